What follows belongs to an exercise in optimizing a design on an open flow for small area, a short achievable clock period and few clock cycles; a production flow would make more cautious choices.
RTL that was checked went through simulation tests only; none was proved equivalent to the original.
Runs are listed by start time; runs that overlapped did not see each other's results, and the first one shown may already differ from the original design.
Some runs may be left out. An edit can pass the tests and still lose a function that they never use.
Only the layout flow was run in runs 5 and 6; the RTL was not checked for function there.
No activity file was given, so power comes from the tool's default toggle rates.

File: flow/run.sh
#!/bin/bash
# synth_recipe.tcl (not shown) runs the flow's synth.tcl, then flattens the netlist and writes it again
# the make line also repeats each setting of config.mk as NAME=value (left out here)
make -C /OpenROAD-flow-scripts/flow DESIGN_CONFIG=/design/flow/config.mk WORK_HOME=/design/flow/orfs CLKGATE_MAP_FILE= SYNTH_SCRIPT=/design/flow/synth_recipe.tcl finish
File: flow/config.mk
export PLATFORM = sky130hd
export DESIGN_NAME = sla_layer_codec
export DESIGN_NICKNAME = sla_layer_codec
export VERILOG_FILES = /design/flow/design.v
export SDC_FILE = /design/flow/constraint.sdc
export NUM_CORES = 4
export LEC_CHECK = 0
export CAP_MARGIN = 20
export CORE_MARGIN = 2
export CORE_UTILIZATION = 40
export PLACE_DENSITY = 0.6
export SLEW_MARGIN = 20
File: flow/constraint.sdc
create_clock -name core_clock -period 10.0 [get_ports {clk}]
set_input_delay 2.0000 -clock core_clock [delete_from_list [all_inputs] [get_ports {clk}]]
set_output_delay 2.0000 -clock core_clock [all_outputs]
set_load 0.01 [all_outputs]
File: flow/design.v
module sla_layer_codec (
    input  wire        clk,
    input  wire        rst,
    input  wire        cmd_valid,
    output wire        cmd_ready,
    input  wire        cmd_op,        
    input  wire [7:0]  cmd_w,
    input  wire [7:0]  cmd_h,
    input  wire [3:0]  cmd_n,         
    input  wire [19:0] cmd_len,       
    output reg         mem_re,
    output reg         mem_we,
    output reg  [15:0] mem_addr,
    output reg  [7:0]  mem_wdata,
    input  wire [7:0]  mem_rdata,
    output reg         tok_out_valid,
    input  wire        tok_out_ready,
    output reg  [7:0]  tok_out_data,
    input  wire        tok_in_valid,
    output wire        tok_in_ready,
    input  wire [7:0]  tok_in_data,
    output wire        done,
    output wire        done_fail,
    output wire [3:0]  done_code,
    output wire [31:0] done_word
);
    localparam [3:0] CODE_BAD_BIT_DEPTH    = 4'd6;
    localparam [3:0] CODE_LENGTH_NOT_MULT  = 4'd8;
    localparam [3:0] CODE_ZERO_PLANE       = 4'd13;
    localparam [4:0]
        S_IDLE   = 5'd0,
        S_SCHK   = 5'd1,    
        S_SPL    = 5'd2,    
        S_SRD    = 5'd3,    
        S_SBIT   = 5'd4,    
        S_SEMIT  = 5'd5,    
        S_SFLUSH = 5'd6,    
        S_MTIN   = 5'd7,    
        S_MBIT   = 5'd8,    
        S_MADD   = 5'd9,    
        S_MDIVS  = 5'd10,   
        S_MDIV   = 5'd11,   
        S_MDCHK  = 5'd12,   
        S_MGST   = 5'd13,   
        S_MGRD   = 5'd14,   
        S_MGWR   = 5'd15,   
        S_DONE   = 5'd16;
    reg [4:0]  state;
    reg [15:0] npix;         
    reg [3:0]  depth;        
    reg [19:0] bytes_left;   
    reg [3:0]  plane;
    reg [7:0]  thr;
    reg [15:0] idx;
    reg        cur;
    reg [6:0]  pend;
    reg        bit_r;
    reg [31:0] tok_count;
    reg        tok_val;
    reg [6:0]  tok_len;
    reg        first_plane;
    reg [31:0] dlen;         
    reg [31:0] div_q;        
    reg [16:0] div_r;        
    reg [15:0] div_d;        
    reg [5:0]  div_cnt;
    reg        div_second;   
    reg [31:0] nout;
    reg [7:0]  scale;        
    reg        res_fail;
    reg [3:0]  res_code;
    reg [31:0] res_word;
    assign cmd_ready    = (state == S_IDLE);
    assign tok_in_ready = (state == S_MTIN) && (bytes_left != 20'd0);
    assign done         = (state == S_DONE);
    assign done_fail    = res_fail;
    assign done_code    = res_code;
    assign done_word    = res_word;
    wire depth_ok = (depth == 4'd1) || (depth == 4'd2) || (depth == 4'd4) || (depth == 4'd8);
    reg [7:0] thr_calc;
    always @(*) begin
        case (depth)
            4'd1:    thr_calc = 8'd128;
            4'd2:    thr_calc = {plane[0], 7'd0} + 8'd64;
            4'd4:    thr_calc = {plane[1:0], 6'd0} + 8'd32;
            default: thr_calc = {plane[2:0], 5'd0} + 8'd16;
        endcase
    end
    wire       pix_bit  = (mem_rdata >= thr);
    wire       last_pix = (idx == npix - 16'd1);
    wire [16:0] div_shift = {div_r[15:0], div_q[31]};
    wire        div_ge    = (div_shift >= {1'b0, div_d});
    wire [15:0] gray_prod = mem_rdata * scale;
    always @(*) begin
        mem_re        = 1'b0;
        mem_we        = 1'b0;
        mem_addr      = idx;
        mem_wdata     = 8'd0;
        tok_out_valid = 1'b0;
        tok_out_data  = {cur, pend};
        case (state)
            S_SRD:    mem_re = 1'b1;
            S_SEMIT:  tok_out_valid = 1'b1;
            S_SFLUSH: tok_out_valid = (pend != 7'd0);
            S_MBIT: begin
                if (tok_len != 7'd0 && npix != 16'd0) begin
                    if (first_plane) begin
                        mem_we    = 1'b1;
                        mem_wdata = {7'd0, tok_val};
                    end else begin
                        mem_re    = 1'b1;
                    end
                end
            end
            S_MADD: begin
                mem_we    = 1'b1;
                mem_wdata = mem_rdata + {7'd0, tok_val};
            end
            S_MGRD:   mem_re = 1'b1;
            S_MGWR: begin
                mem_we    = 1'b1;
                mem_wdata = gray_prod[7:0];
            end
            default: ;
        endcase
    end
    always @(posedge clk) begin
        if (rst) begin
            state <= S_IDLE;
        end else begin
            case (state)
                S_IDLE: begin
                    if (cmd_valid) begin
                        npix       <= cmd_w * cmd_h;
                        depth      <= cmd_n;
                        bytes_left <= cmd_len;
                        tok_count  <= 32'd0;
                        dlen       <= 32'd0;
                        idx        <= 16'd0;
                        first_plane <= 1'b1;
                        state      <= cmd_op ? S_MTIN : S_SCHK;
                    end
                end
                S_SCHK: begin
                    if (!depth_ok) begin
                        res_fail <= 1'b1;
                        res_code <= CODE_BAD_BIT_DEPTH;
                        res_word <= {28'd0, depth};
                        state    <= S_DONE;
                    end else begin
                        plane <= 4'd0;
                        state <= S_SPL;
                    end
                end
                S_SPL: begin
                    if (plane == depth) begin
                        res_fail <= 1'b0;
                        res_code <= 4'd0;
                        res_word <= tok_count;
                        state    <= S_DONE;
                    end else begin
                        thr   <= thr_calc;
                        idx   <= 16'd0;
                        pend  <= 7'd0;
                        state <= (npix == 16'd0) ? S_SFLUSH : S_SRD;
                    end
                end
                S_SRD: state <= S_SBIT;
                S_SBIT: begin
                    if (pend == 7'd0) begin
                        cur  <= pix_bit;
                        pend <= 7'd1;
                        idx  <= idx + 16'd1;
                        state <= last_pix ? S_SFLUSH : S_SRD;
                    end else if (pix_bit == cur && pend != 7'd125) begin
                        pend <= pend + 7'd1;
                        idx  <= idx + 16'd1;
                        state <= last_pix ? S_SFLUSH : S_SRD;
                    end else begin
                        bit_r <= pix_bit;
                        state <= S_SEMIT;
                    end
                end
                S_SEMIT: begin
                    if (tok_out_ready) begin
                        tok_count <= tok_count + 32'd1;
                        cur   <= bit_r;
                        pend  <= 7'd1;
                        idx   <= idx + 16'd1;
                        state <= last_pix ? S_SFLUSH : S_SRD;
                    end
                end
                S_SFLUSH: begin
                    if (pend == 7'd0 || tok_out_ready) begin
                        if (pend != 7'd0)
                            tok_count <= tok_count + 32'd1;
                        pend  <= 7'd0;
                        plane <= plane + 4'd1;
                        state <= S_SPL;
                    end
                end
                S_MTIN: begin
                    if (bytes_left == 20'd0) begin
                        state <= S_MDIVS;
                    end else if (tok_in_valid) begin
                        tok_val    <= tok_in_data[7];
                        tok_len    <= tok_in_data[6:0];
                        bytes_left <= bytes_left - 20'd1;
                        state      <= S_MBIT;
                    end
                end
                S_MBIT: begin
                    if (tok_len == 7'd0) begin
                        state <= S_MTIN;
                    end else if (npix == 16'd0) begin
                        dlen    <= dlen + 32'd1;
                        tok_len <= tok_len - 7'd1;
                    end else if (first_plane) begin
                        dlen    <= dlen + 32'd1;
                        tok_len <= tok_len - 7'd1;
                        if (last_pix) begin
                            idx         <= 16'd0;
                            first_plane <= 1'b0;
                        end else begin
                            idx <= idx + 16'd1;
                        end
                    end else begin
                        state <= S_MADD;
                    end
                end
                S_MADD: begin
                    dlen    <= dlen + 32'd1;
                    tok_len <= tok_len - 7'd1;
                    idx     <= last_pix ? 16'd0 : idx + 16'd1;
                    state   <= S_MBIT;
                end
                S_MDIVS: begin
                    if (npix == 16'd0) begin
                        res_fail <= 1'b1;
                        res_code <= CODE_ZERO_PLANE;
                        res_word <= 32'd0;
                        state    <= S_DONE;
                    end else begin
                        div_q      <= dlen;
                        div_r      <= 17'd0;
                        div_d      <= npix;
                        div_cnt    <= 6'd32;
                        div_second <= 1'b0;
                        state      <= S_MDIV;
                    end
                end
                S_MDIV: begin
                    if (div_cnt == 6'd0) begin
                        state <= div_second ? S_MGST : S_MDCHK;
                    end else begin
                        div_r   <= div_ge ? (div_shift - {1'b0, div_d}) : div_shift;
                        div_q   <= {div_q[30:0], div_ge};
                        div_cnt <= div_cnt - 6'd1;
                    end
                end
                S_MDCHK: begin
                    if (div_r != 17'd0) begin
                        res_fail <= 1'b1;
                        res_code <= CODE_LENGTH_NOT_MULT;
                        res_word <= dlen;
                        state    <= S_DONE;
                    end else if (dlen == 32'd0) begin
                        res_fail <= 1'b1;
                        res_code <= CODE_ZERO_PLANE;
                        res_word <= 32'd0;
                        state    <= S_DONE;
                    end else begin
                        nout       <= div_q;
                        div_q      <= 32'd255;
                        div_r      <= 17'd0;
                        div_d      <= (div_q > 32'd255) ? 16'hFFFF : div_q[15:0];
                        div_cnt    <= 6'd32;
                        div_second <= 1'b1;
                        state      <= S_MDIV;
                    end
                end
                S_MGST: begin
                    scale <= div_q[7:0];
                    idx   <= 16'd0;
                    state <= S_MGRD;
                end
                S_MGRD: state <= S_MGWR;
                S_MGWR: begin
                    if (last_pix) begin
                        res_fail <= 1'b0;
                        res_code <= 4'd0;
                        res_word <= nout;
                        state    <= S_DONE;
                    end else begin
                        idx   <= idx + 16'd1;
                        state <= S_MGRD;
                    end
                end
                S_DONE: state <= S_IDLE;
                default: state <= S_IDLE;
            endcase
        end
    end
endmodule
==> qor.txt, run 1 <==
Syn avg cell area -> 10.58 sq um
Routed vias -> 13,930
Fin Clk Skew -> 0.03256 ns
Worst path slowest cell -> clkdlybuf4s50_1
Cell Int Power -> 2.988 mW
Crit-path cells -> clkdlybuf4s50_1 -> nand2_1 -> fa_1 -> fa_1 -> fa_1 -> fa_1 -> inv_1 -> ha_1 -> a21oi_1 -> xnor2_1 -> xnor2_1 -> o22ai_1 -> clkdlybuf4s50_1
Worst hold margin -> 0.4842 ns
Final GP Congestion -> 0.8831
Post-CTS Hold Buffers -> 0
Number of synthesized flops with an enable pin -> 295
DR pass1 iterations -> 8
Type of origin of the critical path -> primary input
Initial Util -> 40.51%
TritonCTS Buffers -> 35
Port Buffers -> 136
CTS root buf -> clkbuf_16
Outcome -> timing/DRC/antenna clean
Vias/cell -> 5.472
Flop pwr share -> 42.9%
Setup violation total in the final timing report -> 0
Fin. max-slew vios -> 0
RSZ-0062 raised after global routing -> no
Antenna viol nets, final -> 0
CTS max path bufs -> 3
Fin. Hold Viols -> 0
Cell family with most CP delay -> adder cells
Sequential share of the synthesized area -> 47.50%
Mapped Area -> 18,860 sq um
Core area -> 46,560 sq um
Leakage power -> 8.310 nW
Reg clk slew, reported paths -> 0.06 ns
Routed len/inst -> 18.69 microns
Worst-Margin Slew -> 1.091 ns
Final worst path period need -> 8.376 ns
Num ports -> 137
Yosys top cell area share -> 46.97%
Synth cell types -> 77
NetSw -> 1.483 mW
Synthesized flop and latch total -> 300
Clock latency on the worst-skew pair -> 0.56 ns
Switch share -> 33.18%
Die height -> 221.1 microns
F_max -> 119.4 MHz
Max VDD drop -> 0.1443 mV
First-pass GRT wire length -> 77,250 microns
Largest net degree at the start of global routing -> 50
WP data required -> 8.00 ns
Comb power frac -> 27.8%
Gr ovfl total -> 0
Power Dens Cells -> 201.9 nW/um^2
Total track usage -> 19.49%
Post-DP HPWL -> 34,520 microns
Area Overhead vs Synth -> 17.42%
CTS tree -> done
Synth Flop Type -> edfxtp_1
WL final -> 47,560 microns
Critical path capture point type -> primary output
Max FO, Critical Path -> 10
# DRC -> 0
CP max stage delay -> 0.71 ns
Post-CTS setup buffer count -> 0
CP most frequent cell -> fa_1
WP buf/inv -> 3
Period utilization -> 83.76%
Vias in the first global route -> 14,040
WS Path Type -> in2out
WP data arrival -> 6.38 ns
Worst Hold Class -> reg2reg
Die width -> 221.1 microns
Yosys top cell by area -> edfxtp_1
Slew HR -> 26.98%
Clk pwr share -> 29.3%
PostCTS Resize Cnt -> 0
FP Rows -> 79
Top-count cell post-synth -> edfxtp_1
Initial antenna violation count -> 0
Clock sinks -> 300
Ys async rst share -> 0%
H-tree depth -> 2
Synth top area cells -> edfxtp_1 (47%), ha_1 (5.8%), fa_1 (5.2%)
Synth warnings -> 1
1st-iter DRT viols -> 1,176
Fillers -> 4,318
Cells after synthesis -> 1,783
Synth cell count leaders -> edfxtp_1 (295), nor2_1 (173), inv_1 (158)
Setup TNS -> 0 ns
Ant. Diodes -> 0
Max-capacitance violation count -> 0
Layout Nets -> 2,110
Share of layout cells above drive strength 1 -> 5.831%
Die area -> 48,910 sq um
## flip-flops by register name, summed over array words and instances (netlist names), 4 cells and up
register    count
dlen           32
bytes_left     20
state           5
npix           16
res_code        4
pend            7
tok_len         7
div_q          32
idx            16
res_word       32
plane           4
div_d          16
thr             4
scale           8
depth           4
nout           32
div_r          17
div_cnt         6
tok_count      32
## cell type report
type	count	area, sq um	share of cell area, %
multi-input cells	1261	9150	41.32
flip-flops and latches	300	8959	40.45
repair buffers	154	1504	6.791
clock buffers	44	909.6	4.107
well taps	607	759.5	3.429
inverters	159	596.8	2.695
clock inverters	20	267.8	1.209
## power groups by stage
stage	sequential (mW)	clock [mW]	combinational, mW
after floorplan	1.85	0	0.857
after detailed placement	1.94	0	1.24
after global placement	1.94	0	1.22
after CTS	1.92	1.34	1.25
final	1.92	1.31	1.24
after global routing	1.94	1.39	1.39
## final timing paths
check,from,to,slack [ns],depth (start not counted)
setup / recovery,mem_rdata[1],mem_wdata[7],1.62,13
hold reg to reg,div_q[24]$_DFFE_PP_,nout[24]$_DFFE_PP_,0.48,0
hold / removal,div_q[24]$_DFFE_PP_,nout[24]$_DFFE_PP_,0.48,0
setup reg to reg,state[0]$_SDFFE_PP0P_,div_cnt[1]$_SDFFCE_PN0P_,5.81,7
## worst register-to-register path, delay by kind of cell (launching register included)
kind	cells	cell delay, ns
and+or+nand+nor	2	0.68
DFF	1	0.74
AOI/OAI and AO/OA	3	1.26
buffers and inverters	2	1.12
## per-layer routing
layer  routed length [microns]  up-vias  track usage (%)
li1                          -     6670                -
met5                         0        -                0
met2                     23240      395            32.66
met1                     20880     6777            26.23
met3                      2264       85            2.669
met4                      1180        0            5.997
## metrics by stage
step                power [mW]  setup slack, ns  cell area [sq um]  cells  util (%)
global route             4.720            1.406              22150   2545     47.57
detailed placement       3.182            1.620              20940   2481     44.99
finish                   4.471            1.624              22150   2545     47.57
floorplan                2.711            2.774              18860   1783         -
CTS                      4.513            1.595              22120   2545     47.52
global placement         3.162            1.667              20930   2480     44.95
## layout by cell type, fill, tap and decap left out, types with 10 or more instances in the layout
cell / count
edfxtp_1: 295
nor2_1: 169
inv_1: 158
nand2_1: 145
clkdlybuf4s50_1: 136
xnor2_1: 89
ha_1: 88
xor2_1: 73
o21ai_0: 72
and2_1: 70
a21oi_1: 66
nand3_1: 52
fa_1: 49
and3_1: 35
clkbuf_16: 35
a222oi_1: 32
a22o_1: 29
nor3_1: 27
nor4_1: 23
or3_1: 17
buf_4: 17
mux2i_1: 15
nand4_1: 15
nor2b_1: 14
nor2_2: 14
o21a_1: 14
a21o_1: 11
or4_1: 10
## logic make-up after synthesis
group	share of synthesized area (%)
compound gates	11.42
fa+ha+maj	11.04
flops	47.50
buf+inv	4.577
mux	0.8558
xor+xnor	7.523
simple gates	17.08
Testbench counts, summed over its fixed seeds: cycles 1,297,509.
==> run 2: changes to the inputs <==
==> flow/design.v (replaced) <==
module sla_layer_codec (
    input  wire        clk,
    input  wire        rst,
    input  wire        cmd_valid,
    output wire        cmd_ready,
    input  wire        cmd_op,        
    input  wire [7:0]  cmd_w,
    input  wire [7:0]  cmd_h,
    input  wire [3:0]  cmd_n,         
    input  wire [19:0] cmd_len,       
    output reg         mem_re,
    output reg         mem_we,
    output reg  [15:0] mem_addr,
    output reg  [7:0]  mem_wdata,
    input  wire [7:0]  mem_rdata,
    output reg         tok_out_valid,
    input  wire        tok_out_ready,
    output reg  [7:0]  tok_out_data,
    input  wire        tok_in_valid,
    output wire        tok_in_ready,
    input  wire [7:0]  tok_in_data,
    output wire        done,
    output wire        done_fail,
    output wire [3:0]  done_code,
    output wire [31:0] done_word
);
    localparam [3:0]
        ST_IDLE  = 4'd0,
        ST_MUL   = 4'd1,    
        ST_SRUN  = 4'd2,    
        ST_SFIN  = 4'd3,    
        ST_MSTR  = 4'd4,    
        ST_MRMW  = 4'd5,    
        ST_MCHK  = 4'd6,    
        ST_MGRP  = 4'd7,    
        ST_MTAIL = 4'd8,    
        ST_MSCL  = 4'd9,    
        ST_MSLOW = 4'd10,   
        ST_DONE  = 4'd11;
    reg [3:0]  st;
    reg        op;
    reg        pz;           
    reg [7:0]  wreg;
    reg [7:0]  hreg;
    reg [3:0]  nreg;
    reg [2:0]  mcnt;
    reg [15:0] P;
    reg [15:0] idx;
    reg [26:0] pl;           
    reg [26:0] D;            
    reg [19:0] blft;
    reg        blz;
    reg        rfail;
    reg [3:0]  rcode;
    reg        wsel;         
    reg        rvalid;       
    reg [3:0]  tg1, tg2;     
    reg [3:0]  fb, fl;       
    reg [2:0]  fcnt;
    reg        cur;
    reg [6:0]  pend;
    reg        sfl;          
    reg [3:0]  cpl;          
    reg        tv;
    reg [6:0]  trem;
    reg        tvalid;
    reg        newtok;
    reg [7:0]  acc;
    reg        conv;         
    reg        fin;          
    reg [1:0]  ph;
    reg [31:0] cnt;          
    assign cmd_ready    = (st == ST_IDLE);
    assign done         = (st == ST_DONE);
    assign done_fail    = rfail;
    assign done_code    = rcode;
    assign done_word    = {5'd0, wsel ? pl : D};
    assign tok_in_ready = (st == ST_MSTR) && !tvalid && !blz;
    wire n_ok = (nreg == 4'd1) || (nreg == 4'd2) || (nreg == 4'd4) || (nreg == 4'd8);
    reg rbit;
    always @(*) begin
        case (nreg)
            4'd1:    rbit = mem_rdata[7];
            4'd2:    rbit = (mem_rdata[7:6] >= {tg2[0], 1'b1});
            4'd4:    rbit = (mem_rdata[7:5] >= {tg2[1:0], 1'b1});
            default: rbit = (mem_rdata[7:4] >= {tg2[2:0], 1'b1});
        endcase
    end
    wire [16:0] idx_inc  = {1'b0, idx} + 17'd1;
    wire        idx_last = (idx_inc[15:0] == P);
    wire        rd_more  = (pl[3:0] != nreg);
    wire [2:0]  credit   = fcnt + {2'd0, rvalid} + {2'd0, mem_re};
    wire        s_issue  = (st == ST_SRUN) && rd_more && (credit <= 3'd3);
    wire out_free = !tok_out_valid || tok_out_ready;
    wire hv = (fcnt != 3'd0);
    wire hb = fb[0];
    wire hl = fl[0];
    reg s_pop, s_emit;
    always @(*) begin
        s_pop  = 1'b0;
        s_emit = 1'b0;
        if (st == ST_SRUN) begin
            if (sfl) begin
                if (out_free) begin
                    s_emit = 1'b1;
                    s_pop  = hv;
                end
            end else if (hv) begin
                if (pend == 7'd0 || (hb == cur && pend != 7'd125)) begin
                    s_pop = 1'b1;
                end else if (out_free) begin
                    s_pop  = 1'b1;
                    s_emit = 1'b1;
                end
            end
        end
    end
    wire s_push = (st == ST_SRUN) && rvalid;
    wire [2:0]  pos     = idx[2:0];
    wire [3:0]  avail   = 4'd8 - {1'b0, pos};
    wire        tfits   = ({1'b0, trem} < {4'd0, avail});
    wire [3:0]  tstep   = tfits ? trem[3:0] : avail;
    wire [3:0]  pend_hi = {1'b0, pos} + tstep;       
    wire        in_tail = (idx[15:3] == P[15:3]);
    wire        pl_hi   = (pl[26:3] != 24'd0);       
    wire        bitwise = in_tail || conv;
    wire [12:0] g_inc   = idx[15:3] + 13'd1;
    wire        g_last  = (g_inc == P[15:3]);
    reg  [7:0]  acc_new;
    integer k;
    always @(*) begin
        for (k = 0; k < 8; k = k + 1)
            acc_new[k] = ((k >= pos) && (k < pend_hi)) ? tv : acc[k];
    end
    function [7:0] f_lut;
        input [3:0] n;
        input [3:0] c;
        begin
            case ({n, c})
            8'h10: f_lut = 8'd0;
            8'h11: f_lut = 8'd255;
            8'h20: f_lut = 8'd0;
            8'h21: f_lut = 8'd127;
            8'h22: f_lut = 8'd254;
            8'h30: f_lut = 8'd0;
            8'h31: f_lut = 8'd85;
            8'h32: f_lut = 8'd170;
            8'h33: f_lut = 8'd255;
            8'h40: f_lut = 8'd0;
            8'h41: f_lut = 8'd63;
            8'h42: f_lut = 8'd126;
            8'h43: f_lut = 8'd189;
            8'h44: f_lut = 8'd252;
            8'h50: f_lut = 8'd0;
            8'h51: f_lut = 8'd51;
            8'h52: f_lut = 8'd102;
            8'h53: f_lut = 8'd153;
            8'h54: f_lut = 8'd204;
            8'h55: f_lut = 8'd255;
            8'h60: f_lut = 8'd0;
            8'h61: f_lut = 8'd42;
            8'h62: f_lut = 8'd84;
            8'h63: f_lut = 8'd126;
            8'h64: f_lut = 8'd168;
            8'h65: f_lut = 8'd210;
            8'h66: f_lut = 8'd252;
            8'h70: f_lut = 8'd0;
            8'h71: f_lut = 8'd36;
            8'h72: f_lut = 8'd72;
            8'h73: f_lut = 8'd108;
            8'h74: f_lut = 8'd144;
            8'h75: f_lut = 8'd180;
            8'h76: f_lut = 8'd216;
            8'h77: f_lut = 8'd252;
            8'h80: f_lut = 8'd0;
            8'h81: f_lut = 8'd31;
            8'h82: f_lut = 8'd62;
            8'h83: f_lut = 8'd93;
            8'h84: f_lut = 8'd124;
            8'h85: f_lut = 8'd155;
            8'h86: f_lut = 8'd186;
            8'h87: f_lut = 8'd217;
            8'h88: f_lut = 8'd248;
            default: f_lut = 8'd0;
            endcase
        end
    endfunction
    wire [3:0] cnt_sel = cnt[{idx[2:0], 2'b00} +: 4];
    wire [7:0] gval    = fin ? f_lut(pl[3:0], cnt_sel) : {4'd0, cnt_sel};
    wire [3:0] gmax    = fin ? (pl[3:0] - 4'd1) : 4'd7;    
    always @(posedge clk) begin
        if (rst) begin
            st            <= ST_IDLE;
            mem_re        <= 1'b0;
            mem_we        <= 1'b0;
            rvalid        <= 1'b0;
            tok_out_valid <= 1'b0;
            tvalid        <= 1'b0;
        end else begin
            mem_re <= 1'b0;
            mem_we <= 1'b0;
            rvalid <= mem_re;
            if (tok_out_ready)
                tok_out_valid <= 1'b0;
            case (st)
                ST_IDLE: begin
                    if (cmd_valid) begin
                        op     <= cmd_op;
                        pz     <= (cmd_w == 8'd0) || (cmd_h == 8'd0);
                        wreg   <= cmd_w;
                        hreg   <= cmd_h;
                        nreg   <= cmd_n;
                        blft   <= cmd_len;
                        blz    <= (cmd_len == 20'd0);
                        P      <= 16'd0;
                        mcnt   <= 3'd0;
                        idx    <= 16'd0;
                        pl     <= 27'd0;
                        D      <= 27'd0;
                        rfail  <= 1'b0;
                        rcode  <= 4'd0;
                        wsel   <= 1'b0;
                        st     <= ST_MUL;
                    end
                end
                ST_MUL: begin
                    P    <= {P[14:0], 1'b0} + (hreg[7] ? {8'd0, wreg} : 16'd0);
                    hreg <= {hreg[6:0], 1'b0};
                    mcnt <= mcnt + 3'd1;
                    if (mcnt == 3'd7) begin
                        fcnt   <= 3'd0;
                        sfl    <= 1'b0;
                        pend   <= 7'd0;
                        cpl    <= 4'd0;
                        tvalid <= 1'b0;
                        newtok <= 1'b0;
                        conv   <= 1'b0;
                        fin    <= 1'b0;
                        ph     <= 2'd0;
                        cnt    <= 32'd0;
                        if (op) begin
                            st <= ST_MSTR;
                        end else if (!n_ok) begin
                            rfail <= 1'b1;
                            rcode <= 4'd6;
                            D     <= {23'd0, nreg};
                            st    <= ST_DONE;
                        end else if (pz) begin
                            st <= ST_DONE;
                        end else begin
                            st <= ST_SRUN;
                        end
                    end
                end
                ST_SRUN: begin
                    if (s_issue) begin
                        mem_re   <= 1'b1;
                        mem_addr <= idx;
                        tg1      <= {idx_last, pl[2:0]};
                        if (idx_last) begin
                            idx <= 16'd0;
                            pl  <= pl + 27'd1;
                        end else begin
                            idx <= idx_inc[15:0];
                        end
                    end
                    tg2 <= tg1;
                    if (s_pop) begin
                        fb <= {1'b0, fb[3:1]};
                        fl <= {1'b0, fl[3:1]};
                    end
                    if (s_push) begin
                        fb[fcnt - {2'd0, s_pop}] <= rbit;
                        fl[fcnt - {2'd0, s_pop}] <= tg2[3];
                    end
                    fcnt <= fcnt + {2'd0, s_push} - {2'd0, s_pop};
                    if (s_emit) begin
                        tok_out_valid <= 1'b1;
                        tok_out_data  <= {cur, pend};
                        D             <= D + 27'd1;
                    end
                    if (sfl) begin
                        if (out_free) begin
                            cpl <= cpl + 4'd1;
                            if (hv) begin
                                cur  <= hb;
                                pend <= 7'd1;
                                sfl  <= hl;
                            end else begin
                                pend <= 7'd0;
                                sfl  <= 1'b0;
                            end
                        end
                    end else if (s_pop) begin
                        sfl <= hl;
                        if (pend == 7'd0 || s_emit) begin
                            cur  <= hb;
                            pend <= 7'd1;
                        end else begin
                            pend <= pend + 7'd1;
                        end
                    end
                    if (cpl == nreg)
                        st <= ST_SFIN;
                end
                ST_SFIN: begin
                    if (out_free)
                        st <= ST_DONE;
                end
                ST_MSTR: begin
                    if (tok_in_ready && tok_in_valid) begin
                        tv     <= tok_in_data[7];
                        trem   <= tok_in_data[6:0];
                        tvalid <= 1'b1;
                        blft   <= blft - 20'd1;
                        blz    <= (blft == 20'd1);
                    end
                    newtok <= tok_in_ready && tok_in_valid;
                    if (newtok && !pz)
                        D <= D + {20'd0, trem};
                    if (tvalid) begin
                        if (trem == 7'd0 || pz) begin
                            tvalid <= 1'b0;
                        end else if (pl_hi && !conv) begin
                            fin <= 1'b0;
                            ph  <= 2'd0;
                            cnt <= 32'd0;
                            st  <= (P[15:3] == 13'd0) ? ST_MSTR : ST_MGRP;
                            if (P[15:3] == 13'd0)
                                conv <= 1'b1;
                        end else if (bitwise) begin
                            mem_addr <= idx;
                            if (pl == 27'd0) begin
                                mem_we    <= 1'b1;
                                mem_wdata <= {7'd0, tv};
                            end
                            if (pl != 27'd0 && tv) begin
                                mem_re <= 1'b1;
                                st     <= ST_MRMW;
                            end else begin
                                trem <= trem - 7'd1;
                                if (trem == 7'd1)
                                    tvalid <= 1'b0;
                                if (idx_last) begin
                                    idx <= 16'd0;
                                    pl  <= pl + 27'd1;
                                end else begin
                                    idx <= idx_inc[15:0];
                                end
                            end
                        end else begin
                            acc  <= acc_new;
                            trem <= trem - {3'd0, tstep};
                            if (tfits)
                                tvalid <= 1'b0;
                            if (pend_hi[3]) begin
                                mem_we    <= 1'b1;
                                mem_addr  <= {idx[15:3], pl[2:0]};
                                mem_wdata <= acc_new;
                                if (g_last && P[2:0] == 3'd0) begin
                                    idx <= 16'd0;
                                    pl  <= pl + 27'd1;
                                end else begin
                                    idx <= {g_inc, 3'd0};
                                end
                            end else begin
                                idx[2:0] <= pend_hi[2:0];
                            end
                        end
                    end else if (blz && !newtok) begin
                        st <= ST_MCHK;
                    end
                end
                ST_MRMW: begin
                    if (rvalid) begin
                        mem_we    <= 1'b1;
                        mem_wdata <= mem_rdata + 8'd1;
                        trem      <= trem - 7'd1;
                        if (trem == 7'd1)
                            tvalid <= 1'b0;
                        if (idx_last) begin
                            idx <= 16'd0;
                            pl  <= pl + 27'd1;
                        end else begin
                            idx <= idx_inc[15:0];
                        end
                        st <= ST_MSTR;
                    end
                end
                ST_MCHK: begin
                    ph  <= 2'd0;
                    cnt <= 32'd0;
                    fin <= 1'b1;
                    if (pz) begin
                        rfail <= 1'b1;
                        rcode <= 4'd13;
                        st    <= ST_DONE;
                    end else if (idx != 16'd0) begin
                        rfail <= 1'b1;
                        rcode <= 4'd8;
                        st    <= ST_DONE;
                    end else if (pl == 27'd0) begin
                        rfail <= 1'b1;
                        rcode <= 4'd13;
                        st    <= ST_DONE;
                    end else begin
                        wsel <= 1'b1;
                        if (conv)
                            st <= ST_MSCL;
                        else if (P[15:3] != 13'd0)
                            st <= ST_MGRP;
                        else
                            st <= ST_MTAIL;
                    end
                end
                ST_MGRP: begin
                    if (rvalid) begin
                        for (k = 0; k < 8; k = k + 1)
                            cnt[4*k +: 4] <= cnt[4*k +: 4] + {3'd0, mem_rdata[k]};
                    end
                    case (ph)
                        2'd0: begin
                            mem_re   <= 1'b1;
                            mem_addr <= idx;
                            if ({1'b0, idx[2:0]} == gmax) begin
                                idx[2:0] <= 3'd0;
                                ph       <= 2'd1;
                            end else begin
                                idx[2:0] <= idx[2:0] + 3'd1;
                            end
                        end
                        2'd1: begin
                            if (!mem_re && !rvalid)
                                ph <= 2'd2;
                        end
                        default: begin
                            mem_we    <= 1'b1;
                            mem_addr  <= idx;
                            mem_wdata <= gval;
                            if (idx[2:0] == 3'd7) begin
                                cnt <= 32'd0;
                                ph  <= 2'd0;
                                if (g_last) begin
                                    if (fin) begin
                                        idx <= {g_inc, 3'd0};
                                        st  <= (P[2:0] == 3'd0) ? ST_DONE : ST_MTAIL;
                                    end else begin
                                        idx  <= 16'd0;
                                        conv <= 1'b1;
                                        st   <= ST_MSTR;
                                    end
                                end else begin
                                    idx <= {g_inc, 3'd0};
                                end
                            end else begin
                                idx[2:0] <= idx[2:0] + 3'd1;
                            end
                        end
                    endcase
                end
                ST_MTAIL: begin
                    case (ph)
                        2'd0: begin
                            mem_re   <= 1'b1;
                            mem_addr <= idx;
                            ph       <= 2'd1;
                        end
                        2'd1: begin
                            if (rvalid) begin
                                cnt[3:0] <= mem_rdata[3:0];
                                ph       <= 2'd2;
                            end
                        end
                        default: begin
                            mem_we    <= 1'b1;
                            mem_addr  <= idx;
                            mem_wdata <= f_lut(pl[3:0], cnt[3:0]);
                            ph        <= 2'd0;
                            if (idx_last)
                                st <= ST_DONE;
                            else
                                idx <= idx_inc[15:0];
                        end
                    endcase
                end
                ST_MSCL: begin
                    if (ph == 2'd0) begin
                        cnt[7:0]  <= 8'd0;
                        cnt[15:8] <= 8'd255;
                        if (pl[26:8] != 19'd0)
                            st <= ST_MSLOW;
                        else
                            ph <= 2'd1;
                    end else if (cnt[15:8] >= pl[7:0]) begin
                        cnt[15:8] <= cnt[15:8] - pl[7:0];
                        cnt[7:0]  <= cnt[7:0] + 8'd1;
                    end else begin
                        ph <= 2'd0;
                        st <= ST_MSLOW;
                    end
                end
                ST_MSLOW: begin
                    case (ph)
                        2'd0: begin
                            mem_re   <= 1'b1;
                            mem_addr <= idx;
                            ph       <= 2'd1;
                        end
                        2'd1: begin
                            if (rvalid) begin
                                cnt[23:16] <= mem_rdata;
                                cnt[15:8]  <= 8'd0;
                                ph         <= 2'd2;
                            end
                        end
                        default: begin
                            if (cnt[23:16] != 8'd0) begin
                                cnt[23:16] <= cnt[23:16] - 8'd1;
                                cnt[15:8]  <= cnt[15:8] + cnt[7:0];
                            end else begin
                                mem_we    <= 1'b1;
                                mem_addr  <= idx;
                                mem_wdata <= cnt[15:8];
                                ph        <= 2'd0;
                                if (idx_last)
                                    st <= ST_DONE;
                                else
                                    idx <= idx_inc[15:0];
                            end
                        end
                    endcase
                end
                ST_DONE: st <= ST_IDLE;
                default: st <= ST_IDLE;
            endcase
        end
    end
endmodule
==> run 2 against run 1 <==
First-iteration DRC count rose by 66%. Final cell count increased by 14%. Maximum frequency grew 47%. Worst hold slack lost 0.062 ns. Largest power group is now combinational logic. Still clean on timing, DRC and antenna. Clock skew down 0.017 ns. Global-route usage increased by 4.9 points. Register-to-register slack got worse by 1.3 ns. Count of clock-buffer cells in the layout decreased by 6. Clock power is 11% lower.
==> qor.txt, run 2 <==
Vias/cell -> 6.077 (+11%)
Worst Hold Class -> reg2reg
Post-CTS Hold Buffers -> 0 (unchanged)
Max-capacitance violation count -> 0 (unchanged)
Clock latency on the worst-skew pair -> 0.58 ns (+0.02 ns)
# DRC -> 0 (unchanged)
PostCTS Resize Cnt -> 0 (unchanged)
Commonest non-fill, non-tap cells in the layout -> edfxtp_1 (255), nand2_1 (241), nor2_1 (174)
Final GP Congestion -> 0.9272 (+5.0%)
Setup TNS -> 0 ns (unchanged)
Fin Clk Skew -> 0.01572 ns (-0.01684 ns)
Post-Layout Cell Count -> 2,913 (+14%)
Clock sinks -> 264 (-12%)
Sequential share of the synthesized area -> 39.76% (-7.7 points)
Die area -> 51,070 sq um (+4.4%)
F_max -> 175.2 MHz (+47%)
Ant. Diodes -> 0 (unchanged)
Reg with most FFs -> cnt
First-pass GRT wire length -> 98,240 microns (+27%)
Synth warnings -> 1 (unchanged)
Clk pwr share -> 20.1% (-9.2 points)
Multi-input gate area -> 11,150 sq um (+22%)
Cells after synthesis -> 2,155 (+21%)
Switch share -> 42.92% (+9.7 points)
Layout Nets -> 2,391 (+13%)
Routed len/inst -> 21.78 microns (+17%)
Dpl cells -> 2,858 (+15%)
NetSw -> 2.484 mW (+67%)
Port Buffers -> 131 (-3.7%)
Initial Util -> 40.44% (-0.074 points)
RSZ-0062 raised after global routing -> no
Synth cell count leaders -> edfxtp_1 (255), nand2_1 (241), nor2_1 (175)
Ys async rst share -> 0% (unchanged)
Register area -> 7839 sq um (-12%)
Antenna viol nets, final -> 0 (unchanged)
Gr ovfl total -> 0 (unchanged)
Final worst path period need -> 5.707 ns (-2.669 ns)
Num ports -> 137 (unchanged)
Period utilization -> 57.07% (-27 points)
1st-iter DRT viols -> 1,956 (+66%)
Fin. Hold Viols -> 0 (unchanged)
CTS root buf -> clkbuf_16
Worst-Margin Slew -> 1.059 ns (-0.03128 ns)
Number of synthesized flops with an enable pin -> 255 (-14%)
Outcome -> timing/DRC/antenna clean
Initial antenna violation count -> 2 (+2)
Syn avg cell area -> 9.147 sq um (-14%)
CTS tree -> done
Leakage power -> 8.045 nW (-3.2%)
WL final -> 63,440 microns (+33%)
H-tree depth -> 1 (-1)
Total track usage -> 24.43% (+4.9 points)
Post-CTS setup buffer count -> 0 (unchanged)
Util after Layout -> 46.49% (-1.1 points)
Synth top area cells -> edfxtp_1 (39%), ha_1 (6.0%), nand2_1 (4.6%)
TritonCTS Buffers -> 30 (-14%)
Synth Flop Type -> edfxtp_1
Die width -> 226.0 microns (+2.2%)
Setup violation total in the final timing report -> 0 (unchanged)
FP Rows -> 81 (+2.5%)
Routed vias -> 17,700 (+27%)
Cell Int Power -> 3.304 mW (+11%)
Mapped Area -> 19,710 sq um (+4.5%)
Fin. max-slew vios -> 0 (unchanged)
Core area -> 48,750 sq um (+4.7%)
Flop pwr share -> 34.5% (-8.4 points)
Critical path capture point type -> primary output
Number of flip-flops under the largest register name -> 32
Top-count cell post-synth -> edfxtp_1
Overall power -> 5.788 mW (+29%)
Design area -> 22,660 sq um (+2.3%)
Share of layout cells above drive strength 1 -> 7.070% (+1.2 points)
Power Dens Cells -> 255.4 nW/um^2 (+27%)
Biggest regs -> cnt: 32 flops, D: 27 flops, pl: 27 flops
DR pass1 iterations -> 8 (unchanged)
Max VDD drop -> 0.1659 mV (+15%)
Type of origin of the critical path -> flop
Vias in the first global route -> 16,890 (+20%)
Synth cell types -> 92 (+19%)
Area Overhead vs Synth -> 14.97%
Die height -> 226.0 microns (+2.2%)
WP data required -> 8.00 ns (about the same)
Comb power frac -> 45.5% (+18 points)
Yosys top cell by area -> edfxtp_1
CTS max path bufs -> 3 (unchanged)
WS Path Type -> reg2out
Slew HR -> 29.12% (+2.1 points)
Post-DP HPWL -> 46,510 microns (+35%)
Largest net degree at the start of global routing -> 51 (+2.0%)
Yosys top cell area share -> 38.84% (-8.1 points)
Fillers -> 4,641 (+7.5%)
Max FO, Critical Path -> 50 (+40)
Synthesized flop and latch total -> 264 (-12%)
Reg clk slew, reported paths -> 0.06 ns (about the same)
Most common cell after layout, fill and taps aside -> edfxtp_1
Placed Area -> 21,630 sq um (+3.3%)
WP data arrival -> 3.71 ns (-2.67 ns)
## run 2: cell type report
class                           count  area share [%]
Inverter                           79           1.308
Clock buffer                       38           3.583
Tap cell                          664           3.666
Timing Repair Buffer              161           6.813
Sequential cell                   264           34.59
Clock inverter                     16          0.8613
Multi-Input combinational cell   1691           49.18
## run 2: layer usage
layer / part of all wire (%) / global-route usage (%) / wire length, microns / vias up
met4: 2.8 / 7.733 / 1751 / 2
met2: 45 / 38.52 / 28720 / 805
li1: - / - / - / 8234
met1: 44 / 34.60 / 28050 / 8541
met5: 0.020 / 0 / 13 / -
met3: 7.7 / 3.409 / 4901 / 119
## run 2: worst paths after layout
kind              cells past startpoint          startpoint               end  slack (ns)
setup / recovery                      3  st[2]$_SDFFE_PP0P_      tok_in_ready        4.29
hold / removal                        0    tg1[3]$_DFFE_PP_  tg2[3]$_DFFE_PP_        0.42
setup reg to reg                     16    idx[1]$_DFFE_PP_  idx[7]$_DFFE_PP_        4.51
hold reg to reg                       0    tg1[3]$_DFFE_PP_  tg2[3]$_DFFE_PP_        0.42
## run 2: cell families (layout without fill, tap and decap cells)
kind of cell	after synthesis	in the layout	share of synthesized area [%]
multiplexers	70	70	4.272
other	1	5	0.01902
flip-flops	264	264	39.76
buffers and inverters	204	294	4.189
AO/OA/AOI/OAI	573	573	18.82
adder cells (fa/ha/maj)	102	102	6.779
AND/OR/NAND/NOR	806	806	20.17
XOR/XNOR	135	135	5.998
## run 2: worst max-delay path, stage by stage (launching register included)
cell and delay (ns):
dfxtp_1 0.97, or4b_2 1.08, nor3_1 0.38, clkdlybuf4s50_1 0.67
## run 2: metrics by stage
step           hold slack (ns)  setup slack, ns
2_1_floorplan           0.4003            3.950
4_1_cts                 0.4230            4.247
3_5_place_dp            0.4066            4.263
5_1_grt                 0.4331            4.085
6_report                0.4219            4.293
3_3_place_gp            0.4185            4.410
## run 2: power groups by stage
stage | Clock [mW] | Sequential [mW] | Combinational, mW
after floorplan | 0 | 1.79 | 1.88
after global placement | 0 | 2.00 | 2.53
after detailed placement | 0 | 2.01 | 2.56
after CTS | 1.18 | 1.99 | 2.59
after global routing | 1.21 | 2.04 | 2.89
final | 1.16 | 2.00 | 2.63
Testbench counts for the RTL of run 2, summed over its fixed seeds: cycles 482,756.
==> run 3: changes to the inputs <==
--- a/flow/config.mk
+++ b/flow/config.mk
@@ -6,7 +6,9 @@
 export NUM_CORES = 4
 export LEC_CHECK = 0
+export ABC_CLOCK_PERIOD_IN_PS = 3500
 export CAP_MARGIN = 20
 export CORE_MARGIN = 2
 export CORE_UTILIZATION = 40
 export PLACE_DENSITY = 0.6
+export SETUP_SLACK_MARGIN = 5
 export SLEW_MARGIN = 20
==> run 3 against run 2 <==
Critical path type unchanged. Sequential power about the same. Still clean. Sequential share of layout area down 0.24 points. Combinational power up 3%. Clock power hardly changed. First-iteration DRC count grew 9.0%. Maximum frequency is 17% higher. Clock skew rose by 0.0071 ns. Count of clock-buffer cells in the layout is 7 higher. Synthesized cell count is the same.
==> qor.txt, run 3 <==
Outcome -> timing/DRC/antenna clean
Synth cell count leaders -> edfxtp_1 (255), nand2_1 (241), nor2_1 (175)
Worst-Margin Slew -> 1.098 ns (+0.03860 ns)
Design area -> 22,830 sq um (+0.76%)
Synth top area cells -> edfxtp_1 (39%), ha_1 (6.0%), nand2_1 (4.6%)
Routed len/inst -> 21.74 microns (-0.16%)
Post-CTS Hold Buffers -> 0 (unchanged)
Ys async rst share -> 0% (unchanged)
Clock sinks -> 264 (unchanged)
Number of flip-flops under the largest register name -> 32 (unchanged)
Port Buffers -> 131 (unchanged)
Gr ovfl total -> 0 (unchanged)
Fin Clk Skew -> 0.02281 ns (+0.007087 ns)
Placed Area -> 21,620 sq um (about the same)
Layout Nets -> 2,406 (+0.63%)
Final GP Congestion -> 0.9434 (+1.7%)
Biggest regs -> cnt: 32 flops, D: 27 flops, pl: 27 flops
WP data arrival -> 2.90 ns (-0.81 ns)
Initial antenna violation count -> 1 (-1)
Vias in the first global route -> 16,890 (-0.0059%)
Synthesized flop and latch total -> 264 (unchanged)
Fin. Hold Viols -> 0 (unchanged)
Leakage power -> 8.113 nW (+0.85%)
Synth Flop Type -> edfxtp_1
Syn avg cell area -> 9.147 sq um (unchanged)
DR pass1 iterations -> 5 (-3)
RSZ-0062 raised after global routing -> no
Reg clk slew, reported paths -> 0.06 ns (about the same)
WS Path Type -> reg2out
Antenna viol nets, final -> 0 (unchanged)
Slew HR -> 26.54% (-2.6 points)
Critical path capture point type -> primary output
Total track usage -> 24.65% (+0.22 points)
Sequential share of the synthesized area -> 39.76% (unchanged)
WP data required -> 8.00 ns (about the same)
F_max -> 204.2 MHz (+17%)
WL final -> 63,730 microns (+0.46%)
1st-iter DRT viols -> 2,133 (+9.0%)
H-tree depth -> 2 (+1)
Die area -> 51,070 sq um (unchanged)
Reg with most FFs -> cnt
Max FO, Critical Path -> 50 (unchanged)
Share of layout cells above drive strength 1 -> 7.679% (+0.61 points)
CTS max path bufs -> 3 (unchanged)
Worst Hold Class -> reg2reg
Post-route setup slack -> 5.102 ns (+0.8088 ns)
Area Overhead vs Synth -> 15.84%
Synth cell types -> 92 (unchanged)
First-pass GRT wire length -> 98,450 microns (+0.22%)
Yosys top cell area share -> 38.84% (unchanged)
Routed vias -> 17,760 (+0.33%)
Number of synthesized flops with an enable pin -> 255 (unchanged)
Yosys top cell by area -> edfxtp_1
Fillers -> 4,657 (+0.34%)
Post-DP HPWL -> 46,620 microns (+0.24%)
Register area -> 7843 sq um (about the same)
Type of origin of the critical path -> flop
CTS tree -> done
Setup TNS -> 0 ns (unchanged)
Period utilization -> 48.98% (-8.1 points)
CTS root buf -> clkbuf_16
Mapped Area -> 19,710 sq um (unchanged)
Top-count cell post-synth -> edfxtp_1
Synth warnings -> 1 (unchanged)
Worst slack at placement -> 4.168 ns (-0.09503 ns)
Post-Layout Cell Count -> 2,931 (+0.62%)
Fin. max-slew vios -> 0 (unchanged)
Dpl cells -> 2,857 (-0.035%)
Vias/cell -> 6.059 (-0.29%)
Setup violation total in the final timing report -> 0 (unchanged)
Most common cell after layout, fill and taps aside -> edfxtp_1
Largest net degree at the start of global routing -> 51 (unchanged)
Max VDD drop -> 0.1378 mV (-17%)
Die width -> 226.0 microns (unchanged)
Power Dens Cells -> 256.8 nW/um^2 (+0.55%)
Die height -> 226.0 microns (unchanged)
TritonCTS Buffers -> 34 (+13%)
Multi-input gate area -> 11,180 sq um (+0.30%)
FP Rows -> 81 (unchanged)
# DRC -> 0 (unchanged)
Commonest non-fill, non-tap cells in the layout -> edfxtp_1 (255), nand2_1 (241), nor2_1 (174)
Clock latency on the worst-skew pair -> 0.57 ns (about the same)
Core area -> 48,750 sq um (unchanged)
Final worst path period need -> 4.898 ns (-0.8088 ns)
Cells after synthesis -> 2,155 (unchanged)
Num ports -> 137 (unchanged)
Max-capacitance violation count -> 0 (unchanged)
Initial Util -> 40.44% (unchanged)
-- run 3: cell counts after synthesis --
Identical to the previous run, type by type.
-- run 3: cell type report --
type,count,share of cell area [%]
diodes,1,0.01096
clock buffers,45,3.907
clock inverters,15,0.6630
inverters,79,1.299
multi-input cells,1691,48.96
flip-flops and latches,264,34.35
well taps,664,3.638
repair buffers,172,7.178
-- run 3: kinds of logic (layout without fill, tap and decap cells) --
family / Yosys count / after routing / synth area share, %
other cells: 1 / 6 / 0.01902
simple gates: 806 / 806 / 20.17
buf+inv: 204 / 311 / 4.189
xor+xnor: 135 / 135 / 5.998
fa+ha+maj: 102 / 102 / 6.779
mux: 70 / 70 / 4.272
compound gates: 573 / 573 / 18.82
flops: 264 / 264 / 39.76
-- run 3: final timing paths --
path / from / end / slack [ns] / depth (start not counted)
setup reg to reg: idx[0]$_DFFE_PP_ / pl[24]$_DFFE_PP_ / 5.37 / 16
hold reg to reg: tg1[0]$_DFFE_PP_ / tg2[0]$_DFFE_PP_ / 0.42 / 0
setup / recovery: st[1]$_SDFFE_PP0P_ / tok_in_ready / 5.10 / 3
hold / removal: tg1[0]$_DFFE_PP_ / tg2[0]$_DFFE_PP_ / 0.42 / 0
-- run 3: what timing repair did --
item | CTS | global route
setup endpoints to repair | 78 | 70
setup buffers | 9 | 3
resized for setup | 6 | 3
pin swaps | 1 | 0
-- run 3: report_power, final --
| part | switching (mW) | internal, mW | leakage, nW |
|---|---|---|---|
| sequential | 0.374 | 1.60 | 2.46 |
| clock | 0.508 | 0.665 | 0.497 |
| combinational | 1.65 | 1.06 | 5.16 |
| total | 2.53 | 3.33 | 8.11 |
-- run 3: stage by stage --
step                      utilization, %  power [mW]  hold WS, ns
after global placement             44.34       4.544       0.4114
final                              46.84       5.864       0.4239
after floorplan                        -       3.675       0.4003
after detailed placement           44.35       4.586       0.4114
after CTS                          46.73       5.824       0.4244
after global routing               46.84       6.210       0.4327
-- run 3: worst max-delay path: stages (launching register included) --
cell,delay [ns]
dfxtp_1,0.54
or4b_4,0.84
nor3_1,0.33
clkdlybuf4s50_1,0.60
-- run 3: layer usage --
metal / vias up / GRT usage, % / wire length (microns)
met5: - / 0 / 17
met2: 784 / 39.09 / 29130
met4: 2 / 6.858 / 1483
met1: 8595 / 34.85 / 28510
met3: 102 / 3.851 / 4586
li1: 8276 / - / -
==> run 4: changes to the inputs <==
--- a/flow/config.mk
+++ b/flow/config.mk
@@ -6,9 +6,8 @@
 export NUM_CORES = 4
 export LEC_CHECK = 0
-export ABC_CLOCK_PERIOD_IN_PS = 3500
+export ABC_AREA = 1
 export CAP_MARGIN = 20
 export CORE_MARGIN = 2
 export CORE_UTILIZATION = 40
 export PLACE_DENSITY = 0.6
-export SETUP_SLACK_MARGIN = 5
 export SLEW_MARGIN = 20
==> run 4 against run 3 <==
Via count up 13%. Global-route usage up 1.7 points. Routed wire length up 12%. Largest cell class unchanged. Highest routed layer unchanged.
==> qor.txt, run 4 <==
Most common cell after layout, fill and taps aside -> nand2_1
Die area -> 53,470 sq um (+4.7%)
RSZ-0062 raised after global routing -> no
CP most frequent cell -> nand2_1
Worst-Margin Slew -> 0.9211 ns (-0.1767 ns)
Top sig layer -> met5
Crit-path cells -> inv_2 -> ha_1 -> ha_1 -> inv_1 -> ha_1 -> a21oi_1 -> nand2_1 -> nand2_1 -> nand2_1 -> o21ai_0 -> ha_1 -> a31oi_1 -> inv_1 -> nand2_1 -> nand2_1 -> nor2_1 -> inv_1 -> nand4_1 -> inv_2
Synthesized flop and latch total -> 264 (unchanged)
Number of flip-flops under the largest register name -> 32 (unchanged)
Number of synthesized flops with an enable pin -> 255 (unchanged)
First-pass GRT wire length -> 110,000 microns (+12%)
Num ports -> 137 (unchanged)
Sequential share of the synthesized area -> 37.95% (-1.8 points)
Setup violation total in the final timing report -> 0 (unchanged)
Port Buffers -> 131 (unchanged)
F_max -> 185.1 MHz (-9.3%)
M1 WL -> 32,120 microns (+13%)
Vias/cell -> 5.501 (-9.2%)
Yosys top cell by area -> edfxtp_1
WL met2 -> 31,520 microns (+8.2%)
TritonCTS Buffers -> 36 (+5.9%)
WL final -> 71,170 microns (+12%)
Worst path slowest cell -> edfxtp_1
Max VDD drop -> 0.1199 mV (-13%)
Synth warnings -> 1 (unchanged)
Share of layout cells above drive strength 1 -> 4.835% (-2.8 points)
Synth top area cells -> edfxtp_1 (37%), nand2_1 (13%), nor2_1 (7.3%)
Total track usage -> 26.34% (+1.7 points)
PostCTS Resize Cnt -> 0 (-6)
Leakage power -> 10.21 nW (+26%)
WP data required -> 10.22 ns (+2.22 ns)
1st-iter DRT viols -> 1,752 (-18%)
Mapped Area -> 20,650 sq um (+4.8%)
Layout Nets -> 3,118 (+30%)
CP max stage delay -> 0.92 ns (+0.08 ns)
Syn avg cell area -> 7.293 sq um (-20%)
Max FO, Critical Path -> 27 (-46%)
Die width -> 231.2 microns (+2.3%)
Max-capacitance violation count -> 0 (unchanged)
Cells after synthesis -> 2,832 (+31%)
CTS root buf -> clkbuf_16
Routed len/inst -> 19.46 microns (-11%)
# DRC -> 0 (unchanged)
Critical path capture point type -> flop
Design area -> 23,830 sq um (+4.4%)
Overall power -> 6.166 mW (+5.2%)
DR pass1 iterations -> 6 (+1)
Synth cell count leaders -> nand2_1 (718), nor2_1 (401), inv_1 (332)
Synth cell types -> 60 (-35%)
H-tree depth -> 2 (unchanged)
Power Dens Cells -> 258.7 nW/um^2 (+0.75%)
Outcome -> timing/DRC/antenna clean
Antenna viol nets, final -> 0 (unchanged)
Yosys top cell area share -> 37.08% (-1.8 points)
Ys async rst share -> 0% (unchanged)
Gr ovfl total -> 0 (unchanged)
Core area -> 51,200 sq um (+5.0%)
Met3 wire length -> 5334 microns (+16%)
Placed Area -> 22,680 sq um (+4.9%)
Biggest regs -> cnt: 32 flops, D: 27 flops, pl: 27 flops
Worst Hold Class -> reg2reg
Reg with most FFs -> cnt
FP Rows -> 83 (+2.5%)
Reg clk slew, reported paths -> 0.06 ns (about the same)
Slew HR -> 38.59% (+12 points)
Setup TNS -> 0 ns (unchanged)
Routed vias -> 20,120 (+13%)
Commonest non-fill, non-tap cells in the layout -> nand2_1 (718), nor2_1 (399), inv_1 (331)
Final GP Congestion -> 0.9833 (+4.2%)
Initial Util -> 40.34% (-0.097 points)
WS Path Type -> reg2reg
Synth Flop Type -> edfxtp_1
Vias in the first global route -> 19,040 (+13%)
Final worst path period need -> 5.402 ns (+0.5041 ns)
Clock sinks -> 264 (unchanged)
Initial antenna violation count -> 3 (+2)
Largest net degree at the start of global routing -> 55 (+7.8%)
Area Overhead vs Synth -> 15.39%
Clock latency on the worst-skew pair -> 0.56 ns (about the same)
Fin Clk Skew -> 0.01463 ns (-0.008177 ns)
Fin. Hold Viols -> 0 (unchanged)
Ant. Diodes -> 0 (-1)
Post-DP HPWL -> 55,140 microns (+18%)
Post-CTS setup buffer count -> 0 (-9)
Top-count cell post-synth -> nand2_1
Fin. max-slew vios -> 0 (unchanged)
Post-CTS Hold Buffers -> 0 (unchanged)
WP data arrival -> 5.62 ns (+2.72 ns)
Die height -> 231.2 microns (+2.3%)
Type of origin of the critical path -> flop
Period utilization -> 54.02% (+5.0 points)
CTS tree -> done
CTS max path bufs -> 3 (unchanged)
[run 4: cell count changes after synthesis, moves of 29 or more]
cell / previous run / this run
nand3_1: 59 / 184
nand4_1: 28 / 59
o21ai_0: 140 / 174
nand2_1: 241 / 718
clkbuf_1: 99 / 35
nor2_1: 175 / 401
xnor2_1: 66 / 29
and3_1: 39 / 1
mux2i_1: 29 / 0
mux2_2: 33 / 0
inv_1: 76 / 332
[run 4: path summary, 6_finish.rpt]
| check | startpoint | slack, ns | depth (start not counted) | endpoint |
|---|---|---|---|---|
| setup / recovery | idx[0]$_DFFE_PP_ | 4.60 | 19 | pl[21]$_DFFE_PP_ |
| hold reg to reg | tg1[1]$_DFFE_PP_ | 0.42 | 0 | tg2[1]$_DFFE_PP_ |
| hold / removal | tg1[1]$_DFFE_PP_ | 0.42 | 0 | tg2[1]$_DFFE_PP_ |
| setup reg to reg | idx[0]$_DFFE_PP_ | 4.60 | 19 | pl[21]$_DFFE_PP_ |
[run 4: per-stage QoR]
step / util (%) / setup slack, ns / std cells / hold WS (ns)
after floorplan: - / 2.647 / 2836 / 0.4003
after global placement: 44.29 / 4.445 / 3596 / 0.4059
after detailed placement: 44.29 / 4.347 / 3596 / 0.4093
after CTS: 46.52 / 4.328 / 3658 / 0.4227
after global routing: 46.55 / 3.972 / 3658 / 0.4391
final: 46.55 / 4.598 / 3658 / 0.4231
[run 4: logic make-up (layout without fill, tap and decap cells)]
| family | Yosys count | after routing | synth area share [%] |
|---|---|---|---|
| compound gates | 429 | 429 | 11.61 |
| fa+ha+maj | 102 | 102 | 6.470 |
| xor+xnor | 114 | 114 | 4.871 |
| buf+inv | 417 | 559 | 7.924 |
| flops | 264 | 264 | 37.95 |
| other cells | 1 | 5 | 0.01816 |
| simple gates | 1505 | 1505 | 31.16 |
[run 4: worst max-delay path, delay by kind of cell (launching register included)]
kind,cells,cell delay [ns]
compound gates,3,0.85
fa+ha+maj,4,1.27
buf+inv,5,0.98
flops,1,0.92
simple gates,7,1.02
[run 4: layer usage]
layer | global-route usage, % | up-vias
met1 | 37.18 | 9509
met3 | 4.318 | 127
li1 | - | 9728
met5 | 0 | -
met4 | 7.984 | 6
met2 | 41.28 | 754
[run 4: power breakdown]
| group | leakage (nW) | internal, mW | switching (mW) |
|---|---|---|---|
| Combinational | 7.21 | 0.949 | 1.97 |
| Clock | 0.548 | 0.742 | 0.530 |
| Sequential | 2.45 | 1.64 | 0.337 |
[run 4: cell type report]
class                      count  area [sq um]
clock buffer                  47         972.2
timing repair buffer         153          1476
fill                        5181         27370
multi-input combinational   2155         11240
clock inverter                15         166.4
sequential                   264          7838
tap                          680         850.8
inverter                     344          1292
==> run 5: changes to the inputs <==
--- a/flow/design.v
+++ b/flow/design.v
@@ -14,7 +14,7 @@
     output reg  [7:0]  mem_wdata,
     input  wire [7:0]  mem_rdata,
-    output reg         tok_out_valid,
+    output wire        tok_out_valid,
     input  wire        tok_out_ready,
-    output reg  [7:0]  tok_out_data,
+    output wire [7:0]  tok_out_data,
     input  wire        tok_in_valid,
     output wire        tok_in_ready,
@@ -29,5 +29,4 @@
         ST_MUL   = 4'd1,    
         ST_SRUN  = 4'd2,    
-        ST_SFIN  = 4'd3,    
         ST_MSTR  = 4'd4,    
         ST_MRMW  = 4'd5,    
@@ -41,6 +40,4 @@
     reg        op;
     reg        pz;           
-    reg [7:0]  wreg;
-    reg [7:0]  hreg;
     reg [3:0]  nreg;
     reg [2:0]  mcnt;
@@ -66,9 +63,9 @@
     reg        tvalid;
     reg        newtok;
-    reg [7:0]  acc;
     reg        conv;         
     reg        fin;          
     reg [1:0]  ph;
     reg [31:0] cnt;          
+    wire [7:0] acc = cnt[7:0];
     assign cmd_ready    = (st == ST_IDLE);
     assign done         = (st == ST_DONE);
@@ -87,4 +84,5 @@
         endcase
     end
+    wire [8:0]  mul_sum  = {1'b0, P[15:8]} + (P[0] ? {1'b0, D[7:0]} : 9'd0);
     wire [16:0] idx_inc  = {1'b0, idx} + 17'd1;
     wire        idx_last = (idx_inc[15:0] == P);
@@ -92,28 +90,12 @@
     wire [2:0]  credit   = fcnt + {2'd0, rvalid} + {2'd0, mem_re};
     wire        s_issue  = (st == ST_SRUN) && rd_more && (credit <= 3'd3);
-    wire out_free = !tok_out_valid || tok_out_ready;
     wire hv = (fcnt != 3'd0);
     wire hb = fb[0];
     wire hl = fl[0];
-    reg s_pop, s_emit;
-    always @(*) begin
-        s_pop  = 1'b0;
-        s_emit = 1'b0;
-        if (st == ST_SRUN) begin
-            if (sfl) begin
-                if (out_free) begin
-                    s_emit = 1'b1;
-                    s_pop  = hv;
-                end
-            end else if (hv) begin
-                if (pend == 7'd0 || (hb == cur && pend != 7'd125)) begin
-                    s_pop = 1'b1;
-                end else if (out_free) begin
-                    s_pop  = 1'b1;
-                    s_emit = 1'b1;
-                end
-            end
-        end
-    end
+    wire s_ext = (pend == 7'd0) || (hb == cur && pend != 7'd125);
+    assign tok_out_valid = (st == ST_SRUN) && (sfl || (hv && !s_ext));
+    assign tok_out_data  = {cur, pend};
+    wire s_take = tok_out_valid && tok_out_ready;
+    wire s_pop  = (st == ST_SRUN) && hv && (sfl ? tok_out_ready : (s_ext || tok_out_ready));
     wire s_push = (st == ST_SRUN) && rvalid;
     wire [2:0]  pos     = idx[2:0];
@@ -195,5 +177,4 @@
             mem_we        <= 1'b0;
             rvalid        <= 1'b0;
-            tok_out_valid <= 1'b0;
             tvalid        <= 1'b0;
         end else begin
@@ -201,6 +182,4 @@
             mem_we <= 1'b0;
             rvalid <= mem_re;
-            if (tok_out_ready)
-                tok_out_valid <= 1'b0;
             case (st)
                 ST_IDLE: begin
@@ -208,14 +187,12 @@
                         op     <= cmd_op;
                         pz     <= (cmd_w == 8'd0) || (cmd_h == 8'd0);
-                        wreg   <= cmd_w;
-                        hreg   <= cmd_h;
                         nreg   <= cmd_n;
                         blft   <= cmd_len;
                         blz    <= (cmd_len == 20'd0);
-                        P      <= 16'd0;
+                        P      <= {8'd0, cmd_h};
                         mcnt   <= 3'd0;
                         idx    <= 16'd0;
                         pl     <= 27'd0;
-                        D      <= 27'd0;
+                        D      <= {19'd0, cmd_w};
                         rfail  <= 1'b0;
                         rcode  <= 4'd0;
@@ -225,8 +202,8 @@
                 end
                 ST_MUL: begin
-                    P    <= {P[14:0], 1'b0} + (hreg[7] ? {8'd0, wreg} : 16'd0);
-                    hreg <= {hreg[6:0], 1'b0};
+                    P    <= {mul_sum, P[7:1]};
                     mcnt <= mcnt + 3'd1;
                     if (mcnt == 3'd7) begin
+                        D      <= 27'd0;
                         fcnt   <= 3'd0;
                         sfl    <= 1'b0;
@@ -275,12 +252,11 @@
                     end
                     fcnt <= fcnt + {2'd0, s_push} - {2'd0, s_pop};
-                    if (s_emit) begin
-                        tok_out_valid <= 1'b1;
-                        tok_out_data  <= {cur, pend};
-                        D             <= D + 27'd1;
-                    end
+                    if (s_take)
+                        D <= D + 27'd1;
                     if (sfl) begin
-                        if (out_free) begin
+                        if (tok_out_ready) begin
                             cpl <= cpl + 4'd1;
+                            if (cpl + 4'd1 == nreg)
+                                st <= ST_DONE;
                             if (hv) begin
                                 cur  <= hb;
@@ -294,17 +270,11 @@
                     end else if (s_pop) begin
                         sfl <= hl;
-                        if (pend == 7'd0 || s_emit) begin
+                        if (s_ext && pend != 7'd0) begin
+                            pend <= pend + 7'd1;
+                        end else begin
                             cur  <= hb;
                             pend <= 7'd1;
-                        end else begin
-                            pend <= pend + 7'd1;
                         end
                     end
-                    if (cpl == nreg)
-                        st <= ST_SFIN;
-                end
-                ST_SFIN: begin
-                    if (out_free)
-                        st <= ST_DONE;
                 end
                 ST_MSTR: begin
@@ -350,5 +320,5 @@
                             end
                         end else begin
-                            acc  <= acc_new;
+                            cnt[7:0] <= acc_new;
                             trem <= trem - {3'd0, tstep};
                             if (tfits)
@@ -468,5 +438,5 @@
                         2'd1: begin
                             if (rvalid) begin
-                                cnt[3:0] <= mem_rdata[3:0];
+                                cnt <= {8{mem_rdata[3:0]}};
                                 ph       <= 2'd2;
                             end
@@ -475,5 +445,5 @@
                             mem_we    <= 1'b1;
                             mem_addr  <= idx;
-                            mem_wdata <= f_lut(pl[3:0], cnt[3:0]);
+                            mem_wdata <= gval;
                             ph        <= 2'd0;
                             if (idx_last)
==> flow/flow/run.sh (new file) <==
#!/bin/bash
# Standard layout, with the timing repair aiming further below the clock period.
set -euo pipefail
bash standard.sh SETUP_SLACK_MARGIN=6 finish > flow.log 2>&1
==> flow/standard.sh (new file) <==
#!/bin/bash
# synth_recipe.tcl (not shown) runs the flow's synth.tcl, then flattens the netlist and writes it again
# the make line also repeats each setting of config.mk as NAME=value (left out here)
make -C /OpenROAD-flow-scripts/flow DESIGN_CONFIG=/design/flow/config.mk WORK_HOME=/design/flow/orfs CLKGATE_MAP_FILE= SYNTH_SCRIPT=/design/flow/synth_recipe.tcl "${@:-finish}"
--- a/flow/config.mk
+++ b/flow/config.mk
@@ -6,8 +6,8 @@
 export NUM_CORES = 4
 export LEC_CHECK = 0
-export ABC_AREA = 1
 export CAP_MARGIN = 20
 export CORE_MARGIN = 2
 export CORE_UTILIZATION = 40
 export PLACE_DENSITY = 0.6
+export SETUP_SLACK_MARGIN = 5
 export SLEW_MARGIN = 20
removed: flow/run.sh
==> run 5 against run 4 <==
Critical path depth fell by 15. Combinational power fell by 7%. Cell area fell by 6.4%. Final cell count fell by 24%. Critical path type is now reg2out. Still clean. Clock skew fell by 0.00054 ns.
==> qor.txt, run 5 <==
Worst path slowest cell -> edfxtp_1
CTS tree -> done
Outcome -> timing/DRC/antenna clean
Power Dens Cells -> 250.6 nW/um^2 (-3.1%)
Port Buffers -> 131 (unchanged)
1st-iter DRT viols -> 1,614 (-7.9%)
Synth top area cells -> edfxtp_1 (36%), ha_1 (6.2%), nand2_1 (4.5%)
Die area -> 47,610 sq um (-11%)
Slew HR -> 32.52% (-6.1 points)
WP buf/inv -> 3 (-2)
Total track usage -> 25.97% (-0.37 points)
Synth Flop Type -> edfxtp_1
CP max stage delay -> 0.40 ns (-0.52 ns)
Fin. Hold Viols -> 0 (unchanged)
Yosys top cell by area -> edfxtp_1
Leakage power -> 8.114 nW (-21%)
Share of layout cells above drive strength 1 -> 13.54% (+8.7 points)
Worst-Margin Slew -> 1.008 ns (+0.08728 ns)
FP Rows -> 78 (-6.0%)
Die width -> 218.2 microns (-5.6%)
Clock sinks -> 231 (-13%)
Fin. max-slew vios -> 0 (unchanged)
F_max -> 253.7 MHz (+37%)
Dpl cells -> 2,668 (-26%)
Die height -> 218.2 microns (-5.6%)
Synthesized flop and latch total -> 231 (-13%)
Design area -> 22,320 sq um (-6.4%)
First-pass GRT wire length -> 96,530 microns (-12%)
Top-count cell post-synth -> edfxtp_1
WP data required -> 8.00 ns (-2.22 ns)
WL final -> 63,120 microns (-11%)
Sequential share of the synthesized area -> 37.36% (-0.58 points)
Post-Layout Cell Count -> 2,786 (-24%)
CTS max path bufs -> 3 (unchanged)
Max VDD drop -> 0.1294 mV (+8.0%)
Crit-path cells -> buf_4 -> buf_12 -> mux2_2 -> dlygate4sd2_1
Reg clk slew, reported paths -> 0.06 ns (about the same)
Largest net degree at the start of global routing -> 51 (-7.3%)
Commonest non-fill, non-tap cells in the layout -> edfxtp_1 (223), nand2_1 (218), nor2_1 (146)
Final worst path period need -> 3.941 ns (-1.461 ns)
Initial antenna violation count -> 0 (-3)
Antenna viol nets, final -> 0 (unchanged)
Biggest regs -> cnt: 32 flops, D: 27 flops, pl: 27 flops
Setup TNS -> 0 ns (unchanged)
Worst slack at placement -> 4.828 ns (+0.4813 ns)
# DRC -> 0 (unchanged)
Routed vias -> 17,120 (-15%)
Max-capacitance violation count -> 0 (unchanged)
Period utilization -> 39.41% (-15 points)
Ant. Diodes -> 0 (unchanged)
Cell family with most CP delay -> buffers and inverters
Overall power -> 5.594 mW (-9.3%)
Clock latency on the worst-skew pair -> 0.57 ns (about the same)
Type of origin of the critical path -> flop
Number of flip-flops under the largest register name -> 32 (unchanged)
CTS root buf -> clkbuf_16
Cells after synthesis -> 2,022 (-29%)
Core area -> 45,280 sq um (-12%)
Synth cell types -> 94 (+57%)
Post-synthesis compound-gate area fraction -> 19.49% (+7.9 points)
Post-DP HPWL -> 45,400 microns (-18%)
Reg with most FFs -> cnt
Fin Clk Skew -> 0.01409 ns (-0.0005409 ns)
Routed len/inst -> 22.66 microns (+16%)
Critical path capture point type -> primary output
Vias in the first global route -> 16,620 (-13%)
Mapped Area -> 18,350 sq um (-11%)
Synth cell count leaders -> edfxtp_1 (223), nand2_1 (220), nor2_1 (156)
H-tree depth -> 1 (-1)
Layout Nets -> 2,325 (-25%)
Most common cell after layout, fill and taps aside -> edfxtp_1
Number of synthesized flops with an enable pin -> 223 (-13%)
Post-synthesis simple-gate area fraction -> 19.60% (-12 points)
Mux cell area share after synthesis -> 5.564% (+5.6 points)
Post-route setup slack -> 6.059 ns (+1.461 ns)
Yosys top cell area share -> 36.49% (-0.59 points)
Worst hold margin -> 0.4236 ns (+0.0005460 ns)
Area Overhead vs Synth -> 21.61%
Largest family of logic cells by synthesized area -> simple AND/OR/NAND/NOR gates
WP data arrival -> 1.94 ns (-3.68 ns)
Setup violation total in the final timing report -> 0 (unchanged)
Max FO, Critical Path -> 14 (-48%)
DR pass1 iterations -> 6 (unchanged)
Synth warnings -> 1 (unchanged)
Xor and xnor fraction of the mapped netlist area -> 6.279% (+1.4 points)
Placed Area -> 20,300 sq um (-10%)
Util after Layout -> 49.28% (+2.7 points)
Num ports -> 137 (unchanged)
Syn avg cell area -> 9.076 sq um (+24%)
RSZ-0062 raised after global routing -> yes
Gr ovfl total -> 0 (unchanged)
WS Path Type -> reg2out
Vias/cell -> 6.144 (+12%)
Ys async rst share -> 0% (unchanged)
Initial Util -> 40.53% (+0.18 points)
Adder-Cell Fraction of Synth Area -> 7.138% (+0.67 points)
TritonCTS Buffers -> 29 (-19%)
Final GP Congestion -> 0.9406 (-4.3%)
Worst Hold Class -> reg2reg
run 5: path summary, 6_finish.rpt:
check	startpoint	end	slack (ns)	depth (start not counted)
worst max-delay path	wsel$_DFFE_PP_	done_word[0]	6.06	4
worst min-delay path	tg1[0]$_DFFE_PP_	tg2[0]$_DFFE_PP_	0.42	0
worst max register to register	idx[1]$_DFFE_PP_	mem_wdata[4]$_DFFE_PP_	6.07	18
worst min register to register	tg1[0]$_DFFE_PP_	tg2[0]$_DFFE_PP_	0.42	0
run 5: cell families (layout without fill, tap and decap cells):
logic type | count (synthesis) | count (layout)
compound gates | 544 | 544
xor+xnor | 129 | 129
fa+ha+maj | 100 | 100
buf+inv | 198 | 357
flops | 231 | 231
mux | 87 | 87
other cells | 1 | 5
simple gates | 732 | 733
run 5: routing by layer:
layer | up-vias | track usage [%] | wire length, microns
li1 | 7869 | - | -
met1 | 8261 | 35.17 | 26970
met2 | 818 | 41.41 | 28650
met3 | 168 | 4.175 | 4971
met4 | 0 | 10.39 | 2529
met5 | - | 0 | 0
run 5: worst reg2reg max path: cells and delay by family (launching register included):
| family | cells | cell delay, ns |
|---|---|---|
| compound gates | 8 | 1.33 |
| fa+ha+maj | 4 | 0.85 |
| buf+inv | 4 | 0.53 |
| flops | 1 | 0.47 |
| simple gates | 2 | 0.45 |
run 5: what timing repair did:
item / CTS / global route
setup buffers: 48 / 13
hold buffers: 0 / 0
pin swaps: 16 / 20
setup endpoints to repair: 197 / 157
cloned: 3 / 1
resized for setup: 74 / 51
run 5: report_power, final:
part | switching, mW | total [mW] | leakage [nW] | internal [mW]
clock network | 0.436 | 1.15 | 0.493 | 0.710
logic | 1.60 | 2.72 | 5.47 | 1.13
registers | 0.329 | 1.72 | 2.15 | 1.39
total | 2.36 | 5.59 | 8.11 | 3.23
run 5: area by class of cell:
class,count,area (sq um)
repair buffers,217,2140
clock buffers,35,748.2
well taps,600,750.7
flip-flops and latches,231,6869
multi-input cells,1598,11200
fillers,4280,22970
inverters,87,341.6
clock inverters,18,266.5
==> run 6: changes to the inputs <==
==> flow/flow/run.sh (replaced) <==
#!/bin/bash
# Standard layout, with the timing repair aiming further below the clock period.
set -euo pipefail
bash standard.sh SETUP_SLACK_MARGIN=7 finish > flow.log 2>&1
==> run 6 against run 5 <==
Global-route usage rose by 2.8 points. Maximum frequency fell by 4.1%. Via count rose by 8.0%. Combinational power rose by 33%. Setup slack got worse by 0.17 ns. Critical path depth rose by 4. Clock power barely moved. Sequential power barely moved. Routed wire length rose by 13%. Clock skew rose by 0.021 ns. Synthesized area did not move. Worst hold slack got worse by 0.0013 ns. Critical path type unchanged. Highest routed layer unchanged.
==> qor.txt, run 6 <==
Outcome -> timing/DRC/antenna clean
Vias in the first global route -> 17,810 (+7.1%)
Routed len/inst -> 24.05 microns (+6.1%)
Final worst path period need -> 4.112 ns (+0.1703 ns)
Num ports -> 137 (unchanged)
CTS tree -> done
Worst-Margin Slew -> 1.061 ns (+0.05243 ns)
Synth top area cells -> edfxtp_1 (36%), ha_1 (6.2%), nand2_1 (4.5%)
Gr ovfl total -> 0 (unchanged)
Setup TNS -> 0 ns (unchanged)
Critical path capture point type -> primary output
Die height -> 218.2 microns (unchanged)
TritonCTS Buffers -> 30 (+3.4%)
Layout Nets -> 2,514 (+8.1%)
# DRC -> 0 (unchanged)
Top-count cell post-synth -> edfxtp_1
Total stage count of the critical path -> 8 (+4)
Yosys top cell by area -> edfxtp_1
Area Overhead vs Synth -> 41.60%
Power Dens Cells -> 248.2 nW/um^2 (-0.96%)
Synth Flop Type -> edfxtp_1
Hold Path Stages -> 0 (unchanged)
Mapped Area -> 18,350 sq um (unchanged)
Biggest regs -> cnt: 32 flops, D: 27 flops, pl: 27 flops
WP data required -> 8.00 ns (about the same)
WP data arrival -> 2.11 ns (+0.17 ns)
F_max -> 243.2 MHz (-4.1%)
Most common cell after layout, fill and taps aside -> edfxtp_1
Port Buffers -> 131 (unchanged)
Placed Area -> 20,690 sq um (+1.9%)
Max-capacitance violation count -> 0 (unchanged)
WP buf/inv -> 3 (unchanged)
Yosys top cell area share -> 36.49% (unchanged)
Syn avg cell area -> 9.076 sq um (unchanged)
Vias/cell -> 6.213 (+1.1%)
Synthesized flop and latch total -> 231 (unchanged)
First-pass GRT wire length -> 106,500 microns (+10%)
Reg with most FFs -> cnt
CTS root buf -> clkbuf_16
H-tree depth -> 1 (unchanged)
Post-CTS Hold Buffers -> 0 (unchanged)
1st-iter DRT viols -> 1,862 (+15%)
WL final -> 71,570 microns (+13%)
Initial antenna violation count -> 0 (unchanged)
Cell family with most CP delay -> flip-flops
CTS max path bufs -> 3 (unchanged)
Reg clk slew, reported paths -> 0.06 ns (about the same)
Slew HR -> 28.62% (-3.9 points)
Max VDD drop -> 0.1864 mV (+44%)
Die area -> 47,610 sq um (unchanged)
RSZ-0062 raised after global routing -> yes
WS Path Type -> reg2out
Synth cell types -> 94 (unchanged)
FF-to-FF path depth -> 25 (+7)
Crit-path cells -> inv_1 -> ha_1 -> nor4b_4 -> nand2_1 -> buf_4 -> a21oi_4 -> nor2_2 -> buf_2
Leakage power -> 9.639 nW (+19%)
Die width -> 218.2 microns (unchanged)
Ys async rst share -> 0% (unchanged)
Commonest non-fill, non-tap cells in the layout -> edfxtp_1 (223), nand2_1 (201), buf_4 (164)
Cells after synthesis -> 2,022 (unchanged)
Fin Clk Skew -> 0.03471 ns (+0.02062 ns)
Final GP Congestion -> 0.9323 (-0.88%)
Worst path slowest cell -> edfxtp_1
Worst hold margin -> 0.4223 ns (-0.001279 ns)
DR pass1 iterations -> 7 (+1)
Worst Hold Class -> reg2reg
FP Rows -> 78 (unchanged)
Largest net degree at the start of global routing -> 45 (-12%)
CP max stage delay -> 0.45 ns (+0.05 ns)
Antenna viol nets, final -> 0 (unchanged)
Core area -> 45,280 sq um (unchanged)
Setup violation total in the final timing report -> 0 (unchanged)
Clock sinks -> 231 (unchanged)
Synth cell count leaders -> edfxtp_1 (223), nand2_1 (220), nor2_1 (156)
Design area -> 25,980 sq um (+16%)
Initial Util -> 40.53% (unchanged)
Max FO, Critical Path -> 5 (-9)
Clock latency on the worst-skew pair -> 0.62 ns (+0.05 ns)
Share of layout cells above drive strength 1 -> 32.28% (+19 points)
Synth warnings -> 1 (unchanged)
Post-DP HPWL -> 45,490 microns (+0.21%)
Total track usage -> 28.74% (+2.8 points)
Fin. max-slew vios -> 0 (unchanged)
Ant. Diodes -> 0 (unchanged)
Type of origin of the critical path -> flop
Number of synthesized flops with an enable pin -> 223 (unchanged)
Number of flip-flops under the largest register name -> 32 (unchanged)
Period utilization -> 41.12% (+1.7 points)
Sequential share of the synthesized area -> 37.36% (unchanged)
Routed vias -> 18,490 (+8.0%)
Fin. Hold Viols -> 0 (unchanged)
-- run 6: worst register-to-register path, delay by kind of cell (launching register included) --
| kind | cells | cell delay (ns) |
|---|---|---|
| muxes | 1 | 0.09 |
| DFF | 1 | 0.45 |
| AOI/OAI and AO/OA | 1 | 0.38 |
| adders and majority gates | 1 | 0.15 |
| buffers and inverters | 19 | 2.28 |
| and+or+nand+nor | 3 | 0.34 |
-- run 6: path summary, 6_finish.rpt --
kind	from	endpoint	slack, ns
worst min register to register	tg1[0]$_DFFE_PP_	tg2[0]$_DFFE_PP_	0.42
worst max register to register	pend[0]$_SDFFCE_PN0P_	cur$_DFFE_PP_	5.96
worst min-delay path	tg1[0]$_DFFE_PP_	tg2[0]$_DFFE_PP_	0.42
worst max-delay path	pend[0]$_SDFFCE_PN0P_	tok_out_valid	5.89
-- run 6: metal layers --
metal	share of wire (%)	vias up	track usage, %
met5	0	-	0
met4	5.5	0	13.24
met3	8.6	227	5.303
met2	45	962	44.94
met1	41	8997	38.57
li1	-	8303	-
-- run 6: final cells by class --
type | instances | area [sq um]
Clock buffer | 33 | 762.0
Tap cell | 600 | 750.7
Inverter | 87 | 369.1
Timing Repair Buffer | 397 | 4065
Multi-Input combinational cell | 1606 | 12910
Fill cell | 3859 | 19300
Sequential cell | 231 | 6880
Clock inverter | 22 | 249.0
-- run 6: where the power goes --
group	switching (mW)	leakage, nW	internal, mW
Clock	0.473	0.488	0.656
Sequential	0.313	2.15	1.39
Combinational	1.99	7.00	1.62
Total	2.78	9.64	3.67
-- run 6: kinds of logic after synthesis --
group                      Yosys count  share of synthesized area [%]
muxes                               87                          5.563
AOI/OAI and AO/OA                  544                          19.49
and+or+nand+nor                    732                          19.60
DFF                                231                          37.36
buffers and inverters              198                          4.541
adders and majority gates          100                          7.138
xor gates and xnor gates           129                          6.279
other                                1                        0.02043
-- run 6: timing repair --
action / CTS / global route
setup buffers: 167 / 62
endpoints found under the setup margin: 380 / 313
resized for setup: 625 / 167
cloned: 21 / 4
pin swaps: 137 / 107
-- run 6: stage by stage --
stage	power (mW)	util, %	worst slack (ns)	std cells
final	6.450	57.38	5.888	2976
after global routing	6.750	57.38	5.813	2976
after CTS	6.054	54.44	6.014	2910
after detailed placement	4.215	45.70	5.176	2667
after global placement	4.188	45.70	5.284	2667
after floorplan	3.380	-	5.932	2026
==> run 7: changes to the inputs <==
--- a/flow/design.v
+++ b/flow/design.v
@@ -42,5 +42,5 @@
     reg [3:0]  nreg;
     reg [2:0]  mcnt;
-    reg [15:0] P;
+    reg [15:0] pm1;          
     reg [15:0] idx;
     reg [26:0] pl;           
@@ -63,4 +63,6 @@
     reg        tvalid;
     reg        newtok;
+    reg [7:0]  bdat;         
+    reg        bv;
     reg        conv;         
     reg        fin;          
@@ -73,5 +75,5 @@
     assign done_code    = rcode;
     assign done_word    = {5'd0, wsel ? pl : D};
-    assign tok_in_ready = (st == ST_MSTR) && !tvalid && !blz;
+    assign tok_in_ready = (st == ST_MSTR) && !bv && !blz;
     wire n_ok = (nreg == 4'd1) || (nreg == 4'd2) || (nreg == 4'd4) || (nreg == 4'd8);
     reg rbit;
@@ -84,7 +86,9 @@
         endcase
     end
-    wire [8:0]  mul_sum  = {1'b0, P[15:8]} + (P[0] ? {1'b0, D[7:0]} : 9'd0);
+    wire [8:0]  mul_sum  = {1'b0, pm1[15:8]} + (pm1[0] ? {1'b0, D[7:0]} : 9'd0);
+    wire        lastg    = (idx[15:3] == pm1[15:3]);    
+    wire        has_tail = (pm1[2:0] != 3'd7);          
     wire [16:0] idx_inc  = {1'b0, idx} + 17'd1;
-    wire        idx_last = (idx_inc[15:0] == P);
+    wire        idx_last = lastg && (idx[2:0] == pm1[2:0]);
     wire        rd_more  = (pl[3:0] != nreg);
     wire [2:0]  credit   = fcnt + {2'd0, rvalid} + {2'd0, mem_re};
@@ -104,9 +108,8 @@
     wire [3:0]  tstep   = tfits ? trem[3:0] : avail;
     wire [3:0]  pend_hi = {1'b0, pos} + tstep;       
-    wire        in_tail = (idx[15:3] == P[15:3]);
+    wire        in_tail = lastg && has_tail;
     wire        pl_hi   = (pl[26:3] != 24'd0);       
     wire        bitwise = in_tail || conv;
     wire [12:0] g_inc   = idx[15:3] + 13'd1;
-    wire        g_last  = (g_inc == P[15:3]);
     reg  [7:0]  acc_new;
     integer k;
@@ -115,4 +118,21 @@
             acc_new[k] = ((k >= pos) && (k < pend_hi)) ? tv : acc[k];
     end
+    reg t_free;
+    always @(*) begin
+        t_free = !tvalid;
+        if (tvalid) begin
+            if (trem == 7'd0 || pz)
+                t_free = 1'b1;
+            else if (pl_hi && !conv)
+                t_free = 1'b0;
+            else if (bitwise)
+                t_free = (trem == 7'd1) && !(pl != 27'd0 && tv);
+            else
+                t_free = tfits;
+        end
+    end
+    wire t_acc    = tok_in_ready && tok_in_valid;
+    wire t_from_b = (st == ST_MSTR) && t_free && bv;
+    wire t_from_i = (st == ST_MSTR) && t_free && !bv && t_acc;
     function [7:0] f_lut;
         input [3:0] n;
@@ -178,4 +198,5 @@
             rvalid        <= 1'b0;
             tvalid        <= 1'b0;
+            bv            <= 1'b0;
         end else begin
             mem_re <= 1'b0;
@@ -190,5 +211,5 @@
                         blft   <= cmd_len;
                         blz    <= (cmd_len == 20'd0);
-                        P      <= {8'd0, cmd_h};
+                        pm1    <= {cmd_w - 8'd1, cmd_h - 8'd1};
                         mcnt   <= 3'd0;
                         idx    <= 16'd0;
@@ -202,5 +223,5 @@
                 end
                 ST_MUL: begin
-                    P    <= {mul_sum, P[7:1]};
+                    pm1  <= {mul_sum, pm1[7:1]};
                     mcnt <= mcnt + 3'd1;
                     if (mcnt == 3'd7) begin
@@ -212,4 +233,5 @@
                         tvalid <= 1'b0;
                         newtok <= 1'b0;
+                        bv     <= 1'b0;
                         conv   <= 1'b0;
                         fin    <= 1'b0;
@@ -279,12 +301,15 @@
                 end
                 ST_MSTR: begin
-                    if (tok_in_ready && tok_in_valid) begin
-                        tv     <= tok_in_data[7];
-                        trem   <= tok_in_data[6:0];
-                        tvalid <= 1'b1;
-                        blft   <= blft - 20'd1;
-                        blz    <= (blft == 20'd1);
+                    if (t_acc) begin
+                        blft <= blft - 20'd1;
+                        blz  <= (blft == 20'd1);
+                    end
+                    if (t_acc && !t_from_i) begin
+                        bdat <= tok_in_data;
+                        bv   <= 1'b1;
+                    end else if (t_from_b) begin
+                        bv   <= 1'b0;
                     end
-                    newtok <= tok_in_ready && tok_in_valid;
+                    newtok <= t_from_b || t_from_i;
                     if (newtok && !pz)
                         D <= D + {20'd0, trem};
@@ -296,7 +321,5 @@
                             ph  <= 2'd0;
                             cnt <= 32'd0;
-                            st  <= (P[15:3] == 13'd0) ? ST_MSTR : ST_MGRP;
-                            if (P[15:3] == 13'd0)
-                                conv <= 1'b1;
+                            st  <= ST_MGRP;
                         end else if (bitwise) begin
                             mem_addr <= idx;
@@ -328,5 +351,5 @@
                                 mem_addr  <= {idx[15:3], pl[2:0]};
                                 mem_wdata <= acc_new;
-                                if (g_last && P[2:0] == 3'd0) begin
+                                if (lastg) begin
                                     idx <= 16'd0;
                                     pl  <= pl + 27'd1;
@@ -338,7 +361,16 @@
                             end
                         end
-                    end else if (blz && !newtok) begin
+                    end else if (blz && !bv) begin
                         st <= ST_MCHK;
                     end
+                    if (t_from_b) begin
+                        tv     <= bdat[7];
+                        trem   <= bdat[6:0];
+                        tvalid <= 1'b1;
+                    end else if (t_from_i) begin
+                        tv     <= tok_in_data[7];
+                        trem   <= tok_in_data[6:0];
+                        tvalid <= 1'b1;
+                    end
                 end
                 ST_MRMW: begin
@@ -378,8 +410,6 @@
                         if (conv)
                             st <= ST_MSCL;
-                        else if (P[15:3] != 13'd0)
-                            st <= ST_MGRP;
                         else
-                            st <= ST_MTAIL;
+                            st <= ST_MGRP;
                     end
                 end
@@ -391,11 +421,21 @@
                     case (ph)
                         2'd0: begin
-                            mem_re   <= 1'b1;
-                            mem_addr <= idx;
-                            if ({1'b0, idx[2:0]} == gmax) begin
-                                idx[2:0] <= 3'd0;
-                                ph       <= 2'd1;
+                            if (in_tail) begin
+                                if (fin) begin
+                                    st <= ST_MTAIL;
+                                end else begin
+                                    idx  <= 16'd0;
+                                    conv <= 1'b1;
+                                    st   <= ST_MSTR;
+                                end
                             end else begin
-                                idx[2:0] <= idx[2:0] + 3'd1;
+                                mem_re   <= 1'b1;
+                                mem_addr <= idx;
+                                if ({1'b0, idx[2:0]} == gmax) begin
+                                    idx[2:0] <= 3'd0;
+                                    ph       <= 2'd1;
+                                end else begin
+                                    idx[2:0] <= idx[2:0] + 3'd1;
+                                end
                             end
                         end
@@ -411,8 +451,7 @@
                                 cnt <= 32'd0;
                                 ph  <= 2'd0;
-                                if (g_last) begin
+                                if (lastg) begin
                                     if (fin) begin
-                                        idx <= {g_inc, 3'd0};
-                                        st  <= (P[2:0] == 3'd0) ? ST_DONE : ST_MTAIL;
+                                        st  <= ST_DONE;
                                     end else begin
                                         idx  <= 16'd0;
==> flow/flow/run.sh (replaced) <==
#!/bin/bash
# The standard layout (standard.sh: standard synthesis, floorplan, place,
# CTS, route, finish), with the timing repair aiming 6 ns below the clock
# period instead of config.mk's at most 5 ns.  Full tool output: flow.log.
set -euo pipefail
bash standard.sh SETUP_SLACK_MARGIN=6 finish > flow.log 2>&1
==> run 7 against run 6 <==
Cell area decreased by 15%. Total power increased by 0.88%. Sequential share of layout area increased by 5.6 points. Sequential power increased by 12%. Sequential cell count increased by 9. Combinational power decreased by 3%. Synthesized cell count decreased by 2.7%. Critical path type unchanged. Largest power group unchanged. Highest routed layer is now met5.
==> qor.txt, run 7 <==
Number of flip-flops under the largest register name -> 32 (unchanged)
WS Path Type -> reg2out
Area Overhead vs Synth -> 22.42%
Share of layout cells above drive strength 1 -> 13.13% (-19 points)
H-tree depth -> 1 (unchanged)
WP data arrival -> 2.04 ns (-0.07 ns)
Register-to-Register Setup Slack -> 6.05 ns (+0.09 ns)
Most common cell after layout, fill and taps aside -> edfxtp_1
Cells after synthesis -> 1,967 (-2.7%)
Commonest non-fill, non-tap cells in the layout -> edfxtp_1 (231), nand2_1 (185), o21ai_0 (170)
Post-DP HPWL -> 45,950 microns (+1.0%)
First-pass GRT wire length -> 96,640 microns (-9.2%)
Worst hold margin -> 0.4320 ns (+0.009653 ns)
Final GP Congestion -> 0.9872 (+5.9%)
Final worst path period need -> 4.039 ns (-0.07277 ns)
Leakage power -> 8.253 nW (-14%)
Reg clk slew, reported paths -> 0.06 ns (about the same)
Worst Hold Class -> reg2reg
Die area -> 46,970 sq um (-1.3%)
Port Buffers -> 131 (unchanged)
Slew HR -> 22.64% (-6.0 points)
Core area -> 44,410 sq um (-1.9%)
Fin. Hold Viols -> 0 (unchanged)
Power Dens Cells -> 293.7 nW/um^2 (+18%)
Outcome -> timing/DRC/antenna clean
CTS root buf -> clkbuf_16
Placed Area -> 20,130 sq um (-2.7%)
Design area -> 22,160 sq um (-15%)
Post-CTS Hold Buffers -> 0 (unchanged)
Largest net degree at the start of global routing -> 50 (+11%)
Setup crit start -> wsel$_DFFE_PP_
Worst path slowest cell -> edfxtp_1
R2r endpoint -> pl[1]$_DFFE_PP_
Number of synthesized flops with an enable pin -> 231 (+3.6%)
Max-capacitance violation count -> 0 (unchanged)
WP data required -> 8.00 ns (about the same)
Sequential share of the synthesized area -> 39.32% (+2.0 points)
Fin Clk Skew -> 0.01873 ns (-0.01598 ns)
Die height -> 216.7 microns (-0.67%)
Vias in the first global route -> 16,310 (-8.4%)
FP Rows -> 77 (-1.3%)
Die width -> 216.7 microns (-0.67%)
# DRC -> 0 (unchanged)
Max VDD drop -> 0.2440 mV (+31%)
TritonCTS Buffers -> 30 (unchanged)
Clock sinks -> 240 (+3.9%)
Max FO, Critical Path -> 8 (+3)
Biggest regs -> cnt: 32 flops, D: 27 flops, pl: 27 flops
CP endpoint -> done_word[7]
Ys async rst share -> 0% (unchanged)
R2r startpoint -> idx[1]$_DFFE_PP_
Top-count cell post-synth -> edfxtp_1
Total track usage -> 26.32% (-2.4 points)
Min-delay src -> tg1[2]$_DFFE_PP_
Mapped Area -> 18,100 sq um (-1.4%)
Routed len/inst -> 22.95 microns (-4.5%)
Util after Layout -> 49.89% (-7.5 points)
Antenna viol nets, final -> 0 (unchanged)
Fin. max-slew vios -> 0 (unchanged)
Num ports -> 137 (unchanged)
Yosys top cell area share -> 38.32% (+1.8 points)
Synthesized flop and latch total -> 240 (+3.9%)
Setup violation total in the final timing report -> 0 (unchanged)
Synth cell count leaders -> edfxtp_1 (231), nand2_1 (188), o21ai_0 (174)
Gr ovfl total -> 0 (unchanged)
Vias/cell -> 6.032 (-2.9%)
Critical path capture point type -> primary output
Routed vias -> 16,580 (-10%)
Type of origin of the critical path -> flop
CTS tree -> done
Synth warnings -> 1 (unchanged)
RSZ-0062 raised after global routing -> yes
Reg with most FFs -> cnt
Fillers -> 4,126 (+6.9%)
CTS max path bufs -> 3 (unchanged)
Synth top area cells -> edfxtp_1 (38%), ha_1 (6.6%), o21ai_0 (4.8%)
Clock latency on the worst-skew pair -> 0.60 ns (-0.02 ns)
Crit-path cells -> buf_12 -> clkbuf_16 -> buf_4 -> mux2_2 -> dlygate4sd2_1
Worst-Margin Slew -> 1.160 ns (+0.09948 ns)
Overall power -> 6.507 mW (+0.88%)
Period utilization -> 40.39% (-0.73 points)
CP max stage delay -> 0.43 ns (-0.02 ns)
FF-to-FF path depth -> 20 (-20%)
Layout Nets -> 2,296 (-8.7%)
1st-iter DRT viols -> 1,933 (+3.8%)
Setup TNS -> 0 ns (unchanged)
Initial antenna violation count -> 3 (+3)
Synth Flop Type -> edfxtp_1
DR pass1 iterations -> 5 (-2)
Syn avg cell area -> 9.202 sq um (+1.4%)
WL final -> 63,080 microns (-12%)
Yosys top cell by area -> edfxtp_1
F_max -> 247.6 MHz (+1.8%)
Initial Util -> 40.76% (+0.23 points)
Synth cell types -> 83 (-12%)
run 7: critical path: cells and delay by family, from the launching register on:
kind | cells | cell delay [ns]
buf+inv | 4 | 0.76
flops | 1 | 0.43
mux | 1 | 0.26
run 7: logic make-up (layout without fill, tap and decap cells):
kind of cell | count (synthesis) | count (layout) | synth area share [%]
AND/OR/NAND/NOR | 679 | 679 | 18.27
AO/OA/AOI/OAI | 542 | 542 | 18.60
flip-flops | 240 | 240 | 39.32
buffers and inverters | 172 | 356 | 3.843
XOR/XNOR | 155 | 155 | 7.500
adder cells (fa/ha/maj) | 103 | 103 | 7.451
multiplexers | 75 | 75 | 4.998
other | 1 | 6 | 0.02072
run 7: routing by layer:
metal  up-vias  global-route usage [%]  part of all wire (%)
met4         4                   10.14                   4.0
met3       133                   4.239                   7.8
li1       7675                       -                     -
met5         -                       0                 0.036
met1      8051                   36.44                    43
met2       714                   41.29                    45
run 7: repair_timing:
item                                    4_1_cts  5_1_grt
resized for setup                            75       63
gates cloned                                  4        1
setup buffers                                52       15
pin swaps                                    14       21
endpoints found under the hold margin         0        0
endpoints found under the setup margin      157      118
run 7: where the power goes:
group / leakage, nW / internal [mW] / switching [mW] / total [mW]
logic: 5.54 / 1.49 / 2.02 / 3.51
registers: 2.24 / 1.55 / 0.362 / 1.92
clock network: 0.474 / 0.628 / 0.452 / 1.08
run 7: worst min path at each step:
stage | end | slack [ns] | cells past startpoint
2_1_floorplan | tg2[0]$_DFFE_PP_ | 0.40 | 0
3_3_place_gp | tg2[2]$_DFFE_PP_ | 0.41 | 0
3_5_place_dp | tg2[2]$_DFFE_PP_ | 0.41 | 0
4_1_cts | tg2[0]$_DFFE_PP_ | 0.43 | 0
5_1_grt | tg2[0]$_DFFE_PP_ | 0.43 | 0
6_report | tg2[2]$_DFFE_PP_ | 0.43 | 0
run 7: area by class of cell:
cell class / instances / area [sq um] / share of cell area, %
Sequential cell: 240 / 7119 / 32.13
Antenna cell: 1 / 2.502 / 0.01129
Clock inverter: 19 / 186.4 / 0.8413
Clock buffer: 37 / 777.0 / 3.506
Inverter: 65 / 259.0 / 1.169
Timing Repair Buffer: 235 / 2327 / 10.50
Tap cell: 592 / 740.7 / 3.343
Multi-Input combinational cell: 1559 / 10750 / 48.50
run 7: per-stage QoR:
stage               setup WS [ns]  instances
floorplan                   5.400       1971
global placement            4.912       2617
detailed placement          4.781       2619
CTS                         5.856       2731
global route                5.900       2747
finish                      5.961       2748
Testbench counts for the RTL of run 7, summed over its fixed seeds: cycles 468,844.
==> run 8: changes to the inputs <==
--- a/flow/design.v
+++ b/flow/design.v
@@ -50,5 +50,4 @@
     reg        rfail;
     reg [3:0]  rcode;
-    reg        wsel;         
     reg        rvalid;       
     reg [3:0]  tg1, tg2;     
@@ -74,5 +73,5 @@
     assign done_fail    = rfail;
     assign done_code    = rcode;
-    assign done_word    = {5'd0, wsel ? pl : D};
+    assign done_word    = {5'd0, D};
     assign tok_in_ready = (st == ST_MSTR) && !bv && !blz;
     wire n_ok = (nreg == 4'd1) || (nreg == 4'd2) || (nreg == 4'd4) || (nreg == 4'd8);
@@ -188,5 +187,6 @@
         end
     endfunction
-    wire [3:0] cnt_sel = cnt[{idx[2:0], 2'b00} +: 4];
+    wire [3:0] cnt_sel = cnt[{idx[2:0], 2'b00} +: 4]
+                         + {3'd0, rvalid && mem_rdata[idx[2:0]]};
     wire [7:0] gval    = fin ? f_lut(pl[3:0], cnt_sel) : {4'd0, cnt_sel};
     wire [3:0] gmax    = fin ? (pl[3:0] - 4'd1) : 4'd7;    
@@ -218,5 +218,4 @@
                         rfail  <= 1'b0;
                         rcode  <= 4'd0;
-                        wsel   <= 1'b0;
                         st     <= ST_MUL;
                     end
@@ -407,5 +406,5 @@
                         st    <= ST_DONE;
                     end else begin
-                        wsel <= 1'b1;
+                        D    <= pl;
                         if (conv)
                             st <= ST_MSCL;
@@ -441,6 +440,5 @@
                         end
                         2'd1: begin
-                            if (!mem_re && !rvalid)
-                                ph <= 2'd2;
+                            ph <= 2'd2;
                         end
                         default: begin
==> run 8 against run 7 <==
Register-to-register slack got worse by 0.05 ns. Sequential cell count decreased by 1. Largest power group unchanged. Global-route usage decreased by 0.42 points. Critical path type is now in2reg. Utilization increased by 0.22 points. Via count increased by 2.5%. Total power increased by 1.4%. Clock skew increased by 0.0056 ns. Largest cell class unchanged. Final cell count increased by 1.6%. Critical path depth increased by 9. Synthesized area increased by 1.8%.
==> qor.txt, run 8 <==
Type of origin of the critical path -> primary input
TritonCTS Buffers -> 29 (-3.3%)
Setup TNS -> 0 ns (unchanged)
WS Path Type -> in2reg
Die width -> 218.6 microns (+0.88%)
Clock sinks -> 239 (-0.42%)
Fin Clk Skew -> 0.02430 ns (+0.005565 ns)
1st-iter DRT viols -> 1,768 (-8.5%)
Reg with most FFs -> cnt
FP Rows -> 78 (+1.3%)
Num ports -> 137 (unchanged)
Worst path slowest cell -> mux4_2
WP buf/inv -> 1 (-3)
Outcome -> timing/DRC/antenna clean
Worst hold margin -> 0.4180 ns (-0.01400 ns)
Max FO, Critical Path -> 7 (-1)
WP data arrival -> 4.72 ns (+2.68 ns)
Biggest regs -> cnt: 32 flops, D: 27 flops, pl: 27 flops
Vias in the first global route -> 16,340 (+0.17%)
Worst Hold Class -> reg2reg
Sequential share of the synthesized area -> 38.46% (-0.86 points)
Fillers -> 4,210 (+2.0%)
Min-delay src -> tg1[0]$_DFFE_PP_
Gr ovfl total -> 0 (unchanged)
Most common cell after layout, fill and taps aside -> edfxtp_1
F_max -> 227.7 MHz (-8.0%)
Initial antenna violation count -> 2 (-1)
Critical path capture point type -> flop
Fin. max-slew vios -> 0 (unchanged)
Leakage power -> 8.258 nW (about the same)
Final worst path period need -> 4.391 ns (+0.3526 ns)
Util after Layout -> 50.11% (+0.22 points)
Synth Flop Type -> edfxtp_1
Core area -> 45,380 sq um (+2.2%)
Hold Path Stages -> 0 (unchanged)
CP most frequent cell -> ha_4
Port Buffers -> 131 (unchanged)
Layout Nets -> 2,336 (+1.7%)
Placed Area -> 20,350 sq um (+1.1%)
Register area -> 7091 sq um (-0.40%)
Total track usage -> 25.90% (-0.42 points)
Largest net degree at the start of global routing -> 47 (-6.0%)
Fin. Hold Viols -> 0 (unchanged)
Multi-input gate area -> 11,250 sq um (+4.6%)
Yosys top cell by area -> edfxtp_1
Top-count cell post-synth -> edfxtp_1
Register-to-Register Setup Slack -> 6.00 ns (-0.05 ns)
Worst Hold Path EP -> tg2[0]$_DFFE_PP_
Commonest non-fill, non-tap cells in the layout -> edfxtp_1 (230), nand2_1 (212), o21ai_0 (168)
Post-DP HPWL -> 44,620 microns (-2.9%)
Die area -> 47,800 sq um (+1.8%)
CTS tree -> done
Synth top area cells -> edfxtp_1 (37%), ha_1 (6.7%), o21ai_0 (5.0%)
Worst slack at placement -> 3.830 ns (-0.9511 ns)
Die height -> 218.6 microns (+0.88%)
Ys async rst share -> 0% (unchanged)
Design area -> 22,740 sq um (+2.6%)
Yosys top cell area share -> 37.48% (-0.84 points)
Synthesized flop and latch total -> 239 (-0.42%)
Cells after synthesis -> 2,007 (+2.0%)
Cell family with most CP delay -> compound AO/OA/AOI/OAI gates
Share of layout cells above drive strength 1 -> 14.97% (+1.8 points)
R2r startpoint -> idx[0]$_DFFE_PP_
WL final -> 62,810 microns (-0.43%)
Area Overhead vs Synth -> 23.41%
Power Dens Cells -> 290.3 nW/um^2 (-1.2%)
H-tree depth -> 1 (unchanged)
Synth cell types -> 112 (+35%)
Clock latency on the worst-skew pair -> 0.60 ns (about the same)
FF-to-FF path depth -> 16 (-20%)
Synth warnings -> 1 (unchanged)
Number of synthesized flops with an enable pin -> 230 (-0.43%)
# DRC -> 0 (unchanged)
Crit-path cells -> buf_8 -> mux2i_1 -> mux4_2 -> nor2b_4 -> ha_4 -> ha_4 -> mux2_4 -> a32oi_2 -> nor2_4 -> a311oi_2 -> o21a_1 -> a31oi_1 -> o21ai_2 -> o211ai_1
Worst-Margin Slew -> 1.100 ns (-0.05995 ns)
CP max stage delay -> 0.49 ns (+0.06 ns)
Mapped Area -> 18,430 sq um (+1.8%)
Routed vias -> 17,000 (+2.5%)
Setup violation total in the final timing report -> 0 (unchanged)
Initial Util -> 40.61% (-0.15 points)
Number of flip-flops under the largest register name -> 32 (unchanged)
Routed len/inst -> 22.50 microns (-2.0%)
WP data required -> 10.33 ns (+2.33 ns)
Final GP Congestion -> 0.9385 (-4.9%)
Syn avg cell area -> 9.182 sq um (-0.22%)
RSZ-0062 raised after global routing -> yes
Max VDD drop -> 0.1291 mV (-47%)
Period utilization -> 43.91% (+3.5 points)
DR pass1 iterations -> 6 (+1)
CTS max path bufs -> 3 (unchanged)
Max-capacitance violation count -> 0 (unchanged)
CTS root buf -> clkbuf_16
Post-route setup slack -> 5.609 ns (-0.3526 ns)
First-pass GRT wire length -> 96,890 microns (+0.26%)
Antenna viol nets, final -> 0 (unchanged)
Reg clk slew, reported paths -> 0.06 ns (about the same)
Synth cell count leaders -> edfxtp_1 (230), nand2_1 (219), o21ai_0 (184)
Slew HR -> 26.64% (+4.0 points)
Vias/cell -> 6.088 (+0.92%)
R2r endpoint -> cnt[0]$_DFFE_PP_
[run 8: area by class of cell]
| class | count | share of cell area [%] |
|---|---|---|
| Antenna cell | 1 | 0.01100 |
| Clock buffer | 41 | 3.785 |
| Clock inverter | 13 | 0.9133 |
| Inverter | 79 | 1.375 |
| Multi-Input combinational cell | 1590 | 49.45 |
| Sequential cell | 239 | 31.18 |
| Tap cell | 600 | 3.301 |
| Timing Repair Buffer | 229 | 9.986 |
[run 8: cell families (layout without fill, tap and decap cells)]
group / Yosys count / after routing / synth area share (%)
simple gates: 703 / 704 / 18.71
compound gates: 560 / 560 / 19.56
flops: 239 / 239 / 38.46
buf+inv: 183 / 362 / 4.461
xor+xnor: 154 / 154 / 7.360
fa+ha+maj: 106 / 106 / 7.523
mux: 61 / 61 / 3.911
other cells: 1 / 6 / 0.02035
[run 8: layer usage]
| metal | vias up | track usage [%] | share of wire (%) |
|---|---|---|---|
| li1 | 7821 | - | - |
| met1 | 8333 | 35.79 | 43 |
| met2 | 715 | 41.80 | 46 |
| met3 | 126 | 3.229 | 7.2 |
| met4 | 2 | 8.912 | 3.3 |
| met5 | - | 0 | 0.021 |
[run 8: where the power goes]
| part | internal, mW | switching (mW) | leakage (nW) |
|---|---|---|---|
| sequential | 1.54 | 0.388 | 2.23 |
| clock | 0.728 | 0.463 | 0.530 |
| combinational | 1.48 | 2.01 | 5.49 |
| total | 3.74 | 2.86 | 8.26 |
[run 8: repair_timing]
item,4_1_cts,5_1_grt
setup buffers,47,19
cloned,3,1
pin swaps,38,24
gates resized for setup,176,46
setup endpoints to repair,124,111
hold endpoints to repair,0,0
hold buffers,0,0
[run 8: worst max-delay path by stage]
stage	startpoint	endpoint	slack [ns]	cells after the start
2_1_floorplan	mem_rdata[5]	mem_wdata[7]$_DFFE_PP_	5.27	14
3_3_place_gp	mem_rdata[7]	mem_wdata[7]$_DFFE_PP_	3.60	13
3_5_place_dp	mem_rdata[7]	mem_wdata[7]$_DFFE_PP_	3.83	13
4_1_cts	mem_rdata[7]	mem_wdata[5]$_DFFE_PP_	5.67	14
5_1_grt	mem_rdata[7]	mem_wdata[7]$_DFFE_PP_	5.51	14
6_report	mem_rdata[2]	mem_wdata[5]$_DFFE_PP_	5.61	14
[run 8: per-stage QoR]
stage          power [mW]  std cells
2_1_floorplan       3.855       2011
6_report            6.601       2792
3_3_place_gp        4.783       2666
3_5_place_dp        4.813       2666
4_1_cts             6.389       2770
5_1_grt             6.953       2791
Testbench counts for the RTL of run 8, summed over its fixed seeds: cycles 449,462.
==> run 9: changes to the inputs <==
--- a/flow/design.v
+++ b/flow/design.v
@@ -34,7 +34,6 @@
         ST_MGRP  = 4'd7,    
         ST_MTAIL = 4'd8,    
-        ST_MSCL  = 4'd9,    
-        ST_MSLOW = 4'd10,   
-        ST_DONE  = 4'd11;
+        ST_MSLOW = 4'd9,    
+        ST_DONE  = 4'd10;
     reg [3:0]  st;
     reg        op;
@@ -134,4 +133,33 @@
     wire t_from_b = (st == ST_MSTR) && t_free && bv;
     wire t_from_i = (st == ST_MSTR) && t_free && !bv && t_acc;
+    function [4:0] q_lut;
+        input [7:0] n;
+        begin
+            if (n <= 8'd9) q_lut = 5'd28;
+            else if (n <= 8'd10) q_lut = 5'd25;
+            else if (n <= 8'd11) q_lut = 5'd23;
+            else if (n <= 8'd12) q_lut = 5'd21;
+            else if (n <= 8'd13) q_lut = 5'd19;
+            else if (n <= 8'd14) q_lut = 5'd18;
+            else if (n <= 8'd15) q_lut = 5'd17;
+            else if (n <= 8'd17) q_lut = 5'd15;
+            else if (n <= 8'd18) q_lut = 5'd14;
+            else if (n <= 8'd19) q_lut = 5'd13;
+            else if (n <= 8'd21) q_lut = 5'd12;
+            else if (n <= 8'd23) q_lut = 5'd11;
+            else if (n <= 8'd25) q_lut = 5'd10;
+            else if (n <= 8'd28) q_lut = 5'd9;
+            else if (n <= 8'd31) q_lut = 5'd8;
+            else if (n <= 8'd36) q_lut = 5'd7;
+            else if (n <= 8'd42) q_lut = 5'd6;
+            else if (n <= 8'd51) q_lut = 5'd5;
+            else if (n <= 8'd63) q_lut = 5'd4;
+            else if (n <= 8'd85) q_lut = 5'd3;
+            else if (n <= 8'd127) q_lut = 5'd2;
+            else if (n <= 8'd255) q_lut = 5'd1;
+            else q_lut = 5'd0;
+        end
+    endfunction
+    wire [7:0] qdiv = (pl[26:8] != 19'd0) ? 8'd0 : {3'd0, q_lut(pl[7:0])};
     function [7:0] f_lut;
         input [3:0] n;
@@ -187,6 +215,5 @@
         end
     endfunction
-    wire [3:0] cnt_sel = cnt[{idx[2:0], 2'b00} +: 4]
-                         + {3'd0, rvalid && mem_rdata[idx[2:0]]};
+    wire [3:0] cnt_sel = cnt[{idx[2:0], 2'b00} +: 4];
     wire [7:0] gval    = fin ? f_lut(pl[3:0], cnt_sel) : {4'd0, cnt_sel};
     wire [3:0] gmax    = fin ? (pl[3:0] - 4'd1) : 4'd7;    
@@ -408,5 +435,5 @@
                         D    <= pl;
                         if (conv)
-                            st <= ST_MSCL;
+                            st <= ST_MSLOW;
                         else
                             st <= ST_MGRP;
@@ -440,5 +467,6 @@
                         end
                         2'd1: begin
-                            ph <= 2'd2;
+                            if (rvalid && !mem_re)
+                                ph <= 2'd2;
                         end
                         default: begin
@@ -491,20 +519,4 @@
                     endcase
                 end
-                ST_MSCL: begin
-                    if (ph == 2'd0) begin
-                        cnt[7:0]  <= 8'd0;
-                        cnt[15:8] <= 8'd255;
-                        if (pl[26:8] != 19'd0)
-                            st <= ST_MSLOW;
-                        else
-                            ph <= 2'd1;
-                    end else if (cnt[15:8] >= pl[7:0]) begin
-                        cnt[15:8] <= cnt[15:8] - pl[7:0];
-                        cnt[7:0]  <= cnt[7:0] + 8'd1;
-                    end else begin
-                        ph <= 2'd0;
-                        st <= ST_MSLOW;
-                    end
-                end
                 ST_MSLOW: begin
                     case (ph)
@@ -524,5 +536,5 @@
                             if (cnt[23:16] != 8'd0) begin
                                 cnt[23:16] <= cnt[23:16] - 8'd1;
-                                cnt[15:8]  <= cnt[15:8] + cnt[7:0];
+                                cnt[15:8]  <= cnt[15:8] + qdiv;
                             end else begin
                                 mem_we    <= 1'b1;
==> run 9 against run 8 <==
Combinational power down 3%. Cell area shrank 5.3%. Via count shrank 5.6%. Maximum frequency is 8.8% higher. Still clean on timing, DRC and antenna. Largest cell class unchanged. Worst hold slack better by 0.018 ns.
==> qor.txt, run 9 <==
Outcome -> timing/DRC/antenna clean
Largest net degree at the start of global routing -> 44 (-6.4%)
CP max stage delay -> 0.44 ns (-0.05 ns)
Post-Layout Cell Count -> 2,647 (-5.2%)
First-pass GRT wire length -> 90,600 microns (-6.5%)
Yosys top cell by area -> edfxtp_1
Ys async rst share -> 0% (unchanged)
Dpl cells -> 2,536 (-4.9%)
Worst Hold Class -> reg2reg
Fin. max-slew vios -> 0 (unchanged)
Core area -> 44,030 sq um (-3.0%)
Synthesized flop and latch total -> 239 (unchanged)
WL final -> 58,770 microns (-6.4%)
Yosys top cell area share -> 38.92% (+1.4 points)
Vias/cell -> 6.061 (-0.44%)
Num ports -> 137 (unchanged)
CTS tree -> done
Area Overhead vs Synth -> 21.34%
WP data arrival -> 4.30 ns (-0.42 ns)
CP endpoint -> mem_addr[6]$_DFFE_PP_
Ant. Diodes -> 0 (-1)
Synth cell count leaders -> edfxtp_1 (230), nand2_1 (197), nor2_1 (136)
Clock sinks -> 239 (unchanged)
Commonest non-fill, non-tap cells in the layout -> edfxtp_1 (230), nand2_1 (196), nor2_1 (131)
Initial Util -> 40.31% (-0.30 points)
Max VDD drop -> 0.1848 mV (+43%)
Clock latency on the worst-skew pair -> 0.57 ns (-0.03 ns)
Final worst path period need -> 4.036 ns (-0.3551 ns)
Crit-path cells -> buf_6 -> or3_4 -> ha_4 -> o21ai_4 -> o21ai_4 -> mux2_4 -> ha_4 -> a21oi_4 -> or3_4 -> and2_4 -> buf_6 -> a21oi_4 -> nor3b_4 -> clkbuf_16
Port Buffers -> 131 (unchanged)
Register area -> 7102 sq um (+0.16%)
Routed vias -> 16,040 (-5.6%)
Initial antenna violation count -> 1 (-1)
FP Rows -> 77 (-1.3%)
Clk pwr share -> 16.6% (-1.4 points)
Post-CTS Hold Buffers -> 0 (unchanged)
Sequential share of the synthesized area -> 39.94% (+1.5 points)
Flop pwr share -> 31.0% (+1.8 points)
Max-capacitance violation count -> 0 (unchanged)
Antenna viol nets, final -> 0 (unchanged)
Critical path capture point type -> flop
Setup crit start -> idx[0]$_DFFE_PP_
F_max -> 247.8 MHz (+8.8%)
Comb power frac -> 52.4% (-0.4 points)
Total track usage -> 24.64% (-1.3 points)
Syn avg cell area -> 9.360 sq um (+1.9%)
H-tree depth -> 1 (unchanged)
Synth Flop Type -> edfxtp_1
Fin. Hold Viols -> 0 (unchanged)
WP data required -> 10.27 ns (-0.06 ns)
Biggest regs -> cnt: 32 flops, D: 27 flops, pl: 27 flops
WS Path Type -> reg2reg
Fin Clk Skew -> 0.02353 ns (-0.0007639 ns)
Die width -> 214.6 microns (-1.8%)
Power Dens Cells -> 297.8 nW/um^2 (+2.6%)
Slew HR -> 25.24% (-1.4 points)
Setup TNS -> 0 ns (unchanged)
TritonCTS Buffers -> 28 (-3.4%)
Most common cell after layout, fill and taps aside -> edfxtp_1
Die height -> 214.6 microns (-1.8%)
Register-to-Register Setup Slack -> 5.96 ns (-0.04 ns)
Setup violation total in the final timing report -> 0 (unchanged)
CTS root buf -> clkbuf_16
Fillers -> 4,142 (-1.6%)
Routed len/inst -> 22.20 microns (-1.3%)
Vias in the first global route -> 15,390 (-5.8%)
Total stage count of the critical path -> 14 (unchanged)
R2r endpoint -> mem_addr[6]$_DFFE_PP_
Reg clk slew, reported paths -> 0.06 ns (about the same)
Cells after synthesis -> 1,896 (-5.5%)
Cell family with most CP delay -> simple AND/OR/NAND/NOR gates
Worst-Margin Slew -> 1.119 ns (+0.01833 ns)
Period utilization -> 40.36% (-3.6 points)
Number of flip-flops under the largest register name -> 32 (unchanged)
Synth warnings -> 1 (unchanged)
Worst path slowest cell -> edfxtp_1
Max FO, Critical Path -> 8 (+1)
R2r startpoint -> idx[0]$_DFFE_PP_
Number of synthesized flops with an enable pin -> 230 (unchanged)
# DRC -> 0 (unchanged)
WP buf/inv -> 3 (+2)
Synth cell types -> 99 (-12%)
Layout Nets -> 2,186 (-6.4%)
DR pass1 iterations -> 6 (unchanged)
Mapped Area -> 17,750 sq um (-3.7%)
1st-iter DRT viols -> 1,652 (-6.6%)
Multi-input gate area -> 10,510 sq um (-6.6%)
Worst hold margin -> 0.4357 ns (+0.01768 ns)
Top-count cell post-synth -> edfxtp_1
Switch share -> 43.35% (+0.046 points)
Die area -> 46,070 sq um (-3.6%)
Reg with most FFs -> cnt
FF-to-FF path depth -> 14 (-2)
Share of layout cells above drive strength 1 -> 12.07% (-2.9 points)
Leakage power -> 7.599 nW (-8.0%)
Gr ovfl total -> 0 (unchanged)
Post-DP HPWL -> 41,830 microns (-6.3%)
Synth top area cells -> edfxtp_1 (39%), ha_1 (5.9%), nand2_1 (4.2%)
Cell Int Power -> 3.633 mW (-2.9%)
Type of origin of the critical path -> flop
CTS max path bufs -> 3 (unchanged)
NetSw -> 2.779 mW (-2.8%)
Final GP Congestion -> 0.9127 (-2.7%)
RSZ-0062 raised after global routing -> yes
## run 9: metal layers
| metal | routed length (microns) | track usage (%) |
|---|---|---|
| met5 | 0 | 0 |
| met4 | 2244 | 8.218 |
| met2 | 26470 | 38.98 |
| met1 | 25730 | 34.33 |
| met3 | 4319 | 4.014 |
## run 9: worst min path at each step
| stage | cells past startpoint | endpoint | slack (ns) | from |
|---|---|---|---|---|
| after global placement | 0 | tg2[3]$_DFFE_PP_ | 0.41 | tg1[3]$_DFFE_PP_ |
| after CTS | 0 | tg2[3]$_DFFE_PP_ | 0.43 | tg1[3]$_DFFE_PP_ |
| final | 0 | tg2[3]$_DFFE_PP_ | 0.44 | tg1[3]$_DFFE_PP_ |
| after global routing | 0 | tg2[3]$_DFFE_PP_ | 0.44 | tg1[3]$_DFFE_PP_ |
| after floorplan | 0 | tg2[0]$_DFFE_PP_ | 0.40 | tg1[0]$_DFFE_PP_ |
| after detailed placement | 0 | tg2[3]$_DFFE_PP_ | 0.42 | tg1[3]$_DFFE_PP_ |
## run 9: worst reg2reg max path, delay by kind of cell, from the launching register on
family / cells / cell delay (ns)
AND/OR/NAND/NOR: 4 / 1.30
adder cells (fa/ha/maj): 2 / 0.60
buffers and inverters: 3 / 0.53
AO/OA/AOI/OAI: 4 / 0.51
flip-flops: 1 / 0.44
multiplexers: 1 / 0.35
## run 9: timing repair
item,CTS,global route
resized for setup,51,56
pin swaps,8,24
gates cloned,3,1
setup buffers,25,30
endpoints found under the setup margin,146,139
## run 9: area by class of cell
type,instances,area share (%)
Clock inverter,19,0.8833
Multi-Input combinational cell,1497,48.81
Timing Repair Buffer,206,9.327
Sequential cell,239,32.98
Tap cell,592,3.440
Inverter,61,1.122
Clock buffer,33,3.440
## run 9: logic make-up (layout without fill, tap and decap cells)
group | Yosys count | count (layout) | share of synthesized area (%)
other | 1 | 5 | 0.02113
xor gates and xnor gates | 143 | 143 | 7.058
buffers and inverters | 166 | 319 | 3.998
AOI/OAI and AO/OA | 526 | 526 | 19.47
adders and majority gates | 91 | 91 | 6.712
muxes | 58 | 58 | 3.518
DFF | 239 | 239 | 39.94
and+or+nand+nor | 672 | 674 | 19.29
## run 9: power by group through the flow
| stage | sequential (mW) | combinational [mW] | clock (mW) |
|---|---|---|---|
| 6_report | 1.99 | 3.36 | 1.06 |
| 4_1_cts | 1.98 | 3.03 | 1.08 |
| 5_1_grt | 2.03 | 3.63 | 1.11 |
| 3_3_place_gp | 2.01 | 2.73 | 0 |
| 2_1_floorplan | 1.82 | 2.05 | 0 |
| 3_5_place_dp | 2.02 | 2.74 | 0 |
## run 9: metrics by stage
step                      instance area [sq um]  util, %  worst slack [ns]  power [mW]
after floorplan                           17930        -             5.752       3.861
after global placement                    19640    44.60             5.149       4.747
after detailed placement                  19640    44.60             5.044       4.765
after CTS                                 21050    47.80             5.805       6.087
after global routing                      21530    48.90             5.843       6.771
final                                     21530    48.90             5.964       6.412
Testbench counts for the RTL of run 9, summed over its fixed seeds: cycles 459,153.
==> run 10: changes to the inputs <==
--- a/flow/design.v
+++ b/flow/design.v
@@ -55,4 +55,5 @@
     reg        cur;
     reg [6:0]  pend;
+    reg        pz0, p125;    
     reg        sfl;          
     reg [3:0]  cpl;          
@@ -95,5 +96,5 @@
     wire hb = fb[0];
     wire hl = fl[0];
-    wire s_ext = (pend == 7'd0) || (hb == cur && pend != 7'd125);
+    wire s_ext = pz0 || (hb == cur && !p125);
     assign tok_out_valid = (st == ST_SRUN) && (sfl || (hv && !s_ext));
     assign tok_out_data  = {cur, pend};
@@ -102,8 +103,7 @@
     wire s_push = (st == ST_SRUN) && rvalid;
     wire [2:0]  pos     = idx[2:0];
-    wire [3:0]  avail   = 4'd8 - {1'b0, pos};
-    wire        tfits   = ({1'b0, trem} < {4'd0, avail});
-    wire [3:0]  tstep   = tfits ? trem[3:0] : avail;
-    wire [3:0]  pend_hi = {1'b0, pos} + tstep;       
+    wire [7:0]  tend    = {1'b0, trem} + {5'd0, pos};   
+    wire        gdone   = (tend[7:3] != 5'd0);         
+    wire        tlast   = (tend <= 8'd8);              
     wire        in_tail = lastg && has_tail;
     wire        pl_hi   = (pl[26:3] != 24'd0);       
@@ -114,5 +114,5 @@
     always @(*) begin
         for (k = 0; k < 8; k = k + 1)
-            acc_new[k] = ((k >= pos) && (k < pend_hi)) ? tv : acc[k];
+            acc_new[k] = ((k >= pos) && (gdone || k < tend[2:0])) ? tv : acc[k];
     end
     reg t_free;
@@ -127,5 +127,5 @@
                 t_free = (trem == 7'd1) && !(pl != 27'd0 && tv);
             else
-                t_free = tfits;
+                t_free = tlast;
         end
     end
@@ -256,4 +256,6 @@
                         sfl    <= 1'b0;
                         pend   <= 7'd0;
+                        pz0    <= 1'b1;
+                        p125   <= 1'b0;
                         cpl    <= 4'd0;
                         tvalid <= 1'b0;
@@ -310,7 +312,11 @@
                                 cur  <= hb;
                                 pend <= 7'd1;
+                                pz0  <= 1'b0;
+                                p125 <= 1'b0;
                                 sfl  <= hl;
                             end else begin
                                 pend <= 7'd0;
+                                pz0  <= 1'b1;
+                                p125 <= 1'b0;
                                 sfl  <= 1'b0;
                             end
@@ -318,5 +324,7 @@
                     end else if (s_pop) begin
                         sfl <= hl;
-                        if (s_ext && pend != 7'd0) begin
+                        pz0  <= 1'b0;
+                        p125 <= s_ext && !pz0 && (pend == 7'd124);
+                        if (s_ext && !pz0) begin
                             pend <= pend + 7'd1;
                         end else begin
@@ -370,8 +378,8 @@
                         end else begin
                             cnt[7:0] <= acc_new;
-                            trem <= trem - {3'd0, tstep};
-                            if (tfits)
+                            trem <= tlast ? 7'd0 : (tend[6:0] - 7'd8);
+                            if (tlast)
                                 tvalid <= 1'b0;
-                            if (pend_hi[3]) begin
+                            if (gdone) begin
                                 mem_we    <= 1'b1;
                                 mem_addr  <= {idx[15:3], pl[2:0]};
@@ -384,5 +392,5 @@
                                 end
                             end else begin
-                                idx[2:0] <= pend_hi[2:0];
+                                idx[2:0] <= tend[2:0];
                             end
                         end
==> run 10 against run 9 <==
Critical path depth down 8. Combinational power shrank 33%. First-iteration DRC count is 5.1% lower. Via count is 1.0% lower. Utilization shrank 1.4 points.
==> qor.txt, run 10 <==
Sequential share of the synthesized area -> 39.90% (about the same)
Syn avg cell area -> 9.352 sq um (about the same)
Biggest regs -> cnt: 32 flops, D: 27 flops, pl: 27 flops
R2r endpoint -> D[12]$_DFFE_PP_
Type of origin of the critical path -> flop
Largest net degree at the start of global routing -> 49 (+11%)
Yosys top cell by area -> edfxtp_1
Met3 wire length -> 3984 microns (-7.8%)
Synth warnings -> 1 (unchanged)
Port Buffers -> 131 (unchanged)
Reg clk slew, reported paths -> 0.06 ns (about the same)
FP Rows -> 77 (unchanged)
Final worst path period need -> 3.936 ns (-0.09994 ns)
Reg with most FFs -> cnt
Vias/cell -> 6.037 (-0.40%)
Worst hold margin -> 0.4249 ns (-0.01076 ns)
Power Dens Cells -> 246.4 nW/um^2 (-17%)
CTS tree -> done
CTS max path bufs -> 3 (unchanged)
WP data arrival -> 1.94 ns (-2.36 ns)
Crit-path cells -> buf_4 -> buf_4 -> inv_2 -> nand2_1 -> nor2_2 -> dlygate4sd2_1
Fin. max-slew vios -> 0 (unchanged)
First-pass GRT wire length -> 89,360 microns (-1.4%)
Top sig layer -> met4
Register-to-Register Setup Slack -> 6.17 ns (+0.21 ns)
H-tree depth -> 1 (unchanged)
Outcome -> timing/DRC/antenna clean
Total track usage -> 24.12% (-0.52 points)
RSZ-0062 raised after global routing -> yes
Antenna viol nets, final -> 0 (unchanged)
Worst-Margin Slew -> 1.041 ns (-0.07786 ns)
Post-DP HPWL -> 41,970 microns (+0.34%)
Number of flip-flops under the largest register name -> 32 (unchanged)
F_max -> 254.0 MHz (+2.5%)
Clock latency on the worst-skew pair -> 0.59 ns (+0.02 ns)
Setup violation total in the final timing report -> 0 (unchanged)
CP endpoint -> done
Die area -> 46,480 sq um (+0.91%)
Routed vias -> 15,880 (-1.0%)
Cells after synthesis -> 1,915 (+1.0%)
Initial antenna violation count -> 0 (-1)
Num ports -> 137 (unchanged)
Max VDD drop -> 0.1497 mV (-19%)
Clock sinks -> 241 (+0.84%)
Setup TNS -> 0 ns (unchanged)
Top-count cell post-synth -> edfxtp_1
Fin. Hold Viols -> 0 (unchanged)
Routed len/inst -> 21.80 microns (-1.8%)
Worst Hold Class -> reg2reg
Die height -> 215.6 microns (+0.45%)
WS Path Type -> reg2out
Yosys top cell area share -> 38.90% (about the same)
Gr ovfl total -> 0 (unchanged)
Leakage power -> 7.446 nW (-2.0%)
CP most frequent cell -> buf_4
Slew HR -> 30.61% (+5.4 points)
Mapped Area -> 17,910 sq um (+0.92%)
Overall power -> 5.172 mW (-19%)
Layout Nets -> 2,160 (-1.2%)
Commonest non-fill, non-tap cells in the layout -> edfxtp_1 (232), nand2_1 (191), nor2_1 (160)
DR pass1 iterations -> 6 (unchanged)
Max-capacitance violation count -> 0 (unchanged)
Share of layout cells above drive strength 1 -> 8.979% (-3.1 points)
Synthesized flop and latch total -> 241 (+0.84%)
M1 WL -> 25,330 microns (-1.6%)
Synth cell count leaders -> edfxtp_1 (232), nand2_1 (191), nor2_1 (167)
WL final -> 57,360 microns (-2.4%)
FF-to-FF path depth -> 14 (unchanged)
Area Overhead vs Synth -> 17.21%
Ys async rst share -> 0% (unchanged)
Critical path capture point type -> primary output
Most common cell after layout, fill and taps aside -> edfxtp_1
Synth cell types -> 105 (+6.1%)
# DRC -> 0 (unchanged)
WP data required -> 8.00 ns (-2.27 ns)
TritonCTS Buffers -> 30 (+7.1%)
Worst path slowest cell -> dfxtp_4
Die width -> 215.6 microns (+0.45%)
CTS root buf -> clkbuf_16
1st-iter DRT viols -> 1,568 (-5.1%)
Setup crit start -> st[2]$_SDFFE_PP0P_
Synth top area cells -> edfxtp_1 (39%), ha_1 (5.4%), xor2_1 (4.1%)
Vias in the first global route -> 15,360 (-0.20%)
CP max stage delay -> 0.40 ns (-0.04 ns)
Fin Clk Skew -> 0.02205 ns (-0.001486 ns)
Core area -> 44,220 sq um (+0.44%)
Final GP Congestion -> 0.9357 (+2.5%)
Util after Layout -> 47.47% (-1.4 points)
R2r startpoint -> st[3]$_SDFFE_PP0P_
Initial Util -> 40.50% (+0.20 points)
Max FO, Critical Path -> 13 (+5)
WL met2 -> 26,160 microns (-1.2%)
Number of synthesized flops with an enable pin -> 232 (+0.87%)
Period utilization -> 39.36% (-1.0 points)
Synth Flop Type -> edfxtp_1
==> run 10: cell count changes after synthesis, sizes merged, moves of 11 or more <==
cell / before / now
a211oi: 14 / 26
a21oi: 122 / 133
and2: 42 / 20
and3: 29 / 44
clkbuf: 68 / 81
nand3: 61 / 50
nor2: 138 / 167
nor3b: 15 / 3
o211ai: 23 / 11
o22ai: 13 / 25
==> run 10: worst max-delay path: cells and delay by family, from the launching register on <==
family                 cells  cell delay, ns
buffers and inverters      4            0.66
DFF                        1            0.40
and+or+nand+nor            2            0.28
==> run 10: layout make-up <==
| type | instances | area (sq um) |
|---|---|---|
| antenna | 1 | 2.502 |
| clock buffer | 47 | 875.8 |
| clock inverter | 8 | 110.1 |
| fill | 4154 | 23230 |
| inverter | 59 | 222.7 |
| multi-input combinational | 1502 | 10180 |
| sequential | 241 | 7156 |
| tap | 592 | 740.7 |
| timing repair buffer | 181 | 1705 |
==> run 10: logic make-up (layout without fill, tap and decap cells) <==
family	count (synthesis)	after routing	synth area share, %
adders and majority gates	83	83	6.050
buffers and inverters	176	295	4.408
xor gates and xnor gates	144	144	7.042
other	1	6	0.02094
DFF	241	241	39.90
and+or+nand+nor	674	674	18.76
AOI/OAI and AO/OA	536	536	19.86
muxes	60	60	3.947
==> run 10: power by group <==
| group | leakage [nW] | internal (mW) | switching (mW) |
|---|---|---|---|
| registers | 2.24 | 1.47 | 0.328 |
| logic | 4.73 | 0.888 | 1.37 |
| clock network | 0.478 | 0.671 | 0.441 |
| total | 7.45 | 3.03 | 2.14 |
==> run 10: metal layers <==
| metal | vias to the layer above | GRT usage, % |
|---|---|---|
| met5 | - | 0 |
| met4 | 0 | 8.253 |
| met3 | 103 | 3.918 |
| met2 | 631 | 38.65 |
| met1 | 7764 | 33.09 |
| li1 | 7386 | - |
==> run 10: how the worst min path moves through the flow <==
stage	startpoint	end	cells after the start
6_report	tg1[0]$_DFFE_PP_	tg2[0]$_DFFE_PP_	0
5_1_grt	tg1[0]$_DFFE_PP_	tg2[0]$_DFFE_PP_	0
4_1_cts	tg1[0]$_DFFE_PP_	tg2[0]$_DFFE_PP_	0
3_5_place_dp	tg1[0]$_DFFE_PP_	tg2[0]$_DFFE_PP_	0
3_3_place_gp	tg1[2]$_DFFE_PP_	tg2[2]$_DFFE_PP_	0
2_1_floorplan	tg1[0]$_DFFE_PP_	tg2[0]$_DFFE_PP_	0
==> run 10: through the flow <==
stage,setup WS [ns],instance area (sq um),std cells
after floorplan,6.005,17950,1919
after global placement,5.368,19680,2553
after detailed placement,5.301,19680,2553
after CTS,5.944,20820,2614
after global routing,5.956,20990,2630
final,6.064,20990,2631
==> run 10: what timing repair did <==
| item | CTS | global route |
|---|---|---|
| setup endpoints to repair | 104 | 97 |
| setup buffers | 6 | 14 |
| pin swaps | 1 | 4 |
| hold buffers | 0 | 0 |
| resized for setup | 35 | 15 |
| endpoints found under the hold margin | 0 | 0 |
Testbench counts for the RTL of run 10, summed over its fixed seeds: cycles 457,048.
==> run 11: changes to the inputs <==
--- a/flow/design.v
+++ b/flow/design.v
@@ -218,5 +218,18 @@
     wire [7:0] gval    = fin ? f_lut(pl[3:0], cnt_sel) : {4'd0, cnt_sel};
     wire [3:0] gmax    = fin ? (pl[3:0] - 4'd1) : 4'd7;    
+    reg [7:0] wdata_n;
+    always @(*) begin
+        case (st)
+            ST_MSTR:  wdata_n = bitwise ? {7'd0, tv} : acc_new;
+            ST_MRMW:  wdata_n = mem_rdata + 8'd1;
+            ST_MSLOW: wdata_n = cnt[15:8];
+            default:  wdata_n = gval;
+        endcase
+    end
     always @(posedge clk) begin
+        mem_addr  <= {idx[15:3], (st == ST_MSTR && !bitwise) ? pl[2:0] : idx[2:0]};
+        mem_wdata <= wdata_n;
+        tg1       <= {idx_last, pl[2:0]};
+        tg2       <= tg1;
         if (rst) begin
             st            <= ST_IDLE;
@@ -283,6 +296,4 @@
                     if (s_issue) begin
                         mem_re   <= 1'b1;
-                        mem_addr <= idx;
-                        tg1      <= {idx_last, pl[2:0]};
                         if (idx_last) begin
                             idx <= 16'd0;
@@ -292,5 +303,4 @@
                         end
                     end
-                    tg2 <= tg1;
                     if (s_pop) begin
                         fb <= {1'b0, fb[3:1]};
@@ -357,8 +367,6 @@
                             st  <= ST_MGRP;
                         end else if (bitwise) begin
-                            mem_addr <= idx;
                             if (pl == 27'd0) begin
                                 mem_we    <= 1'b1;
-                                mem_wdata <= {7'd0, tv};
                             end
                             if (pl != 27'd0 && tv) begin
@@ -383,6 +391,4 @@
                             if (gdone) begin
                                 mem_we    <= 1'b1;
-                                mem_addr  <= {idx[15:3], pl[2:0]};
-                                mem_wdata <= acc_new;
                                 if (lastg) begin
                                     idx <= 16'd0;
@@ -411,5 +417,4 @@
                     if (rvalid) begin
                         mem_we    <= 1'b1;
-                        mem_wdata <= mem_rdata + 8'd1;
                         trem      <= trem - 7'd1;
                         if (trem == 7'd1)
@@ -465,5 +470,4 @@
                             end else begin
                                 mem_re   <= 1'b1;
-                                mem_addr <= idx;
                                 if ({1'b0, idx[2:0]} == gmax) begin
                                     idx[2:0] <= 3'd0;
@@ -480,6 +484,4 @@
                         default: begin
                             mem_we    <= 1'b1;
-                            mem_addr  <= idx;
-                            mem_wdata <= gval;
                             if (idx[2:0] == 3'd7) begin
                                 cnt <= 32'd0;
@@ -506,5 +508,4 @@
                         2'd0: begin
                             mem_re   <= 1'b1;
-                            mem_addr <= idx;
                             ph       <= 2'd1;
                         end
@@ -517,6 +518,4 @@
                         default: begin
                             mem_we    <= 1'b1;
-                            mem_addr  <= idx;
-                            mem_wdata <= gval;
                             ph        <= 2'd0;
                             if (idx_last)
@@ -531,5 +530,4 @@
                         2'd0: begin
                             mem_re   <= 1'b1;
-                            mem_addr <= idx;
                             ph       <= 2'd1;
                         end
@@ -547,6 +545,4 @@
                             end else begin
                                 mem_we    <= 1'b1;
-                                mem_addr  <= idx;
-                                mem_wdata <= cnt[15:8];
                                 ph        <= 2'd0;
                                 if (idx_last)
==> run 11 against run 10 <==
Largest power group unchanged. Sequential cell count unchanged. Utilization up 0.48 points. Final cell count up 0.34%. Still clean. Synthesized cell count up 0.99%. Clock power about the same. Non-clock buffer count down 1. Worst hold slack worse by 0.11 ns. Routed wire length down 1.3%. Synthesized area down 3.1%.
==> qor.txt, run 11 <==
Core area -> 42,980 sq um (-2.8%)
# DRC -> 0 (unchanged)
Sequential share of the synthesized area -> 39.34% (-0.56 points)
Ys async rst share -> 0% (unchanged)
Fin. Hold Viols -> 0 (unchanged)
Power Dens Cells -> 268.9 nW/um^2 (+9.1%)
Num ports -> 137 (unchanged)
Initial antenna violation count -> 1 (+1)
CTS tree -> done
Final worst path period need -> 4.079 ns (+0.1429 ns)
Synth Flop Type -> edfxtp_1
Layout Nets -> 2,175 (+0.69%)
Clock latency on the worst-skew pair -> 0.60 ns (about the same)
Worst Hold Class -> reg2reg
R2r startpoint -> pl[1]$_DFFE_PP_
Top-count cell post-synth -> edfxtp_1
Post-DP HPWL -> 40,530 microns (-3.4%)
WS Path Type -> reg2out
Slew HR -> 23.10% (-7.5 points)
Die width -> 212.3 microns (-1.5%)
WL final -> 56,620 microns (-1.3%)
Post-CTS Hold Buffers -> 0 (unchanged)
Setup crit start -> st[3]$_SDFFE_PP0P_
Antenna viol nets, final -> 0 (unchanged)
Overall power -> 5.542 mW (+7.1%)
First-pass GRT wire length -> 87,430 microns (-2.2%)
Worst path slowest cell -> clkdlybuf4s50_1
Commonest non-fill, non-tap cells in the layout -> edfxtp_1 (200), nand2_1 (194), o21ai_0 (175)
Most common cell after layout, fill and taps aside -> edfxtp_1
Setup violation total in the final timing report -> 0 (unchanged)
CP endpoint -> cmd_ready
Register-to-Register Setup Slack -> 6.10 ns (-0.07 ns)
Clock sinks -> 241 (unchanged)
Cell Int Power -> 3.181 mW (+4.9%)
Synth warnings -> 1 (unchanged)
CTS root buf -> clkbuf_16
Largest net degree at the start of global routing -> 54 (+10%)
Reg with most FFs -> cnt
Leakage power -> 7.360 nW (-1.2%)
Mapped Area -> 17,350 sq um (-3.1%)
Switch share -> 42.59% (+1.2 points)
Final GP Congestion -> 0.9459 (+1.1%)
Vias in the first global route -> 15,060 (-2.0%)
Reg clk slew, reported paths -> 0.06 ns (about the same)
TritonCTS Buffers -> 30 (unchanged)
DR pass1 iterations -> 7 (+1)
NetSw -> 2.360 mW (+10%)
Cells after synthesis -> 1,934 (+0.99%)
F_max -> 245.1 MHz (-3.5%)
Critical path capture point type -> primary output
Syn avg cell area -> 8.972 sq um (-4.1%)
CP max stage delay -> 0.55 ns (+0.15 ns)
Hold Path Stages -> 0 (unchanged)
Die height -> 212.3 microns (-1.5%)
FP Rows -> 76 (-1.3%)
Vias/cell -> 6.059 (+0.36%)
Synthesized flop and latch total -> 241 (unchanged)
FF-to-FF path depth -> 18 (+4)
Yosys top cell area share -> 34.61% (-4.3 points)
Yosys top cell by area -> edfxtp_1
R2r endpoint -> cnt[14]$_DFFE_PP_
Clk pwr share -> 19.9% (-1.6 points)
Total track usage -> 24.65% (+0.53 points)
Fin. max-slew vios -> 0 (unchanged)
Worst-Margin Slew -> 1.151 ns (+0.1103 ns)
Max-capacitance violation count -> 0 (unchanged)
Area Overhead vs Synth -> 18.77%
Type of origin of the critical path -> flop
Max FO, Critical Path -> 25 (+12)
WP data required -> 8.00 ns (about the same)
Fin Clk Skew -> 0.03362 ns (+0.01158 ns)
Share of layout cells above drive strength 1 -> 8.516% (-0.46 points)
Max VDD drop -> 0.1532 mV (+2.4%)
Number of flip-flops under the largest register name -> 32 (unchanged)
Ant. Diodes -> 0 (-1)
Setup TNS -> 0 ns (unchanged)
RSZ-0062 raised after global routing -> yes
Biggest regs -> cnt: 32 flops, D: 27 flops, pl: 27 flops
Number of synthesized flops with an enable pin -> 200 (-14%)
Initial Util -> 40.37% (-0.13 points)
Period utilization -> 40.79% (+1.4 points)
Die area -> 45,060 sq um (-3.1%)
Crit-path cells -> buf_12 -> nor2_4 -> nand2_2 -> inv_1 -> clkdlybuf4s50_1
Synth top area cells -> edfxtp_1 (35%), ha_1 (5.5%), o21ai_0 (5.2%)
H-tree depth -> 1 (unchanged)
Gr ovfl total -> 0 (unchanged)
Routed vias -> 16,000 (+0.71%)
Synth cell types -> 87 (-17%)
1st-iter DRT viols -> 1,594 (+1.7%)
Comb power frac -> 47.1% (+3.5 points)
Port Buffers -> 131 (unchanged)
Outcome -> timing/DRC/antenna clean
Synth cell count leaders -> edfxtp_1 (200), nand2_1 (197), o21ai_0 (179)
WP data arrival -> 2.08 ns (+0.14 ns)
Routed len/inst -> 21.45 microns (-1.6%)
Flop pwr share -> 33.0% (-1.9 points)
CTS max path bufs -> 3 (unchanged)
==> run 11: cell types whose count changed after synthesis, moves of 10 or more <==
| cell | before | now |
|---|---|---|
| o22ai_1 | 24 | 14 |
| xor2_1 | 84 | 71 |
| dfxtp_1 | 9 | 41 |
| edfxtp_1 | 232 | 200 |
| nand3_1 | 50 | 64 |
| nor2_1 | 167 | 178 |
| xnor2_1 | 60 | 70 |
| o21ai_0 | 128 | 179 |
==> run 11: worst min-delay path by stage <==
stage                        start        endpoint  slack, ns
floorplan           tg1[0]$_DFF_P_  tg2[0]$_DFF_P_       0.31
global placement    tg1[0]$_DFF_P_  tg2[0]$_DFF_P_       0.31
global route        tg1[2]$_DFF_P_  tg2[2]$_DFF_P_       0.31
detailed placement  tg1[2]$_DFF_P_  tg2[2]$_DFF_P_       0.32
finish              tg1[2]$_DFF_P_  tg2[2]$_DFF_P_       0.31
CTS                 tg1[2]$_DFF_P_  tg2[2]$_DFF_P_       0.31
==> run 11: final cells by class <==
type	instances	area, sq um
clock buffer	42	847.1
timing repair buffer	180	1774
clock inverter	14	145.1
inverter	56	217.7
tap	585	732.0
multi-input combinational	1522	10060
fill	4112	22370
sequential	241	6830
==> run 11: through the flow <==
stage	instance area, sq um	setup WS, ns	utilization (%)	instances	hold WS, ns
detailed placement	19150	5.202	44.54	2558	0.3164
global placement	19150	5.292	44.54	2558	0.3116
floorplan	17420	5.841	-	1938	0.3096
global route	20610	5.821	47.95	2640	0.3143
CTS	20390	5.806	47.44	2628	0.3103
finish	20610	5.921	47.95	2640	0.3102
==> run 11: critical path: cells and delay by family, from the launching register on <==
family / cells / cell delay, ns
simple gates: 2 / 0.31
buf+inv: 3 / 0.85
flops: 1 / 0.32
==> run 11: power by group through the flow <==
| stage | sequential [mW] | combinational [mW] | clock, mW |
|---|---|---|---|
| global placement | 1.85 | 2.38 | 0 |
| floorplan | 1.74 | 1.68 | 0 |
| global route | 1.86 | 2.84 | 1.15 |
| detailed placement | 1.85 | 2.41 | 0 |
| CTS | 1.82 | 2.50 | 1.12 |
| finish | 1.83 | 2.61 | 1.10 |
==> run 11: what timing repair did <==
action	4_1_cts	5_1_grt
hold endpoints to repair	0	0
gates cloned	0	1
setup buffers	14	11
endpoints found under the setup margin	104	91
pin swaps	5	12
gates resized for setup	39	20
==> run 11: kinds of logic after synthesis <==
family | after synthesis | share of synthesized area [%]
buffers and inverters | 175 | 4.226
AND/OR/NAND/NOR | 695 | 19.20
multiplexers | 50 | 3.742
flip-flops | 241 | 39.34
AO/OA/AOI/OAI | 548 | 20.08
other | 1 | 0.02161
XOR/XNOR | 142 | 7.211
adder cells (fa/ha/maj) | 82 | 6.172
==> run 11: metal layers <==
| metal | share of wire (%) | global-route usage (%) | wire (microns) |
|---|---|---|---|
| met5 | 0.023 | 0 | 13 |
| met4 | 2.9 | 7.331 | 1629 |
| met3 | 8.6 | 4.077 | 4866 |
| met2 | 44 | 38.39 | 25100 |
| met1 | 44 | 35.14 | 25010 |
Testbench counts for the RTL of run 11, summed over its fixed seeds: cycles 457,048.
==> run 12: changes to the inputs <==
--- a/flow/flow/run.sh
+++ b/flow/flow/run.sh
@@ -4,3 +4,3 @@
 # period instead of config.mk's at most 5 ns.  Full tool output: flow.log.
 set -euo pipefail
-bash standard.sh SETUP_SLACK_MARGIN=6 finish > flow.log 2>&1
+bash standard.sh SETUP_SLACK_MARGIN=6.5 finish > flow.log 2>&1
==> run 12 against run 11 <==
Non-clock buffer count increased by 102. Clock power about the same. Count of clock-buffer cells in the layout decreased by 5. Global-route usage increased by 0.97 points. Final cell count increased by 3.8%. Sequential share of layout area decreased by 2.0 points. Critical path type unchanged. Synthesized cell count unchanged. Die area unchanged.
==> qor.txt, run 12 <==
Synth warnings -> 1 (unchanged)
WL final -> 59,290 microns (+4.7%)
Port Buffers -> 131 (unchanged)
Sequential share of the synthesized area -> 39.34% (unchanged)
Die width -> 212.3 microns (unchanged)
Antenna viol nets, final -> 0 (unchanged)
Number of synthesized flops with an enable pin -> 200 (unchanged)
Critical path capture point type -> primary output
Core area -> 42,980 sq um (unchanged)
Die height -> 212.3 microns (unchanged)
Mapped Area -> 17,350 sq um (unchanged)
Share of layout cells above drive strength 1 -> 16.39% (+7.9 points)
CTS max path bufs -> 3 (unchanged)
FP Rows -> 76 (unchanged)
Yosys top cell area share -> 34.61% (unchanged)
Yosys top cell by area -> edfxtp_1
Clock latency on the worst-skew pair -> 0.58 ns (-0.02 ns)
Mux cell area share after synthesis -> 3.742% (unchanged)
Ys async rst share -> 0% (unchanged)
Worst-Margin Slew -> 1.049 ns (-0.1017 ns)
Setup violation total in the final timing report -> 0 (unchanged)
Final worst path period need -> 3.799 ns (-0.2802 ns)
Reg clk slew, reported paths -> 0.06 ns (about the same)
Adder-Cell Fraction of Synth Area -> 6.172% (unchanged)
Area Overhead vs Synth -> 26.54%
Worst Hold Class -> reg2reg
Initial Util -> 40.37% (unchanged)
Synthesized flop and latch total -> 241 (unchanged)
Die area -> 45,060 sq um (unchanged)
TritonCTS Buffers -> 28 (-6.7%)
Fin Clk Skew -> 0.02304 ns (-0.01058 ns)
Max VDD drop -> 0.1351 mV (-12%)
Num ports -> 137 (unchanged)
Dpl cells -> 2,555 (-0.12%)
RSZ-0062 raised after global routing -> yes
Power Dens Cells -> 268.5 nW/um^2 (-0.14%)
Total track usage -> 25.61% (+0.97 points)
Biggest regs -> cnt: 32 flops, D: 27 flops, pl: 27 flops
Largest family of logic cells by synthesized area -> compound AO/OA/AOI/OAI gates
Synth top area cells -> edfxtp_1 (35%), ha_1 (5.5%), o21ai_0 (5.2%)
Post-synthesis simple-gate area fraction -> 19.20% (unchanged)
CTS root buf -> clkbuf_16
DR pass1 iterations -> 6 (-1)
Fin. max-slew vios -> 0 (unchanged)
Clock sinks -> 241 (unchanged)
Max FO, Critical Path -> 3 (-88%)
WP data required -> 8.00 ns (about the same)
Max-capacitance violation count -> 0 (unchanged)
Outcome -> timing/DRC/antenna clean
Synth cell types -> 87 (unchanged)
Final GP Congestion -> 0.9288 (-1.8%)
Routed vias -> 16,510 (+3.2%)
Layout Nets -> 2,276 (+4.6%)
Post-Layout Cell Count -> 2,740 (+3.8%)
H-tree depth -> 1 (unchanged)
WS Path Type -> reg2out
Period utilization -> 37.99% (-2.8 points)
F_max -> 263.2 MHz (+7.4%)
Number of flip-flops under the largest register name -> 32 (unchanged)
Type of origin of the critical path -> flop
1st-iter DRT viols -> 1,940 (+22%)
Most common cell after layout, fill and taps aside -> edfxtp_1
Syn avg cell area -> 8.972 sq um (unchanged)
Xor and xnor fraction of the mapped netlist area -> 7.211% (unchanged)
Fin. Hold Viols -> 0 (unchanged)
Vias/cell -> 6.027 (-0.54%)
Slew HR -> 29.61% (+6.5 points)
Leakage power -> 8.104 nW (+10%)
WP data arrival -> 1.80 ns (-0.28 ns)
Reg with most FFs -> cnt
Routed len/inst -> 21.64 microns (+0.89%)
Commonest non-fill, non-tap cells in the layout -> edfxtp_1 (200), nand2_1 (189), o21ai_0 (171)
Synth cell count leaders -> edfxtp_1 (200), nand2_1 (197), o21ai_0 (179)
CTS tree -> done
# DRC -> 0 (unchanged)
Post-synthesis compound-gate area fraction -> 20.08% (unchanged)
Post-DP HPWL -> 40,780 microns (+0.61%)
Synth Flop Type -> edfxtp_1
First-pass GRT wire length -> 90,230 microns (+3.2%)
Largest net degree at the start of global routing -> 54 (unchanged)
Initial antenna violation count -> 1 (unchanged)
Gr ovfl total -> 0 (unchanged)
Setup TNS -> 0 ns (unchanged)
Cells after synthesis -> 1,934 (unchanged)
Vias in the first global route -> 15,150 (+0.60%)
Top-count cell post-synth -> edfxtp_1
==> run 12: cell counts after synthesis <==
Identical to the previous run, type by type.
==> run 12: worst paths after layout <==
kind                      startpoint                 to  slack [ns]  depth (start not counted)
hold reg to reg       tg1[1]$_DFF_P_     tg2[1]$_DFF_P_        0.33                          0
setup reg to reg     pl[0]$_DFFE_PP_  cnt[12]$_DFFE_PP_        6.37                         19
setup / recovery  st[0]$_SDFFE_PP0P_      tok_out_valid        6.20                          7
hold / removal        tg1[1]$_DFF_P_     tg2[1]$_DFF_P_        0.33                          0
==> run 12: through the flow <==
step	setup slack, ns	utilization [%]	hold slack, ns	power, mW	instance area [sq um]
floorplan	5.818	-	0.3096	3.453	17550
global placement	5.176	44.69	0.3117	4.251	19210
detailed placement	5.121	44.71	0.3136	4.281	19220
CTS	6.175	49.64	0.3288	5.686	21330
global route	6.110	51.08	0.3299	6.220	21960
finish	6.201	51.08	0.3278	5.896	21960
==> run 12: cells by family (layout without fill, tap and decap cells) <==
| kind of cell | count (synthesis) | after routing |
|---|---|---|
| other | 1 | 6 |
| xor gates and xnor gates | 142 | 142 |
| and+or+nand+nor | 695 | 695 |
| adders and majority gates | 82 | 82 |
| muxes | 50 | 51 |
| AOI/OAI and AO/OA | 548 | 548 |
| DFF | 241 | 241 |
| buffers and inverters | 175 | 390 |
==> run 12: final cells by class <==
type | count | area (sq um)
diodes | 1 | 2.502
clock buffers | 37 | 828.3
clock inverters | 15 | 146.4
fillers | 3976 | 21030
inverters | 56 | 229.0
multi-input cells | 1523 | 10430
flip-flops and latches | 241 | 6843
well taps | 585 | 732.0
repair buffers | 282 | 2746
==> run 12: report_power, final <==
part | switching, mW | internal (mW) | leakage (nW)
sequential | 0.300 | 1.51 | 2.22
combinational | 1.73 | 1.28 | 5.41
clock | 0.459 | 0.617 | 0.473
==> run 12: worst max-delay path, cell delays in order, from the launching register on <==
cell and delay, ns:
dfxtp_4 0.35, buf_12 0.12, nand2b_4 0.15, nor3_4 0.14
buf_6 0.14, o21ai_1 0.07, nor2_2 0.11, buf_2 0.15
==> run 12: layer usage <==
layer | track usage, % | vias up | routed length (microns)
li1 | - | 7605 | -
met1 | 37.02 | 8006 | 25850
met2 | 39.36 | 785 | 26630
met3 | 3.708 | 117 | 4917
met4 | 8.343 | 0 | 1902
met5 | 0 | - | 0
==> run 12: repair_timing <==
action | CTS | global route
pin swaps | 32 | 22
cloned | 8 | 0
setup buffers | 77 | 46
gates resized for setup | 160 | 72
setup endpoints to repair | 294 | 153
hold buffers | 0 | 0
==> run 13: changes to the inputs <==
--- a/flow/design.v
+++ b/flow/design.v
@@ -37,4 +37,5 @@
         ST_DONE  = 4'd10;
     reg [3:0]  st;
+    reg        f_idle, f_srun, f_mstr;    
     reg        op;
     reg        pz;           
@@ -69,10 +70,10 @@
     reg [31:0] cnt;          
     wire [7:0] acc = cnt[7:0];
-    assign cmd_ready    = (st == ST_IDLE);
+    assign cmd_ready    = f_idle;
     assign done         = (st == ST_DONE);
     assign done_fail    = rfail;
     assign done_code    = rcode;
     assign done_word    = {5'd0, D};
-    assign tok_in_ready = (st == ST_MSTR) && !bv && !blz;
+    assign tok_in_ready = f_mstr && !bv && !blz;
     wire n_ok = (nreg == 4'd1) || (nreg == 4'd2) || (nreg == 4'd4) || (nreg == 4'd8);
     reg rbit;
@@ -92,14 +93,14 @@
     wire        rd_more  = (pl[3:0] != nreg);
     wire [2:0]  credit   = fcnt + {2'd0, rvalid} + {2'd0, mem_re};
-    wire        s_issue  = (st == ST_SRUN) && rd_more && (credit <= 3'd3);
+    wire        s_issue  = f_srun && rd_more && (credit <= 3'd3);
     wire hv = (fcnt != 3'd0);
     wire hb = fb[0];
     wire hl = fl[0];
     wire s_ext = pz0 || (hb == cur && !p125);
-    assign tok_out_valid = (st == ST_SRUN) && (sfl || (hv && !s_ext));
+    assign tok_out_valid = f_srun && (sfl || (hv && !s_ext));
     assign tok_out_data  = {cur, pend};
     wire s_take = tok_out_valid && tok_out_ready;
-    wire s_pop  = (st == ST_SRUN) && hv && (sfl ? tok_out_ready : (s_ext || tok_out_ready));
-    wire s_push = (st == ST_SRUN) && rvalid;
+    wire s_pop  = f_srun && hv && (sfl ? tok_out_ready : (s_ext || tok_out_ready));
+    wire s_push = f_srun && rvalid;
     wire [2:0]  pos     = idx[2:0];
     wire [7:0]  tend    = {1'b0, trem} + {5'd0, pos};   
@@ -131,6 +132,6 @@
     end
     wire t_acc    = tok_in_ready && tok_in_valid;
-    wire t_from_b = (st == ST_MSTR) && t_free && bv;
-    wire t_from_i = (st == ST_MSTR) && t_free && !bv && t_acc;
+    wire t_from_b = f_mstr && t_free && bv;
+    wire t_from_i = f_mstr && t_free && !bv && t_acc;
     function [4:0] q_lut;
         input [7:0] n;
@@ -228,5 +229,5 @@
     end
     always @(posedge clk) begin
-        mem_addr  <= {idx[15:3], (st == ST_MSTR && !bitwise) ? pl[2:0] : idx[2:0]};
+        mem_addr  <= {idx[15:3], (f_mstr && !bitwise) ? pl[2:0] : idx[2:0]};
         mem_wdata <= wdata_n;
         tg1       <= {idx_last, pl[2:0]};
@@ -234,4 +235,7 @@
         if (rst) begin
             st            <= ST_IDLE;
+            f_idle        <= 1'b1;
+            f_srun        <= 1'b0;
+            f_mstr        <= 1'b0;
             mem_re        <= 1'b0;
             mem_we        <= 1'b0;
@@ -259,4 +263,5 @@
                         rcode  <= 4'd0;
                         st     <= ST_MUL;
+                        f_idle <= 1'b0;
                     end
                 end
@@ -281,4 +286,5 @@
                         if (op) begin
                             st <= ST_MSTR;
+                            f_mstr <= 1'b1;
                         end else if (!n_ok) begin
                             rfail <= 1'b1;
@@ -290,4 +296,5 @@
                         end else begin
                             st <= ST_SRUN;
+                            f_srun <= 1'b1;
                         end
                     end
@@ -317,6 +324,8 @@
                         if (tok_out_ready) begin
                             cpl <= cpl + 4'd1;
-                            if (cpl + 4'd1 == nreg)
-                                st <= ST_DONE;
+                            if (cpl + 4'd1 == nreg) begin
+                                st     <= ST_DONE;
+                                f_srun <= 1'b0;
+                            end
                             if (hv) begin
                                 cur  <= hb;
@@ -366,4 +375,5 @@
                             cnt <= 32'd0;
                             st  <= ST_MGRP;
+                            f_mstr <= 1'b0;
                         end else if (bitwise) begin
                             if (pl == 27'd0) begin
@@ -373,4 +383,5 @@
                                 mem_re <= 1'b1;
                                 st     <= ST_MRMW;
+                                f_mstr <= 1'b0;
                             end else begin
                                 trem <= trem - 7'd1;
@@ -403,4 +414,5 @@
                     end else if (blz && !bv) begin
                         st <= ST_MCHK;
+                        f_mstr <= 1'b0;
                     end
                     if (t_from_b) begin
@@ -427,4 +439,5 @@
                         end
                         st <= ST_MSTR;
+                        f_mstr <= 1'b1;
                     end
                 end
@@ -447,6 +460,8 @@
                     end else begin
                         D    <= pl;
-                        if (conv)
-                            st <= ST_MSLOW;
+                        if (conv) begin
+                            cnt[7:0] <= qdiv;
+                            st       <= ST_MSLOW;
+                        end
                         else
                             st <= ST_MGRP;
@@ -467,4 +482,5 @@
                                     conv <= 1'b1;
                                     st   <= ST_MSTR;
+                                    f_mstr <= 1'b1;
                                 end
                             end else begin
@@ -494,4 +510,5 @@
                                         conv <= 1'b1;
                                         st   <= ST_MSTR;
+                                        f_mstr <= 1'b1;
                                     end
                                 end else begin
@@ -542,5 +559,5 @@
                             if (cnt[23:16] != 8'd0) begin
                                 cnt[23:16] <= cnt[23:16] - 8'd1;
-                                cnt[15:8]  <= cnt[15:8] + qdiv;
+                                cnt[15:8]  <= cnt[15:8] + cnt[7:0];
                             end else begin
                                 mem_we    <= 1'b1;
@@ -554,6 +571,12 @@
                     endcase
                 end
-                ST_DONE: st <= ST_IDLE;
-                default: st <= ST_IDLE;
+                ST_DONE: begin
+                    st     <= ST_IDLE;
+                    f_idle <= 1'b1;
+                end
+                default: begin
+                    st     <= ST_IDLE;
+                    f_idle <= 1'b1;
+                end
             endcase
         end
--- a/flow/flow/run.sh
+++ b/flow/flow/run.sh
@@ -4,3 +4,3 @@
 # period instead of config.mk's at most 5 ns.  Full tool output: flow.log.
 set -euo pipefail
-bash standard.sh SETUP_SLACK_MARGIN=6.5 finish > flow.log 2>&1
+bash standard.sh SETUP_SLACK_MARGIN=6 finish > flow.log 2>&1
==> run 13 against run 12 <==
Still clean. Critical path depth fell by 2. Worst hold slack got worse by 0.0068 ns. Clock skew up 0.0049 ns. Routed wire length decreased by 4.9%. Register-to-register slack got worse by 0.15 ns. Global-route usage fell by 1.0 points. Sequential share of layout area rose by 2.5 points. First-iteration DRC count decreased by 25%. Sequential cell count rose by 3. Critical endpoint is now done.
==> qor.txt, run 13 <==
Post-DP HPWL -> 41,480 microns (+1.7%)
Min-delay src -> tg1[1]$_DFF_P_
Met1 Resource Use GR -> 33.01% (-4.0 points)
Worst slack at placement -> 5.106 ns (-0.01430 ns)
Routed vias -> 15,910 (-3.6%)
Synth cell types -> 87 (unchanged)
Clock latency on the worst-skew pair -> 0.59 ns (about the same)
Crit-path cells -> buf_6 -> inv_8 -> nand2_1 -> nor2_2 -> clkdlybuf4s50_1
Cells after synthesis -> 1,926 (-0.41%)
NetSw -> 2.472 mW (-0.77%)
Max FO, Critical Path -> 30 (+27)
Cell family with most CP delay -> buffers and inverters
Outcome -> timing/DRC/antenna clean
Yosys top cell area share -> 34.42% (-0.19 points)
Share of layout cells above drive strength 1 -> 7.447% (-8.9 points)
DR pass1 iterations -> 5 (-1)
Number of synthesized flops with an enable pin -> 200 (unchanged)
Sequential share of the synthesized area -> 39.47% (+0.13 points)
GRT busiest layer -> met2
WP data required -> 8.00 ns (about the same)
F_max -> 242.7 MHz (-7.8%)
Met3 usage -> 4.148% (+0.44 points)
Leakage power -> 7.393 nW (-8.8%)
Die width -> 212.8 microns (+0.27%)
Placed Area -> 19,330 sq um (+0.59%)
Setup TNS -> 0 ns (unchanged)
Core area -> 43,080 sq um (+0.22%)
Synth Flop Type -> edfxtp_1
Worst hold margin -> 0.3210 ns (-0.006787 ns)
CTS tree -> done
Ys async rst share -> 0% (unchanged)
Synth warnings -> 1 (unchanged)
Max VDD drop -> 0.1479 mV (+9.5%)
Number of flip-flops under the largest register name -> 32 (unchanged)
R2r startpoint -> pl[1]$_DFFE_PP_
Fillers -> 4,071 (+2.4%)
Clock sinks -> 244 (+1.2%)
Most common cell after layout, fill and taps aside -> edfxtp_1
Reg clk slew, reported paths -> 0.06 ns (about the same)
Cell Int Power -> 3.264 mW (-4.1%)
Fin. Hold Viols -> 0 (unchanged)
Period utilization -> 41.21% (+3.2 points)
Overall power -> 5.736 mW (-2.7%)
Worst Hold Path EP -> tg2[1]$_DFF_P_
Synthesized flop and latch total -> 244 (+1.2%)
Layout Nets -> 2,164 (-4.9%)
Routed len/inst -> 21.48 microns (-0.73%)
Dpl cells -> 2,563 (+0.31%)
Largest net degree at the start of global routing -> 44 (-19%)
CP max stage delay -> 0.55 ns (+0.20 ns)
Fin. max-slew vios -> 0 (unchanged)
Flop pwr share -> 34.2% (+3.6 points)
Max-capacitance violation count -> 0 (unchanged)
Top-count cell post-synth -> edfxtp_1
Critical path capture point type -> primary output
Syn avg cell area -> 9.059 sq um (+0.97%)
Total stage count of the critical path -> 5 (-2)
Final worst path period need -> 4.121 ns (+0.3217 ns)
Biggest regs -> cnt: 32 flops, D: 27 flops, pl: 27 flops
FF-to-FF path depth -> 10 (-9)
RSZ-0062 raised after global routing -> yes
CTS root buf -> clkbuf_16
Die height -> 212.8 microns (+0.27%)
Worst path slowest cell -> clkdlybuf4s50_1
WS Path Type -> reg2out
Mapped Area -> 17,450 sq um (+0.55%)
First-pass GRT wire length -> 87,040 microns (-3.5%)
R2r endpoint -> trem[5]$_DFFE_PP_
H-tree depth -> 1 (unchanged)
Synth cell count leaders -> edfxtp_1 (200), nand2_1 (191), nor2_1 (167)
Yosys top cell by area -> edfxtp_1
Post-route setup slack -> 5.879 ns (-0.3217 ns)
Setup crit start -> st[0]$_SDFFE_PP0P_
Die area -> 45,300 sq um (+0.54%)
Gr ovfl total -> 0 (unchanged)
Initial antenna violation count -> 0 (-1)
Type of origin of the critical path -> flop
Worst Hold Class -> reg2reg
Register-to-Register Setup Slack -> 6.22 ns (-0.15 ns)
Design area -> 20,510 sq um (-6.6%)
Initial Util -> 40.50% (+0.13 points)
Port Buffers -> 131 (unchanged)
WP buf/inv -> 3 (unchanged)
Util after Layout -> 47.61% (-3.5 points)
Met2 global-route usage -> 39.94% (+0.59 points)
Switch share -> 43.10% (+0.84 points)
Reg with most FFs -> cnt
TritonCTS Buffers -> 29 (+3.6%)
Vias/cell -> 6.059 (+0.54%)
Setup violation total in the final timing report -> 0 (unchanged)
Area Overhead vs Synth -> 17.54%
Post-Layout Cell Count -> 2,626 (-4.2%)
Num ports -> 137 (unchanged)
CTS max path bufs -> 3 (unchanged)
Power Dens Cells -> 279.7 nW/um^2 (+4.2%)
Fin Clk Skew -> 0.02791 ns (+0.004865 ns)
Commonest non-fill, non-tap cells in the layout -> edfxtp_1 (200), nand2_1 (190), nor2_1 (163)
1st-iter DRT viols -> 1,449 (-25%)
Vias in the first global route -> 15,290 (+0.93%)
WL final -> 56,410 microns (-4.9%)
WP data arrival -> 2.12 ns (+0.32 ns)
Synth top area cells -> edfxtp_1 (34%), ha_1 (5.6%), dfxtp_1 (5.0%)
Antenna viol nets, final -> 0 (unchanged)
Hold Path Stages -> 0 (unchanged)
Slew HR -> 26.46% (-3.1 points)
Clk pwr share -> 19.5% (+1.3 points)
# DRC -> 0 (unchanged)
Final GP Congestion -> 0.9335 (+0.51%)
Comb power frac -> 46.3% (-4.8 points)
FP Rows -> 76 (unchanged)
Ant. Diodes -> 0 (-1)
Worst-Margin Slew -> 1.103 ns (+0.05372 ns)
Total track usage -> 24.57% (-1.0 points)
-- run 13: cell types whose count changed after synthesis, sizes merged, moves of 8 or more --
cell | previous run | this run
o21ai | 183 | 149
nand3 | 64 | 44
a31oi | 26 | 44
nor4 | 25 | 39
nor2 | 178 | 167
inv | 54 | 64
clkbuf | 87 | 79
xnor2 | 70 | 78
-- run 13: cells by family after synthesis --
logic type      synth area share [%]
other cells                  0.02149
simple gates                   18.98
fa+ha+maj                      6.282
flops                          39.47
xor+xnor                       7.229
buf+inv                        4.195
mux                            3.887
compound gates                 19.94
-- run 13: power groups by stage --
stage                     combinational, mW  clock (mW)  sequential (mW)
final                                  2.66        1.12             1.96
after detailed placement               2.59           0             1.97
after floorplan                        1.78           0             1.81
after CTS                              2.62        1.14             1.95
after global placement                 2.56           0             1.97
after global routing                   2.90        1.18             2.00
-- run 13: area by class of cell --
type | count | area (sq um) | area share [%]
multi-input combinational | 1507 | 9997 | 48.75
sequential | 244 | 6898 | 33.64
inverter | 66 | 267.8 | 1.306
clock buffer | 37 | 828.3 | 4.039
tap | 585 | 732.0 | 3.569
timing repair buffer | 170 | 1605 | 7.828
clock inverter | 17 | 178.9 | 0.8725
-- run 13: repair_timing --
action	4_1_cts	5_1_grt
endpoints found under the setup margin	51	53
pin swaps	2	1
hold buffers	0	0
resized for setup	17	11
setup buffers	5	4
-- run 13: worst register-to-register path, cell delays in order (launching register included) --
cell      delay, ns
edfxtp_1       0.66
inv_1          0.29
ha_1           0.42
inv_1          0.18
nor2_1         0.28
nand4b_2       0.26
a21oi_1        0.27
o21ai_1        0.10
o21ai_1        0.55
a31oi_1        0.17
a211o_1        0.36
-- run 13: how the worst max path moves through the flow --
stage                             end  slack [ns]
global route                     done        5.81
detailed placement  trem[3]$_DFFE_PP_        5.11
CTS                              done        5.78
finish                           done        5.88
floorplan           bdat[0]$_DFFE_PP_        6.05
global placement    trem[2]$_DFFE_PP_        5.18
-- run 13: layer usage --
metal  share of wire [%]  up-vias  wire, microns
met3                 8.0      116           4500
met2                  46      714          26200
li1                    -     7414              -
met1                  42     7667          23900
met5                   0        -              0
met4                 3.2        0           1809
Testbench counts for the RTL of run 13, summed over its fixed seeds: cycles 457,048.
==> run 14: changes to the inputs <==
==> flow/flow/run.sh (replaced) <==
#!/bin/bash
# The standard layout (standard.sh: standard synthesis, floorplan, place,
# CTS, route, finish), with the timing repair aiming 6.5 ns below the clock
# period instead of config.mk's at most 5 ns.  Full tool output: flow.log.
set -euo pipefail
bash standard.sh SETUP_SLACK_MARGIN=6.5 finish > flow.log 2>&1
==> run 14 against run 13 <==
Still clean. Sequential power shrank 2%. Count of clock-buffer cells in the layout grew 6. Sequential share of layout area shrank 1.4 points. Non-clock buffer count grew 71. Final cell count grew 2.9%. Maximum frequency grew 9.0%. Cell area grew 4.5%. Clock power is essentially flat. Synthesized cell count is the same. Sequential cell count is the same. Die area is the same. Critical path depth grew 1. Critical endpoint is now tok_out_valid. Largest cell class unchanged.
==> qor.txt, run 14 <==
Area Overhead vs Synth -> 22.86%
Initial Util -> 40.50% (unchanged)
Fin. Hold Viols -> 0 (unchanged)
Power Dens Cells -> 278.2 nW/um^2 (-0.52%)
Critical path capture point type -> primary output
Post-route setup slack -> 6.219 ns (+0.3395 ns)
Top-count cell post-synth -> edfxtp_1
Synth Flop Type -> edfxtp_1
H-tree depth -> 1 (unchanged)
Die area -> 45,300 sq um (unchanged)
Clock sinks -> 244 (unchanged)
Routed len/inst -> 22.08 microns (+2.8%)
Number of synthesized flops with an enable pin -> 200 (unchanged)
Most common cell after layout, fill and taps aside -> edfxtp_1
Layout Nets -> 2,238 (+3.4%)
Worst-Margin Slew -> 1.100 ns (-0.003150 ns)
Port Buffers -> 131 (unchanged)
Reg clk slew, reported paths -> 0.06 ns (about the same)
Type of origin of the critical path -> flop
WP data required -> 8.00 ns (about the same)
Antenna viol nets, final -> 0 (unchanged)
Overall power -> 5.964 mW (+4.0%)
CP max stage delay -> 0.43 ns (-0.12 ns)
Post-CTS Hold Buffers -> 0 (unchanged)
FP Rows -> 76 (unchanged)
WP data arrival -> 1.78 ns (-0.34 ns)
Final GP Congestion -> 0.9369 (+0.36%)
Leakage power -> 7.938 nW (+7.4%)
Clock latency on the worst-skew pair -> 0.60 ns (about the same)
Share of layout cells above drive strength 1 -> 12.90% (+5.5 points)
Die width -> 212.8 microns (unchanged)
Worst Hold Class -> reg2reg
Outcome -> timing/DRC/antenna clean
Setup TNS -> 0 ns (unchanged)
Final worst path period need -> 3.781 ns (-0.3395 ns)
Vias/cell -> 6.013 (-0.76%)
TritonCTS Buffers -> 30 (+3.4%)
Die height -> 212.8 microns (unchanged)
Max VDD drop -> 0.1043 mV (-29%)
Util after Layout -> 49.76% (+2.2 points)
CTS tree -> done
Vias in the first global route -> 15,370 (+0.51%)
# DRC -> 0 (unchanged)
1st-iter DRT viols -> 1,542 (+6.4%)
WP buf/inv -> 1 (-2)
DR pass1 iterations -> 6 (+1)
RSZ-0062 raised after global routing -> yes
CTS max path bufs -> 3 (unchanged)
Crit-path cells -> xor2_2 -> nor2_1 -> nor2_1 -> nor2_2 -> nor2_2 -> buf_2
Setup violation total in the final timing report -> 0 (unchanged)
Synthesized flop and latch total -> 244 (unchanged)
Cells after synthesis -> 1,926 (unchanged)
Max FO, Critical Path -> 2 (-93%)
Slew HR -> 25.74% (-0.72 points)
First-pass GRT wire length -> 90,090 microns (+3.5%)
Ant. Diodes -> 0 (unchanged)
Sequential share of the synthesized area -> 39.47% (unchanged)
Post-DP HPWL -> 42,030 microns (+1.3%)
Fin. max-slew vios -> 0 (unchanged)
Fin Clk Skew -> 0.03136 ns (+0.003447 ns)
Core area -> 43,080 sq um (unchanged)
WS Path Type -> reg2out
Max-capacitance violation count -> 0 (unchanged)
Routed vias -> 16,240 (+2.1%)
F_max -> 264.5 MHz (+9.0%)
Ys async rst share -> 0% (unchanged)
CTS root buf -> clkbuf_16
Yosys top cell area share -> 34.42% (unchanged)
Number of flip-flops under the largest register name -> 32 (unchanged)
WL final -> 59,650 microns (+5.7%)
Worst slack at placement -> 5.265 ns (+0.1583 ns)
Reg with most FFs -> cnt
Worst path slowest cell -> edfxtp_1
Commonest non-fill, non-tap cells in the layout -> edfxtp_1 (200), nand2_1 (188), nor2_1 (157)
Cell family with most CP delay -> flip-flops
Synth cell count leaders -> edfxtp_1 (200), nand2_1 (191), nor2_1 (167)
Synth top area cells -> edfxtp_1 (34%), ha_1 (5.6%), dfxtp_1 (5.0%)
Num ports -> 137 (unchanged)
Fillers -> 4,035 (-0.88%)
Yosys top cell by area -> edfxtp_1
Synth cell types -> 87 (unchanged)
Initial antenna violation count -> 2 (+2)
Period utilization -> 37.81% (-3.4 points)
Total track usage -> 25.68% (+1.1 points)
Mapped Area -> 17,450 sq um (unchanged)
Gr ovfl total -> 0 (unchanged)
Largest net degree at the start of global routing -> 50 (+14%)
Syn avg cell area -> 9.059 sq um (unchanged)
Biggest regs -> cnt: 32 flops, D: 27 flops, pl: 27 flops
Synth warnings -> 1 (unchanged)
-- run 14: cell count changes in the layout (fill, tap and decap cells not counted), moves of 4 or more --
cell,change
clkbuf_1,+4
buf_12,+4
buf_6,+10
buf_4,+55
clkdlybuf4s50_1,-46
dlygate4sd2_1,+38
clkinv_1,-4
a21oi_1,-5
nor2_1,-6
-- run 14: routing by layer --
metal,wire length (microns),up-vias,global-route usage (%)
met1,24910,7846,34.38
met2,28300,713,42.39
met3,4666,119,4.368
met4,1751,2,7.909
li1,-,7561,-
met5,13,-,0
-- run 14: layout make-up --
type                    count  area [sq um]  share of cell area (%)
multi-input cells        1509         10270                   47.90
flip-flops and latches    244          6903                   32.20
repair buffers            241          2223                   10.37
clock buffers              43         859.6                   4.010
well taps                 585         732.0                   3.415
inverters                  66         291.5                   1.360
clock inverters            13         157.7                  0.7355
-- run 14: what timing repair did --
item	CTS	global route
endpoints found under the setup margin	251	170
gates cloned	2	4
setup buffers	54	27
resized for setup	101	50
pin swaps	16	13
-- run 14: through the flow --
| stage | hold slack [ns] | area [sq um] | cells |
|---|---|---|---|
| floorplan | 0.3096 | 17650 | 1930 |
| global placement | 0.3116 | 19390 | 2558 |
| detailed placement | 0.3121 | 19400 | 2558 |
| CTS | 0.3258 | 20990 | 2670 |
| global route | 0.3281 | 21440 | 2701 |
| finish | 0.3254 | 21440 | 2701 |
-- run 14: path summary, 6_finish.rpt --
kind	from	to	slack [ns]	cells after the start
max	cur$_DFFE_PP_	tok_out_valid	6.22	6
min	tg1[1]$_DFF_P_	tg2[1]$_DFF_P_	0.33	0
max reg2reg	fcnt[0]$_SDFFCE_PN0P_	D[2]$_DFFE_PP_	6.58	21
min reg2reg	tg1[1]$_DFF_P_	tg2[1]$_DFF_P_	0.33	0
-- run 14: kinds of logic after synthesis --
kind of cell,share of synthesized area (%)
and+or+nand+nor,18.98
buffers and inverters,4.195
AOI/OAI and AO/OA,19.94
muxes,3.887
DFF,39.47
xor gates and xnor gates,7.229
adders and majority gates,6.282
other,0.02149
-- run 14: worst reg2reg max path, cell delays in order, from the launching register on --
cell and delay [ns]:
edfxtp_1 0.38, or3_4 0.43, o21ai_2 0.14, nor2_2 0.06
buf_4 0.12, buf_4 0.12, buf_6 0.10, buf_6 0.10
buf_6 0.11, buf_4 0.12, buf_4 0.12, buf_4 0.12
buf_4 0.12, buf_4 0.12, buf_4 0.12, buf_4 0.12
buf_6 0.10, buf_6 0.11, a21oi_4 0.19, nor3_4 0.07
buf_6 0.16, clkbuf_16 0.17
-- run 14: power by group --
part,internal (mW),switching (mW),total (mW)
clock network,0.653,0.465,1.12
logic,1.20,1.73,2.93
registers,1.53,0.388,1.92
total,3.38,2.59,5.96
==> run 15: changes to the inputs <==
--- a/flow/design.v
+++ b/flow/design.v
@@ -53,4 +53,5 @@
     reg [3:0]  tg1, tg2;     
     reg [3:0]  fb, fl;       
+    reg        lb;           
     reg [2:0]  fcnt;
     reg        cur;
@@ -95,7 +96,7 @@
     wire        s_issue  = f_srun && rd_more && (credit <= 3'd3);
     wire hv = (fcnt != 3'd0);
-    wire hb = fb[0];
+    wire hb = fb[0];         
     wire hl = fl[0];
-    wire s_ext = pz0 || (hb == cur && !p125);
+    wire s_ext = pz0 || (!hb && !p125);
     assign tok_out_valid = f_srun && (sfl || (hv && !s_ext));
     assign tok_out_data  = {cur, pend};
@@ -274,4 +275,6 @@
                         sfl    <= 1'b0;
                         pend   <= 7'd0;
+                        cur    <= 1'b0;
+                        lb     <= 1'b0;
                         pz0    <= 1'b1;
                         p125   <= 1'b0;
@@ -315,5 +318,6 @@
                     end
                     if (s_push) begin
-                        fb[fcnt - {2'd0, s_pop}] <= rbit;
+                        fb[fcnt - {2'd0, s_pop}] <= rbit ^ lb;
+                        lb <= rbit;
                         fl[fcnt - {2'd0, s_pop}] <= tg2[3];
                     end
@@ -329,5 +333,5 @@
                             end
                             if (hv) begin
-                                cur  <= hb;
+                                cur  <= cur ^ hb;
                                 pend <= 7'd1;
                                 pz0  <= 1'b0;
@@ -348,5 +352,5 @@
                             pend <= pend + 7'd1;
                         end else begin
-                            cur  <= hb;
+                            cur  <= cur ^ hb;
                             pend <= 7'd1;
                         end
==> flow/flow/run.sh (replaced) <==
#!/bin/bash
# The standard layout (standard.sh: standard synthesis, floorplan, place,
# CTS, route, finish), with the timing repair aiming 6.75 ns below the clock
# period instead of config.mk's at most 5 ns.  Full tool output: flow.log.
set -euo pipefail
bash standard.sh SETUP_SLACK_MARGIN=6.75 finish > flow.log 2>&1
==> run 15 against run 14 <==
Combinational power down 15%. Total power down 9.6%. Die area up 0.74%. Clock skew down 0.019 ns. Register-to-register slack worse by 0.09 ns. Setup slack better by 0.13 ns. Sequential cell count up 1. Cell area up 5.4%. Sequential share of layout area down 1.5 points.
==> qor.txt, run 15 <==
Most common cell after layout, fill and taps aside -> nand2_1
Vias in the first global route -> 15,890 (+3.4%)
Syn avg cell area -> 9.010 sq um (-0.54%)
Reg clk slew, reported paths -> 0.06 ns (about the same)
Layout Nets -> 2,328 (+4.0%)
Die width -> 213.6 microns (+0.37%)
Gr ovfl total -> 0 (unchanged)
Number of synthesized flops with an enable pin -> 201 (+0.50%)
Slew HR -> 27.15% (+1.4 points)
Outcome -> timing/DRC/antenna clean
Placed Area -> 19,680 sq um (+1.5%)
Synth top area cells -> edfxtp_1 (34%), ha_1 (5.6%), dfxtp_1 (5.0%)
Num ports -> 137 (unchanged)
Area Overhead vs Synth -> 28.49%
Synth warnings -> 1 (unchanged)
Initial Util -> 40.63% (+0.13 points)
1st-iter DRT viols -> 1,470 (-4.7%)
Post-route setup slack -> 6.348 ns (+0.1291 ns)
Final GP Congestion -> 0.9665 (+3.2%)
F_max -> 273.8 MHz (+3.5%)
Post-DP HPWL -> 42,680 microns (+1.5%)
WS Path Type -> reg2out
Leakage power -> 8.450 nW (+6.4%)
Die area -> 45,640 sq um (+0.74%)
H-tree depth -> 1 (unchanged)
Register area -> 6939 sq um (+0.53%)
Total track usage -> 26.33% (+0.65 points)
Power Dens Cells -> 238.9 nW/um^2 (-14%)
WL final -> 62,040 microns (+4.0%)
Largest net degree at the start of global routing -> 44 (-12%)
Initial antenna violation count -> 0 (-2)
Yosys top cell by area -> edfxtp_1
Worst-Margin Slew -> 1.090 ns (-0.009821 ns)
Antenna viol nets, final -> 0 (unchanged)
Number of flip-flops under the largest register name -> 32 (unchanged)
Fin Clk Skew -> 0.01272 ns (-0.01864 ns)
Setup violation total in the final timing report -> 0 (unchanged)
Period utilization -> 36.52% (-1.3 points)
Post-CTS Hold Buffers -> 0 (unchanged)
Routed len/inst -> 22.24 microns (+0.69%)
Worst Hold Class -> reg2reg
Fin. Hold Viols -> 0 (unchanged)
TritonCTS Buffers -> 30 (unchanged)
CTS tree -> done
Multi-input gate area -> 10,770 sq um (+4.9%)
Mapped Area -> 17,580 sq um (+0.75%)
Overall power -> 5.395 mW (-9.6%)
Share of layout cells above drive strength 1 -> 20.23% (+7.3 points)
Top-count cell post-synth -> nand2_1
Synth cell types -> 88 (+1.1%)
DR pass1 iterations -> 8 (+2)
Cells after synthesis -> 1,951 (+1.3%)
First-pass GRT wire length -> 93,270 microns (+3.5%)
Fillers -> 3,943 (-2.3%)
Util after Layout -> 52.20% (+2.4 points)
Clock latency on the worst-skew pair -> 0.60 ns (about the same)
Port Buffers -> 131 (unchanged)
WP data arrival -> 1.65 ns (-0.13 ns)
Worst hold margin -> 0.3241 ns (-0.001300 ns)
Synth Flop Type -> edfxtp_1
Post-Layout Cell Count -> 2,790 (+3.3%)
Ys async rst share -> 0% (unchanged)
Reg with most FFs -> cnt
Yosys top cell area share -> 34.34% (-0.086 points)
Max-capacitance violation count -> 0 (unchanged)
Synthesized flop and latch total -> 245 (+0.41%)
# DRC -> 0 (unchanged)
FP Rows -> 76 (unchanged)
Clock sinks -> 245 (+0.41%)
Biggest regs -> cnt: 32 flops, D: 27 flops, pl: 27 flops
Max FO, Critical Path -> 2 (unchanged)
Final worst path period need -> 3.652 ns (-0.1291 ns)
Sequential share of the synthesized area -> 39.35% (-0.12 points)
CTS root buf -> clkbuf_16
CTS max path bufs -> 3 (unchanged)
WP data required -> 8.00 ns (about the same)
Max VDD drop -> 0.1690 mV (+62%)
Design area -> 22,590 sq um (+5.4%)
RSZ-0062 raised after global routing -> yes
Vias/cell -> 6.037 (+0.40%)
Synth cell count leaders -> nand2_1 (224), edfxtp_1 (201), nor2_1 (177)
Routed vias -> 16,840 (+3.7%)
Core area -> 43,270 sq um (+0.44%)
Setup TNS -> 0 ns (unchanged)
Type of origin of the critical path -> flop
Die height -> 213.6 microns (+0.37%)
Worst slack at placement -> 5.212 ns (-0.05296 ns)
Dpl cells -> 2,589 (+1.2%)
Ant. Diodes -> 0 (unchanged)
Fin. max-slew vios -> 0 (unchanged)
Critical path capture point type -> primary output
Commonest non-fill, non-tap cells in the layout -> nand2_1 (219), edfxtp_1 (201), nor2_1 (169)
-- run 15: cell type report --
class | instances | area share, %
repair inverters | 1 | 0.02216
clock inverters | 12 | 0.4321
repair buffers | 305 | 12.35
clock buffers | 44 | 4.205
inverters | 73 | 1.324
well taps | 585 | 3.241
multi-input cells | 1525 | 47.70
flip-flops and latches | 245 | 30.72
-- run 15: routing by layer --
layer  vias to the layer above  share of wire (%)  GRT usage, %
met4                         0                4.0         10.11
met2                       781                 46         42.68
met3                       160                7.6         3.603
met1                      8201                 42         35.78
met5                         -                  0             0
li1                       7702                  -             -
-- run 15: worst max-delay path, stage by stage (launching register included) --
cell      delay, ns
edfxtp_1       0.44
nor3_4         0.24
nor3_2         0.05
o21a_1         0.18
buf_2          0.14
-- run 15: worst paths after layout --
path / slack [ns] / end / depth (start not counted) / startpoint
max: 6.35 / tok_out_valid / 4 / fcnt[0]$_SDFFCE_PN0P_
min: 0.32 / tg2[2]$_DFF_P_ / 0 / tg1[2]$_DFF_P_
max reg2reg: 6.49 / trem[5]$_DFFE_PP_ / 15 / trem[0]$_DFFE_PP_
min reg2reg: 0.32 / tg2[2]$_DFF_P_ / 0 / tg1[2]$_DFF_P_
-- run 15: power by group --
| group | leakage, nW | internal (mW) | switching (mW) |
|---|---|---|---|
| sequential | 2.25 | 1.46 | 0.295 |
| clock | 0.527 | 0.684 | 0.470 |
| combinational | 5.67 | 1.07 | 1.42 |
-- run 15: cell families (layout without fill, tap and decap cells) --
kind of cell	count (synthesis)	count (layout)	synth area share, %
AOI/OAI and AO/OA	519	519	19.28
other	1	5	0.02133
xor gates and xnor gates	151	151	7.524
buffers and inverters	185	435	4.356
and+or+nand+nor	718	718	19.87
DFF	245	245	39.35
adders and majority gates	85	85	6.307
muxes	47	47	3.303
-- run 15: repair_timing --
item	CTS	global route
gates resized for setup	318	90
pin swaps	40	49
endpoints found under the setup margin	316	199
hold endpoints to repair	0	0
gates cloned	8	3
setup buffers	93	41
Testbench counts for the RTL of run 15, summed over its fixed seeds: cycles 457,048.
==> run 16: changes to the inputs <==
==> flow/flow/run.sh (replaced) <==
#!/bin/bash
# The standard layout (standard.sh: standard synthesis, floorplan, place,
# CTS, route, finish), with the timing repair aiming 6.5 ns below the clock
# period instead of config.mk's at most 5 ns.  Full tool output: flow.log.
set -euo pipefail
bash standard.sh SETUP_SLACK_MARGIN=6.5 finish > flow.log 2>&1
==> run 16 against run 15 <==
Clock power increased by 3%. Synthesized cell count is the same. Utilization decreased by 2.1 points. First-iteration DRC count is 2.2% higher. Maximum frequency up 0.46%. Sequential power hardly changed. Register-to-register slack about the same. Die area is the same. Critical path type unchanged. Largest cell class unchanged. Largest power group unchanged. Highest routed layer unchanged.
==> qor.txt, run 16 <==
Power Dens Cells -> 242.0 nW/um^2 (+1.3%)
Setup violation total in the final timing report -> 0 (unchanged)
Cells after synthesis -> 1,951 (unchanged)
Routed vias -> 16,300 (-3.2%)
Period utilization -> 36.36% (-0.17 points)
Core area -> 43,270 sq um (unchanged)
Die height -> 213.6 microns (unchanged)
Initial antenna violation count -> 1 (+1)
CTS max path bufs -> 3 (unchanged)
Max VDD drop -> 0.1777 mV (+5.2%)
WP data required -> 8.00 ns (about the same)
Largest net degree at the start of global routing -> 44 (unchanged)
Final GP Congestion -> 0.9220 (-4.6%)
Register-to-Register Setup Slack -> 6.50 ns (about the same)
Slew HR -> 30.55% (+3.4 points)
Yosys top cell area share -> 34.34% (unchanged)
RSZ-0062 raised after global routing -> yes
Top-count cell post-synth -> nand2_1
WP data arrival -> 1.64 ns (about the same)
Number of flip-flops under the largest register name -> 32 (unchanged)
Layout Nets -> 2,252 (-3.3%)
Synth cell types -> 88 (unchanged)
Setup TNS -> 0 ns (unchanged)
Synth top area cells -> edfxtp_1 (34%), ha_1 (5.6%), dfxtp_1 (5.0%)
Clock sinks -> 245 (unchanged)
WL final -> 60,030 microns (-3.2%)
Min-delay src -> tg1[2]$_DFF_P_
Hold Path Stages -> 0 (unchanged)
Max-capacitance violation count -> 0 (unchanged)
Syn avg cell area -> 9.010 sq um (unchanged)
Type of origin of the critical path -> flop
Worst slack at placement -> 5.297 ns (+0.08490 ns)
WS Path Type -> reg2out
Routed len/inst -> 22.13 microns (-0.50%)
Biggest regs -> cnt: 32 flops, D: 27 flops, pl: 27 flops
Sequential share of the synthesized area -> 39.35% (unchanged)
R2r startpoint -> idx[1]$_DFFE_PP_
Yosys top cell by area -> edfxtp_1
FP Rows -> 76 (unchanged)
Vias/cell -> 6.007 (-0.50%)
Post-route setup slack -> 6.364 ns (+0.01658 ns)
Most common cell after layout, fill and taps aside -> nand2_1
Outcome -> timing/DRC/antenna clean
Commonest non-fill, non-tap cells in the layout -> nand2_1 (221), edfxtp_1 (201), nor2_1 (171)
Mapped Area -> 17,580 sq um (unchanged)
Util after Layout -> 50.15% (-2.1 points)
Worst-Margin Slew -> 1.039 ns (-0.05097 ns)
F_max -> 275.1 MHz (+0.46%)
Fin Clk Skew -> 0.04044 ns (+0.02773 ns)
Total track usage -> 25.81% (-0.52 points)
Max FO, Critical Path -> 2 (unchanged)
Synthesized flop and latch total -> 245 (unchanged)
Area Overhead vs Synth -> 23.44%
Gr ovfl total -> 0 (unchanged)
Number of synthesized flops with an enable pin -> 201 (unchanged)
Reg clk slew, reported paths -> 0.06 ns (about the same)
Worst Hold Class -> reg2reg
First-pass GRT wire length -> 91,520 microns (-1.9%)
R2r endpoint -> trem[0]$_DFFE_PP_
Antenna viol nets, final -> 0 (unchanged)
Post-CTS Hold Buffers -> 0 (unchanged)
Vias in the first global route -> 15,680 (-1.3%)
Synth Flop Type -> edfxtp_1
Port Buffers -> 131 (unchanged)
Initial Util -> 40.63% (unchanged)
Synth warnings -> 1 (unchanged)
Final worst path period need -> 3.636 ns (-0.01658 ns)
Share of layout cells above drive strength 1 -> 13.39% (-6.8 points)
H-tree depth -> 1 (unchanged)
Die width -> 213.6 microns (unchanged)
Fin. max-slew vios -> 0 (unchanged)
1st-iter DRT viols -> 1,503 (+2.2%)
Overall power -> 5.252 mW (-2.6%)
Num ports -> 137 (unchanged)
Worst Hold Path EP -> tg2[2]$_DFF_P_
FF-to-FF path depth -> 15 (unchanged)
CTS tree -> done
Leakage power -> 7.996 nW (-5.4%)
Reg with most FFs -> cnt
Clock latency on the worst-skew pair -> 0.60 ns (about the same)
DR pass1 iterations -> 7 (-1)
Fin. Hold Viols -> 0 (unchanged)
TritonCTS Buffers -> 30 (unchanged)
# DRC -> 0 (unchanged)
Ys async rst share -> 0% (unchanged)
Post-DP HPWL -> 42,440 microns (-0.58%)
CTS root buf -> clkbuf_16
Die area -> 45,640 sq um (unchanged)
Synth cell count leaders -> nand2_1 (224), edfxtp_1 (201), nor2_1 (177)
Ant. Diodes -> 0 (unchanged)
Critical path capture point type -> primary output
## run 16: cell counts after synthesis
No cell type changed its count.
## run 16: logic make-up (layout without fill, tap and decap cells)
family / count (synthesis) / count (layout) / share of synthesized area [%]
other: 1 / 5 / 0.02133
buffers and inverters: 185 / 358 / 4.356
adder cells (fa/ha/maj): 85 / 85 / 6.307
XOR/XNOR: 151 / 151 / 7.524
AO/OA/AOI/OAI: 519 / 519 / 19.28
multiplexers: 47 / 47 / 3.303
flip-flops: 245 / 245 / 39.35
AND/OR/NAND/NOR: 718 / 718 / 19.87
## run 16: worst max-delay path by stage
stage	cells after the start	end	from
final	4	tok_out_valid	fcnt[0]$_SDFFCE_PN0P_
after global routing	4	tok_out_valid	fcnt[0]$_SDFFCE_PN0P_
after CTS	4	tok_out_valid	fcnt[1]$_SDFFCE_PN0P_
after detailed placement	10	fb[2]$_DFFE_PP_	mem_rdata[6]
after global placement	10	fb[2]$_DFFE_PP_	mem_rdata[6]
after floorplan	5	pl[0]$_DFFE_PP_	rst
## run 16: worst max-delay path, cell delays in order, from the launching register on
cell	delay, ns
edfxtp_1	0.44
nor3_4	0.22
nor3_1	0.07
o21a_1	0.18
buf_2	0.13
## run 16: area by class of cell
| type | instances | area (sq um) |
|---|---|---|
| fill | 3987 | 21570 |
| multi-input combinational | 1525 | 10470 |
| sequential | 245 | 6938 |
| timing repair buffer | 230 | 2221 |
| clock buffer | 33 | 762.0 |
| tap | 585 | 732.0 |
| inverter | 73 | 290.3 |
| clock inverter | 22 | 289.0 |
## run 16: metal layers
layer | GRT usage, % | vias to the layer above | wire (microns)
met5 | 0 | - | 0
met4 | 10.46 | 0 | 2486
met3 | 3.368 | 133 | 4126
met2 | 42.48 | 682 | 28170
met1 | 34.43 | 7931 | 25240
li1 | - | 7552 | -
## run 16: where the power goes
part	switching [mW]	leakage, nW	internal (mW)
Clock	0.466	0.513	0.725
Sequential	0.304	2.25	1.46
Combinational	1.34	5.23	0.959
## run 16: per-stage QoR
step                      cell area [sq um]  instances  hold slack, ns
after floorplan                       17820       1955          0.3096
after global placement                19570       2586          0.3123
after detailed placement              19570       2586          0.3121
after CTS                             21370       2697          0.3280
after global routing                  21700       2713          0.3425
final                                 21700       2713          0.3254
## run 16: what timing repair did
action                     4_1_cts  5_1_grt
setup endpoints to repair      236      113
pin swaps                       16       24
resized for setup              139       56
setup buffers                   52       15
cloned                           4        1

## re-timing with driven ports
The results above use ideal ports. As a check the final layouts listed here were re-extracted and re-timed, cells and wires unchanged.
Step 1 assumes that a clkbuf_16 drives the clock port and a buf_2 every other input.
Step 2 also shifts input and output timing later by t, the mid clock arrival at the registers, as if the neighbouring blocks saw the same clock.
Three values: ideal, step 1, step 2; two values: the first two.
run | t, ns | slack for setup (ns) | worst setup path after step 2 | clock arrival spread, ns | worst register clock-pin slew, ns
run 1 | 0.601 | 1.624 / 1.599 / 1.599 | input to output | 0.032 / 0.033 | 0.06 / 0.06
run 2 | 0.633 | 4.293 / 4.235 / 4.506 | register to register | 0.016 / 0.016 | 0.07 / 0.07
run 3 | 0.617 | 5.102 / 5.042 / 4.959 | input to register | 0.023 / 0.023 | 0.06 / 0.06
run 4 | 0.616 | 4.598 / 4.598 / 4.598 | register to register | 0.018 / 0.018 | 0.06 / 0.06
run 5 | 0.622 | 6.059 / 6.001 / 5.556 | input to register | 0.014 / 0.014 | 0.07 / 0.07
run 6 | 0.665 | 5.888 / 5.822 / 5.955 | input to register | 0.034 / 0.035 | 0.07 / 0.07
run 7 | 0.647 | 5.961 / 5.902 / 5.454 | input to register | 0.019 / 0.019 | 0.06 / 0.06
run 8 | 0.647 | 5.609 / 5.604 / 4.957 | input to register | 0.024 / 0.024 | 0.07 / 0.07
run 9 | 0.618 | 5.964 / 5.964 / 5.499 | input to register | 0.024 / 0.024 | 0.07 / 0.07
run 10 | 0.631 | 6.064 / 6.008 / 5.513 | input to register | 0.022 / 0.022 | 0.06 / 0.06
run 11 | 0.637 | 5.921 / 5.865 / 5.447 | input to register | 0.034 / 0.033 | 0.06 / 0.06
run 12 | 0.629 | 6.201 / 6.144 / 5.894 | input to register | 0.025 / 0.025 | 0.07 / 0.07
run 13 | 0.626 | 5.879 / 5.826 / 5.548 | input to register | 0.028 / 0.028 | 0.07 / 0.07
run 14 | 0.642 | 6.219 / 6.163 / 5.932 | input to register | 0.031 / 0.032 | 0.07 / 0.07
run 15 | 0.647 | 6.348 / 6.290 / 5.925 | input to register | 0.013 / 0.013 | 0.07 / 0.07
run 16 | 0.639 | 6.364 / 6.306 / 5.953 | input to register | 0.041 / 0.041 | 0.07 / 0.07
After both steps setup and hold are still met in every run listed. The setup slack of run 8, which loses most, moves by -0.005 ns with the drivers and by -0.652 ns with both steps.
